Background: an optimization exercise with open tools, aiming at small area, a short achievable clock period and few clock cycles. Do not read the settings as production practice. RTL that was checked went through simulation tests only; none was proved equivalent to the original. Runs are listed by start time; runs that overlapped did not see each other's results, and the first one shown may already differ from the original design. Not every run is shown, and edits may drop behaviour that the tests do not exercise. Only the layout flow was run in runs 2, 3 and 5 to 7; the RTL was not checked for function there. No activity file was given, so power comes from the tool's default toggle rates.

## design.v

```verilog
module tape_core (
    input  wire        clk,
    input  wire        rst,             
    input  wire        ld_tape,         
    input  wire        ld_exp,          
    input  wire        ld_plen,         
    input  wire        ld_elen,         
    input  wire [3:0]  ld_addr,
    input  wire [4:0]  ld_data,
    input  wire        launch,
    input  wire        launch_mode,     
    input  wire [63:0] launch_a,
    input  wire [63:0] launch_b,
    input  wire [63:0] launch_c,
    output reg  [2:0]  status,
    output reg  [1:0]  result,
    output reg  [2:0]  cause,
    output reg  [4:0]  epc,
    output reg  [5:0]  einsn,
    output reg  [15:0] ocnt,
    output reg  [4:0]  ip,
    output reg  [63:0] reg_a,
    output reg  [63:0] reg_b,
    output reg  [63:0] reg_c,
    output reg         emit_valid,
    output reg  [15:0] emit_index,
    output reg  [2:0]  emit_digit
);
    localparam ST_IDLE    = 3'd0;
    localparam ST_RUNNING = 3'd1;
    localparam ST_HALTED  = 3'd2;
    localparam ST_ABORTED = 3'd3;
    localparam ST_FAULTED = 3'd4;
    localparam RES_NONE     = 2'd0;
    localparam RES_SUCCESS  = 2'd1;
    localparam RES_SHORT    = 2'd2;
    localparam RES_MISMATCH = 2'd3;
    localparam CAUSE_RSV_COMBO = 3'd1;
    localparam CAUSE_ODD_LEN   = 3'd2;
    localparam CAUSE_NEG_EXP   = 3'd3;
    reg [2:0] tape [0:15];
    reg [2:0] expd [0:15];
    reg [4:0] plen;
    reg [4:0] elen;
    reg       mode;
    wire running = (status == ST_RUNNING);
    wire       halt_now = ({1'b0, ip} + 6'd1) >= {1'b0, plen};
    wire [3:0] ip_lo    = ip[3:0];
    wire [3:0] ip_hi    = ip[3:0] + 4'd1;
    wire [2:0] opc      = tape[ip_lo];
    wire [2:0] opr      = tape[ip_hi];
    wire uses_combo = (opc == 3'd0) || (opc == 3'd2) || (opc == 3'd5) ||
                      (opc == 3'd6) || (opc == 3'd7);
    wire is_div     = (opc == 3'd0) || (opc == 3'd6) || (opc == 3'd7);
    reg [63:0] combo;
    always @(*) begin
        case (opr)
            3'd4:    combo = reg_a;
            3'd5:    combo = reg_b;
            3'd6:    combo = reg_c;
            default: combo = {61'd0, opr};
        endcase
    end
    wire rsv_fault = uses_combo && (opr == 3'd7);
    wire neg_fault = is_div && combo[63];
    wire        big_exp = (combo[63:6] != 58'd0);    
    wire [5:0]  k       = combo[5:0];
    wire [63:0] bias    = reg_a[63] ? ~({64{1'b1}} << k) : 64'd0;
    wire [63:0] biased  = reg_a + bias;
    wire [63:0] quot    = $signed(biased) >>> k;
    wire [63:0] div_res = big_exp ? 64'd0 : quot;
    wire [2:0]  digit   = combo[2:0];
    wire [4:0]  ip_next = ip + 5'd2;
    wire        past_end = (ocnt >= {11'd0, elen});
    wire        mismatch = past_end || (expd[ocnt[3:0]] != digit);
    always @(posedge clk) begin
        if (!running) begin
            if (ld_tape) tape[ld_addr] <= ld_data[2:0];
            if (ld_exp)  expd[ld_addr] <= ld_data[2:0];
        end
    end
    always @(posedge clk) begin
        if (rst) begin
            status     <= ST_IDLE;
            result     <= RES_NONE;
            cause      <= 3'd0;
            epc        <= 5'd0;
            einsn      <= 6'd0;
            ocnt       <= 16'd0;
            ip         <= 5'd0;
            reg_a      <= 64'd0;
            reg_b      <= 64'd0;
            reg_c      <= 64'd0;
            plen       <= 5'd0;
            elen       <= 5'd0;
            mode       <= 1'b0;
            emit_valid <= 1'b0;
            emit_index <= 16'd0;
            emit_digit <= 3'd0;
        end else begin
            emit_valid <= 1'b0;
            if (!running) begin
                if (ld_plen) plen <= ld_data;
                if (ld_elen) elen <= ld_data;
                if (launch) begin
                    reg_a  <= launch_a;
                    reg_b  <= launch_b;
                    reg_c  <= launch_c;
                    mode   <= launch_mode;
                    ip     <= 5'd0;
                    ocnt   <= 16'd0;
                    result <= RES_NONE;
                    einsn  <= 6'd0;
                    if (plen[0]) begin
                        status <= ST_FAULTED;
                        cause  <= CAUSE_ODD_LEN;
                        epc    <= plen - 5'd1;
                    end else begin
                        status <= ST_RUNNING;
                        cause  <= 3'd0;
                        epc    <= 5'd0;
                    end
                end
            end else if (halt_now) begin
                status <= ST_HALTED;
                if (!mode)
                    result <= RES_NONE;
                else if (ocnt == {11'd0, elen})
                    result <= RES_SUCCESS;
                else
                    result <= RES_SHORT;
            end else if (rsv_fault || neg_fault) begin
                status <= ST_FAULTED;
                cause  <= rsv_fault ? CAUSE_RSV_COMBO : CAUSE_NEG_EXP;
                epc    <= ip;
                einsn  <= {opc, opr};
            end else begin
                ip <= ip_next;
                case (opc)
                    3'd0: reg_a <= div_res;                        
                    3'd1: reg_b <= reg_b ^ {61'd0, opr};           
                    3'd2: reg_b <= {61'd0, digit};                 
                    3'd3: if (reg_a != 64'd0) ip <= {2'b00, opr};  
                    3'd4: reg_b <= reg_b ^ reg_c;                  
                    3'd5: begin                                    
                        emit_valid <= 1'b1;
                        emit_index <= ocnt;
                        emit_digit <= digit;
                        ocnt       <= ocnt + 16'd1;
                        if (mode && mismatch) begin
                            status <= ST_ABORTED;
                            result <= RES_MISMATCH;
                        end
                    end
                    3'd6: reg_b <= div_res;                        
                    3'd7: reg_c <= div_res;                        
                endcase
            end
        end
    end
endmodule
```

## run.sh

```bash
#!/bin/bash
# synth_recipe.tcl (not shown) runs the flow's synth.tcl, then flattens the netlist and writes it again
# the make line also repeats each setting of config.mk as NAME=value (left out here)
make -C /OpenROAD-flow-scripts/flow DESIGN_CONFIG=/design/flow/config.mk WORK_HOME=/design/flow/orfs CLKGATE_MAP_FILE= SYNTH_SCRIPT=/design/flow/synth_recipe.tcl finish
```

## config.mk

```make
export PLATFORM = sky130hd
export DESIGN_NAME = tape_core
export DESIGN_NICKNAME = tape_core
export VERILOG_FILES = /design/flow/design.v
export SDC_FILE = /design/flow/constraint.sdc
export NUM_CORES = 4
export LEC_CHECK = 0
export CAP_MARGIN = 20
export CORE_MARGIN = 2
export CORE_UTILIZATION = 40
export SLEW_MARGIN = 20
```

## constraint.sdc

```tcl
create_clock -name core_clock -period 9.0 [get_ports {clk}]
set_input_delay 1.8000 -clock core_clock [delete_from_list [all_inputs] [get_ports {clk}]]
set_output_delay 1.8000 -clock core_clock [all_outputs]
set_load 0.01 [all_outputs]
```

==> results.sh, run 1 <==
export IMPL_status="no timing/DRC/antenna violations"
export IMPL_clockBufferDepth=3
export IMPL_rsz0062_at_grt="false"
export IMPL_yosys_warnings=1
export IMPL_crit_family="compound AO/OA/AOI/OAI gates"
export IMPL_vias_per_cell=6.647
export IMPL_rr_worst_depth=30
export IMPL_ys_top_cells_by_area="dfxtp_1 19%, edfxtp_1 10%, a21oi_1 6.5%"
export IMPL_final_nets=4499
export IMPL_synth_common_cells="370 x a21oi_1, 367 x nor2_1, 358 x nand2_1"
export IMPL_final_util_pct=53.38
export IMPL_synth_edf_count=96
export IMPL_cap_violations=0
export IMPL_antenna_found_initial=4
export IMPL_rows=97
export IMPL_hold_viol_final=0
export IMPL_synth_area_leader_cell="dfxtp_1"
export IMPL_reg2reg_from="ip[1]"
export IMPL_power_density_mw_per_mm2=192.0
export IMPL_max_freq_mhz=115.6
export IMPL_post_cts_buffers=0
export IMPL_die_w_um=270.5
export IMPL_async_flop_share_pct=0
export IMPL_arrival_ns=9.12
export IMPL_drcViolationCount=0
export IMPL_initial_utilization_pct=40.49
export IMPL_fin_crit_ns=8.654
export IMPL_post_route_period_util_pct=96.15
export IMPL_place_hpwl_um=129100
export IMPL_slew_viol_final=0
export IMPL_placedCellCount=5109
export IMPL_ys_seq_area_share_pct=29.18
export IMPL_p_leak_nw=14.04
export IMPL_hold_depth=2
export IMPL_synth_top_area_share_pct=19.03
export IMPL_cts_num_sinks=366
export IMPL_dr_pass1_iters=6
export IMPL_fin_skew_ns=0.05475
export IMPL_wl_um=162300
export IMPL_clk_insertion_delay_late_ns=0.60
export IMPL_drtIter0Drc=4699
export IMPL_hold_path_end="elen[1]"
export IMPL_vias=34460
export IMPL_die_h_um=270.5
export IMPL_place_congestion=1.071
export IMPL_wl_per_cell_um=31.30
export IMPL_setup_tns_ns=0
export IMPL_grt_pass1_wl_um=229100
export IMPL_ys_ff_latch=366
export IMPL_layout_drive_gt1_share_pct=13.91
export IMPL_relSlewSlack_pct=30.81
export IMPL_io_pins=461
export IMPL_cp_start_kind="flip-flop"
export IMPL_synth_area_mm2=0.02840
export IMPL_cp_required_ns=9.47
export IMPL_numCtsBuffers=41
export IMPL_critical_path_buf_inv_count=7
export IMPL_ir_worst_vdd_v=0.0001996
export IMPL_avgSynthCellArea_um2=7.894
export IMPL_setup_violations=0
export IMPL_rrSetupSlack_ns=0.35
export IMPL_synth_cells=3598
export IMPL_cp_common_cell="buf_4"
export IMPL_synth_ff_type="dfxtp_1"
export IMPL_hp_class="flip-flop to flip-flop"
export IMPL_syn_nets=3884
export IMPL_portBuffers=459
export IMPL_syn_to_final_growth_pct=31.85
export IMPL_worstHoldStart="elen[1]"
export IMPL_gr_total_overflow=0
export IMPL_yosysMostFrequentCell="a21oi_1"
export IMPL_crit_fanout=13
export IMPL_worst_slew_pin_slew_ns=1.028
export IMPL_r2r_end="reg_c[51]"
export IMPL_crit_type="flip-flop to flip-flop"
export IMPL_cpPeakStageDelay_ns=0.73
export IMPL_grt_usage_pct=42.22
export IMPL_h_tree_depth=2
export IMPL_root_buffer="clkbuf_16"
export IMPL_drtAntennaViolNets=0
export IMPL_slowest_stage="a21oi_1"
export IMPL_grt_pass1_vias=32050
export IMPL_stdcell_count=5185
export IMPL_core_area_mm2=0.07015
export IMPL_endpoint_kind="flip-flop"
export IMPL_tritoncts="built"
export IMPL_path_clk_slew_ns=0.06
export IMPL_die_area_mm2=0.07315
export IMPL_grt_max_degree=77
export IMPL_synth_cell_type_count=112
final cells by class:
type                            instances  area [um2]
Sequential cell                       366        8288
Clock inverter                         17       286.5
Tap cell                              940        1176
Antenna cell                            2       5.005
Multi-Input combinational cell       2920       18910
Fill cell                            6812       32700
Inverter                               51       192.7
Clock buffer                           56        1164
Timing Repair Buffer                  833        7422
repair_timing:
item,in CTS,in global routing
hold buffers,0,0
resized for setup,0,6
setup endpoints to repair,0,97
placed cells by master (no fill, tap or decap), types with 50 or more instances in the layout:
master           Yosys  routed
clkdlybuf4s50_1      0     458
buf_4               19     372
a21oi_1            370     369
nor2_1             367     364
nand2_1            358     358
o21ai_0            273     273
dfxtp_1            270     270
mux2i_1            127     126
nand3_1             99      99
nor3_1             103      97
edfxtp_1            96      96
a211oi_1            79      77
ha_1                76      75
nor4_1              71      71
nand4_1             65      65
xor2_1              58      58
inv_1               51      50
state kept, by name, summed over array words and instances (netlist names), named ones only:
signal	cells
reg_a	64
reg_b	64
reg_c	64
expd	48
tape	48
emit_index	16
ocnt	16
einsn	6
elen	5
epc	5
ip	5
plen	5
emit_digit	3
status	3
cause	2
result	2
emit_valid	1
mode	1
per-layer routing:
metal / part of all wire (%) / routed length, um / up-vias / global-route usage [%]
li1: - / - / 15050 / -
met1: 39 / 64030 / 16580 / 54.50
met2: 44 / 70610 / 2323 / 64.84
met3: 10 / 16770 / 516 / 9.843
met4: 6.7 / 10850 / 2 / 23.67
met5: 0.0080 / 13 / - / 0
worst min-delay path: stages (launching register included):
cell and delay [ns]:
dfxtp_1 0.31, nand2_1 0.05, a21oi_1 0.05
stage by stage:
step                power, mW  hold slack [ns]  cell area [um2]  worst slack (ns)
detailed placement      5.225           0.4478            35960            0.2954
global route            7.359           0.4780            37450           0.03852
finish                  7.188           0.4550            37450            0.3464
CTS                     7.047           0.4576            37410            0.2331
floorplan               3.599           0.4363            28400             1.163
global placement        5.234           0.4460            35960            0.4264
power by group:
group | internal, mW | switching [mW]
registers | 1.84 | 0.305
logic | 1.24 | 1.96
clock network | 1.09 | 0.749
cell families after synthesis:
group	after synthesis	share of synthesized area, %
and+or+nand+nor	1244	20.62
other	1	0.01320
AOI/OAI and AO/OA	1316	30.47
muxes	191	8.568
xor gates and xnor gates	91	2.833
DFF	366	29.18
buffers and inverters	312	4.903
adders and majority gates	77	3.418
worst max path at each step:
stage | end | slack, ns | cells after the start | start
2_1_floorplan | reg_b[14] | 1.16 | 29 | ip[0]
6_report | reg_c[51] | 0.35 | 30 | ip[1]
3_5_place_dp | reg_b[37] | 0.30 | 27 | ip[1]
5_1_grt | reg_b[37] | 0.04 | 30 | ip[1]
3_3_place_gp | reg_c[2] | 0.43 | 29 | ip[1]
4_1_cts | reg_b[37] | 0.23 | 29 | ip[1]
Testbench counts, summed over its fixed seeds: cycles 62,215.
==> inputs of run 2 (changes only) <==
==> design.v (replaced) <==
module tape_core (
    input  wire        clk,
    input  wire        rst,             
    input  wire        ld_tape,         
    input  wire        ld_exp,          
    input  wire        ld_plen,         
    input  wire        ld_elen,         
    input  wire [3:0]  ld_addr,
    input  wire [4:0]  ld_data,
    input  wire        launch,
    input  wire        launch_mode,     
    input  wire [63:0] launch_a,
    input  wire [63:0] launch_b,
    input  wire [63:0] launch_c,
    output reg  [2:0]  status,
    output reg  [1:0]  result,
    output reg  [2:0]  cause,
    output reg  [4:0]  epc,
    output reg  [5:0]  einsn,
    output reg  [15:0] ocnt,
    output reg  [4:0]  ip,
    output reg  [63:0] reg_a,
    output reg  [63:0] reg_b,
    output reg  [63:0] reg_c,
    output reg         emit_valid,
    output reg  [15:0] emit_index,
    output reg  [2:0]  emit_digit
);
    localparam ST_IDLE    = 3'd0;
    localparam ST_RUNNING = 3'd1;
    localparam ST_HALTED  = 3'd2;
    localparam ST_ABORTED = 3'd3;
    localparam ST_FAULTED = 3'd4;
    localparam RES_NONE     = 2'd0;
    localparam RES_SUCCESS  = 2'd1;
    localparam RES_SHORT    = 2'd2;
    localparam RES_MISMATCH = 2'd3;
    localparam CAUSE_RSV_COMBO = 3'd1;
    localparam CAUSE_ODD_LEN   = 3'd2;
    localparam CAUSE_NEG_EXP   = 3'd3;
    reg [2:0] tape [0:15];
    reg [2:0] expd [0:15];
    reg [4:0] plen;
    reg [4:0] elen;
    reg       mode;
    reg       running;
    reg [2:0] o0, r0, o1, r1, o2, r2;
    reg       v1, v2;         
    function [17:0] window;
        input [4:0] p;
        reg [3:0] a;
        begin
            a = {p[3:1], 1'b0};
            if (p[0])
                window = {tape[a + 4'd1], tape[a + 4'd2], 12'd0};
            else
                window = {tape[a], tape[a + 4'd1], tape[a + 4'd2],
                          tape[a + 4'd3], tape[a + 4'd4], tape[a + 4'd5]};
        end
    endfunction
    wire combo0   = (o0 == 3'd0) || (o0 == 3'd2) || (o0 == 3'd5) || (o0 == 3'd6) || (o0 == 3'd7);
    wire combo1   = (o1 == 3'd0) || (o1 == 3'd2) || (o1 == 3'd5) || (o1 == 3'd6) || (o1 == 3'd7);
    wire isdiv0   = (o0 == 3'd0) || (o0 == 3'd6) || (o0 == 3'd7);
    wire isdiv1   = (o1 == 3'd0) || (o1 == 3'd6) || (o1 == 3'd7);
    wire s0_wrb_lit = (o0 == 3'd1);
    wire s0_wrb_mod = (o0 == 3'd2);
    wire s0_wrb_xr  = (o0 == 3'd4);
    function [63:0] cval;
        input [2:0] r;
        input [63:0] a, b, c;
        begin
            case (r)
                3'd4: cval = a;
                3'd5: cval = b;
                3'd6: cval = c;
                default: cval = {61'd0, r};
            endcase
        end
    endfunction
    wire [63:0] cv0 = cval(r0, reg_a, reg_b, reg_c);
    wire [2:0]  lo0 = cv0[2:0];
    reg  [63:0] b_s0;
    always @(*) begin
        case (o0)
            3'd1: b_s0 = reg_b ^ {61'd0, r0};
            3'd2: b_s0 = {61'd0, lo0};
            3'd4: b_s0 = reg_b ^ reg_c;
            default: b_s0 = reg_b;
        endcase
    end
    wire haz_k   = isdiv1 && (r1 == 3'd5) && s0_wrb_xr;
    wire s0_div_a = (o0 == 3'd0);
    wire s0_div_b = (o0 == 3'd6);
    wire s0_div_c = (o0 == 3'd7);
    wire rsv1    = combo1 && (r1 == 3'd7);
    wire [63:0] cv1_nofwd = cval(r1, reg_a, b_s0, reg_c);
    wire neg1    = isdiv1 && cv1_nofwd[63];
    wire a_pos   = !reg_a[63];
    wire nz_a    = (reg_a != 64'd0);
    reg  nz_lit;
    always @(*) begin
        case (r0[1:0])
            2'd0: nz_lit = nz_a;
            2'd1: nz_lit = (reg_a[63:1] != 63'd0);
            2'd2: nz_lit = (reg_a[63:2] != 62'd0);
            default: nz_lit = (reg_a[63:3] != 61'd0);
        endcase
    end
    wire a0_known = !s0_div_a || (!r0[2] && a_pos);
    wire nz_a0    = s0_div_a ? nz_lit : nz_a;    
    wire pair_ok =
        v1 && (o0 != 3'd3) &&
        !(isdiv0 && isdiv1) &&
        !(o0 == 3'd5 && o1 == 3'd5) &&
        !rsv1 && !neg1 && !haz_k &&
        !(o1 == 3'd3 && !a0_known);
    wire rsv0  = combo0 && (r0 == 3'd7);
    wire neg0  = isdiv0 && cv0[63];
    wire fault0 = rsv0 || neg0;
    wire        div_s1 = !isdiv0;
    wire [2:0]  kr     = div_s1 ? r1 : r0;
    wire        big_a  = (reg_a[63:6] != 58'd0);
    wire        big_b  = (reg_b[63:6] != 58'd0) && !(div_s1 && s0_wrb_mod);
    wire        big_c  = (reg_c[63:6] != 58'd0);
    wire [5:0]  kb     = !div_s1    ? reg_b[5:0] :
                         s0_wrb_lit ? reg_b[5:0] ^ {3'd0, r0} :
                         s0_wrb_mod ? {3'd0, lo0} : reg_b[5:0];
    reg  [5:0]  k;
    reg         big;
    always @(*) begin
        case (kr)
            3'd4: begin k = reg_a[5:0]; big = big_a; end
            3'd5: begin k = kb;         big = big_b; end
            3'd6: begin k = reg_c[5:0]; big = big_c; end
            default: begin k = {3'd0, kr}; big = 1'b0; end
        endcase
    end
    wire [63:0] sh     = $signed(reg_a) >>> k;
    wire        sticky = reg_a[63] && ((reg_a & ~({64{1'b1}} << k)) != 64'd0);
    wire [63:0] dres   = big ? 64'd0 : (sh + {63'd0, sticky});
    wire [2:0] exp_d    = expd[ocnt[3:0]];
    wire       past_end = (ocnt >= {11'd0, elen});
    wire       mis0     = mode && (past_end || (exp_d != lo0));
    wire       abort0   = (o0 == 3'd5) && mis0;
    wire issue1 = pair_ok && !fault0 && !abort0;
    wire [63:0] a_s0 = s0_div_a ? dres : reg_a;
    wire [63:0] b_s0d = s0_div_b ? dres : b_s0;
    wire [63:0] c_s0 = s0_div_c ? dres : reg_c;
    wire [63:0] cv1 = cval(r1, a_s0, b_s0d, c_s0);
    wire [2:0]  lo1 = cv1[2:0];
    wire        mis1   = mode && (past_end || (exp_d != lo1));
    wire        abort1 = issue1 && (o1 == 3'd5) && mis1;
    wire a1_known = a0_known && !(o1 == 3'd0 && !(!r1[2] && a_pos && !s0_div_a));
    reg  nz_lit1;
    always @(*) begin
        case (r1[1:0])
            2'd0: nz_lit1 = nz_a;
            2'd1: nz_lit1 = (reg_a[63:1] != 63'd0);
            2'd2: nz_lit1 = (reg_a[63:2] != 62'd0);
            default: nz_lit1 = (reg_a[63:3] != 61'd0);
        endcase
    end
    wire nz_a1  = (o1 == 3'd0) ? nz_lit1 : nz_a0;
    wire issue2 = issue1 && v2 && (o2 == 3'd3) && (o1 != 3'd3) && a1_known;
    wire [4:0] ip2 = ip + 5'd2;
    wire [4:0] ip4 = ip + 5'd4;
    wire [4:0] ip6 = ip + 5'd6;
    reg  [4:0] nip;
    always @(*) begin
        if (o0 == 3'd3)
            nip = nz_a ? {2'b00, r0} : ip2;
        else if (!issue1)
            nip = ip2;
        else if (o1 == 3'd3)
            nip = nz_a0 ? {2'b00, r1} : ip4;
        else if (issue2)
            nip = nz_a1 ? {2'b00, r2} : ip6;
        else
            nip = ip4;
    end
    wire halt_next = ({1'b0, nip} + 6'd1) >= {1'b0, plen};
    reg [63:0] a_n, b_n, c_n;
    reg        emit0, emit1;
    always @(*) begin
        a_n = a_s0;
        c_n = c_s0;
        b_n = b_s0d;
        if (issue1) begin
            case (o1)
                3'd0: a_n = dres;
                3'd1: b_n = b_s0d ^ {61'd0, r1};
                3'd2: b_n = {61'd0, lo1};
                3'd4: b_n = b_s0d ^ c_s0;
                3'd6: b_n = dres;
                3'd7: c_n = dres;
                default: ;
            endcase
        end
    end
    wire       emitted = (o0 == 3'd5) || (issue1 && o1 == 3'd5);
    wire [2:0] edig    = (o0 == 3'd5) ? lo0 : lo1;
    wire [15:0] ocnt_n = ocnt + {15'd0, emitted};
    wire       abort   = abort0 || abort1;
    always @(posedge clk) begin
        if (!running) begin
            if (ld_tape) tape[ld_addr] <= ld_data[2:0];
            if (ld_exp)  expd[ld_addr] <= ld_data[2:0];
        end
    end
    wire [17:0] win_n = window(nip);
    wire [17:0] win_0 = window(5'd0);
    always @(posedge clk) begin
        if (rst) begin
            status     <= ST_IDLE;
            running    <= 1'b0;
            result     <= RES_NONE;
            cause      <= 3'd0;
            epc        <= 5'd0;
            einsn      <= 6'd0;
            ocnt       <= 16'd0;
            ip         <= 5'd0;
            reg_a      <= 64'd0;
            reg_b      <= 64'd0;
            reg_c      <= 64'd0;
            plen       <= 5'd0;
            elen       <= 5'd0;
            mode       <= 1'b0;
            emit_valid <= 1'b0;
            emit_index <= 16'd0;
            emit_digit <= 3'd0;
        end else begin
            emit_valid <= 1'b0;
            if (!running) begin
                if (ld_plen) plen <= ld_data;
                if (ld_elen) elen <= ld_data;
                if (launch) begin
                    reg_a  <= launch_a;
                    reg_b  <= launch_b;
                    reg_c  <= launch_c;
                    mode   <= launch_mode;
                    ip     <= 5'd0;
                    ocnt   <= 16'd0;
                    einsn  <= 6'd0;
                    if (plen[0]) begin
                        status  <= ST_FAULTED;
                        result  <= RES_NONE;
                        cause   <= CAUSE_ODD_LEN;
                        epc     <= plen - 5'd1;
                    end else if (plen == 5'd0) begin
                        status  <= ST_HALTED;
                        result  <= !launch_mode ? RES_NONE :
                                   (elen == 5'd0) ? RES_SUCCESS : RES_SHORT;
                        cause   <= 3'd0;
                        epc     <= 5'd0;
                    end else begin
                        status  <= ST_RUNNING;
                        running <= 1'b1;
                        result  <= RES_NONE;
                        cause   <= 3'd0;
                        epc     <= 5'd0;
                    end
                end
            end else if (fault0) begin
                status  <= ST_FAULTED;
                running <= 1'b0;
                cause   <= rsv0 ? CAUSE_RSV_COMBO : CAUSE_NEG_EXP;
                epc     <= ip;
                einsn   <= {o0, r0};
            end else begin
                reg_a <= a_n;
                reg_b <= b_n;
                reg_c <= c_n;
                ocnt  <= ocnt_n;
                if (emitted) begin
                    emit_valid <= 1'b1;
                    emit_index <= ocnt;
                    emit_digit <= edig;
                end
                if (abort) begin
                    status  <= ST_ABORTED;
                    running <= 1'b0;
                    result  <= RES_MISMATCH;
                    ip      <= abort0 ? ip2 : ip4;
                end else begin
                    ip <= nip;
                    if (halt_next) begin
                        status  <= ST_HALTED;
                        running <= 1'b0;
                        if (!mode)
                            result <= RES_NONE;
                        else if (ocnt_n == {11'd0, elen})
                            result <= RES_SUCCESS;
                        else
                            result <= RES_SHORT;
                    end
                end
            end
        end
    end
    always @(posedge clk) begin
        if (!running) begin
            {o0, r0, o1, r1, o2, r2} <= win_0;
            v1 <= (plen > 5'd3);
            v2 <= (plen > 5'd5);
        end else begin
            {o0, r0, o1, r1, o2, r2} <= win_n;
            v1 <= !nip[0] && ({1'b0, nip} + 6'd3 < {1'b0, plen});
            v2 <= !nip[0] && ({1'b0, nip} + 6'd5 < {1'b0, plen});
        end
    end
endmodule
==> results.sh, run 2 <==
export IMPL_path_clk_slew_ns=0.07
export IMPL_setup_tns_ns=0
export IMPL_die_h_um=296.9
export IMPL_r2r_end="reg_b[38]"
export IMPL_reg2reg_from="o0[2]"
export IMPL_fin_crit_ns=8.173
export IMPL_p_leak_nw=14.40
export IMPL_nFillCells=8462
export IMPL_antenna_found_initial=15
export IMPL_synth_cell_type_count=124
export IMPL_power_density_mw_per_mm2=312.2
export IMPL_drtAntennaViolNets=0
export IMPL_rrSetupSlack_ns=0.83
export IMPL_worstHoldStart="emit_index[9]"
export IMPL_synth_edf_count=96
export IMPL_hold_path_end="emit_index[9]"
export IMPL_h_tree_depth=2
export IMPL_synth_cells=4664
export IMPL_cts_num_sinks=383
export IMPL_core_area_mm2=0.08501
export IMPL_fin_skew_ns=0.04485
export IMPL_synth_compound_area_share_pct=38.02
export IMPL_final_common_cell="nand2_1"
export IMPL_final_util_pct=49.74
export IMPL_rows=107
export IMPL_hold_depth=2
export IMPL_relSlewSlack_pct=17.66
export IMPL_synth_top_area_share_pct=16.75
export IMPL_synth_mux_area_share_pct=5.967
export IMPL_crit_type="flip-flop to flip-flop"
export IMPL_postCtsHoldBufs=0
export IMPL_tritoncts="built"
export IMPL_die_area_mm2=0.08812
export IMPL_arrival_ns=8.73
export IMPL_post_cts_buffers=0
export IMPL_cp_common_cell="buf_4"
export IMPL_max_freq_mhz=122.4
export IMPL_synth_common_cells="561 x nand2_1, 476 x nor2_1, 414 x a21oi_1"
export IMPL_portBuffers=459
export IMPL_synth_adder_area_share_pct=1.167
export IMPL_crit_fanout=41
export IMPL_io_pins=461
export IMPL_synth_ff_type="dfxtp_1"
export IMPL_ys_ff_latch=383
export IMPL_slew_viol_final=0
export IMPL_worst_slew_pin_slew_ns=1.224
export IMPL_status="no timing/DRC/antenna violations"
export IMPL_syn_to_final_growth_pct=23.26
export IMPL_initial_utilization_pct=40.35
export IMPL_slowest_stage="nor4_2"
export IMPL_crit_chain="or3_1 -> and3_1 -> o22ai_2 -> o21ai_4 -> buf_4 -> a211oi_1 -> buf_4 -> a22oi_1 -> a21oi_1 -> nor4_1 -> buf_4 -> nor2_1 -> a31oi_1 -> ha_1 -> ha_1 -> inv_1 -> a211oi_4 -> nand4_2 -> nor4_2 -> nor2_1 -> or2_1 -> nor2b_1 -> or4_1 -> a311oi_2"
export IMPL_synth_area_mm2=0.03430
export IMPL_endpoint_kind="flip-flop"
export IMPL_hp_class="flip-flop to flip-flop"
export IMPL_die_w_um=296.9
export IMPL_post_route_period_util_pct=90.81
export IMPL_clockBufferDepth=3
export IMPL_wl_met3_um=25670
export IMPL_synth_comb_area_leader="compound AO/OA/AOI/OAI gates"
export IMPL_wl_met1_um=77290
export IMPL_vias_per_cell=6.959
export IMPL_ys_top_cells_by_area="dfxtp_1 17%, edfxtp_1 8.4%, a211oi_1 6.8%"
export IMPL_yosysMostFrequentCell="nand2_1"
export IMPL_setup_violations=0
export IMPL_reg_top3="reg_a (64), reg_b (64), reg_c (64)"
export IMPL_post_cts_resized=0
export IMPL_wl_met2_um=84670
export IMPL_place_congestion=1.051
export IMPL_async_flop_share_pct=0
export IMPL_cpPeakStageDelay_ns=0.72
export IMPL_hold_viol_final=0
export IMPL_grt_pass1_wl_um=289900
export IMPL_vias=42930
export IMPL_root_buffer="clkbuf_16"
export IMPL_drcViolationCount=0
export IMPL_ir_worst_vdd_v=0.0002600
export IMPL_cap_violations=0
export IMPL_synth_xor_area_share_pct=1.966
export IMPL_gr_total_overflow=0
export IMPL_dr_pass1_iters=7
export IMPL_rsz0062_at_grt="false"
export IMPL_ys_seq_area_share_pct=25.15
export IMPL_final_cell_mix="559 x nand2_1, 463 x nor2_1, 458 x clkdlybuf4s50_1, 411 x a21oi_1, 393 x o21ai_0"
export IMPL_drtIter0Drc=6303
export IMPL_grt_usage_pct=43.97
export IMPL_layout_drive_gt1_share_pct=10.45
export IMPL_synth_simple_gate_area_share_pct=21.10
export IMPL_rr_worst_depth=24
export IMPL_place_hpwl_um=149900
export IMPL_final_nets=5215
export IMPL_avgSynthCellArea_um2=7.355
export IMPL_grt_max_degree=140
export IMPL_syn_nets=4905
export IMPL_wl_um=203900
export IMPL_synth_area_leader_cell="dfxtp_1"
export IMPL_cp_required_ns=9.55
export IMPL_numCtsBuffers=50
export IMPL_cp_start_kind="flip-flop"
export IMPL_wl_per_cell_um=33.05
export IMPL_routed_top_layer="met5"
export IMPL_grt_pass1_vias=39070
export IMPL_yosys_warnings=1
export IMPL_clk_insertion_delay_late_ns=0.66
## run 2: cell count changes after synthesis, sizes merged, moves of 34 or more
cell	delta
a2111oi	+37
nand2	+203
ha	-44
o21ai	+115
a21oi	+46
a221oi	+60
clkbuf	+136
inv	+53
nor2	+107
buf	+34
a211oi	+239
a22oi	+101
## run 2: how the worst max path moves through the flow
stage / from / end / slack [ns]
after detailed placement: o0[2] / reg_b[44] / 1.09
after global placement: o0[2] / reg_b[44] / 1.13
after CTS: o0[2] / reg_b[44] / 1.02
after global routing: o0[2] / status[1] / 0.34
after floorplan: o0[1] / status[1] / 1.99
final: o0[2] / reg_b[38] / 0.83
## run 2: per-stage QoR
| stage | instance area [um2] | setup WS [ns] | power, mW | cells | hold WS [ns] |
|---|---|---|---|---|---|
| 2_1_floorplan | 34300 | 1.994 | 6.870 | 4664 | 0.4597 |
| 3_3_place_gp | 40550 | 1.134 | 10.65 | 6064 | 0.4435 |
| 3_5_place_dp | 40550 | 1.087 | 10.62 | 6064 | 0.4468 |
| 4_1_cts | 42230 | 1.018 | 12.73 | 6155 | 0.4550 |
| 5_1_grt | 42250 | 0.3356 | 13.49 | 6157 | 0.4712 |
| 6_report | 42280 | 0.8270 | 13.20 | 6169 | 0.4520 |
## run 2: critical path, delay by kind of cell (launching register included)
family,cells,cell delay (ns)
flops,1,0.69
fa+ha+maj,2,0.42
buf+inv,4,1.02
compound gates,8,2.23
simple gates,10,3.64
## run 2: kinds of logic after synthesis
group / after synthesis
AO/OA/AOI/OAI: 1914
XOR/XNOR: 77
adder cells (fa/ha/maj): 32
buffers and inverters: 538
flip-flops: 383
multiplexers: 153
other: 1
AND/OR/NAND/NOR: 1566
## run 2: where the power goes
group	internal (mW)	switching [mW]	total, mW
combinational	2.71	5.96	8.68
clock	1.20	0.915	2.11
sequential	1.94	0.469	2.41
## run 2: layout make-up
class / instances / area (um2) / area share (%)
clock buffer: 65 / 1368 / 3.234
multi-input combinational: 3743 / 23680 / 56.00
tap: 1144 / 1431 / 3.385
sequential: 383 / 8643 / 20.44
inverter: 107 / 401.6 / 0.9498
antenna: 12 / 30.03 / 0.07102
timing repair buffer: 689 / 6417 / 15.18
clock inverter: 26 / 315.3 / 0.7457
## run 2: metal layers
metal	vias to the layer above	global-route usage, %
li1	18420	-
met4	10	28.85
met2	3334	64.17
met1	20390	55.87
met3	781	13.45
met5	-	0
==> inputs of run 3 (changes only) <==
==> design.v (replaced) <==
module tape_core (
    input  wire        clk,
    input  wire        rst,             
    input  wire        ld_tape,         
    input  wire        ld_exp,          
    input  wire        ld_plen,         
    input  wire        ld_elen,         
    input  wire [3:0]  ld_addr,
    input  wire [4:0]  ld_data,
    input  wire        launch,
    input  wire        launch_mode,     
    input  wire [63:0] launch_a,
    input  wire [63:0] launch_b,
    input  wire [63:0] launch_c,
    output reg  [2:0]  status,
    output reg  [1:0]  result,
    output reg  [2:0]  cause,
    output reg  [4:0]  epc,
    output reg  [5:0]  einsn,
    output reg  [15:0] ocnt,
    output reg  [4:0]  ip,
    output reg  [63:0] reg_a,
    output reg  [63:0] reg_b,
    output reg  [63:0] reg_c,
    output reg         emit_valid,
    output reg  [15:0] emit_index,
    output reg  [2:0]  emit_digit
);
    localparam ST_IDLE    = 3'd0;
    localparam ST_RUNNING = 3'd1;
    localparam ST_HALTED  = 3'd2;
    localparam ST_ABORTED = 3'd3;
    localparam ST_FAULTED = 3'd4;
    localparam RES_NONE     = 2'd0;
    localparam RES_SUCCESS  = 2'd1;
    localparam RES_SHORT    = 2'd2;
    localparam RES_MISMATCH = 2'd3;
    localparam CAUSE_RSV_COMBO = 3'd1;
    localparam CAUSE_ODD_LEN   = 3'd2;
    localparam CAUSE_NEG_EXP   = 3'd3;
    reg [2:0] tape [0:15];
    reg [2:0] expd [0:15];
    reg [4:0] plen;
    reg [4:0] elen;
    reg       mode;
    reg       running;
    reg       ph_shift;       
    reg       ph_inc;         
    reg [1:0] dsel;           
    reg [6:0] rem;            
    reg       carry;          
    reg       stk_acc;        
    wire      micro = ph_shift || ph_inc;
    reg [2:0] o0, r0, o1, r1, o2, r2;
    reg       v1, v2;         
    function [17:0] window;
        input [4:0] p;
        reg [3:0] a;
        begin
            a = {p[3:1], 1'b0};
            if (p[0])
                window = {tape[a + 4'd1], tape[a + 4'd2], 12'd0};
            else
                window = {tape[a], tape[a + 4'd1], tape[a + 4'd2],
                          tape[a + 4'd3], tape[a + 4'd4], tape[a + 4'd5]};
        end
    endfunction
    wire combo0 = (o0 == 3'd0) || (o0 == 3'd2) || (o0 == 3'd5) || (o0 == 3'd6) || (o0 == 3'd7);
    wire combo1 = (o1 == 3'd0) || (o1 == 3'd2) || (o1 == 3'd5) || (o1 == 3'd6) || (o1 == 3'd7);
    wire isdiv0 = (o0 == 3'd0) || (o0 == 3'd6) || (o0 == 3'd7);
    wire isdiv1 = (o1 == 3'd0) || (o1 == 3'd6) || (o1 == 3'd7);
    wire emit0  = (o0 == 3'd5);
    wire emit1  = (o1 == 3'd5);
    wire jmp0   = (o0 == 3'd3);
    wire jmp1   = (o1 == 3'd3);
    wire a_neg = reg_a[63];
    wire [2:0] a_lo = reg_a[2:0];
    wire [2:0] b_lo = reg_b[2:0];
    wire [2:0] c_lo = reg_c[2:0];
    reg       s0_sign;
    reg [2:0] lo0;
    always @(*) begin
        case (r0)
            3'd4: begin s0_sign = reg_a[63]; lo0 = a_lo; end
            3'd5: begin s0_sign = reg_b[63]; lo0 = b_lo; end
            3'd6: begin s0_sign = reg_c[63]; lo0 = c_lo; end
            default: begin s0_sign = 1'b0; lo0 = r0; end
        endcase
    end
    wire rsv0   = combo0 && (r0 == 3'd7);
    wire neg0   = isdiv0 && s0_sign;
    wire fault0 = rsv0 || neg0;
    reg s1_sign;
    always @(*) begin
        case (r1)
            3'd4: s1_sign = reg_a[63];
            3'd5: s1_sign = reg_b[63] && (o0 != 3'd2);
            3'd6: s1_sign = reg_c[63];
            default: s1_sign = 1'b0;
        endcase
    end
    wire rsv1  = combo1 && (r1 == 3'd7);
    wire neg1  = isdiv1 && s1_sign;
    wire haz_k = isdiv1 && (r1 == 3'd5) && (o0 == 3'd4);
    wire       div_s1 = !isdiv0;
    wire [2:0] kr     = div_s1 ? r1 : r0;
    wire       big_a  = (reg_a[63:6] != 58'd0);
    wire       big_b  = (reg_b[63:6] != 58'd0) && !(div_s1 && o0 == 3'd2);
    wire       big_c  = (reg_c[63:6] != 58'd0);
    wire [5:0] kb     = !div_s1        ? reg_b[5:0] :
                        (o0 == 3'd1)   ? reg_b[5:0] ^ {3'd0, r0} :
                        (o0 == 3'd2)   ? {3'd0, lo0} : reg_b[5:0];
    reg  [5:0] k;
    reg        big;
    always @(*) begin
        case (kr)
            3'd4: begin k = reg_a[5:0]; big = big_a; end
            3'd5: begin k = kb;         big = big_b; end
            3'd6: begin k = reg_c[5:0]; big = big_c; end
            default: begin k = {3'd0, kr}; big = 1'b0; end
        endcase
    end
    wire       k_short = (k[5:3] == 3'd0);
    wire       fast_k  = big || k_short;         
    reg [63:0] src;
    always @(*) begin
        if (!micro)
            src = reg_a;
        else case (dsel)
            2'd1:    src = reg_b;
            2'd2:    src = reg_c;
            default: src = reg_a;
        endcase
    end
    wire [2:0]  f      = (ph_inc && carry) ? 3'd1 :
                         micro ? ((rem[6:3] != 4'd0) ? 3'd7 : rem[2:0]) :
                         (k_short ? k[2:0] : 3'd7);
    wire        fill   = src[63];
    wire [63:0] sh1    = f[0] ? {(ph_inc ? src[0]   : fill),      src[63:1]} : src;
    wire [63:0] sh2    = f[1] ? {(ph_inc ? sh1[1:0] : {2{fill}}), sh1[63:2]} : sh1;
    wire [63:0] sh     = f[2] ? {(ph_inc ? sh2[3:0] : {4{fill}}), sh2[63:4]} : sh2;
    wire [6:0]  lmask  = ~(7'h7f << f);
    wire        stk    = src[63] && ((src[6:0] & lmask) != 7'd0);
    wire [63:0] dres   = (ph_inc && carry) ? {~src[0], src[63:1]} :
                         ((big && !micro) ? 64'd0 : sh);
    wire        nz_a   = (reg_a != 64'd0);
    wire [7:0]  a_lsh  = reg_a[7:0] >> f;
    wire        nz_q   = !big && ((reg_a[63:8] != 56'd0) || (a_lsh != 8'd0));
    wire div_any = isdiv0 || isdiv1;
    wire pair_ok =
        v1 && !jmp0 &&
        !(isdiv0 && isdiv1) &&
        !(emit0 && emit1) &&
        !rsv1 && !neg1 && !haz_k &&
        !(div_any && !(fast_k && !a_neg));
    wire [2:0] exp_d    = expd[ocnt[3:0]];
    wire       past_end = (ocnt >= {11'd0, elen});
    wire       abort0   = emit0 && mode && (past_end || (exp_d != lo0));
    wire       issue1   = pair_ok && !fault0 && !abort0;
    reg       hB, hC, hD;                    
    reg       lA, lB, lC, lD; reg [2:0] lL;  
    reg       dA, dB, dC, dD; reg [2:0] dL;  
    reg       wrA, wrB, wrC;
    always @(*) begin
        hB = 1'b1; hC = 1'b0; hD = 1'b0;
        lA = 1'b0; lB = 1'b1; lC = 1'b0; lD = 1'b0; lL = 3'd0;
        dA = 1'b0; dB = 1'b0; dC = 1'b0; dD = 1'b0; dL = 3'd0;
        wrA = 1'b0; wrB = 1'b0; wrC = 1'b0;
        if (micro) begin
            case (dsel)
                2'd1: begin
                    wrB = 1'b1;
                    hB = 1'b0; hD = 1'b1; lB = 1'b0; lD = 1'b1;
                end
                2'd2: wrC = 1'b1;
                default: wrA = 1'b1;
            endcase
        end else begin
            case (o0)
                3'd0: wrA = 1'b1;
                3'd1: begin wrB = 1'b1; lL = r0; end
                3'd2: begin
                    wrB = 1'b1;
                    hB = 1'b0; lB = 1'b0;
                    case (r0)
                        3'd4: lA = 1'b1;
                        3'd5: lB = 1'b1;
                        3'd6: lC = 1'b1;
                        default: lL = r0;
                    endcase
                end
                3'd4: begin wrB = 1'b1; hC = 1'b1; lC = 1'b1; end
                3'd5: begin
                    case (r0)
                        3'd4: dA = 1'b1;
                        3'd5: dB = 1'b1;
                        3'd6: dC = 1'b1;
                        default: dL = r0;
                    endcase
                end
                3'd6: begin
                    wrB = 1'b1;
                    hB = 1'b0; hD = 1'b1; lB = 1'b0; lD = 1'b1;
                end
                3'd7: wrC = 1'b1;
                default: ;
            endcase
            if (issue1) begin
                case (o1)
                    3'd0: wrA = 1'b1;
                    3'd1: begin wrB = 1'b1; lL = lL ^ r1; end
                    3'd2: begin
                        wrB = 1'b1;
                        hB = 1'b0; hC = 1'b0; hD = 1'b0;
                        case (r1)
                            3'd4: begin
                                lB = 1'b0; lC = 1'b0; lL = 3'd0;
                                if (o0 == 3'd0) begin lA = 1'b0; lD = 1'b1; end
                                else begin lA = 1'b1; lD = 1'b0; end
                            end
                            3'd5: ;  
                            3'd6: begin
                                lA = 1'b0; lB = 1'b0; lL = 3'd0;
                                if (o0 == 3'd7) begin lC = 1'b0; lD = 1'b1; end
                                else begin lC = 1'b1; lD = 1'b0; end
                            end
                            default: begin
                                lA = 1'b0; lB = 1'b0; lC = 1'b0; lD = 1'b0; lL = r1;
                            end
                        endcase
                    end
                    3'd4: begin
                        wrB = 1'b1;
                        if (o0 == 3'd7) begin hD = !hD; lD = !lD; end
                        else begin hC = !hC; lC = !lC; end
                    end
                    3'd5: begin
                        case (r1)
                            3'd4: if (o0 == 3'd0) dD = 1'b1; else dA = 1'b1;
                            3'd5: begin dA = lA; dB = lB; dC = lC; dD = lD; dL = lL; end
                            3'd6: if (o0 == 3'd7) dD = 1'b1; else dC = 1'b1;
                            default: dL = r1;
                        endcase
                    end
                    3'd6: begin
                        wrB = 1'b1;
                        hB = 1'b0; hC = 1'b0; hD = 1'b1;
                        lA = 1'b0; lB = 1'b0; lC = 1'b0; lD = 1'b1; lL = 3'd0;
                    end
                    3'd7: wrC = 1'b1;
                    default: ;
                endcase
            end
        end
    end
    wire [63:0] b_new;
    assign b_new[63:3] = ({61{hD}} & dres[63:3]) ^ ({61{hB}} & reg_b[63:3]) ^
                         ({61{hC}} & reg_c[63:3]);
    assign b_new[2:0]  = ({3{lD}} & dres[2:0]) ^ ({3{lB}} & b_lo) ^
                         ({3{lC}} & c_lo) ^ ({3{lA}} & a_lo) ^ lL;
    wire [2:0]  edig   = ({3{dD}} & dres[2:0]) ^ ({3{dB}} & b_lo) ^
                         ({3{dC}} & c_lo) ^ ({3{dA}} & a_lo) ^ dL;
    wire emitted = !micro && (emit0 || (issue1 && emit1));
    wire abort1  = issue1 && emit1 && mode && (past_end || (exp_d != edig));
    wire [15:0] ocnt_n = ocnt + {15'd0, emitted};
    wire nz_after = ((o0 == 3'd0) || (o1 == 3'd0)) ? nz_q : nz_a;
    wire issue2   = issue1 && v2 && (o2 == 3'd3) && !jmp1;
    wire [4:0] ip2 = ip + 5'd2;
    wire [4:0] ip4 = ip + 5'd4;
    wire [4:0] ip6 = ip + 5'd6;
    wire h_ip2 = ({1'b0, ip} + 6'd3) >= {1'b0, plen};
    wire h_ip4 = ({1'b0, ip} + 6'd5) >= {1'b0, plen};
    wire h_ip6 = ({1'b0, ip} + 6'd7) >= {1'b0, plen};
    wire h_r0  = ({3'd0, r0} + 6'd1) >= {1'b0, plen};
    wire h_r1  = ({3'd0, r1} + 6'd1) >= {1'b0, plen};
    wire h_r2  = ({3'd0, r2} + 6'd1) >= {1'b0, plen};
    function [1:0] vv;
        input [4:0] p;
        begin
            vv[0] = !p[0] && ({1'b0, p} + 6'd3 < {1'b0, plen});
            vv[1] = !p[0] && ({1'b0, p} + 6'd5 < {1'b0, plen});
        end
    endfunction
    wire [1:0] v_ip2 = vv(ip2), v_ip4 = vv(ip4), v_ip6 = vv(ip6);
    wire [1:0] v_r0 = vv({2'b00, r0}), v_r1 = vv({2'b00, r1}), v_r2 = vv({2'b00, r2});
    reg  [4:0] nip;
    reg        halt_next;
    reg  [1:0] v_next;
    always @(*) begin
        if (jmp0) begin
            nip = nz_a ? {2'b00, r0} : ip2;       halt_next = nz_a ? h_r0 : h_ip2;
            v_next = nz_a ? v_r0 : v_ip2;
        end else if (!issue1) begin
            nip = ip2;                            halt_next = h_ip2;
            v_next = v_ip2;
        end else if (jmp1) begin
            nip = nz_after ? {2'b00, r1} : ip4;   halt_next = nz_after ? h_r1 : h_ip4;
            v_next = nz_after ? v_r1 : v_ip4;
        end else if (issue2) begin
            nip = nz_after ? {2'b00, r2} : ip6;   halt_next = nz_after ? h_r2 : h_ip6;
            v_next = nz_after ? v_r2 : v_ip6;
        end else begin
            nip = ip4;                            halt_next = h_ip4;
            v_next = v_ip4;
        end
    end
    wire halt_ip   = ({1'b0, ip} + 6'd1) >= {1'b0, plen};
    wire go_shift = isdiv0 && !fast_k;
    wire go_inc   = isdiv0 && fast_k && !big && a_neg && stk;
    wire [6:0] rem_n   = rem - {4'd0, f};
    wire       stk_n   = stk_acc || stk;
    always @(posedge clk) begin
        if (!running) begin
            if (ld_tape) tape[ld_addr] <= ld_data[2:0];
            if (ld_exp)  expd[ld_addr] <= ld_data[2:0];
        end
    end
    always @(posedge clk) begin
        if (rst) begin
            status     <= ST_IDLE;
            running    <= 1'b0;
            ph_shift   <= 1'b0;
            ph_inc     <= 1'b0;
            result     <= RES_NONE;
            cause      <= 3'd0;
            epc        <= 5'd0;
            einsn      <= 6'd0;
            ocnt       <= 16'd0;
            ip         <= 5'd0;
            reg_a      <= 64'd0;
            reg_b      <= 64'd0;
            reg_c      <= 64'd0;
            plen       <= 5'd0;
            elen       <= 5'd0;
            mode       <= 1'b0;
            emit_valid <= 1'b0;
            emit_index <= 16'd0;
            emit_digit <= 3'd0;
        end else begin
            emit_valid <= 1'b0;
            if (!running) begin
                if (ld_plen) plen <= ld_data;
                if (ld_elen) elen <= ld_data;
                if (launch) begin
                    reg_a  <= launch_a;
                    reg_b  <= launch_b;
                    reg_c  <= launch_c;
                    mode   <= launch_mode;
                    ip     <= 5'd0;
                    ocnt   <= 16'd0;
                    einsn  <= 6'd0;
                    if (plen[0]) begin
                        status  <= ST_FAULTED;
                        result  <= RES_NONE;
                        cause   <= CAUSE_ODD_LEN;
                        epc     <= plen - 5'd1;
                    end else if (plen == 5'd0) begin
                        status  <= ST_HALTED;
                        result  <= !launch_mode ? RES_NONE :
                                   (elen == 5'd0) ? RES_SUCCESS : RES_SHORT;
                        cause   <= 3'd0;
                        epc     <= 5'd0;
                    end else begin
                        status  <= ST_RUNNING;
                        running <= 1'b1;
                        result  <= RES_NONE;
                        cause   <= 3'd0;
                        epc     <= 5'd0;
                    end
                end
            end else if (micro) begin
                if (wrA) reg_a <= dres;
                if (wrB) reg_b <= b_new;
                if (wrC) reg_c <= dres;
                rem <= rem_n;
                if (ph_shift)
                    stk_acc <= stk_n;
                if (ph_inc && carry)
                    carry <= src[0];
                if (rem_n != 7'd0) begin
                end else if (ph_shift && stk_n) begin
                    ph_shift <= 1'b0;
                    ph_inc   <= 1'b1;
                    rem      <= 7'd64;
                    carry    <= 1'b1;
                end else begin
                    ph_shift <= 1'b0;
                    ph_inc   <= 1'b0;
                    if (halt_ip) begin
                        status  <= ST_HALTED;
                        running <= 1'b0;
                        if (!mode)
                            result <= RES_NONE;
                        else if (ocnt == {11'd0, elen})
                            result <= RES_SUCCESS;
                        else
                            result <= RES_SHORT;
                    end
                end
            end else if (fault0) begin
                status  <= ST_FAULTED;
                running <= 1'b0;
                cause   <= rsv0 ? CAUSE_RSV_COMBO : CAUSE_NEG_EXP;
                epc     <= ip;
                einsn   <= {o0, r0};
            end else begin
                if (wrA) reg_a <= dres;
                if (wrB) reg_b <= b_new;
                if (wrC) reg_c <= dres;
                ocnt <= ocnt_n;
                if (emitted) begin
                    emit_valid <= 1'b1;
                    emit_index <= ocnt;
                    emit_digit <= edig;
                end
                dsel    <= (o0 == 3'd0) ? 2'd0 : (o0 == 3'd6) ? 2'd1 : 2'd2;
                rem     <= go_inc ? 7'd64 : {1'b0, k} - 7'd7;
                carry   <= 1'b1;
                stk_acc <= stk;
                if (abort0 || abort1) begin
                    status  <= ST_ABORTED;
                    running <= 1'b0;
                    result  <= RES_MISMATCH;
                    ip      <= abort0 ? ip2 : ip4;
                end else begin
                    ip <= nip;
                    if (go_shift)
                        ph_shift <= 1'b1;
                    else if (go_inc)
                        ph_inc <= 1'b1;
                    else if (halt_next) begin
                        status  <= ST_HALTED;
                        running <= 1'b0;
                        if (!mode)
                            result <= RES_NONE;
                        else if (ocnt_n == {11'd0, elen})
                            result <= RES_SUCCESS;
                        else
                            result <= RES_SHORT;
                    end
                end
            end
        end
    end
    always @(posedge clk) begin
        if (!running) begin
            {o0, r0, o1, r1, o2, r2} <= window(5'd0);
            v1 <= (plen > 5'd3);
            v2 <= (plen > 5'd5);
        end else if (!micro) begin
            {o0, r0, o1, r1, o2, r2} <= window(nip);
            v1 <= v_next[0];
            v2 <= v_next[1];
        end
    end
endmodule
--- a/config.mk
+++ b/config.mk
@@ -9,3 +9,4 @@
 export CORE_MARGIN = 2
 export CORE_UTILIZATION = 40
+export SETUP_SLACK_MARGIN = 4.5
 export SLEW_MARGIN = 20
==> results.sh, run 3 <==
export IMPL_place_congestion=0.9492
export IMPL_p_comb_share_pct=53.6
export IMPL_final_util_pct=56.22
export IMPL_worst_slew_pin_slew_ns=1.143
export IMPL_dr_pass1_iters=8
export IMPL_r2r_end="r0[2]"
export IMPL_die_h_um=275.2
export IMPL_hp_class="flip-flop to flip-flop"
export IMPL_rrSetupSlack_ns=3.65
export IMPL_drtAntennaViolNets=0
export IMPL_synth_simple_gate_area_share_pct=19.59
export IMPL_drcViolationCount=0
export IMPL_relSlewSlack_pct=23.78
export IMPL_layout_drive_gt1_share_pct=17.91
export IMPL_crit_chain="nor4_1 -> nand4_1 -> nor4_4 -> nor2b_2 -> nand3_1 -> nand2_1 -> a211oi_1 -> or4_4 -> o211ai_1 -> buf_4 -> clkbuf_16 -> inv_8 -> ha_4 -> mux4_2 -> mux2i_4 -> o221ai_1"
export IMPL_final_common_cell="nand2_1"
export IMPL_initial_utilization_pct=40.39
export IMPL_synth_area_leader_cell="dfxtp_1"
export IMPL_rsz0062_at_grt="true"
export IMPL_antenna_found_initial=8
export IMPL_crit_family="simple AND/OR/NAND/NOR gates"
export IMPL_place_hpwl_um=93780
export IMPL_avgSynthCellArea_um2=7.986
export IMPL_clk_insertion_delay_late_ns=0.65
export IMPL_max_freq_mhz=186.8
export IMPL_wl_um=141000
export IMPL_p_sw_share_pct=42.88
export IMPL_ys_seq_area_share_pct=31.27
export IMPL_synth_top_area_share_pct=18.30
export IMPL_pwr_share_seq_pct=24.4
export IMPL_synth_ff_type="dfxtp_1"
export IMPL_drtIter0Drc=4129
export IMPL_ys_ff_latch=396
export IMPL_place_area_mm2=0.03475
export IMPL_synth_cell_type_count=90
export IMPL_path_clk_slew_ns=0.06
export IMPL_syn_nets=3994
export IMPL_hold_depth=2
export IMPL_cp_required_ns=9.35
export IMPL_die_w_um=275.2
export IMPL_syn_to_final_growth_pct=39.17
export IMPL_grt_usage_pct=35.24
export IMPL_ir_worst_vdd_v=0.0001863
export IMPL_portBuffers=459
export IMPL_fin_area_mm2=0.04095
export IMPL_grt_pass1_vias=29610
export IMPL_h_tree_depth=2
export IMPL_endpoint_kind="flip-flop"
export IMPL_io_pins=461
export IMPL_crit_type="flip-flop to flip-flop"
export IMPL_cap_violations=0
export IMPL_final_cell_mix="530 x nand2_1, 458 x clkdlybuf4s50_1, 284 x a21oi_1, 282 x nor2_1, 264 x dfxtp_1"
export IMPL_intPower_mw=5.379
export IMPL_cts_num_sinks=396
export IMPL_final_nets=4491
export IMPL_reg2reg_from="reg_a[45]"
export IMPL_cp_start_kind="flip-flop"
export IMPL_power_density_mw_per_mm2=230.0
export IMPL_wl_per_cell_um=27.20
export IMPL_slew_viol_final=0
export IMPL_postCtsHoldBufs=0
export IMPL_yosys_warnings=1
export IMPL_setup_tns_ns=0
export IMPL_vias_per_cell=6.291
export IMPL_fin_skew_ns=0.07286
export IMPL_tritoncts="built"
export IMPL_synth_cells=3684
export IMPL_synth_area_mm2=0.02942
export IMPL_clockBufferDepth=3
export IMPL_status="no timing/DRC/antenna violations"
export IMPL_numCtsBuffers=48
export IMPL_p_leak_nw=14.98
export IMPL_stdcell_count=5184
export IMPL_synth_comb_area_leader="compound AO/OA/AOI/OAI gates"
export IMPL_core_area_mm2=0.07283
export IMPL_gr_total_overflow=0
export IMPL_placedCellCount=4862
export IMPL_grt_max_degree=94
export IMPL_async_flop_share_pct=0
export IMPL_die_area_mm2=0.07574
export IMPL_clockPowerShare_pct=21.9
export IMPL_cp_depth=16
export IMPL_fin_crit_ns=5.354
export IMPL_critical_path_buf_inv_count=3
export IMPL_yosysMostFrequentCell="nand2_1"
export IMPL_synth_xor_area_share_pct=6.064
export IMPL_synth_edf_count=127
export IMPL_root_buffer="clkbuf_16"
export IMPL_hold_viol_final=0
export IMPL_total_power_mw=9.417
export IMPL_synth_compound_area_share_pct=24.64
export IMPL_vias=32610
export IMPL_synth_adder_area_share_pct=4.321
export IMPL_rr_worst_depth=16
export IMPL_rows=99
export IMPL_crit_fanout=8
export IMPL_post_route_period_util_pct=59.48
export IMPL_ys_top_cells_by_area="dfxtp_1 18%, edfxtp_1 13%, nand2_1 7.2%"
export IMPL_grt_pass1_wl_um=201400
export IMPL_setup_violations=0
export IMPL_synth_common_cells="567 x nand2_1, 324 x nor2_1, 305 x a21oi_1"
export IMPL_reg_top3="reg_a (64), reg_b (64), reg_c (64)"
export IMPL_slowest_stage="mux4_2"
export IMPL_synth_mux_area_share_pct=9.263
export IMPL_arrival_ns=5.70
export IMPL_power_switching_mw=4.038
export IMPL_cpPeakStageDelay_ns=0.54
export IMPL_endpoint="r0[2]"
export IMPL_critPathLaunch="reg_a[45]"
[run 3: how the worst min path moves through the flow]
stage          slack, ns       endpoint     startpoint
2_1_floorplan       0.48      status[2]      status[2]
3_3_place_gp        0.44  emit_index[0]  emit_index[0]
3_5_place_dp        0.45  emit_index[7]  emit_index[7]
4_1_cts             0.45  emit_index[7]  emit_index[7]
5_1_grt             0.47  emit_index[9]  emit_index[9]
6_report            0.45  emit_index[7]  emit_index[7]
[run 3: timing repair]
action	CTS	global route
endpoints found under the setup margin	274	238
setup buffers	135	61
pin swaps	157	181
gates cloned	27	5
gates resized for setup	252	236
[run 3: worst register-to-register path, delay by kind of cell (launching register included)]
kind | cells | cell delay [ns]
AOI/OAI and AO/OA | 3 | 0.53
adders and majority gates | 1 | 0.29
buffers and inverters | 3 | 0.35
DFF | 1 | 0.46
muxes | 2 | 0.74
and+or+nand+nor | 7 | 2.69
[run 3: cell type report]
cell class                 count  area (um2)
timing repair buffer         729        7677
clock buffer                  64        1331
multi-input combinational   2934       20840
inverter                      68       306.5
sequential                   396        9213
fill                        6664       31890
antenna                        5       12.51
timing repair inverter         4       31.28
tap                          959        1200
clock inverter                25       331.6
[run 3: logic make-up (layout without fill, tap and decap cells)]
group | count (synthesis) | in the layout
simple gates | 1298 | 1301
compound gates | 1097 | 1100
flops | 396 | 396
buf+inv | 360 | 890
mux | 233 | 233
xor+xnor | 198 | 198
fa+ha+maj | 101 | 101
other cells | 1 | 6
[run 3: layer usage]
metal,GRT usage [%],share of wire [%],wire length [um]
met3,7.768,11,15390
met1,46.77,40,55790
met2,54.34,44,61940
met5,0,0.028,39
met4,16.74,5.6,7854
[run 3: metrics by stage]
step / hold slack, ns / setup slack (ns)
3_5_place_dp: 0.4465 / 2.078
4_1_cts: 0.4547 / 3.770
2_1_floorplan: 0.4760 / 3.616
5_1_grt: 0.4681 / 3.577
6_report: 0.4547 / 3.646
3_3_place_gp: 0.4419 / 2.193
[run 3: power groups by stage]
stage | Combinational [mW] | Clock, mW | Sequential (mW)
floorplan | 2.55 | 0 | 2.22
global placement | 3.71 | 0 | 2.32
detailed placement | 3.71 | 0 | 2.33
CTS | 4.53 | 2.08 | 2.27
global route | 5.30 | 2.15 | 2.31
finish | 5.05 | 2.07 | 2.30
==> inputs of run 4 (changes only) <==
--- a/design.v
+++ b/design.v
@@ -51,19 +51,23 @@
     reg       carry;          
     reg       stk_acc;        
-    wire      micro = ph_shift || ph_inc;
-    reg [2:0] o0, r0, o1, r1, o2, r2;
+    reg       ph_end;         
+    reg       meas;           
+    reg [2:0] fr;             
+    wire      micro = ph_shift || ph_inc || ph_end;
+    wire      micro_wr = ph_shift || (ph_inc && !meas);
+    reg [5:0] w0, w1, w2;
     reg       v1, v2;         
-    function [17:0] window;
-        input [4:0] p;
-        reg [3:0] a;
-        begin
-            a = {p[3:1], 1'b0};
-            if (p[0])
-                window = {tape[a + 4'd1], tape[a + 4'd2], 12'd0};
-            else
-                window = {tape[a], tape[a + 4'd1], tape[a + 4'd2],
-                          tape[a + 4'd3], tape[a + 4'd4], tape[a + 4'd5]};
-        end
+    reg [2:0] exp_cur;        
+    reg       past_cur;       
+    function [5:0] pair;
+        input [2:0] i;
+        pair = {tape[{i, 1'b0}], tape[{i, 1'b1}]};
     endfunction
+    wire [2:0] o0 = ip[0] ? w0[2:0] : w0[5:3];
+    wire [2:0] r0 = ip[0] ? w1[5:3] : w0[2:0];
+    wire [2:0] o1 = w1[5:3];
+    wire [2:0] r1 = w1[2:0];
+    wire [2:0] o2 = w2[5:3];
+    wire [2:0] r2 = w2[2:0];
     wire combo0 = (o0 == 3'd0) || (o0 == 3'd2) || (o0 == 3'd5) || (o0 == 3'd6) || (o0 == 3'd7);
     wire combo1 = (o1 == 3'd0) || (o1 == 3'd2) || (o1 == 3'd5) || (o1 == 3'd6) || (o1 == 3'd7);
@@ -133,19 +137,47 @@
         endcase
     end
-    wire [2:0]  f      = (ph_inc && carry) ? 3'd1 :
-                         micro ? ((rem[6:3] != 4'd0) ? 3'd7 : rem[2:0]) :
+    reg  [2:0]  t1;
+    integer     ti;
+    always @(*) begin
+        t1 = 3'd7;
+        for (ti = 6; ti >= 0; ti = ti - 1)
+            if (!src[ti]) t1 = ti[2:0];
+    end
+    wire [2:0]  rem7   = (rem[6:3] != 4'd0) ? 3'd7 : rem[2:0];
+    wire [2:0]  t1p    = (t1 == 3'd7) ? 3'd7 : t1 + 3'd1;
+    wire [2:0]  f_meas = carry ? ((t1p < rem7) ? t1p : rem7) : rem7;
+    wire [2:0]  f      = ph_inc ? fr : micro ? rem7 :
                          (k_short ? k[2:0] : 3'd7);
+    wire [6:0]  lmask  = ~(7'h7f << f);
+    wire        addc   = ph_inc && !meas && carry;
+    wire [63:0] srcm   = {src[63:7], src[6:0] ^ (lmask & {7{addc}})};
     wire        fill   = src[63];
-    wire [63:0] sh1    = f[0] ? {(ph_inc ? src[0]   : fill),      src[63:1]} : src;
+    wire [63:0] sh1    = f[0] ? {(ph_inc ? srcm[0]  : fill),      srcm[63:1]} : srcm;
     wire [63:0] sh2    = f[1] ? {(ph_inc ? sh1[1:0] : {2{fill}}), sh1[63:2]} : sh1;
     wire [63:0] sh     = f[2] ? {(ph_inc ? sh2[3:0] : {4{fill}}), sh2[63:4]} : sh2;
-    wire [6:0]  lmask  = ~(7'h7f << f);
     wire        stk    = src[63] && ((src[6:0] & lmask) != 7'd0);
-    wire [63:0] dres   = (ph_inc && carry) ? {~src[0], src[63:1]} :
-                         ((big && !micro) ? 64'd0 : sh);
+    wire [63:0] dres   = (big && !micro) ? 64'd0 : sh;
     wire        nz_a   = (reg_a != 64'd0);
-    wire [7:0]  a_lsh  = reg_a[7:0] >> f;
-    wire        nz_q   = !big && ((reg_a[63:8] != 56'd0) || (a_lsh != 8'd0));
+    wire [1:0]  lsh    = isdiv0 ? r0[1:0] : r1[1:0];
+    wire [5:0]  a_lsh  = reg_a[5:0] >> lsh;
+    wire [2:0]  d_lo   = a_lsh[2:0];
+    wire        nz_q   = (reg_a[63:6] != 58'd0) || (a_lsh != 6'd0);
+    wire sm_a = (reg_a[63:3] == 61'd0);
+    wire sm_b = (reg_b[63:3] == 61'd0);
+    wire sm_c = (reg_c[63:3] == 61'd0);
+    reg  small_k;
+    always @(*) begin
+        case (kr)
+            3'd4: small_k = sm_a;
+            3'd5: small_k = sm_b || (div_s1 && o0 == 3'd2);
+            3'd6: small_k = sm_c;
+            default: small_k = 1'b1;
+        endcase
+    end
     wire div_any = isdiv0 || isdiv1;
+    wire lit0    = !r0[2];
+    wire d_emit1 = emit1 && ((r1 == 3'd4 && o0 == 3'd0) || (r1 == 3'd5 && o0 == 3'd6) ||
+                             (r1 == 3'd6 && o0 == 3'd7));
+    wire d_jmp1  = jmp1 && (o0 == 3'd0);
     wire pair_ok =
         v1 && !jmp0 &&
@@ -153,7 +185,8 @@
         !(emit0 && emit1) &&
         !rsv1 && !neg1 && !haz_k &&
-        !(div_any && !(fast_k && !a_neg));
-    wire [2:0] exp_d    = expd[ocnt[3:0]];
-    wire       past_end = (ocnt >= {11'd0, elen});
+        !(div_any && !(small_k && !a_neg)) &&
+        !((d_emit1 || d_jmp1) && !lit0);
+    wire [2:0] exp_d    = exp_cur;
+    wire       past_end = past_cur;
     wire       abort0   = emit0 && mode && (past_end || (exp_d != lo0));
     wire       issue1   = pair_ok && !fault0 && !abort0;
@@ -259,11 +292,16 @@
     assign b_new[2:0]  = ({3{lD}} & dres[2:0]) ^ ({3{lB}} & b_lo) ^
                          ({3{lC}} & c_lo) ^ ({3{lA}} & a_lo) ^ lL;
-    wire [2:0]  edig   = ({3{dD}} & dres[2:0]) ^ ({3{dB}} & b_lo) ^
+    wire [2:0]  edig   = ({3{dD}} & d_lo) ^ ({3{dB}} & b_lo) ^
                          ({3{dC}} & c_lo) ^ ({3{dA}} & a_lo) ^ dL;
     wire emitted = !micro && (emit0 || (issue1 && emit1));
+    wire [15:0] ocnt_p1 = ocnt + 16'd1;
     wire abort1  = issue1 && emit1 && mode && (past_end || (exp_d != edig));
-    wire [15:0] ocnt_n = ocnt + {15'd0, emitted};
+    wire [15:0] ocnt_n = emitted ? ocnt_p1 : ocnt;
+    wire        eq0    = (ocnt == {11'd0, elen});
+    wire        eq1    = (ocnt_p1 == {11'd0, elen});
+    wire [1:0]  res_h  = !mode ? RES_NONE : (emitted ? eq1 : eq0) ? RES_SUCCESS : RES_SHORT;
     wire nz_after = ((o0 == 3'd0) || (o1 == 3'd0)) ? nz_q : nz_a;
-    wire issue2   = issue1 && v2 && (o2 == 3'd3) && !jmp1;
+    wire issue2   = issue1 && v2 && (o2 == 3'd3) && !jmp1 &&
+                    !(o0 == 3'd0 && !lit0) && !(o1 == 3'd0 && r1[2]);
     wire [4:0] ip2 = ip + 5'd2;
     wire [4:0] ip4 = ip + 5'd4;
@@ -272,7 +310,16 @@
     wire h_ip4 = ({1'b0, ip} + 6'd5) >= {1'b0, plen};
     wire h_ip6 = ({1'b0, ip} + 6'd7) >= {1'b0, plen};
-    wire h_r0  = ({3'd0, r0} + 6'd1) >= {1'b0, plen};
-    wire h_r1  = ({3'd0, r1} + 6'd1) >= {1'b0, plen};
-    wire h_r2  = ({3'd0, r2} + 6'd1) >= {1'b0, plen};
+    reg [7:0] ht, vt1, vt2;
+    integer t;
+    always @(*) begin
+        for (t = 0; t < 8; t = t + 1) begin
+            ht[t]  = (t + 1 >= plen);
+            vt1[t] = (t % 2 == 0) && (t + 3 < plen);
+            vt2[t] = (t % 2 == 0) && (t + 5 < plen);
+        end
+    end
+    wire h_r0  = ht[r0];
+    wire h_r1  = ht[r1];
+    wire h_r2  = ht[r2];
     function [1:0] vv;
         input [4:0] p;
@@ -283,29 +330,41 @@
     endfunction
     wire [1:0] v_ip2 = vv(ip2), v_ip4 = vv(ip4), v_ip6 = vv(ip6);
-    wire [1:0] v_r0 = vv({2'b00, r0}), v_r1 = vv({2'b00, r1}), v_r2 = vv({2'b00, r2});
-    reg  [4:0] nip;
-    reg        halt_next;
-    reg  [1:0] v_next;
+    wire [1:0] v_r0 = {vt2[r0], vt1[r0]};
+    wire [1:0] v_r1 = {vt2[r1], vt1[r1]};
+    wire [1:0] v_r2 = {vt2[r2], vt1[r2]};
+    wire [2:0]  qq   = ip[3:1];
+    wire [5:0]  p3   = pair(qq + 3'd3);
+    wire [5:0]  p4   = pair(qq + 3'd4);
+    wire [5:0]  p5   = pair(qq + 3'd5);
+    wire [2:0]  jt   = jmp0 ? r0 : jmp1 ? r1 : r2;
+    wire [1:0]  jq   = jt[2:1];
+    wire [17:0] w_jt = {pair({1'b0, jq}), pair({1'b0, jq} + 3'd1), pair({1'b0, jq} + 3'd2)};
+    wire [17:0] w_a1 = {w1, w2, p3};
+    wire [17:0] w_a2 = {w2, p3, p4};
+    wire [17:0] w_a3 = {p3, p4, p5};
+    reg  [4:0]  nip;
+    reg         halt_next;
+    reg  [1:0]  v_next;
+    reg  [17:0] w_next;
     always @(*) begin
         if (jmp0) begin
             nip = nz_a ? {2'b00, r0} : ip2;       halt_next = nz_a ? h_r0 : h_ip2;
-            v_next = nz_a ? v_r0 : v_ip2;
+            v_next = nz_a ? v_r0 : v_ip2;         w_next = nz_a ? w_jt : w_a1;
         end else if (!issue1) begin
             nip = ip2;                            halt_next = h_ip2;
-            v_next = v_ip2;
+            v_next = v_ip2;                       w_next = w_a1;
         end else if (jmp1) begin
             nip = nz_after ? {2'b00, r1} : ip4;   halt_next = nz_after ? h_r1 : h_ip4;
-            v_next = nz_after ? v_r1 : v_ip4;
+            v_next = nz_after ? v_r1 : v_ip4;     w_next = nz_after ? w_jt : w_a2;
         end else if (issue2) begin
             nip = nz_after ? {2'b00, r2} : ip6;   halt_next = nz_after ? h_r2 : h_ip6;
-            v_next = nz_after ? v_r2 : v_ip6;
+            v_next = nz_after ? v_r2 : v_ip6;     w_next = nz_after ? w_jt : w_a3;
         end else begin
             nip = ip4;                            halt_next = h_ip4;
-            v_next = v_ip4;
+            v_next = v_ip4;                       w_next = w_a2;
         end
     end
     wire halt_ip   = ({1'b0, ip} + 6'd1) >= {1'b0, plen};
-    wire go_shift = isdiv0 && !fast_k;
-    wire go_inc   = isdiv0 && fast_k && !big && a_neg && stk;
+    wire go_micro = isdiv0 && !(small_k && !a_neg);
     wire [6:0] rem_n   = rem - {4'd0, f};
     wire       stk_n   = stk_acc || stk;
@@ -322,4 +381,5 @@
             ph_shift   <= 1'b0;
             ph_inc     <= 1'b0;
+            ph_end     <= 1'b0;
             result     <= RES_NONE;
             cause      <= 3'd0;
@@ -370,30 +430,39 @@
                 end
             end else if (micro) begin
-                if (wrA) reg_a <= dres;
-                if (wrB) reg_b <= b_new;
-                if (wrC) reg_c <= dres;
-                rem <= rem_n;
-                if (ph_shift)
+                if (wrA && micro_wr) reg_a <= dres;
+                if (wrB && micro_wr) reg_b <= b_new;
+                if (wrC && micro_wr) reg_c <= dres;
+                if (ph_shift) begin
+                    rem     <= rem_n;
                     stk_acc <= stk_n;
-                if (ph_inc && carry)
-                    carry <= src[0];
-                if (rem_n != 7'd0) begin
-                end else if (ph_shift && stk_n) begin
-                    ph_shift <= 1'b0;
-                    ph_inc   <= 1'b1;
-                    rem      <= 7'd64;
-                    carry    <= 1'b1;
+                    if (rem[6:3] == 4'd0) begin
+                        ph_shift <= 1'b0;
+                        if (stk_n) begin
+                            ph_inc <= 1'b1;
+                            meas   <= 1'b1;
+                            rem    <= 7'd64;
+                            carry  <= 1'b1;
+                        end else
+                            ph_end <= 1'b1;
+                    end
+                end else if (ph_inc) begin
+                    if (meas) begin
+                        fr   <= f_meas;
+                        meas <= 1'b0;
+                    end else begin
+                        rem   <= rem_n;
+                        carry <= carry && (fr <= t1);
+                        meas  <= 1'b1;
+                        if ({4'd0, fr} == rem) begin
+                            ph_inc <= 1'b0;
+                            ph_end <= 1'b1;
+                        end
+                    end
                 end else begin
-                    ph_shift <= 1'b0;
-                    ph_inc   <= 1'b0;
+                    ph_end <= 1'b0;
                     if (halt_ip) begin
                         status  <= ST_HALTED;
                         running <= 1'b0;
-                        if (!mode)
-                            result <= RES_NONE;
-                        else if (ocnt == {11'd0, elen})
-                            result <= RES_SUCCESS;
-                        else
-                            result <= RES_SHORT;
+                        result  <= !mode ? RES_NONE : eq0 ? RES_SUCCESS : RES_SHORT;
                     end
                 end
@@ -415,7 +484,7 @@
                 end
                 dsel    <= (o0 == 3'd0) ? 2'd0 : (o0 == 3'd6) ? 2'd1 : 2'd2;
-                rem     <= go_inc ? 7'd64 : {1'b0, k} - 7'd7;
+                rem     <= (big || k_short) ? 7'd0 : {1'b0, k} - 7'd7;
                 carry   <= 1'b1;
-                stk_acc <= stk;
+                stk_acc <= stk && !big;
                 if (abort0 || abort1) begin
                     status  <= ST_ABORTED;
@@ -425,17 +494,10 @@
                 end else begin
                     ip <= nip;
-                    if (go_shift)
+                    if (go_micro)
                         ph_shift <= 1'b1;
-                    else if (go_inc)
-                        ph_inc <= 1'b1;
                     else if (halt_next) begin
                         status  <= ST_HALTED;
                         running <= 1'b0;
-                        if (!mode)
-                            result <= RES_NONE;
-                        else if (ocnt_n == {11'd0, elen})
-                            result <= RES_SUCCESS;
-                        else
-                            result <= RES_SHORT;
+                        result  <= res_h;
                     end
                 end
@@ -445,11 +507,17 @@
     always @(posedge clk) begin
         if (!running) begin
-            {o0, r0, o1, r1, o2, r2} <= window(5'd0);
+            {w0, w1, w2} <= {pair(3'd0), pair(3'd1), pair(3'd2)};
             v1 <= (plen > 5'd3);
             v2 <= (plen > 5'd5);
+            exp_cur  <= expd[4'd0];
+            past_cur <= (elen == 5'd0);
         end else if (!micro) begin
-            {o0, r0, o1, r1, o2, r2} <= window(nip);
+            {w0, w1, w2} <= w_next;
             v1 <= v_next[0];
             v2 <= v_next[1];
+            if (emitted) begin
+                exp_cur  <= expd[ocnt_p1[3:0]];
+                past_cur <= (ocnt_p1 >= {11'd0, elen});
+            end
         end
     end
--- a/config.mk
+++ b/config.mk
@@ -9,4 +9,4 @@
 export CORE_MARGIN = 2
 export CORE_UTILIZATION = 40
-export SETUP_SLACK_MARGIN = 4.5
+export SETUP_SLACK_MARGIN = 4
 export SLEW_MARGIN = 20
==> results.sh, run 4 <==
export IMPL_status="no timing/DRC/antenna violations"
export IMPL_crit_family="simple AND/OR/NAND/NOR gates"
export IMPL_io_pins=461
export IMPL_grt_pass1_vias=30350
export IMPL_crit_type="flip-flop to flip-flop"
export IMPL_reg_top3="reg_a (64), reg_b (64), reg_c (64)"
export IMPL_final_cell_mix="599 x nand2_1, 456 x clkdlybuf4s50_1, 340 x nor2_1, 263 x dfxtp_1, 241 x mux2i_1"
export IMPL_tritoncts="built"
export IMPL_slowest_stage="or4b_4"
export IMPL_layout_drive_gt1_share_pct=9.295
export IMPL_critical_path_buf_inv_count=3
export IMPL_avgSynthCellArea_um2=8.119
export IMPL_synth_top_area_share_pct=17.27
export IMPL_setup_tns_ns=0
export IMPL_grt_usage_pct=33.99
export IMPL_path_clk_slew_ns=0.07
export IMPL_portBuffers=459
export IMPL_initial_utilization_pct=40.53
export IMPL_h_tree_depth=2
export IMPL_place_area_mm2=0.03605
export IMPL_slew_viol_final=0
export IMPL_vias=33010
export IMPL_multi_input_area_mm2=0.02035
export IMPL_antenna_found_initial=12
export IMPL_fin_skew_ns=0.03455
export IMPL_yosysMostFrequentCell="nand2_1"
export IMPL_ir_worst_vdd_v=0.0002489
export IMPL_die_area_mm2=0.07933
export IMPL_core_area_mm2=0.07608
export IMPL_ys_seq_area_share_pct=30.41
export IMPL_synth_common_cells="604 x nand2_1, 346 x nor2_1, 266 x dfxtp_1"
export IMPL_fin_crit_ns=4.897
export IMPL_gr_total_overflow=0
export IMPL_clk_insertion_delay_late_ns=0.63
export IMPL_place_congestion=0.9589
export IMPL_dr_pass1_iters=5
export IMPL_hp_class="flip-flop to flip-flop"
export IMPL_hold_viol_final=0
export IMPL_met3_usage_pct=6.331
export IMPL_endpoint_kind="flip-flop"
export IMPL_numCtsBuffers=50
export IMPL_synth_cells=3798
export IMPL_synth_cell_type_count=104
export IMPL_rows=101
export IMPL_syn_nets=4072
export IMPL_grt_max_degree=92
export IMPL_crit_chain="buf_12 -> mux2_4 -> nor3_4 -> nor2_1 -> a31o_4 -> or4b_4 -> a21o_2 -> nor2_4 -> buf_6 -> nand2_1 -> a31o_2 -> buf_8 -> nand2_1 -> xnor2_1 -> xnor2_1 -> a2111oi_1"
export IMPL_place_hpwl_um=100100
export IMPL_drtAntennaViolNets=0
export IMPL_crit_fanout=61
export IMPL_yosys_warnings=1
export IMPL_die_w_um=281.7
export IMPL_cp_required_ns=9.49
export IMPL_die_h_um=281.7
export IMPL_grt_use_met1_pct=46.79
export IMPL_max_freq_mhz=204.2
export IMPL_grt_use_met2_pct=51.65
export IMPL_synth_ff_type="dfxtp_1"
export IMPL_cp_start_kind="flip-flop"
export IMPL_rsz0062_at_grt="true"
export IMPL_fin_area_mm2=0.03871
export IMPL_ys_ff_latch=401
export IMPL_root_buffer="clkbuf_16"
export IMPL_top_usage_layer="met2"
export IMPL_p_leak_nw=14.04
export IMPL_setup_violations=0
export IMPL_relSlewSlack_pct=24.80
export IMPL_synth_area_mm2=0.03084
export IMPL_async_flop_share_pct=0
export IMPL_post_route_period_util_pct=54.41
export IMPL_cpPeakStageDelay_ns=0.55
export IMPL_power_density_mw_per_mm2=229.0
export IMPL_final_common_cell="nand2_1"
export IMPL_postCtsHoldBufs=0
export IMPL_syn_to_final_growth_pct=25.54
export IMPL_drtIter0Drc=4127
export IMPL_wl_um=141700
export IMPL_vias_per_cell=6.377
export IMPL_worst_slew_pin_slew_ns=1.125
export IMPL_cts_num_sinks=401
export IMPL_final_seq_area_mm2=0.009385
export IMPL_synth_area_leader_cell="dfxtp_1"
export IMPL_cap_violations=0
export IMPL_ys_top_cells_by_area="dfxtp_1 17%, edfxtp_1 13%, mux2i_1 7.9%"
export IMPL_grt_pass1_wl_um=204700
export IMPL_clockBufferDepth=3
export IMPL_drcViolationCount=0
export IMPL_wl_per_cell_um=27.38
export IMPL_final_nets=4374
export IMPL_nFillCells=7365
export IMPL_arrival_ns=5.39
export IMPL_synth_edf_count=135
==> run 4: cell count changes after synthesis, sizes merged, moves of 45 or more <==
| cell | previous run | this run |
|---|---|---|
| xnor2 | 65 | 152 |
| o21ai | 163 | 249 |
| a21oi | 309 | 203 |
| a311oi | 9 | 111 |
| and4 | 3 | 56 |
| o211ai | 138 | 39 |
| and2 | 60 | 15 |
| a22oi | 108 | 31 |
| xor2 | 130 | 40 |
| a31oi | 23 | 85 |
| mux2i | 153 | 247 |
| a211oi | 181 | 70 |
| a221o | 1 | 62 |
==> run 4: where the power goes <==
group          switching, mW  total [mW]  internal (mW)
clock                  0.917        2.20           1.28
combinational           2.65        4.33           1.68
sequential             0.290        2.33           2.04
==> run 4: timing repair <==
item                       in CTS  in global routing
setup buffers                  21                 24
pin swaps                       6                  6
setup endpoints to repair     239                145
gates resized for setup        56                 32
cloned                          2                  3
==> run 4: metrics by stage <==
stage | utilization, % | hold slack (ns) | setup slack, ns | total power [mW] | cells
final | 50.89 | 0.4532 | 4.103 | 8.865 | 5176
after global routing | 50.89 | 0.4710 | 3.932 | 9.215 | 5176
after CTS | 50.34 | 0.4555 | 4.009 | 8.674 | 5145
after detailed placement | 47.39 | 0.4475 | 2.575 | 6.377 | 5028
after global placement | 47.39 | 0.4418 | 2.768 | 6.361 | 5028
after floorplan | - | 0.4751 | 4.381 | 4.943 | 3798
==> run 4: cells by family (layout without fill, tap and decap cells) <==
logic type / count (synthesis) / in the layout / synth area share (%)
AO/OA/AOI/OAI: 1045 / 1046 / 23.25
XOR/XNOR: 194 / 194 / 5.624
adder cells (fa/ha/maj): 66 / 66 / 2.694
buffers and inverters: 403 / 744 / 5.287
flip-flops: 401 / 401 / 30.41
multiplexers: 320 / 320 / 12.44
other: 1 / 5 / 0.01216
AND/OR/NAND/NOR: 1368 / 1370 / 20.28
==> run 4: area by class of cell <==
class	instances	share of cell area, %
multi-input combinational	2997	52.56
sequential	401	24.24
timing repair buffer	577	14.55
clock buffer	67	3.636
tap	1030	3.329
clock inverter	27	0.9179
inverter	73	0.7304
antenna	4	0.02586
==> run 4: path summary, 6_finish.rpt <==
check                           cells past startpoint  slack [ns]            end     startpoint
worst max-delay path                               16        4.10      reg_b[60]          ip[0]
worst max register to register                     16        4.10      reg_b[60]          ip[0]
worst min register to register                      2        0.45  emit_index[9]  emit_index[9]
worst min-delay path                                2        0.45  emit_index[9]  emit_index[9]
==> run 4: routing by layer <==
metal | share of wire, % | vias up
met5 | 0.054 | -
met4 | 5.1 | 12
met3 | 10 | 353
met2 | 44 | 1852
met1 | 41 | 16010
li1 | - | 14780
==> run 4: tightest hold or removal path: stages, from the launching register on <==
cell and delay, ns:
dfxtp_1 0.31, nand2_1 0.05, a21oi_1 0.05
Testbench counts for the RTL of run 4, summed over its fixed seeds: cycles 30,018.
==> inputs of run 5 (changes only) <==
--- a/design.v
+++ b/design.v
@@ -64,6 +64,34 @@
         pair = {tape[{i, 1'b0}], tape[{i, 1'b1}]};
     endfunction
-    wire [2:0] o0 = ip[0] ? w0[2:0] : w0[5:3];
-    wire [2:0] r0 = ip[0] ? w1[5:3] : w0[2:0];
+    reg [5:0] s0;
+    reg       pst;
+    wire [2:0] o0 = s0[5:3];
+    wire [2:0] r0 = s0[2:0];
+    function pstatic;
+        input [5:0] a;      
+        input [5:0] b;      
+        input       v;      
+        reg [2:0] oa, ra, ob, rb;
+        reg da, db, cb;
+        begin
+            oa = a[5:3]; ra = a[2:0]; ob = b[5:3]; rb = b[2:0];
+            da = (oa == 3'd0) || (oa == 3'd6) || (oa == 3'd7);
+            db = (ob == 3'd0) || (ob == 3'd6) || (ob == 3'd7);
+            cb = db || (ob == 3'd2) || (ob == 3'd5);
+            pstatic = v && (oa != 3'd3) && !(da && db) &&
+                      !(oa == 3'd5 && ob == 3'd5) &&
+                      !(cb && rb == 3'd7) &&
+                      !(db && rb == 3'd5 && oa == 3'd4) &&
+                      !(ra[2] && ((ob == 3'd3 && oa == 3'd0) ||
+                                  (ob == 3'd5 && ((rb == 3'd4 && oa == 3'd0) ||
+                                                  (rb == 3'd5 && oa == 3'd6) ||
+                                                  (rb == 3'd6 && oa == 3'd7)))));
+        end
+    endfunction
+    function [5:0] slot0;
+        input [17:0] w;
+        input        odd;
+        slot0 = odd ? {w[14:12], w[11:9]} : w[17:12];
+    endfunction
     wire [2:0] o1 = w1[5:3];
     wire [2:0] r1 = w1[2:0];
@@ -181,10 +209,6 @@
     wire d_jmp1  = jmp1 && (o0 == 3'd0);
     wire pair_ok =
-        v1 && !jmp0 &&
-        !(isdiv0 && isdiv1) &&
-        !(emit0 && emit1) &&
-        !rsv1 && !neg1 && !haz_k &&
-        !(div_any && !(small_k && !a_neg)) &&
-        !((d_emit1 || d_jmp1) && !lit0);
+        pst && !neg1 &&
+        !(div_any && !(small_k && !a_neg));
     wire [2:0] exp_d    = exp_cur;
     wire       past_end = past_cur;
@@ -343,26 +367,46 @@
     wire [17:0] w_a2 = {w2, p3, p4};
     wire [17:0] w_a3 = {p3, p4, p5};
+    wire [1:0]  v_jt   = jmp0 ? v_r0 : jmp1 ? v_r1 : v_r2;
+    wire [5:0]  s0_a1  = slot0(w_a1, ip[0]);
+    wire [5:0]  s0_a2  = slot0(w_a2, ip[0]);
+    wire [5:0]  s0_a3  = slot0(w_a3, ip[0]);
+    wire [5:0]  s0_jt  = slot0(w_jt, jt[0]);
+    wire        ps_a1  = pstatic(s0_a1, w_a1[11:6], v_ip2[0]);
+    wire        ps_a2  = pstatic(s0_a2, w_a2[11:6], v_ip4[0]);
+    wire        ps_a3  = pstatic(s0_a3, w_a3[11:6], v_ip6[0]);
+    wire        ps_jt  = pstatic(s0_jt, w_jt[11:6], v_jt[0]);
     reg  [4:0]  nip;
     reg         halt_next;
     reg  [1:0]  v_next;
-    reg  [17:0] w_next;
+    reg  [1:0]  nsel;      
     always @(*) begin
         if (jmp0) begin
             nip = nz_a ? {2'b00, r0} : ip2;       halt_next = nz_a ? h_r0 : h_ip2;
-            v_next = nz_a ? v_r0 : v_ip2;         w_next = nz_a ? w_jt : w_a1;
+            nsel = nz_a ? 2'd3 : 2'd0;
         end else if (!issue1) begin
             nip = ip2;                            halt_next = h_ip2;
-            v_next = v_ip2;                       w_next = w_a1;
+            nsel = 2'd0;
         end else if (jmp1) begin
             nip = nz_after ? {2'b00, r1} : ip4;   halt_next = nz_after ? h_r1 : h_ip4;
-            v_next = nz_after ? v_r1 : v_ip4;     w_next = nz_after ? w_jt : w_a2;
+            nsel = nz_after ? 2'd3 : 2'd1;
         end else if (issue2) begin
             nip = nz_after ? {2'b00, r2} : ip6;   halt_next = nz_after ? h_r2 : h_ip6;
-            v_next = nz_after ? v_r2 : v_ip6;     w_next = nz_after ? w_jt : w_a3;
+            nsel = nz_after ? 2'd3 : 2'd2;
         end else begin
             nip = ip4;                            halt_next = h_ip4;
-            v_next = v_ip4;                       w_next = w_a2;
+            nsel = 2'd1;
         end
     end
+    reg  [17:0] w_next;
+    reg  [5:0]  s0_next;
+    reg         ps_next;
+    always @(*) begin
+        case (nsel)
+            2'd0: begin w_next = w_a1; s0_next = s0_a1; ps_next = ps_a1; v_next = v_ip2; end
+            2'd1: begin w_next = w_a2; s0_next = s0_a2; ps_next = ps_a2; v_next = v_ip4; end
+            2'd2: begin w_next = w_a3; s0_next = s0_a3; ps_next = ps_a3; v_next = v_ip6; end
+            default: begin w_next = w_jt; s0_next = s0_jt; ps_next = ps_jt; v_next = v_jt; end
+        endcase
+    end
     wire halt_ip   = ({1'b0, ip} + 6'd1) >= {1'b0, plen};
     wire go_micro = isdiv0 && !(small_k && !a_neg);
@@ -508,4 +552,6 @@
         if (!running) begin
             {w0, w1, w2} <= {pair(3'd0), pair(3'd1), pair(3'd2)};
+            s0  <= pair(3'd0);
+            pst <= pstatic(pair(3'd0), pair(3'd1), plen > 5'd3);
             v1 <= (plen > 5'd3);
             v2 <= (plen > 5'd5);
@@ -514,4 +560,6 @@
         end else if (!micro) begin
             {w0, w1, w2} <= w_next;
+            s0  <= s0_next;
+            pst <= ps_next;
             v1 <= v_next[0];
             v2 <= v_next[1];
==> results.sh, run 5 <==
export IMPL_status="no timing/DRC/antenna violations"
export IMPL_synth_common_cells="431 x nor2_1, 412 x nand2_1, 358 x o21ai_0"
export IMPL_die_h_um=279.6
export IMPL_synth_area_leader_cell="dfxtp_1"
export IMPL_synth_xor_area_share_pct=5.760
export IMPL_vias_per_cell=6.287
export IMPL_synth_compound_area_share_pct=22.26
export IMPL_core_area_mm2=0.07557
export IMPL_hold_viol_final=0
export IMPL_gr_total_overflow=0
export IMPL_rrSetupSlack_ns=3.97
export IMPL_slowest_stage="o21a_4"
export IMPL_r2r_end="reg_a[9]"
export IMPL_layout_drive_gt1_share_pct=10.64
export IMPL_power_density_mw_per_mm2=200.7
export IMPL_reg2reg_from="reg_c[47]"
export IMPL_ys_seq_area_share_pct=30.86
export IMPL_wl_per_cell_um=26.63
export IMPL_hold_depth=2
export IMPL_ys_top_cells_by_area="dfxtp_1 18%, edfxtp_1 13%, o21ai_0 5.9%"
export IMPL_dr_pass1_iters=8
export IMPL_rows=101
export IMPL_synth_simple_gate_area_share_pct=18.09
export IMPL_synth_area_mm2=0.03039
export IMPL_ir_worst_vdd_v=0.0001589
export IMPL_avgSynthCellArea_um2=8.064
export IMPL_grt_max_degree=135
export IMPL_ys_ff_latch=401
export IMPL_syn_nets=4047
export IMPL_yosysMostFrequentCell="nor2_1"
export IMPL_tritoncts="built"
export IMPL_hp_class="flip-flop to flip-flop"
export IMPL_wl_um=135500
export IMPL_endpoint_kind="flip-flop"
export IMPL_place_hpwl_um=96320
export IMPL_arrival_ns=5.50
export IMPL_cp_start_kind="flip-flop"
export IMPL_post_route_period_util_pct=55.88
export IMPL_synth_mux_area_share_pct=14.02
export IMPL_crit_type="flip-flop to flip-flop"
export IMPL_cpPeakStageDelay_ns=0.77
export IMPL_worstHoldStart="emit_index[15]"
export IMPL_synth_ff_type="dfxtp_1"
export IMPL_synth_top_area_share_pct=17.52
export IMPL_root_buffer="clkbuf_16"
export IMPL_fin_area_mm2=0.03784
export IMPL_async_flop_share_pct=0
export IMPL_setup_tns_ns=0
export IMPL_drtAntennaViolNets=0
export IMPL_synth_cell_type_count=89
export IMPL_relSlewSlack_pct=24.43
export IMPL_grt_usage_pct=32.83
export IMPL_drcViolationCount=0
export IMPL_numCtsBuffers=48
export IMPL_io_pins=461
export IMPL_slew_viol_final=0
export IMPL_worst_slew_pin_slew_ns=1.122
export IMPL_yosys_warnings=1
export IMPL_clk_insertion_delay_late_ns=0.61
export IMPL_p_leak_nw=13.66
export IMPL_vias=32000
export IMPL_rsz0062_at_grt="true"
export IMPL_final_nets=4346
export IMPL_syn_to_final_growth_pct=24.52
export IMPL_grt_pass1_wl_um=196800
export IMPL_synth_comb_area_leader="compound AO/OA/AOI/OAI gates"
export IMPL_fin_crit_ns=5.029
export IMPL_clockBufferDepth=3
export IMPL_crit_fanout=77
export IMPL_grt_pass1_vias=29220
export IMPL_max_freq_mhz=198.9
export IMPL_final_common_cell="clkdlybuf4s50_1"
export IMPL_antenna_found_initial=8
export IMPL_synth_edf_count=135
export IMPL_place_area_mm2=0.03565
export IMPL_drtIter0Drc=4218
export IMPL_synth_adder_area_share_pct=2.898
export IMPL_h_tree_depth=2
export IMPL_setup_violations=0
export IMPL_synth_cells=3769
export IMPL_rr_worst_depth=14
export IMPL_final_cell_mix="458 x clkdlybuf4s50_1, 427 x nor2_1, 409 x nand2_1, 355 x o21ai_0, 264 x dfxtp_1"
export IMPL_fin_skew_ns=0.01496
export IMPL_initial_utilization_pct=40.22
export IMPL_cts_num_sinks=401
export IMPL_die_w_um=279.6
export IMPL_hold_path_end="emit_index[15]"
export IMPL_portBuffers=459
export IMPL_path_clk_slew_ns=0.06
export IMPL_place_congestion=0.9684
export IMPL_die_area_mm2=0.07820
export IMPL_cp_common_cell="buf_4"
export IMPL_cap_violations=0
export IMPL_critPathLaunch="reg_c[47]"
export IMPL_cp_required_ns=9.47
export IMPL_reg_top3="reg_a (64), reg_b (64), reg_c (64)"
export IMPL_crit_chain="nor4_1 -> nand3_1 -> nor4_4 -> nand4b_1 -> a41oi_4 -> buf_4 -> o211a_4 -> a211oi_1 -> o31ai_1 -> o21a_4 -> buf_4 -> o21ai_0 -> o22ai_1 -> nor2_1"
run 5: cell types whose count changed after synthesis, sizes merged, moves of 45 or more:
| cell | before | now |
|---|---|---|
| nand2 | 606 | 412 |
| o21ai | 249 | 367 |
| inv | 71 | 170 |
| a311oi | 111 | 13 |
| o22ai | 34 | 129 |
| mux2 | 28 | 119 |
| nor2 | 347 | 431 |
| mux2i | 247 | 168 |
| and4 | 56 | 0 |
| a221oi | 9 | 61 |
| a211oi | 70 | 21 |
| a31oi | 85 | 37 |
| xnor2 | 152 | 107 |
| xor2 | 40 | 85 |
run 5: how the worst max path moves through the flow:
stage / to / slack [ns]
2_1_floorplan: pst / 4.00
3_3_place_gp: pst / 3.16
3_5_place_dp: pst / 2.96
4_1_cts: pst / 3.98
5_1_grt: pst / 3.81
6_report: reg_a[9] / 3.97
run 5: area by class of cell:
| type | instances | area (um2) |
|---|---|---|
| Inverter | 171 | 651.9 |
| Clock buffer | 71 | 1379 |
| Clock inverter | 18 | 161.4 |
| Tap cell | 978 | 1224 |
| Timing Repair Buffer | 555 | 5370 |
| Multi-Input combinational cell | 2891 | 19660 |
| Sequential cell | 401 | 9384 |
| Fill cell | 7280 | 37730 |
| Antenna cell | 5 | 12.51 |
run 5: worst max-delay path: cells and delay by family (launching register included):
kind | cells | cell delay (ns)
buf+inv | 2 | 0.57
compound gates | 7 | 2.29
simple gates | 5 | 1.61
flops | 1 | 0.35
run 5: timing repair:
item,4_1_cts,5_1_grt
hold endpoints to repair,0,0
pin swaps,2,10
gates cloned,1,1
resized for setup,34,41
setup buffers,10,21
hold buffers,0,0
setup endpoints to repair,240,194
run 5: kinds of logic (layout without fill, tap and decap cells):
kind of cell,after synthesis,after routing
simple gates,1230,1231
other cells,1,6
flops,401,401
xor+xnor,195,195
compound gates,1051,1052
fa+ha+maj,70,70
buf+inv,479,815
mux,342,342
run 5: power by group:
part           switching (mW)  internal (mW)  total [mW]
Clock                   0.856           1.10        1.95
Sequential              0.286           2.04        2.32
Combinational            1.97           1.34        3.32
Total                    3.12           4.48        7.59
run 5: per-stage QoR:
step                      hold slack (ns)  instances  util [%]  total power, mW  worst slack, ns
after floorplan                    0.4761       3769         -            4.260            4.004
after global placement             0.4396       4962     47.16            5.472            3.156
after detailed placement           0.4493       4962     47.17            5.475            2.958
after CTS                          0.4581       5062     49.53            7.467            3.978
after global routing               0.4710       5089     50.07            7.879            3.812
final                              0.4548       5090     50.08            7.595            3.971
run 5: routing by layer:
metal	global-route usage (%)	vias to the layer above	share of wire (%)
met2	50.63	1878	44
met4	16.99	8	5.8
met1	43.53	15410	40
met5	0	-	0.036
met3	6.505	347	9.7
li1	-	14350	-
==> inputs of run 6 (changes only) <==
--- a/design.v
+++ b/design.v
@@ -263,5 +263,5 @@
                 default: ;
             endcase
-            if (issue1) begin
+            if (pair_ok) begin
                 case (o1)
                     3'd0: wrA = 1'b1;
@@ -518,7 +518,7 @@
                 einsn   <= {o0, r0};
             end else begin
-                if (wrA) reg_a <= dres;
-                if (wrB) reg_b <= b_new;
-                if (wrC) reg_c <= dres;
+                if (wrA && !abort0) reg_a <= dres;
+                if (wrB && !abort0) reg_b <= b_new;
+                if (wrC && !abort0) reg_c <= dres;
                 ocnt <= ocnt_n;
                 if (emitted) begin
--- a/config.mk
+++ b/config.mk
@@ -9,4 +9,4 @@
 export CORE_MARGIN = 2
 export CORE_UTILIZATION = 40
-export SETUP_SLACK_MARGIN = 4
+export SETUP_SLACK_MARGIN = 4.5
 export SLEW_MARGIN = 20
==> results.sh, run 6 <==
export IMPL_crit_type="flip-flop to flip-flop"
export IMPL_vias_per_cell=6.415
export IMPL_wl_per_cell_um=28.24
export IMPL_synth_ff_type="dfxtp_1"
export IMPL_clockBufferDepth=3
export IMPL_critPathLaunch="reg_b[18]"
export IMPL_clk_insertion_delay_late_ns=0.63
export IMPL_die_area_mm2=0.07811
export IMPL_hp_class="flip-flop to flip-flop"
export IMPL_status="no timing/DRC/antenna violations"
export IMPL_yosys_warnings=1
export IMPL_tritoncts="built"
export IMPL_cp_required_ns=9.48
export IMPL_die_w_um=279.5
export IMPL_dr_pass1_iters=9
export IMPL_worstHoldStart="emit_index[15]"
export IMPL_synth_area_leader_cell="dfxtp_1"
export IMPL_max_freq_mhz=200.3
export IMPL_final_nets=4347
export IMPL_synth_edf_count=135
export IMPL_fin_area_mm2=0.04120
export IMPL_finalWorstSetupSlack_ns=4.007
export IMPL_crit_chain="nor4_2 -> nand4_1 -> or4_4 -> or4b_4 -> nand2_4 -> o211ai_4 -> a21boi_4 -> mux2i_1 -> xor2_1 -> xnor3_2 -> o41ai_4 -> buf_4 -> nor2_4 -> mux2_4 -> a22o_1"
export IMPL_setup_violations=0
export IMPL_io_pins=461
export IMPL_place_hpwl_um=97030
export IMPL_endpoint_kind="flip-flop"
export IMPL_root_buffer="clkbuf_16"
export IMPL_place_congestion=0.9778
export IMPL_fin_skew_ns=0.04644
export IMPL_final_common_cell="clkdlybuf4s50_1"
export IMPL_place_area_mm2=0.03566
export IMPL_critical_path_buf_inv_count=1
export IMPL_vias=32690
export IMPL_die_h_um=279.5
export IMPL_synth_top_area_share_pct=17.54
export IMPL_crit_fanout=7
export IMPL_drtIter0Drc=4238
export IMPL_slowest_stage="or4_4"
export IMPL_power_density_mw_per_mm2=250.8
export IMPL_cap_violations=0
export IMPL_drcViolationCount=0
export IMPL_synth_cells=3672
export IMPL_total_power_mw=10.33
export IMPL_ys_seq_area_share_pct=30.90
export IMPL_syn_to_final_growth_pct=35.71
export IMPL_worst_slew_pin_slew_ns=1.295
export IMPL_setup_tns_ns=0
export IMPL_post_route_period_util_pct=55.48
export IMPL_synth_area_mm2=0.03036
export IMPL_initial_utilization_pct=40.17
export IMPL_grt_max_degree=187
export IMPL_ys_top_cells_by_area="dfxtp_1 18%, edfxtp_1 13%, mux2i_1 9.8%"
export IMPL_core_area_mm2=0.07557
export IMPL_synth_cell_type_count=96
export IMPL_cp_start_kind="flip-flop"
export IMPL_arrival_ns=5.47
export IMPL_antenna_found_initial=10
export IMPL_async_flop_share_pct=0
export IMPL_avgSynthCellArea_um2=8.267
export IMPL_cpPeakStageDelay_ns=0.61
export IMPL_layout_drive_gt1_share_pct=17.10
export IMPL_p_leak_nw=15.17
export IMPL_fin_crit_ns=4.993
export IMPL_cts_num_sinks=401
export IMPL_postCtsHoldBufs=0
export IMPL_drtAntennaViolNets=0
export IMPL_reg2reg_from="reg_b[18]"
export IMPL_syn_nets=3950
export IMPL_synth_common_cells="493 x nand2_1, 386 x nor2_1, 298 x mux2i_1"
export IMPL_path_clk_slew_ns=0.06
export IMPL_rows=101
export IMPL_numCtsBuffers=50
export IMPL_rsz0062_at_grt="true"
export IMPL_wl_um=143900
export IMPL_slew_viol_final=0
export IMPL_grt_usage_pct=34.47
export IMPL_hold_viol_final=0
export IMPL_relSlewSlack_pct=13.64
export IMPL_gr_total_overflow=0
export IMPL_grt_pass1_wl_um=204700
export IMPL_preCtsSetupSlack_ns=2.654
export IMPL_portBuffers=459
export IMPL_final_cell_mix="458 x clkdlybuf4s50_1, 427 x nand2_1, 373 x nor2_1, 272 x mux2i_1, 266 x a21oi_1"
export IMPL_yosysMostFrequentCell="nand2_1"
export IMPL_reg_top3="reg_a (64), reg_b (64), reg_c (64)"
export IMPL_crit_family="simple AND/OR/NAND/NOR gates"
export IMPL_ys_ff_latch=401
export IMPL_h_tree_depth=2
export IMPL_ir_worst_vdd_v=0.0001681
export IMPL_grt_pass1_vias=29740
## run 6: cell count changes after synthesis, moves of 18 or more
cell | previous run | this run
o22ai_1 | 129 | 23
nor2_1 | 431 | 386
a211oi_1 | 20 | 202
a221oi_1 | 61 | 23
mux2i_1 | 168 | 298
mux2_2 | 118 | 54
clkbuf_1 | 254 | 229
a21oi_1 | 179 | 280
nand2_1 | 412 | 493
inv_1 | 168 | 66
nand2b_1 | 48 | 30
o21ai_0 | 358 | 177
## run 6: final timing paths
| kind | end | slack (ns) | depth (start not counted) |
|---|---|---|---|
| setup / recovery | ip[4] | 4.01 | 15 |
| hold / removal | emit_index[15] | 0.46 | 2 |
| setup reg to reg | ip[4] | 4.01 | 15 |
| hold reg to reg | emit_index[15] | 0.46 | 2 |
## run 6: area by class of cell
class / instances / area, um2
fillers: 6878 / 34370
multi-input cells: 2899 / 21740
flip-flops and latches: 401 / 9397
repair buffers: 641 / 6792
clock buffers: 59 / 1295
well taps: 978 / 1224
clock inverters: 35 / 417.9
inverters: 76 / 315.3
diodes: 7 / 17.52
## run 6: power by group
group / leakage, nW / switching (mW) / total (mW) / internal, mW
clock: 0.830 / 0.906 / 2.15 / 1.24
combinational: 10.9 / 3.29 / 5.68 / 2.40
sequential: 3.46 / 0.416 / 2.50 / 2.09
## run 6: through the flow
stage / cells / utilization, % / hold slack (ns)
after floorplan: 3672 / - / 0.4805
after global placement: 4862 / 47.16 / 0.4415
after detailed placement: 4863 / 47.19 / 0.4467
after CTS: 5032 / 51.61 / 0.4548
after global routing: 5095 / 54.51 / 0.4751
final: 5096 / 54.51 / 0.4551
## run 6: per-layer routing
layer  track usage [%]  up-vias  wire (um)
li1                  -    14340          -
met1             47.37    15810      58290
met2             53.22     2103      62960
met3             5.930      434      14570
met4             14.93        8       8038
met5                 0        -         54
## run 6: worst register-to-register path: cells and delay by family, from the launching register on
kind | cells | cell delay, ns
mux | 2 | 0.54
flops | 1 | 0.39
compound gates | 4 | 0.96
xor+xnor | 2 | 0.73
simple gates | 6 | 1.99
buf+inv | 1 | 0.22
## run 6: cells by family after synthesis
| logic type | count (synthesis) | synth area share (%) |
|---|---|---|
| other | 1 | 0.01235 |
| buffers and inverters | 376 | 4.810 |
| flip-flops | 401 | 30.90 |
| XOR/XNOR | 197 | 5.849 |
| AO/OA/AOI/OAI | 998 | 21.95 |
| multiplexers | 407 | 15.87 |
| adder cells (fa/ha/maj) | 69 | 2.869 |
| AND/OR/NAND/NOR | 1223 | 17.74 |
## run 6: what timing repair did
item	CTS	global route
setup buffers	61	49
gates resized for setup	169	330
cloned	14	8
pin swaps	79	191
endpoints found under the setup margin	252	245
==> inputs of run 7 (changes only) <==
--- a/config.mk
+++ b/config.mk
@@ -9,4 +9,4 @@
 export CORE_MARGIN = 2
 export CORE_UTILIZATION = 40
-export SETUP_SLACK_MARGIN = 4.5
+export SETUP_SLACK_MARGIN = 3.5
 export SLEW_MARGIN = 20
==> results.sh, run 7 <==
export IMPL_place_area_mm2=0.03564
export IMPL_wl_um=135400
export IMPL_core_area_mm2=0.07557
export IMPL_relSlewSlack_pct=21.52
export IMPL_worst_slew_pin_slew_ns=1.176
export IMPL_avgSynthCellArea_um2=8.267
export IMPL_synth_area_leader_cell="dfxtp_1"
export IMPL_multi_input_area_mm2=0.01984
export IMPL_gr_total_overflow=0
export IMPL_final_seq_area_mm2=0.009384
export IMPL_io_pins=461
export IMPL_arrival_ns=6.05
export IMPL_synth_cell_type_count=96
export IMPL_p_leak_nw=13.45
export IMPL_grt_pass1_wl_um=197800
export IMPL_die_w_um=279.5
export IMPL_synth_top_area_share_pct=17.54
export IMPL_path_clk_slew_ns=0.07
export IMPL_synth_ff_type="dfxtp_1"
export IMPL_grt_max_degree=95
export IMPL_nFillCells=7242
export IMPL_place_congestion=0.9586
export IMPL_fin_area_mm2=0.03765
export IMPL_postCtsHoldBufs=0
export IMPL_die_area_mm2=0.07811
export IMPL_slowest_stage="nor4_1"
export IMPL_die_h_um=279.5
export IMPL_cp_start_kind="flip-flop"
export IMPL_power_density_mw_per_mm2=245.5
export IMPL_setup_violations=0
export IMPL_portBuffers=459
export IMPL_synth_common_cells="493 x nand2_1, 386 x nor2_1, 298 x mux2i_1"
export IMPL_rows=101
export IMPL_endpoint_kind="flip-flop"
export IMPL_vias_per_cell=6.276
export IMPL_grt_pass1_vias=28770
export IMPL_max_freq_mhz=181.4
export IMPL_layout_drive_gt1_share_pct=8.475
export IMPL_fin_crit_ns=5.513
export IMPL_antenna_found_initial=11
export IMPL_status="no timing/DRC/antenna violations"
export IMPL_cp_required_ns=9.54
export IMPL_root_buffer="clkbuf_16"
export IMPL_rsz0062_at_grt="true"
export IMPL_fin_skew_ns=0.03548
export IMPL_reg_top3="reg_a (64), reg_b (64), reg_c (64)"
export IMPL_dr_pass1_iters=6
export IMPL_yosys_warnings=1
export IMPL_grt_usage_pct=33.11
export IMPL_setup_tns_ns=0
export IMPL_drtIter0Drc=3694
export IMPL_ys_top_cells_by_area="dfxtp_1 18%, edfxtp_1 13%, mux2i_1 9.8%"
export IMPL_initial_utilization_pct=40.17
export IMPL_post_route_period_util_pct=61.25
export IMPL_numCtsBuffers=49
export IMPL_hold_viol_final=0
export IMPL_cts_num_sinks=401
export IMPL_crit_chain="nor4_1 -> nand3_1 -> nor4_2 -> nand3_1 -> a31oi_1 -> nor3_2 -> buf_4 -> o32ai_1 -> xnor2_1 -> xnor3_1 -> o41ai_4 -> buf_4 -> nor2_2 -> or4b_1 -> nand3_1"
export IMPL_clk_insertion_delay_late_ns=0.62
export IMPL_cp_common_cell="nand3_1"
export IMPL_total_power_mw=9.245
export IMPL_crit_fanout=21
export IMPL_hp_class="flip-flop to flip-flop"
export IMPL_vias=31280
export IMPL_wl_per_cell_um=27.17
export IMPL_place_hpwl_um=97370
export IMPL_ir_worst_vdd_v=0.0001494
export IMPL_syn_nets=3950
export IMPL_ys_seq_area_share_pct=30.90
export IMPL_crit_type="flip-flop to flip-flop"
export IMPL_drtAntennaViolNets=0
export IMPL_tritoncts="built"
export IMPL_synth_cells=3672
export IMPL_final_nets=4238
export IMPL_drcViolationCount=0
export IMPL_slew_viol_final=0
export IMPL_clockBufferDepth=3
export IMPL_cpPeakStageDelay_ns=0.89
export IMPL_syn_to_final_growth_pct=24.03
export IMPL_ys_ff_latch=401
export IMPL_final_cell_mix="491 x nand2_1, 458 x clkdlybuf4s50_1, 383 x nor2_1, 296 x mux2i_1, 277 x a21oi_1"
export IMPL_cap_violations=0
export IMPL_yosysMostFrequentCell="nand2_1"
export IMPL_final_common_cell="nand2_1"
export IMPL_synth_edf_count=135
export IMPL_async_flop_share_pct=0
export IMPL_h_tree_depth=2
export IMPL_synth_area_mm2=0.03036
==> run 7: layout make-up <==
class                   count  area share, %
inverters                  76         0.7943
multi-input cells        2897          52.69
repair buffers            535          13.91
clock buffers              69          3.705
clock inverters            22         0.6879
flip-flops and latches    401          24.92
diodes                      6        0.03988
well taps                 978          3.250
==> run 7: final timing paths <==
kind	from	endpoint	slack, ns	cells after the start
max	reg_c[48]	ip[2]	3.49	15
min reg2reg	emit_index[8]	emit_index[8]	0.46	2
min	emit_index[8]	emit_index[8]	0.46	2
max reg2reg	reg_c[48]	ip[2]	3.49	15
==> run 7: per-stage QoR <==
| stage | std cells | hold slack (ns) | setup WS (ns) | util (%) |
|---|---|---|---|---|
| 2_1_floorplan | 3672 | 0.4805 | 3.539 | - |
| 3_3_place_gp | 4867 | 0.4412 | 2.573 | 47.09 |
| 3_5_place_dp | 4869 | 0.4471 | 2.745 | 47.16 |
| 4_1_cts | 4965 | 0.4572 | 3.408 | 49.50 |
| 5_1_grt | 4982 | 0.4796 | 3.365 | 49.81 |
| 6_report | 4984 | 0.4565 | 3.487 | 49.82 |
==> run 7: what timing repair did <==
item                       4_1_cts  5_1_grt
pin swaps                        2        4
setup buffers                    4       12
setup endpoints to repair      217      191
gates cloned                     1        1
gates resized for setup         17       22
==> run 7: power breakdown <==
group	switching, mW	internal, mW	total [mW]	leakage, nW
combinational	2.83	1.85	4.68	9.19
clock	0.882	1.21	2.09	0.805
sequential	0.387	2.09	2.47	3.46
total	4.10	5.14	9.24	13.4
==> run 7: layer usage <==
metal	up-vias	track usage, %	routed length, um
li1	14140	-	-
met1	15040	45.14	56300
met2	1762	51.04	59800
met3	334	6.580	12820
met4	8	14.01	6429
met5	-	0	46
==> run 7: worst max-delay path, delay by kind of cell, from the launching register on <==
family,cells,cell delay [ns]
and+or+nand+nor,8,2.78
AOI/OAI and AO/OA,3,1.13
xor gates and xnor gates,2,0.72
buffers and inverters,2,0.43
DFF,1,0.36
==> run 7: cell families (layout without fill, tap and decap cells) <==
kind of cell	count (synthesis)	after routing	synth area share [%]
and+or+nand+nor	1223	1225	17.74
AOI/OAI and AO/OA	998	998	21.95
muxes	407	407	15.87
DFF	401	401	30.90
buffers and inverters	376	702	4.810
xor gates and xnor gates	197	197	5.849
adders and majority gates	69	69	2.869
other	1	7	0.01235
==> inputs of run 8 (changes only) <==
--- a/design.v
+++ b/design.v
@@ -24,5 +24,5 @@
     output reg  [63:0] reg_c,
     output reg         emit_valid,
-    output reg  [15:0] emit_index,
+    output wire [15:0] emit_index,
     output reg  [2:0]  emit_digit
 );
@@ -191,7 +191,5 @@
     wire [2:0]  d_lo   = a_lsh[2:0];
     wire        nz_q   = (reg_a[63:6] != 58'd0) || (a_lsh != 6'd0);
-    wire sm_a = (reg_a[63:3] == 61'd0);
-    wire sm_b = (reg_b[63:3] == 61'd0);
-    wire sm_c = (reg_c[63:3] == 61'd0);
+    reg  sm_a, sm_b, sm_c;
     reg  small_k;
     always @(*) begin
@@ -318,4 +316,5 @@
     wire [2:0]  edig   = ({3{dD}} & d_lo) ^ ({3{dB}} & b_lo) ^
                          ({3{dC}} & c_lo) ^ ({3{dA}} & a_lo) ^ dL;
+    assign emit_index = ocnt - {15'd0, emit_valid};
     wire emitted = !micro && (emit0 || (issue1 && emit1));
     wire [15:0] ocnt_p1 = ocnt + 16'd1;
@@ -433,4 +432,7 @@
             ip         <= 5'd0;
             reg_a      <= 64'd0;
+            sm_a       <= 1'b1;
+            sm_b       <= 1'b1;
+            sm_c       <= 1'b1;
             reg_b      <= 64'd0;
             reg_c      <= 64'd0;
@@ -439,5 +441,4 @@
             mode       <= 1'b0;
             emit_valid <= 1'b0;
-            emit_index <= 16'd0;
             emit_digit <= 3'd0;
         end else begin
@@ -448,4 +449,7 @@
                 if (launch) begin
                     reg_a  <= launch_a;
+                    sm_a   <= (launch_a[63:3] == 61'd0);
+                    sm_b   <= (launch_b[63:3] == 61'd0);
+                    sm_c   <= (launch_c[63:3] == 61'd0);
                     reg_b  <= launch_b;
                     reg_c  <= launch_c;
@@ -475,4 +479,6 @@
             end else if (micro) begin
                 if (wrA && micro_wr) reg_a <= dres;
+                if (wrB && micro_wr) sm_b <= 1'b0;
+                if (wrC && micro_wr) sm_c <= 1'b0;
                 if (wrB && micro_wr) reg_b <= b_new;
                 if (wrC && micro_wr) reg_c <= dres;
@@ -519,4 +525,6 @@
             end else begin
                 if (wrA && !abort0) reg_a <= dres;
+                if (wrB && !abort0) sm_b <= (!hB || sm_b) && (!hC || sm_c) && (!hD || sm_a);
+                if (wrC && !abort0) sm_c <= sm_a;
                 if (wrB && !abort0) reg_b <= b_new;
                 if (wrC && !abort0) reg_c <= dres;
@@ -524,5 +532,4 @@
                 if (emitted) begin
                     emit_valid <= 1'b1;
-                    emit_index <= ocnt;
                     emit_digit <= edig;
                 end
--- a/config.mk
+++ b/config.mk
@@ -9,4 +9,4 @@
 export CORE_MARGIN = 2
 export CORE_UTILIZATION = 40
-export SETUP_SLACK_MARGIN = 3.5
+export SETUP_SLACK_MARGIN = 4.5
 export SLEW_MARGIN = 20
==> results.sh, run 8 <==
export IMPL_yosysMostFrequentCell="nor3_1"
export IMPL_post_route_period_util_pct=50.51
export IMPL_hold_path_end="einsn[1]"
export IMPL_r2r_end="reg_b[63]"
export IMPL_hold_depth=2
export IMPL_p_comb_share_pct=51.6
export IMPL_power_switching_mw=4.069
export IMPL_die_w_um=285.7
export IMPL_arrival_ns=5.07
export IMPL_synth_area_mm2=0.03174
export IMPL_cap_violations=0
export IMPL_setup_tns_ns=0
export IMPL_synth_adder_area_share_pct=2.823
export IMPL_final_nets=4597
export IMPL_hp_class="flip-flop to flip-flop"
export IMPL_synth_cells=3970
export IMPL_power_density_mw_per_mm2=221.8
export IMPL_wl_per_cell_um=29.79
export IMPL_tritoncts="built"
export IMPL_synth_mux_area_share_pct=8.110
export IMPL_finalWorstSetupSlack_ns=4.454
export IMPL_antenna_found_initial=13
export IMPL_worstHoldStart="einsn[1]"
export IMPL_gr_total_overflow=0
export IMPL_clockBufferDepth=3
export IMPL_path_clk_slew_ns=0.07
export IMPL_syn_to_final_growth_pct=28.19
export IMPL_ys_top_cells_by_area="dfxtp_1 16%, edfxtp_1 13%, nor3_1 5.9%"
export IMPL_root_buffer="clkbuf_16"
export IMPL_placedCellCount=5210
export IMPL_cp_start_kind="flip-flop"
export IMPL_fin_skew_ns=0.02481
export IMPL_synth_ff_type="dfxtp_1"
export IMPL_final_cell_mix="450 x clkdlybuf4s50_1, 353 x nor3_1, 341 x o21ai_0, 336 x nand2_1, 296 x nor2_1"
export IMPL_syn_nets=4250
export IMPL_cts_num_sinks=388
export IMPL_reg_top3="reg_a (64), reg_b (64), reg_c (64)"
export IMPL_die_area_mm2=0.08161
export IMPL_fin_crit_ns=4.546
export IMPL_drtAntennaViolNets=0
export IMPL_p_sw_share_pct=45.10
export IMPL_setup_violations=0
export IMPL_yosys_warnings=1
export IMPL_drcViolationCount=0
export IMPL_ir_worst_vdd_v=0.0001599
export IMPL_hold_viol_final=0
export IMPL_synth_area_leader_cell="dfxtp_1"
export IMPL_clockPowerShare_pct=21.8
export IMPL_core_area_mm2=0.07874
export IMPL_layout_drive_gt1_share_pct=14.09
export IMPL_ys_seq_area_share_pct=28.73
export IMPL_die_h_um=285.7
export IMPL_slew_viol_final=0
export IMPL_clk_insertion_delay_late_ns=0.61
export IMPL_endpoint_kind="flip-flop"
export IMPL_vias_per_cell=6.672
export IMPL_worst_slew_pin_slew_ns=1.201
export IMPL_avgSynthCellArea_um2=7.994
export IMPL_grt_max_degree=102
export IMPL_portBuffers=459
export IMPL_synth_top_area_share_pct=15.96
export IMPL_rr_worst_depth=16
export IMPL_grt_pass1_vias=32520
export IMPL_crit_chain="buf_4 -> nand2_2 -> a21oi_4 -> buf_4 -> o211a_4 -> a21oi_4 -> a21oi_4 -> or2_4 -> o21ai_0 -> o21ai_0 -> a21oi_4 -> buf_12 -> nor2_1 -> nor3_1 -> o21ai_0 -> o21ai_0"
export IMPL_synth_edf_count=135
export IMPL_crit_family="compound AO/OA/AOI/OAI gates"
export IMPL_critical_path_buf_inv_count=3
export IMPL_max_freq_mhz=220.0
export IMPL_synth_xor_area_share_pct=6.079
export IMPL_place_hpwl_um=113300
export IMPL_crit_fanout=63
export IMPL_drtIter0Drc=5616
export IMPL_status="no timing/DRC/antenna violations"
export IMPL_stdcell_count=5408
export IMPL_pwr_share_seq_pct=26.6
export IMPL_wl_um=161100
export IMPL_intPower_mw=4.953
export IMPL_final_common_cell="clkdlybuf4s50_1"
export IMPL_rrSetupSlack_ns=4.45
export IMPL_cp_required_ns=9.52
export IMPL_async_flop_share_pct=0
export IMPL_place_congestion=1.035
export IMPL_cpPeakStageDelay_ns=0.51
export IMPL_synth_simple_gate_area_share_pct=23.67
export IMPL_preCtsSetupSlack_ns=2.987
export IMPL_final_util_pct=51.66
export IMPL_io_pins=461
export IMPL_synth_comb_area_leader="compound AO/OA/AOI/OAI gates"
export IMPL_ys_ff_latch=388
export IMPL_grt_usage_pct=37.32
export IMPL_reg2reg_from="s0[5]"
export IMPL_rsz0062_at_grt="true"
export IMPL_h_tree_depth=2
export IMPL_synth_compound_area_share_pct=24.80
export IMPL_slowest_stage="edfxtp_1"
export IMPL_vias=36080
export IMPL_crit_type="flip-flop to flip-flop"
export IMPL_synth_common_cells="376 x nor3_1, 349 x o21ai_0, 343 x nand2_1"
export IMPL_initial_utilization_pct=40.30
export IMPL_p_leak_nw=13.97
export IMPL_rows=103
export IMPL_grt_pass1_wl_um=229800
export IMPL_synth_cell_type_count=115
export IMPL_dr_pass1_iters=9
export IMPL_numCtsBuffers=47
export IMPL_relSlewSlack_pct=19.22
## run 8: cell count changes after synthesis, sizes merged, moves of 55 or more
cell / previous run / this run
nand2b: 30 / 139
nor3: 53 / 379
a31oi: 27 / 121
mux2i: 298 / 67
a211oi: 203 / 20
o21ai: 186 / 414
a2111oi: 5 / 60
nand2: 494 / 344
nor2: 387 / 303
## run 8: area by class of cell
class,count,area [um2]
diodes,6,15.01
repair inverters,1,8.758
fillers,7419,38060
flip-flops and latches,388,9135
well taps,1050,1314
clock buffers,71,1360
clock inverters,13,170.2
repair buffers,633,6367
multi-input cells,3155,21890
inverters,91,417.9
## run 8: logic make-up (layout without fill, tap and decap cells)
group	Yosys count	in the layout
DFF	388	388
AOI/OAI and AO/OA	1168	1170
adders and majority gates	71	71
xor gates and xnor gates	213	213
and+or+nand+nor	1527	1528
other	1	7
muxes	172	172
buffers and inverters	430	809
## run 8: through the flow
step,total power [mW],cell area [um2],hold slack [ns]
after global routing,9.326,40680,0.4977
after floorplan,4.885,31790,0.4468
final,9.022,40680,0.4726
after CTS,8.592,39680,0.4717
after global placement,6.288,36890,0.4559
after detailed placement,6.291,36900,0.4613
## run 8: layer usage
metal	vias up	wire length (um)	global-route usage [%]
li1	15620	-	-
met1	17220	63410	51.07
met2	2716	66500	53.76
met3	513	21440	10.90
met4	14	9655	17.59
met5	-	95	0
## run 8: how the worst max path moves through the flow
stage / startpoint / to / slack, ns / cells after the start
after floorplan: w1[4] / pst / 4.50 / 18
after global placement: s0[4] / reg_c[63] / 3.02 / 16
after detailed placement: s0[4] / reg_c[63] / 2.99 / 16
after CTS: ocnt[0] / emit_index[14] / 4.36 / 9
after global routing: s0[4] / reg_b[34] / 4.41 / 14
final: s0[5] / reg_b[63] / 4.45 / 16
## run 8: power groups by stage
stage / Combinational (mW) / Sequential (mW) / Clock (mW)
after floorplan: 2.62 / 2.27 / 0
after global placement: 3.88 / 2.41 / 0
after detailed placement: 3.88 / 2.41 / 0
after CTS: 4.26 / 2.36 / 1.98
after global routing: 4.89 / 2.40 / 2.04
final: 4.65 / 2.40 / 1.97
## run 8: tightest hold or removal path, stage by stage (launching register included)
cell,delay (ns)
dfxtp_1,0.31
nand3_1,0.06
a21oi_1,0.05
## run 8: repair_timing
item | 4_1_cts | 5_1_grt
endpoints found under the setup margin | 250 | 195
pin swaps | 16 | 34
gates cloned | 10 | 4
hold buffers | 0 | 0
resized for setup | 134 | 130
setup buffers | 53 | 41
Testbench counts for the RTL of run 8, summed over its fixed seeds: cycles 30,018.
==> inputs of run 9 (changes only) <==
--- a/config.mk
+++ b/config.mk
@@ -9,4 +9,4 @@
 export CORE_MARGIN = 2
 export CORE_UTILIZATION = 40
-export SETUP_SLACK_MARGIN = 4.5
+export SETUP_SLACK_MARGIN = 4
 export SLEW_MARGIN = 20
==> results.sh, run 9 <==
export IMPL_fin_skew_ns=0.03059
export IMPL_setup_tns_ns=0
export IMPL_postCtsHoldBufs=0
export IMPL_synth_edf_count=135
export IMPL_grt_usage_pct=36.09
export IMPL_ys_top_cells_by_area="dfxtp_1 16%, edfxtp_1 13%, nor3_1 5.9%"
export IMPL_io_pins=461
export IMPL_max_freq_mhz=200.9
export IMPL_drtIter0Drc=5071
export IMPL_clockBufferDepth=3
export IMPL_dr_pass1_iters=8
export IMPL_wl_per_cell_um=28.88
export IMPL_layout_drive_gt1_share_pct=10.68
export IMPL_worst_slew_pin_slew_ns=1.242
export IMPL_hp_class="flip-flop to flip-flop"
export IMPL_fin_area_mm2=0.03895
export IMPL_synth_area_mm2=0.03174
export IMPL_syn_to_final_growth_pct=22.74
export IMPL_total_power_mw=8.598
export IMPL_relSlewSlack_pct=16.43
export IMPL_final_common_cell="clkdlybuf4s50_1"
export IMPL_synth_ff_type="dfxtp_1"
export IMPL_final_seq_area_mm2=0.009128
export IMPL_async_flop_share_pct=0
export IMPL_grt_pass1_wl_um=223400
export IMPL_placedCellCount=5203
export IMPL_place_area_mm2=0.03682
export IMPL_tritoncts="built"
export IMPL_antenna_found_initial=11
export IMPL_finalWorstSetupSlack_ns=4.024
export IMPL_p_leak_nw=13.18
export IMPL_final_nets=4506
export IMPL_post_route_period_util_pct=55.29
export IMPL_nFillCells=7657
export IMPL_path_clk_slew_ns=0.06
export IMPL_syn_nets=4250
export IMPL_vias_per_cell=6.586
export IMPL_synth_top_area_share_pct=15.96
export IMPL_power_density_mw_per_mm2=220.7
export IMPL_synth_area_leader_cell="dfxtp_1"
export IMPL_slew_viol_final=0
export IMPL_drcViolationCount=0
export IMPL_grt_pass1_vias=32160
export IMPL_ir_worst_vdd_v=0.0002877
export IMPL_grt_max_degree=158
export IMPL_portBuffers=459
export IMPL_synth_cells=3970
export IMPL_die_area_mm2=0.08161
export IMPL_place_congestion=1.033
export IMPL_wl_um=153600
export IMPL_ys_ff_latch=388
export IMPL_arrival_ns=5.34
export IMPL_avgSynthCellArea_um2=7.994
export IMPL_crit_type="flip-flop to flip-flop"
export IMPL_die_h_um=285.7
export IMPL_crit_fanout=15
export IMPL_clk_insertion_delay_late_ns=0.62
export IMPL_multi_input_area_mm2=0.02120
export IMPL_rows=103
export IMPL_fin_crit_ns=4.976
export IMPL_stdcell_count=5318
export IMPL_cap_violations=0
export IMPL_drtAntennaViolNets=0
export IMPL_synth_common_cells="376 x nor3_1, 349 x o21ai_0, 343 x nand2_1"
export IMPL_ys_seq_area_share_pct=28.73
export IMPL_synth_cell_type_count=115
export IMPL_cp_start_kind="flip-flop"
export IMPL_cts_num_sinks=388
export IMPL_rsz0062_at_grt="true"
export IMPL_cp_required_ns=9.36
export IMPL_preCtsSetupSlack_ns=2.873
export IMPL_numCtsBuffers=48
export IMPL_gr_total_overflow=0
export IMPL_endpoint_kind="flip-flop"
export IMPL_final_cell_mix="458 x clkdlybuf4s50_1, 371 x nor3_1, 347 x o21ai_0, 339 x nand2_1, 297 x nor2_1"
export IMPL_die_w_um=285.7
export IMPL_yosys_warnings=1
export IMPL_core_area_mm2=0.07874
export IMPL_h_tree_depth=2
export IMPL_vias=35030
export IMPL_status="no timing/DRC/antenna violations"
export IMPL_yosysMostFrequentCell="nor3_1"
export IMPL_root_buffer="clkbuf_16"
export IMPL_setup_violations=0
export IMPL_final_util_pct=49.47
export IMPL_hold_viol_final=0
export IMPL_holdWs_ns=0.4665
export IMPL_place_hpwl_um=112900
export IMPL_reg_top3="reg_a (64), reg_b (64), reg_c (64)"
export IMPL_initial_utilization_pct=40.30
run 9: cell type report:
class                           count  area share (%)
Multi-Input combinational cell   3152           54.42
Sequential cell                   388           23.43
Timing Repair Buffer              545           13.65
Clock buffer                       64           3.505
Tap cell                         1050           3.373
Inverter                           91          0.9412
Clock inverter                     21          0.6328
Antenna cell                        7         0.04497
run 9: kinds of logic after synthesis:
| logic type | after synthesis | share of synthesized area [%] |
|---|---|---|
| simple gates | 1527 | 23.67 |
| flops | 388 | 28.73 |
| other cells | 1 | 0.01182 |
| buf+inv | 430 | 5.772 |
| xor+xnor | 213 | 6.079 |
| fa+ha+maj | 71 | 2.823 |
| mux | 172 | 8.110 |
| compound gates | 1168 | 24.80 |
run 9: path summary, 6_finish.rpt:
| check | startpoint | to | slack [ns] | depth (start not counted) |
|---|---|---|---|---|
| max | s0[4] | pst | 4.02 | 20 |
| min | epc[0] | epc[0] | 0.47 | 2 |
| max reg2reg | s0[4] | pst | 4.02 | 20 |
| min reg2reg | epc[0] | epc[0] | 0.47 | 2 |
run 9: worst max-delay path: stages (launching register included):
cell and delay (ns):
edfxtp_1 0.53, buf_4 0.21, nor3_4 0.29, nor3_2 0.14
o211a_2 0.32, a21oi_2 0.24, a21oi_2 0.16, or2_4 0.36
nor3b_4 0.32, nand2_2 0.17, nor2_1 0.17, nor2_2 0.09
ha_4 0.26, inv_2 0.16, nor3_1 0.07, and3_1 0.21
o21ai_0 0.07, a211o_1 0.13, a31oi_1 0.04, or4_1 0.52
a32o_1 0.27
run 9: timing repair:
item                                    4_1_cts  5_1_grt
pin swaps                                     0        4
endpoints found under the setup margin      235      185
gates resized for setup                      33       46
cloned                                        0        0
setup buffers                                15        7
run 9: report_power, final:
group	leakage (nW)	internal (mW)	switching (mW)
clock network	0.801	1.19	0.872
registers	3.35	2.00	0.356
logic	9.03	1.53	2.65
total	13.2	4.72	3.87
run 9: per-layer routing:
metal | vias to the layer above | GRT usage [%] | share of wire [%]
li1 | 15420 | - | -
met1 | 16840 | 49.99 | 41
met2 | 2355 | 52.25 | 42
met3 | 404 | 8.700 | 11
met4 | 8 | 17.93 | 5.8
met5 | - | 0 | 0.033
==> inputs of run 10 (changes only) <==
==> flow/run.sh (new file) <==
#!/bin/bash
# The standard layout, with plain buffers (buf_1) on the ports in place of
# the delay buffers buffer_ports picks by default. Every tool's output goes
# to a log in this folder (and ORFS's own logs under orfs/logs).
set -euo pipefail
bash standard.sh "BUFFER_PORTS_ARGS=-buffer_cell sky130_fd_sc_hd__buf_1" finish > standard_flow.log 2>&1
==> standard.sh (new file) <==
#!/bin/bash
# synth_recipe.tcl (not shown) runs the flow's synth.tcl, then flattens the netlist and writes it again
# the make line also repeats each setting of config.mk as NAME=value (left out here)
make -C /OpenROAD-flow-scripts/flow DESIGN_CONFIG=/design/flow/config.mk WORK_HOME=/design/flow/orfs CLKGATE_MAP_FILE= SYNTH_SCRIPT=/design/flow/synth_recipe.tcl "${@:-finish}"
--- a/config.mk
+++ b/config.mk
@@ -9,4 +9,4 @@
 export CORE_MARGIN = 2
 export CORE_UTILIZATION = 40
-export SETUP_SLACK_MARGIN = 4
+export SETUP_SLACK_MARGIN = 4.5
 export SLEW_MARGIN = 20
removed: run.sh
==> results.sh, run 10 <==
export IMPL_hold_viol_final=0
export IMPL_final_common_cell="buf_1"
export IMPL_ys_seq_area_share_pct=28.73
export IMPL_fin_area_mm2=0.03871
export IMPL_initial_utilization_pct=40.30
export IMPL_dr_pass1_iters=14
export IMPL_cp_common_cell="buf_6"
export IMPL_crit_family="simple AND/OR/NAND/NOR gates"
export IMPL_reg_top3="reg_a (64), reg_b (64), reg_c (64)"
export IMPL_die_w_um=285.7
export IMPL_grt_max_degree=117
export IMPL_crit_type="flip-flop to flip-flop"
export IMPL_rows=103
export IMPL_hp_class="flip-flop to flip-flop"
export IMPL_placedCellCount=5211
export IMPL_endpoint_kind="flip-flop"
export IMPL_synth_ff_type="dfxtp_1"
export IMPL_max_freq_mhz=215.6
export IMPL_cpPeakStageDelay_ns=0.53
export IMPL_syn_to_final_growth_pct=21.97
export IMPL_arrival_ns=5.08
export IMPL_place_area_mm2=0.03403
export IMPL_cts_num_sinks=388
export IMPL_drtIter0Drc=5560
export IMPL_root_buffer="clkbuf_16"
export IMPL_vias_per_cell=6.664
export IMPL_synth_cells=3970
export IMPL_wl_per_cell_um=28.79
export IMPL_place_hpwl_um=109000
export IMPL_slowest_stage="edfxtp_1"
export IMPL_cp_required_ns=9.45
export IMPL_wl_um=157100
export IMPL_status="no timing/DRC/antenna violations"
export IMPL_setup_violations=0
export IMPL_gr_total_overflow=0
export IMPL_grt_pass1_vias=31960
export IMPL_core_area_mm2=0.07874
export IMPL_drcViolationCount=0
export IMPL_cp_start_kind="flip-flop"
export IMPL_p_leak_nw=13.10
export IMPL_post_route_period_util_pct=51.53
export IMPL_stdcell_count=5456
export IMPL_fin_skew_ns=0.05998
export IMPL_multi_input_area_mm2=0.02214
export IMPL_slew_viol_final=0
export IMPL_crit_fanout=8
export IMPL_yosys_warnings=1
export IMPL_synth_common_cells="376 x nor3_1, 349 x o21ai_0, 343 x nand2_1"
export IMPL_nFillCells=7752
export IMPL_vias=36360
export IMPL_numCtsBuffers=47
export IMPL_ys_top_cells_by_area="dfxtp_1 16%, edfxtp_1 13%, nor3_1 5.9%"
export IMPL_final_nets=4639
export IMPL_clockBufferDepth=3
export IMPL_worst_slew_pin_slew_ns=1.102
export IMPL_grt_usage_pct=35.71
export IMPL_clk_insertion_delay_late_ns=0.64
export IMPL_h_tree_depth=2
export IMPL_fin_crit_ns=4.638
export IMPL_ys_ff_latch=388
export IMPL_cap_violations=0
export IMPL_avgSynthCellArea_um2=7.994
export IMPL_final_seq_area_mm2=0.009131
export IMPL_holdWs_ns=0.4593
export IMPL_synth_area_mm2=0.03174
export IMPL_relSlewSlack_pct=26.52
export IMPL_critical_path_buf_inv_count=8
export IMPL_syn_nets=4250
export IMPL_setup_tns_ns=0
export IMPL_io_pins=461
export IMPL_ir_worst_vdd_v=0.0001632
export IMPL_synth_edf_count=135
export IMPL_place_congestion=1.026
export IMPL_die_h_um=285.7
export IMPL_drtAntennaViolNets=0
export IMPL_synth_area_leader_cell="dfxtp_1"
export IMPL_grt_pass1_wl_um=221600
export IMPL_tritoncts="built"
export IMPL_rsz0062_at_grt="true"
export IMPL_power_density_mw_per_mm2=238.8
export IMPL_yosysMostFrequentCell="nor3_1"
export IMPL_synth_top_area_share_pct=15.96
export IMPL_postCtsHoldBufs=0
export IMPL_path_clk_slew_ns=0.07
export IMPL_async_flop_share_pct=0
export IMPL_layout_drive_gt1_share_pct=16.58
export IMPL_final_cell_mix="455 x buf_1, 340 x o21ai_0, 340 x nor3_1, 332 x nand2_1, 292 x nor2_1"
export IMPL_die_area_mm2=0.08161
export IMPL_antenna_found_initial=19
export IMPL_synth_cell_type_count=115
export IMPL_portBuffers=459
export IMPL_crit_chain="buf_6 -> nor3_4 -> buf_6 -> o21ai_4 -> and2_4 -> buf_12 -> buf_6 -> nor4_4 -> buf_4 -> nand4_1 -> a31oi_2 -> nor2_4 -> a21oi_4 -> buf_6 -> buf_12 -> clkbuf_16 -> and2_4 -> a32oi_2 -> mux2i_1 -> a21oi_1"
-- run 10: routing by layer --
| metal | part of all wire [%] | vias to the layer above | wire length (um) | global-route usage [%] |
|---|---|---|---|---|
| met5 | 0.097 | - | 152 | 0 |
| met4 | 6.1 | 22 | 9519 | 16.31 |
| met3 | 15 | 628 | 23250 | 11.75 |
| met2 | 41 | 2872 | 63660 | 50.72 |
| met1 | 39 | 17140 | 60470 | 48.84 |
| li1 | - | 15700 | - | - |
-- run 10: metrics by stage --
stage	utilization (%)	total power [mW]	setup WS, ns
final	49.16	9.243	4.362
after CTS	46.92	8.556	4.344
after detailed placement	43.21	6.024	3.020
after floorplan	-	4.885	4.505
after global routing	49.14	9.535	4.339
after global placement	43.21	6.017	3.073
-- run 10: tightest hold or removal path: stages (launching register included) --
cell	delay, ns
dfxtp_1	0.31
nand2_1	0.05
a21oi_1	0.05
-- run 10: final cells by class --
type | count | share of cell area, %
repair buffers | 674 | 10.14
well taps | 1050 | 3.394
inverters | 91 | 1.041
multi-input cells | 3153 | 57.20
clock inverters | 30 | 1.128
diodes | 9 | 0.05818
clock buffers | 57 | 3.378
flip-flops and latches | 388 | 23.59
repair inverters | 4 | 0.07111
-- run 10: cell families (layout without fill, tap and decap cells) --
group	Yosys count	count (layout)	share of synthesized area [%]
simple gates	1527	1528	23.67
compound gates	1168	1168	24.80
buf+inv	430	856	5.772
flops	388	388	28.73
xor+xnor	213	213	6.079
mux	172	172	8.110
fa+ha+maj	71	71	2.823
other cells	1	10	0.01182
-- run 10: path summary, 6_finish.rpt --
| kind | startpoint | end | slack [ns] | cells past startpoint |
|---|---|---|---|---|
| max | s0[5] | reg_b[62] | 4.36 | 20 |
| min | einsn[2] | einsn[2] | 0.46 | 2 |
| max reg2reg | s0[5] | reg_b[62] | 4.36 | 20 |
| min reg2reg | einsn[2] | einsn[2] | 0.46 | 2 |
-- run 10: timing repair --
item | in CTS | in global routing
gates resized for setup | 130 | 206
pin swaps | 18 | 99
endpoints found under the hold margin | 0 | 0
setup endpoints to repair | 249 | 229
setup buffers | 53 | 78
gates cloned | 7 | 11
-- run 10: power by group --
part           internal (mW)  switching (mW)
Clock                   1.31           0.900
Sequential              2.00           0.350
Combinational           1.70            2.98
Total                   5.01            4.23
==> inputs of run 11 (changes only) <==
--- a/design.v
+++ b/design.v
@@ -66,4 +66,24 @@
     reg [5:0] s0;
     reg       pst;
+    reg [3:0] ks;
+    reg [2:0] klit;
+    reg [1:0] kbm;
+    function [8:0] kdec;    
+        input [5:0] a;
+        input [5:0] b;
+        reg [2:0] oa, ob, kr;
+        reg da;
+        begin
+            oa = a[5:3]; ob = b[5:3];
+            da = (oa == 3'd0) || (oa == 3'd6) || (oa == 3'd7);
+            kr = da ? a[2:0] : b[2:0];
+            kdec[8] = !kr[2] || kr == 3'd7;
+            kdec[7] = kr == 3'd4;
+            kdec[6] = kr == 3'd5;
+            kdec[5] = kr == 3'd6;
+            kdec[4:2] = kr;
+            kdec[1:0] = da ? 2'd0 : (oa == 3'd1) ? 2'd1 : (oa == 3'd2) ? 2'd2 : 2'd0;
+        end
+    endfunction
     wire [2:0] o0 = s0[5:3];
     wire [2:0] r0 = s0[2:0];
@@ -136,21 +156,12 @@
     wire haz_k = isdiv1 && (r1 == 3'd5) && (o0 == 3'd4);
     wire       div_s1 = !isdiv0;
-    wire [2:0] kr     = div_s1 ? r1 : r0;
     wire       big_a  = (reg_a[63:6] != 58'd0);
-    wire       big_b  = (reg_b[63:6] != 58'd0) && !(div_s1 && o0 == 3'd2);
+    wire       big_b  = (reg_b[63:6] != 58'd0) && (kbm != 2'd2);
     wire       big_c  = (reg_c[63:6] != 58'd0);
-    wire [5:0] kb     = !div_s1        ? reg_b[5:0] :
-                        (o0 == 3'd1)   ? reg_b[5:0] ^ {3'd0, r0} :
-                        (o0 == 3'd2)   ? {3'd0, lo0} : reg_b[5:0];
-    reg  [5:0] k;
-    reg        big;
-    always @(*) begin
-        case (kr)
-            3'd4: begin k = reg_a[5:0]; big = big_a; end
-            3'd5: begin k = kb;         big = big_b; end
-            3'd6: begin k = reg_c[5:0]; big = big_c; end
-            default: begin k = {3'd0, kr}; big = 1'b0; end
-        endcase
-    end
+    wire [5:0] kb     = (kbm == 2'd1) ? reg_b[5:0] ^ {3'd0, r0} :
+                        (kbm == 2'd2) ? {3'd0, lo0} : reg_b[5:0];
+    wire [5:0] k      = ({6{ks[3]}} & {3'd0, klit}) | ({6{ks[2]}} & reg_a[5:0]) |
+                        ({6{ks[1]}} & kb) | ({6{ks[0]}} & reg_c[5:0]);
+    wire       big    = (ks[2] && big_a) || (ks[1] && big_b) || (ks[0] && big_c);
     wire       k_short = (k[5:3] == 3'd0);
     wire       fast_k  = big || k_short;         
@@ -194,10 +205,6 @@
     reg  small_k;
     always @(*) begin
-        case (kr)
-            3'd4: small_k = sm_a;
-            3'd5: small_k = sm_b || (div_s1 && o0 == 3'd2);
-            3'd6: small_k = sm_c;
-            default: small_k = 1'b1;
-        endcase
+        small_k = ks[3] || (ks[2] && sm_a) || (ks[1] && (sm_b || kbm == 2'd2)) ||
+                  (ks[0] && sm_c);
     end
     wire div_any = isdiv0 || isdiv1;
@@ -375,4 +382,8 @@
     wire        ps_a3  = pstatic(s0_a3, w_a3[11:6], v_ip6[0]);
     wire        ps_jt  = pstatic(s0_jt, w_jt[11:6], v_jt[0]);
+    wire [8:0]  kd_a1  = kdec(s0_a1, w_a1[11:6]);
+    wire [8:0]  kd_a2  = kdec(s0_a2, w_a2[11:6]);
+    wire [8:0]  kd_a3  = kdec(s0_a3, w_a3[11:6]);
+    wire [8:0]  kd_jt  = kdec(s0_jt, w_jt[11:6]);
     reg  [4:0]  nip;
     reg         halt_next;
@@ -400,10 +411,11 @@
     reg  [5:0]  s0_next;
     reg         ps_next;
+    reg  [8:0]  kd_next;
     always @(*) begin
         case (nsel)
-            2'd0: begin w_next = w_a1; s0_next = s0_a1; ps_next = ps_a1; v_next = v_ip2; end
-            2'd1: begin w_next = w_a2; s0_next = s0_a2; ps_next = ps_a2; v_next = v_ip4; end
-            2'd2: begin w_next = w_a3; s0_next = s0_a3; ps_next = ps_a3; v_next = v_ip6; end
-            default: begin w_next = w_jt; s0_next = s0_jt; ps_next = ps_jt; v_next = v_jt; end
+            2'd0: begin w_next = w_a1; s0_next = s0_a1; ps_next = ps_a1; v_next = v_ip2; kd_next = kd_a1; end
+            2'd1: begin w_next = w_a2; s0_next = s0_a2; ps_next = ps_a2; v_next = v_ip4; kd_next = kd_a2; end
+            2'd2: begin w_next = w_a3; s0_next = s0_a3; ps_next = ps_a3; v_next = v_ip6; kd_next = kd_a3; end
+            default: begin w_next = w_jt; s0_next = s0_jt; ps_next = ps_jt; v_next = v_jt; kd_next = kd_jt; end
         endcase
     end
@@ -561,4 +573,5 @@
             s0  <= pair(3'd0);
             pst <= pstatic(pair(3'd0), pair(3'd1), plen > 5'd3);
+            {ks, klit, kbm} <= kdec(pair(3'd0), pair(3'd1));
             v1 <= (plen > 5'd3);
             v2 <= (plen > 5'd5);
@@ -569,4 +582,5 @@
             s0  <= s0_next;
             pst <= ps_next;
+            {ks, klit, kbm} <= kd_next;
             v1 <= v_next[0];
             v2 <= v_next[1];
==> results.sh, run 11 <==
export IMPL_drtAntennaViolNets=0
export IMPL_h_tree_depth=2
export IMPL_synth_area_leader_cell="dfxtp_1"
export IMPL_place_hpwl_um=108900
export IMPL_core_area_mm2=0.07861
export IMPL_endpoint_kind="flip-flop"
export IMPL_tritoncts="built"
export IMPL_final_nets=4695
export IMPL_synth_cells=4117
export IMPL_path_clk_slew_ns=0.06
export IMPL_postCtsHoldBufs=0
export IMPL_max_freq_mhz=222.4
export IMPL_syn_nets=4397
export IMPL_post_route_period_util_pct=49.96
export IMPL_slew_viol_final=0
export IMPL_synth_ff_type="dfxtp_1"
export IMPL_ys_top_cells_by_area="dfxtp_1 16%, edfxtp_1 14%, nor2_1 5.7%"
export IMPL_vias_per_cell=6.522
export IMPL_p_comb_share_pct=46.1
export IMPL_root_buffer="clkbuf_16"
export IMPL_holdWs_ns=0.4583
export IMPL_relSlewSlack_pct=16.82
export IMPL_crit_fanout=62
export IMPL_fin_skew_ns=0.03211
export IMPL_reg_top3="reg_a (64), reg_b (64), reg_c (64)"
export IMPL_vias=35950
export IMPL_hold_viol_final=0
export IMPL_die_w_um=285.3
export IMPL_pwr_share_seq_pct=28.0
export IMPL_synth_area_mm2=0.03166
export IMPL_fin_crit_ns=4.496
export IMPL_cp_start_kind="flip-flop"
export IMPL_initial_utilization_pct=40.28
export IMPL_avgSynthCellArea_um2=7.690
export IMPL_rsz0062_at_grt="true"
export IMPL_hp_class="flip-flop to flip-flop"
export IMPL_gr_total_overflow=0
export IMPL_wl_per_cell_um=27.69
export IMPL_clk_insertion_delay_late_ns=0.63
export IMPL_cts_num_sinks=397
export IMPL_rows=103
export IMPL_power_density_mw_per_mm2=227.2
export IMPL_grt_pass1_vias=32420
export IMPL_setup_violations=0
export IMPL_dr_pass1_iters=8
export IMPL_ys_seq_area_share_pct=29.65
export IMPL_syn_to_final_growth_pct=16.80
export IMPL_nFillCells=8045
export IMPL_fin_area_mm2=0.03698
export IMPL_place_area_mm2=0.03398
export IMPL_synth_top_area_share_pct=16.00
export IMPL_place_congestion=1.008
export IMPL_final_cell_mix="470 x nor2_1, 457 x buf_1, 391 x nand2_1, 329 x o21ai_0, 307 x nor3_1"
export IMPL_grt_max_degree=98
export IMPL_async_flop_share_pct=0
export IMPL_yosysMostFrequentCell="nor2_1"
export IMPL_cpPeakStageDelay_ns=0.74
export IMPL_arrival_ns=5.02
export IMPL_final_common_cell="nor2_1"
export IMPL_yosys_warnings=1
export IMPL_ir_worst_vdd_v=0.0001478
export IMPL_clockPowerShare_pct=25.9
export IMPL_clockBufferDepth=3
export IMPL_cap_violations=0
export IMPL_drcViolationCount=0
export IMPL_intPower_mw=4.648
export IMPL_numCtsBuffers=49
export IMPL_die_h_um=285.3
export IMPL_layout_drive_gt1_share_pct=10.64
export IMPL_portBuffers=459
export IMPL_ys_ff_latch=397
export IMPL_cp_required_ns=9.52
export IMPL_synth_cell_type_count=104
export IMPL_wl_um=152600
export IMPL_p_sw_share_pct=44.68
export IMPL_worst_slew_pin_slew_ns=1.236
export IMPL_crit_chain="nor4_1 -> nand4_1 -> nor4_1 -> o21ai_0 -> a21oi_1 -> nand2b_2 -> buf_6 -> a21boi_0 -> o21ai_0 -> xnor2_1 -> nand2_1 -> a211oi_1"
export IMPL_final_seq_area_mm2=0.009397
export IMPL_synth_common_cells="480 x nor2_1, 393 x nand2_1, 348 x o21ai_0"
export IMPL_power_switching_mw=3.754
export IMPL_status="no timing/DRC/antenna violations"
export IMPL_antenna_found_initial=13
export IMPL_slowest_stage="nor4_1"
export IMPL_drtIter0Drc=5002
export IMPL_synth_edf_count=144
export IMPL_final_util_pct=47.04
export IMPL_multi_input_area_mm2=0.02097
export IMPL_grt_usage_pct=35.36
export IMPL_io_pins=461
export IMPL_die_area_mm2=0.08142
export IMPL_setup_tns_ns=0
export IMPL_p_leak_nw=13.10
export IMPL_crit_type="flip-flop to flip-flop"
export IMPL_grt_pass1_wl_um=219600
## run 11: cell count changes after synthesis, moves of 65 or more
cell,delta
nor2_1,+179
nand2b_1,-108
inv_1,+86
o22ai_1,+75
a221oi_1,+66
nor3_1,-65
## run 11: routing by layer
metal,track usage (%),vias up,part of all wire (%)
li1,-,15800,-
met1,49.84,17160,41
met2,50.51,2561,40
met3,9.392,419,13
met4,15.25,16,5.7
met5,0,-,0.077
## run 11: kinds of logic (layout without fill, tap and decap cells)
logic type | after synthesis | count (layout) | synth area share (%)
compound gates | 1122 | 1124 | 23.13
xor+xnor | 217 | 217 | 6.094
fa+ha+maj | 71 | 71 | 2.829
buf+inv | 522 | 858 | 6.386
flops | 397 | 397 | 29.65
mux | 180 | 180 | 8.172
other cells | 1 | 7 | 0.01184
simple gates | 1607 | 1608 | 23.72
## run 11: power by group through the flow
stage          sequential (mW)  clock [mW]  combinational [mW]
6_report                  2.35        2.18                3.88
5_1_grt                   2.36        2.26                4.10
4_1_cts                   2.33        2.19                3.61
3_5_place_dp              2.38           0                3.44
3_3_place_gp              2.37           0                3.45
2_1_floorplan             2.28           0                2.37
## run 11: final timing paths
| check | endpoint | depth (start not counted) | start | slack, ns |
|---|---|---|---|---|
| hold / removal | einsn[2] | 2 | einsn[2] | 0.46 |
| setup reg to reg | reg_b[1] | 12 | reg_b[33] | 4.50 |
| hold reg to reg | einsn[2] | 2 | einsn[2] | 0.46 |
| setup / recovery | reg_b[1] | 12 | reg_b[33] | 4.50 |
## run 11: final cells by class
class	instances	area share, %
repair buffers	591	7.718
clock inverters	24	0.9136
diodes	6	0.04060
flip-flops and latches	397	25.41
multi-input cells	3201	56.71
well taps	1050	3.553
inverters	175	1.871
clock buffers	68	3.783
## run 11: timing repair
| action | 4_1_cts | 5_1_grt |
|---|---|---|
| gates resized for setup | 91 | 70 |
| pin swaps | 11 | 13 |
| setup endpoints to repair | 215 | 211 |
| setup buffers | 40 | 29 |
| gates cloned | 2 | 2 |
## run 11: metrics by stage
step | total power, mW | setup WS, ns | std cells
6_report | 8.402 | 4.504 | 5512
2_1_floorplan | 4.644 | 4.510 | 4117
5_1_grt | 8.714 | 4.463 | 5510
3_5_place_dp | 5.818 | 2.748 | 5341
4_1_cts | 8.132 | 4.454 | 5475
3_3_place_gp | 5.819 | 2.961 | 5341
## run 11: worst max-delay path, delay by kind of cell, from the launching register on
family	cells	cell delay, ns
xor+xnor	1	0.21
buf+inv	1	0.38
simple gates	5	1.99
compound gates	5	1.38
flops	1	0.37
Testbench counts for the RTL of run 11, summed over its fixed seeds: cycles 30,018.
==> inputs of run 12 (changes only) <==
--- a/config.mk
+++ b/config.mk
@@ -9,4 +9,5 @@
 export CORE_MARGIN = 2
 export CORE_UTILIZATION = 40
+export GPL_TIMING_DRIVEN = 1
 export SETUP_SLACK_MARGIN = 4.5
 export SLEW_MARGIN = 20
==> results.sh, run 12 <==
export IMPL_wl_per_cell_um=27.69
export IMPL_grt_max_degree=98
export IMPL_cpPeakStageDelay_ns=0.74
export IMPL_hp_class="flip-flop to flip-flop"
export IMPL_crit_family="simple AND/OR/NAND/NOR gates"
export IMPL_critical_path_buf_inv_count=1
export IMPL_wl_um=152600
export IMPL_worst_slew_pin_slew_ns=1.236
export IMPL_clockBufferDepth=3
export IMPL_avgSynthCellArea_um2=7.690
export IMPL_die_w_um=285.3
export IMPL_final_nets=4695
export IMPL_drtIter0Drc=5002
export IMPL_initial_utilization_pct=40.28
export IMPL_dr_pass1_iters=8
export IMPL_syn_nets=4397
export IMPL_root_buffer="clkbuf_16"
export IMPL_antenna_found_initial=13
export IMPL_yosys_warnings=1
export IMPL_synth_cells=4117
export IMPL_drcViolationCount=0
export IMPL_r2r_end="reg_b[1]"
export IMPL_setup_tns_ns=0
export IMPL_status="no timing/DRC/antenna violations"
export IMPL_place_hpwl_um=108900
export IMPL_rows=103
export IMPL_finalWorstSetupSlack_ns=4.504
export IMPL_io_pins=461
export IMPL_synth_common_cells="480 x nor2_1, 393 x nand2_1, 348 x o21ai_0"
export IMPL_reg2reg_from="reg_b[33]"
export IMPL_slowest_stage="nor4_1"
export IMPL_cp_required_ns=9.52
export IMPL_hold_viol_final=0
export IMPL_numCtsBuffers=49
export IMPL_power_switching_mw=3.754
export IMPL_cts_num_sinks=397
export IMPL_intPower_mw=4.648
export IMPL_endpoint_kind="flip-flop"
export IMPL_fin_skew_ns=0.03211
export IMPL_die_area_mm2=0.08142
export IMPL_reg_top3="reg_a (64), reg_b (64), reg_c (64)"
export IMPL_crit_chain="nor4_1 -> nand4_1 -> nor4_1 -> o21ai_0 -> a21oi_1 -> nand2b_2 -> buf_6 -> a21boi_0 -> o21ai_0 -> xnor2_1 -> nand2_1 -> a211oi_1"
export IMPL_arrival_ns=5.02
export IMPL_path_clk_slew_ns=0.06
export IMPL_synth_area_mm2=0.03166
export IMPL_max_freq_mhz=222.4
export IMPL_synth_top_area_share_pct=16.00
export IMPL_vias_per_cell=6.522
export IMPL_ys_seq_area_share_pct=29.65
export IMPL_vias=35950
export IMPL_setup_violations=0
export IMPL_post_route_period_util_pct=49.96
export IMPL_syn_to_final_growth_pct=16.80
export IMPL_synth_ff_type="dfxtp_1"
export IMPL_h_tree_depth=2
export IMPL_rsz0062_at_grt="true"
export IMPL_layout_drive_gt1_share_pct=10.64
export IMPL_portBuffers=459
export IMPL_tritoncts="built"
export IMPL_fin_crit_ns=4.496
export IMPL_synth_area_leader_cell="dfxtp_1"
export IMPL_clk_insertion_delay_late_ns=0.63
export IMPL_grt_usage_pct=35.36
export IMPL_place_congestion=1.008
export IMPL_preCtsSetupSlack_ns=2.748
export IMPL_power_density_mw_per_mm2=227.2
export IMPL_drtAntennaViolNets=0
export IMPL_slew_viol_final=0
export IMPL_critPathLaunch="reg_b[33]"
export IMPL_p_sw_share_pct=44.68
export IMPL_cap_violations=0
export IMPL_ir_worst_vdd_v=0.0001478
export IMPL_final_cell_mix="470 x nor2_1, 457 x buf_1, 391 x nand2_1, 329 x o21ai_0, 307 x nor3_1"
export IMPL_pwr_share_seq_pct=28.0
export IMPL_ys_top_cells_by_area="dfxtp_1 16%, edfxtp_1 14%, nor2_1 5.7%"
export IMPL_fin_area_mm2=0.03698
export IMPL_synth_edf_count=144
export IMPL_rrSetupSlack_ns=4.50
export IMPL_hold_path_end="einsn[2]"
export IMPL_clockPowerShare_pct=25.9
export IMPL_worstHoldStart="einsn[2]"
export IMPL_final_common_cell="nor2_1"
export IMPL_ys_ff_latch=397
export IMPL_relSlewSlack_pct=16.82
export IMPL_place_area_mm2=0.03398
export IMPL_cp_start_kind="flip-flop"
export IMPL_nFillCells=8045
export IMPL_crit_type="flip-flop to flip-flop"
export IMPL_p_comb_share_pct=46.1
export IMPL_holdWs_ns=0.4583
export IMPL_grt_pass1_wl_um=219600
export IMPL_postCtsHoldBufs=0
export IMPL_core_area_mm2=0.07861
export IMPL_async_flop_share_pct=0
export IMPL_grt_pass1_vias=32420
export IMPL_crit_fanout=62
export IMPL_rr_worst_depth=12
export IMPL_die_h_um=285.3
export IMPL_p_leak_nw=13.10
export IMPL_gr_total_overflow=0
export IMPL_yosysMostFrequentCell="nor2_1"
export IMPL_hold_depth=2
export IMPL_synth_cell_type_count=104
[run 12: cell counts after synthesis]
No cell type changed its count.
[run 12: through the flow]
stage | utilization [%] | cells | power (mW)
after floorplan | - | 4117 | 4.644
after global placement | 43.22 | 5341 | 5.819
after detailed placement | 43.22 | 5341 | 5.818
after CTS | 46.29 | 5475 | 8.132
after global routing | 47.03 | 5510 | 8.714
final | 47.04 | 5512 | 8.402
[run 12: per-layer routing]
layer  share of wire (%)  track usage, %
met2                  40           50.51
met5               0.077               0
met1                  41           49.84
met3                  13           9.392
met4                 5.7           15.25
[run 12: cell families after synthesis]
logic type | Yosys count | share of synthesized area, %
compound gates | 1122 | 23.13
xor+xnor | 217 | 6.094
fa+ha+maj | 71 | 2.829
buf+inv | 522 | 6.386
flops | 397 | 29.65
mux | 180 | 8.172
other cells | 1 | 0.01184
simple gates | 1607 | 23.72
[run 12: layout make-up]
class | count | area (um2) | share of cell area, %
Clock buffer | 68 | 1399 | 3.783
Tap cell | 1050 | 1314 | 3.553
Clock inverter | 24 | 337.8 | 0.9136
Multi-Input combinational cell | 3201 | 20970 | 56.71
Antenna cell | 6 | 15.01 | 0.04060
Timing Repair Buffer | 591 | 2854 | 7.718
Inverter | 175 | 691.9 | 1.871
Sequential cell | 397 | 9397 | 25.41
[run 12: tightest hold or removal path: cells and delay by family, from the launching register on]
kind               cells  cell delay [ns]
AOI/OAI and AO/OA      1             0.05
DFF                    1             0.31
and+or+nand+nor        1             0.05
[run 12: repair_timing]
action / CTS / global route
setup endpoints to repair: 215 / 211
cloned: 2 / 2
gates resized for setup: 91 / 70
pin swaps: 11 / 13
setup buffers: 40 / 29
[run 12: worst max-delay path by stage]
stage	endpoint	slack, ns	depth (start not counted)
3_3_place_gp	ks[1]	2.96	16
4_1_cts	fr[1]	4.45	16
2_1_floorplan	ks[0]	4.51	17
6_report	reg_b[1]	4.50	12
3_5_place_dp	ks[1]	2.75	16
5_1_grt	pst	4.46	18
[run 12: power by group through the flow]
stage          Combinational [mW]  Sequential, mW  Clock, mW
2_1_floorplan                2.37            2.28          0
3_3_place_gp                 3.45            2.37          0
3_5_place_dp                 3.44            2.38          0
4_1_cts                      3.61            2.33       2.19
5_1_grt                      4.10            2.36       2.26
6_report                     3.88            2.35       2.18
==> inputs of run 13 (changes only) <==
--- a/config.mk
+++ b/config.mk
@@ -9,5 +9,4 @@
 export CORE_MARGIN = 2
 export CORE_UTILIZATION = 40
-export GPL_TIMING_DRIVEN = 1
-export SETUP_SLACK_MARGIN = 4.5
+export SETUP_SLACK_MARGIN = 4.75
 export SLEW_MARGIN = 20
==> results.sh, run 13 <==
export IMPL_status="no timing/DRC/antenna violations"
export IMPL_gr_total_overflow=0
export IMPL_antenna_found_initial=16
export IMPL_fin_skew_ns=0.02975
export IMPL_postCtsHoldBufs=0
export IMPL_final_seq_area_mm2=0.009403
export IMPL_hold_depth=2
export IMPL_grt_pass1_wl_um=222500
export IMPL_cp_start_kind="flip-flop"
export IMPL_worstHoldStart="einsn[2]"
export IMPL_finalWorstSetupSlack_ns=4.701
export IMPL_hold_viol_final=0
export IMPL_cp_required_ns=9.46
export IMPL_synth_ff_type="dfxtp_1"
export IMPL_drcViolationCount=0
export IMPL_rr_worst_depth=12
export IMPL_drtAntennaViolNets=0
export IMPL_synth_top_area_share_pct=16.00
export IMPL_rows=103
export IMPL_synth_edf_count=144
export IMPL_yosys_warnings=1
export IMPL_io_pins=461
export IMPL_preCtsSetupSlack_ns=2.915
export IMPL_grt_pass1_vias=32550
export IMPL_stdcell_count=5538
export IMPL_clockBufferDepth=3
export IMPL_syn_nets=4397
export IMPL_ir_worst_vdd_v=0.0001332
export IMPL_synth_area_mm2=0.03166
export IMPL_hold_path_end="einsn[2]"
export IMPL_p_sw_share_pct=45.34
export IMPL_rrSetupSlack_ns=4.70
export IMPL_fin_crit_ns=4.299
export IMPL_slowest_stage="o31ai_1"
export IMPL_async_flop_share_pct=0
export IMPL_crit_chain="buf_4 -> or3b_4 -> a311o_1 -> a21oi_1 -> o211ai_1 -> o31ai_1 -> o22ai_4 -> buf_4 -> nor3b_1 -> xnor2_1 -> a221oi_1 -> nor2_1"
export IMPL_p_leak_nw=13.35
export IMPL_final_common_cell="nor2_1"
export IMPL_wl_um=153900
export IMPL_cts_num_sinks=397
export IMPL_worst_slew_pin_slew_ns=1.228
export IMPL_hp_class="flip-flop to flip-flop"
export IMPL_synth_cells=4117
export IMPL_rsz0062_at_grt="true"
export IMPL_drtIter0Drc=4962
export IMPL_dr_pass1_iters=9
export IMPL_relSlewSlack_pct=17.38
export IMPL_slew_viol_final=0
export IMPL_setup_tns_ns=0
export IMPL_clockPowerShare_pct=24.0
export IMPL_core_area_mm2=0.07861
export IMPL_r2r_end="reg_b[54]"
export IMPL_crit_family="compound AO/OA/AOI/OAI gates"
export IMPL_syn_to_final_growth_pct=19.33
export IMPL_intPower_mw=4.604
export IMPL_cp_common_cell="buf_4"
export IMPL_path_clk_slew_ns=0.06
export IMPL_placedCellCount=5335
export IMPL_reg_top3="reg_a (64), reg_b (64), reg_c (64)"
export IMPL_post_route_period_util_pct=47.77
export IMPL_synth_common_cells="480 x nor2_1, 393 x nand2_1, 348 x o21ai_0"
export IMPL_crit_fanout=51
export IMPL_portBuffers=459
export IMPL_grt_usage_pct=35.77
export IMPL_reg2reg_from="s0[5]"
export IMPL_synth_cell_type_count=104
export IMPL_power_switching_mw=3.818
export IMPL_cap_violations=0
export IMPL_critical_path_buf_inv_count=2
export IMPL_setup_violations=0
export IMPL_yosysMostFrequentCell="nor2_1"
export IMPL_grt_max_degree=186
export IMPL_vias_per_cell=6.522
export IMPL_ys_top_cells_by_area="dfxtp_1 16%, edfxtp_1 14%, nor2_1 5.7%"
export IMPL_crit_type="flip-flop to flip-flop"
export IMPL_die_h_um=285.3
export IMPL_numCtsBuffers=48
export IMPL_final_cell_mix="465 x nor2_1, 453 x buf_1, 390 x nand2_1, 335 x o21ai_0, 304 x nor3_1"
export IMPL_final_nets=4726
export IMPL_initial_utilization_pct=40.28
export IMPL_endpoint_kind="flip-flop"
export IMPL_place_hpwl_um=107500
export IMPL_arrival_ns=4.76
export IMPL_max_freq_mhz=232.6
export IMPL_wl_per_cell_um=27.80
export IMPL_ys_ff_latch=397
export IMPL_place_congestion=0.9953
export IMPL_avgSynthCellArea_um2=7.690
export IMPL_h_tree_depth=2
export IMPL_die_w_um=285.3
export IMPL_layout_drive_gt1_share_pct=12.40
export IMPL_multi_input_area_mm2=0.02139
export IMPL_root_buffer="clkbuf_16"
export IMPL_synth_area_leader_cell="dfxtp_1"
export IMPL_ys_seq_area_share_pct=29.65
export IMPL_pwr_share_seq_pct=28.1
export IMPL_nFillCells=7961
export IMPL_vias=36120
export IMPL_tritoncts="built"
export IMPL_cpPeakStageDelay_ns=0.60
export IMPL_p_comb_share_pct=48.0
export IMPL_power_density_mw_per_mm2=222.9
export IMPL_die_area_mm2=0.08142
export IMPL_clk_insertion_delay_late_ns=0.63
[run 13: logic make-up after synthesis]
logic type | count (synthesis) | share of synthesized area, %
muxes | 180 | 8.172
adders and majority gates | 71 | 2.829
AOI/OAI and AO/OA | 1122 | 23.13
DFF | 397 | 29.65
and+or+nand+nor | 1607 | 23.72
other | 1 | 0.01184
buffers and inverters | 522 | 6.386
xor gates and xnor gates | 217 | 6.094
[run 13: area by class of cell]
cell class,instances,share of cell area [%]
multi-input cells,3201,56.61
flip-flops and latches,397,24.89
repair buffers,623,8.925
clock buffers,67,3.586
well taps,1050,3.477
inverters,175,1.924
clock inverters,21,0.5663
diodes,4,0.02649
[run 13: worst reg2reg max path, stage by stage (launching register included)]
cell      delay (ns)
edfxtp_1        0.40
buf_4           0.18
or3b_4          0.44
a311o_1         0.35
a21oi_1         0.29
o211ai_1        0.27
o31ai_1         0.60
o22ai_4         0.13
buf_4           0.35
nor3b_1         0.57
xnor2_1         0.21
a221oi_1        0.29
nor2_1          0.07
[run 13: what timing repair did]
item / in CTS / in global routing
pin swaps: 23 / 45
endpoints found under the setup margin: 250 / 197
gates resized for setup: 129 / 147
setup buffers: 68 / 34
cloned: 4 / 5
[run 13: worst max path at each step]
| stage | start | endpoint | cells past startpoint |
|---|---|---|---|
| 2_1_floorplan | ip[1] | ks[0] | 17 |
| 3_3_place_gp | s0[1] | ks[1] | 17 |
| 3_5_place_dp | s0[1] | pst | 16 |
| 4_1_cts | ip[1] | pst | 16 |
| 5_1_grt | s0[5] | reg_b[1] | 13 |
| 6_report | s0[5] | reg_b[54] | 12 |
[run 13: power groups by stage]
stage	Combinational (mW)	Sequential, mW	Clock [mW]
floorplan	2.38	2.28	0
global placement	3.41	2.40	0
detailed placement	3.41	2.40	0
CTS	3.69	2.34	2.02
global route	4.27	2.37	2.09
finish	4.04	2.36	2.02
[run 13: through the flow]
| step | hold slack (ns) | instance area (um2) | power [mW] | utilization, % |
|---|---|---|---|---|
| after floorplan | 0.4734 | 31700 | 4.651 | - |
| after global placement | 0.4455 | 33990 | 5.812 | 43.24 |
| after detailed placement | 0.4539 | 33990 | 5.807 | 43.24 |
| after CTS | 0.4625 | 36760 | 8.048 | 46.76 |
| after global routing | 0.4918 | 37780 | 8.735 | 48.06 |
| final | 0.4574 | 37780 | 8.422 | 48.06 |
[run 13: layer usage]
layer | part of all wire, % | global-route usage [%]
met5 | 0.090 | 0
met4 | 5.4 | 15.16
met2 | 41 | 51.74
met1 | 40 | 49.74
met3 | 13 | 9.976
==> inputs of run 14 (changes only) <==
--- a/design.v
+++ b/design.v
@@ -367,23 +367,36 @@
     wire [5:0]  p4   = pair(qq + 3'd4);
     wire [5:0]  p5   = pair(qq + 3'd5);
-    wire [2:0]  jt   = jmp0 ? r0 : jmp1 ? r1 : r2;
-    wire [1:0]  jq   = jt[2:1];
-    wire [17:0] w_jt = {pair({1'b0, jq}), pair({1'b0, jq} + 3'd1), pair({1'b0, jq} + 3'd2)};
+    function [17:0] wtarget;
+        input [2:0] t;
+        wtarget = {pair({1'b0, t[2:1]}), pair({1'b0, t[2:1]} + 3'd1),
+                   pair({1'b0, t[2:1]} + 3'd2)};
+    endfunction
+    wire [17:0] w_t0 = wtarget(r0), w_t1 = wtarget(r1), w_t2 = wtarget(r2);
     wire [17:0] w_a1 = {w1, w2, p3};
     wire [17:0] w_a2 = {w2, p3, p4};
     wire [17:0] w_a3 = {p3, p4, p5};
-    wire [1:0]  v_jt   = jmp0 ? v_r0 : jmp1 ? v_r1 : v_r2;
     wire [5:0]  s0_a1  = slot0(w_a1, ip[0]);
     wire [5:0]  s0_a2  = slot0(w_a2, ip[0]);
     wire [5:0]  s0_a3  = slot0(w_a3, ip[0]);
-    wire [5:0]  s0_jt  = slot0(w_jt, jt[0]);
+    wire [5:0]  s0_t0  = slot0(w_t0, r0[0]);
+    wire [5:0]  s0_t1  = slot0(w_t1, r1[0]);
+    wire [5:0]  s0_t2  = slot0(w_t2, r2[0]);
     wire        ps_a1  = pstatic(s0_a1, w_a1[11:6], v_ip2[0]);
     wire        ps_a2  = pstatic(s0_a2, w_a2[11:6], v_ip4[0]);
     wire        ps_a3  = pstatic(s0_a3, w_a3[11:6], v_ip6[0]);
-    wire        ps_jt  = pstatic(s0_jt, w_jt[11:6], v_jt[0]);
+    wire        ps_t0  = pstatic(s0_t0, w_t0[11:6], v_r0[0]);
+    wire        ps_t1  = pstatic(s0_t1, w_t1[11:6], v_r1[0]);
+    wire        ps_t2  = pstatic(s0_t2, w_t2[11:6], v_r2[0]);
     wire [8:0]  kd_a1  = kdec(s0_a1, w_a1[11:6]);
     wire [8:0]  kd_a2  = kdec(s0_a2, w_a2[11:6]);
     wire [8:0]  kd_a3  = kdec(s0_a3, w_a3[11:6]);
-    wire [8:0]  kd_jt  = kdec(s0_jt, w_jt[11:6]);
+    wire [8:0]  kd_t0  = kdec(s0_t0, w_t0[11:6]);
+    wire [8:0]  kd_t1  = kdec(s0_t1, w_t1[11:6]);
+    wire [8:0]  kd_t2  = kdec(s0_t2, w_t2[11:6]);
+    wire [17:0] w_jt   = jmp0 ? w_t0  : jmp1 ? w_t1  : w_t2;
+    wire [5:0]  s0_jt  = jmp0 ? s0_t0 : jmp1 ? s0_t1 : s0_t2;
+    wire        ps_jt  = jmp0 ? ps_t0 : jmp1 ? ps_t1 : ps_t2;
+    wire [8:0]  kd_jt  = jmp0 ? kd_t0 : jmp1 ? kd_t1 : kd_t2;
+    wire [1:0]  v_jt   = jmp0 ? v_r0  : jmp1 ? v_r1  : v_r2;
     reg  [4:0]  nip;
     reg         halt_next;
--- a/config.mk
+++ b/config.mk
@@ -9,4 +9,4 @@
 export CORE_MARGIN = 2
 export CORE_UTILIZATION = 40
-export SETUP_SLACK_MARGIN = 4.75
+export SETUP_SLACK_MARGIN = 4.5
 export SLEW_MARGIN = 20
==> results.sh, run 14 <==
export IMPL_preCtsSetupSlack_ns=3.185
export IMPL_initial_utilization_pct=40.41
export IMPL_h_tree_depth=2
export IMPL_yosys_warnings=1
export IMPL_gr_total_overflow=0
export IMPL_core_area_mm2=0.08515
export IMPL_crit_chain="nor4_1 -> nand4_1 -> or4_1 -> a32o_1 -> o21ai_1 -> buf_4 -> nand2_2 -> buf_4 -> a21oi_1 -> a21oi_1 -> a211oi_1"
export IMPL_p_comb_share_pct=43.9
export IMPL_setup_tns_ns=0
export IMPL_vias_per_cell=6.646
export IMPL_crit_family="simple AND/OR/NAND/NOR gates"
export IMPL_die_h_um=297.3
export IMPL_ir_worst_vdd_v=0.0001477
export IMPL_power_density_mw_per_mm2=205.6
export IMPL_fin_area_mm2=0.03950
export IMPL_avgSynthCellArea_um2=7.912
export IMPL_clockBufferDepth=3
export IMPL_synth_top_area_share_pct=15.07
export IMPL_total_power_mw=8.122
export IMPL_endpoint_kind="flip-flop"
export IMPL_synth_area_mm2=0.03441
export IMPL_intPower_mw=4.490
export IMPL_cpPeakStageDelay_ns=0.72
export IMPL_portBuffers=459
export IMPL_layout_drive_gt1_share_pct=11.15
export IMPL_clockPowerShare_pct=25.9
export IMPL_worst_slew_pin_slew_ns=1.113
export IMPL_multi_input_area_mm2=0.02371
export IMPL_grt_usage_pct=36.35
export IMPL_syn_nets=4631
export IMPL_nFillCells=8572
export IMPL_cp_required_ns=9.56
export IMPL_status="no timing/DRC/antenna violations"
export IMPL_die_area_mm2=0.08839
export IMPL_arrival_ns=5.17
export IMPL_post_route_period_util_pct=51.20
export IMPL_ys_top_cells_by_area="dfxtp_1 15%, edfxtp_1 13%, mux4_2 7.4%"
export IMPL_synth_area_leader_cell="dfxtp_1"
export IMPL_stdcell_count=5787
export IMPL_vias=38460
export IMPL_wl_um=169500
export IMPL_die_w_um=297.3
export IMPL_drtAntennaViolNets=0
export IMPL_numCtsBuffers=49
export IMPL_root_buffer="clkbuf_16"
export IMPL_synth_edf_count=144
export IMPL_max_freq_mhz=217.0
export IMPL_fin_skew_ns=0.04789
export IMPL_p_sw_share_pct=44.72
export IMPL_syn_to_final_growth_pct=14.78
export IMPL_antenna_found_initial=14
export IMPL_crit_fanout=51
export IMPL_yosysMostFrequentCell="nand2_1"
export IMPL_cp_start_kind="flip-flop"
export IMPL_synth_cell_type_count=97
export IMPL_ys_ff_latch=403
export IMPL_placedCellCount=5638
export IMPL_pwr_share_seq_pct=30.1
export IMPL_final_common_cell="buf_1"
export IMPL_io_pins=461
export IMPL_drtIter0Drc=5633
export IMPL_dr_pass1_iters=9
export IMPL_drcViolationCount=0
export IMPL_power_switching_mw=3.632
export IMPL_synth_ff_type="dfxtp_1"
export IMPL_synth_common_cells="452 x nand2_1, 442 x a21oi_1, 357 x nor2_1"
export IMPL_grt_max_degree=100
export IMPL_reg_top3="reg_a (64), reg_b (64), reg_c (64)"
export IMPL_grt_pass1_vias=34410
export IMPL_crit_type="flip-flop to flip-flop"
export IMPL_wl_per_cell_um=29.29
export IMPL_rows=107
export IMPL_critical_path_buf_inv_count=2
export IMPL_synth_cells=4349
export IMPL_slew_viol_final=0
export IMPL_rsz0062_at_grt="true"
export IMPL_final_nets=4878
export IMPL_relSlewSlack_pct=25.78
export IMPL_final_cell_mix="458 x buf_1, 447 x nand2_1, 425 x a21oi_1, 353 x nor2_1, 341 x nand3_1"
export IMPL_place_area_mm2=0.03680
export IMPL_place_hpwl_um=123700
export IMPL_slowest_stage="or4_1"
export IMPL_tritoncts="built"
export IMPL_final_seq_area_mm2=0.009524
export IMPL_grt_pass1_wl_um=242800
export IMPL_fin_crit_ns=4.608
export IMPL_cts_num_sinks=403
export IMPL_ys_seq_area_share_pct=27.63
export IMPL_clk_insertion_delay_late_ns=0.65
export IMPL_place_congestion=1.052
export IMPL_setup_violations=0
export IMPL_cap_violations=0
export IMPL_finalWorstSetupSlack_ns=4.392
export IMPL_p_leak_nw=13.36
export IMPL_hp_class="flip-flop to flip-flop"
export IMPL_async_flop_share_pct=0
export IMPL_hold_viol_final=0
export IMPL_path_clk_slew_ns=0.06
## run 14: cells by family (layout without fill, tap and decap cells)
group	after synthesis	in the layout	share of synthesized area, %
DFF	403	403	27.63
xor gates and xnor gates	214	214	5.767
and+or+nand+nor	1552	1555	21.06
other	1	9	0.01090
muxes	303	303	13.26
adders and majority gates	73	73	2.676
buffers and inverters	468	750	5.258
AOI/OAI and AO/OA	1335	1336	24.34
## run 14: metal layers
metal | wire length (um) | up-vias | global-route usage, % | share of wire [%]
met5 | 77 | - | 0 | 0.045
met4 | 10520 | 12 | 17.95 | 6.2
met3 | 22430 | 492 | 10.14 | 13
met2 | 71740 | 2823 | 54.47 | 42
met1 | 64760 | 18250 | 48.00 | 38
li1 | - | 16880 | - | -
## run 14: final timing paths
kind	startpoint	end	slack [ns]	cells past startpoint
min	einsn[1]	einsn[1]	0.47	2
max	reg_b[50]	reg_a[33]	4.39	11
max reg2reg	reg_b[50]	reg_a[33]	4.39	11
min reg2reg	einsn[1]	einsn[1]	0.47	2
## run 14: area by class of cell
class | count | share of cell area, %
clock buffer | 64 | 3.456
tap | 1144 | 3.624
multi-input combinational | 3482 | 60.03
clock inverter | 26 | 0.7793
sequential | 403 | 24.11
timing repair buffer | 577 | 7.071
antenna | 8 | 0.05069
inverter | 83 | 0.8712
## run 14: repair_timing
item                       CTS  global route
pin swaps                    2            12
cloned                       4             2
setup buffers               25            20
resized for setup           46            79
hold buffers                 0             0
setup endpoints to repair  251           205
## run 14: power by group through the flow
| stage | logic (mW) | registers, mW | clock network [mW] |
|---|---|---|---|
| 2_1_floorplan | 2.23 | 2.32 | 0 |
| 3_3_place_gp | 3.26 | 2.46 | 0 |
| 3_5_place_dp | 3.26 | 2.46 | 0 |
| 4_1_cts | 3.35 | 2.41 | 2.12 |
| 5_1_grt | 3.79 | 2.45 | 2.19 |
| 6_report | 3.57 | 2.45 | 2.11 |
## run 14: metrics by stage
stage          util, %  hold WS (ns)
2_1_floorplan        -        0.4555
3_3_place_gp     43.22        0.4592
3_5_place_dp     43.22        0.4641
4_1_cts          45.67        0.4723
5_1_grt          46.39        0.4864
6_report         46.39        0.4685
## run 14: tightest hold or removal path, stage by stage (launching register included)
cell and delay, ns:
dfxtp_1 0.30, nand3_1 0.06, a21oi_1 0.06
Testbench counts for the RTL of run 14, summed over its fixed seeds: cycles 30,018.
==> inputs of run 15 (changes only) <==
--- a/design.v
+++ b/design.v
@@ -367,36 +367,23 @@
     wire [5:0]  p4   = pair(qq + 3'd4);
     wire [5:0]  p5   = pair(qq + 3'd5);
-    function [17:0] wtarget;
-        input [2:0] t;
-        wtarget = {pair({1'b0, t[2:1]}), pair({1'b0, t[2:1]} + 3'd1),
-                   pair({1'b0, t[2:1]} + 3'd2)};
-    endfunction
-    wire [17:0] w_t0 = wtarget(r0), w_t1 = wtarget(r1), w_t2 = wtarget(r2);
+    wire [2:0]  jt   = jmp0 ? r0 : jmp1 ? r1 : r2;
+    wire [1:0]  jq   = jt[2:1];
+    wire [17:0] w_jt = {pair({1'b0, jq}), pair({1'b0, jq} + 3'd1), pair({1'b0, jq} + 3'd2)};
     wire [17:0] w_a1 = {w1, w2, p3};
     wire [17:0] w_a2 = {w2, p3, p4};
     wire [17:0] w_a3 = {p3, p4, p5};
+    wire [1:0]  v_jt   = jmp0 ? v_r0 : jmp1 ? v_r1 : v_r2;
     wire [5:0]  s0_a1  = slot0(w_a1, ip[0]);
     wire [5:0]  s0_a2  = slot0(w_a2, ip[0]);
     wire [5:0]  s0_a3  = slot0(w_a3, ip[0]);
-    wire [5:0]  s0_t0  = slot0(w_t0, r0[0]);
-    wire [5:0]  s0_t1  = slot0(w_t1, r1[0]);
-    wire [5:0]  s0_t2  = slot0(w_t2, r2[0]);
+    wire [5:0]  s0_jt  = slot0(w_jt, jt[0]);
     wire        ps_a1  = pstatic(s0_a1, w_a1[11:6], v_ip2[0]);
     wire        ps_a2  = pstatic(s0_a2, w_a2[11:6], v_ip4[0]);
     wire        ps_a3  = pstatic(s0_a3, w_a3[11:6], v_ip6[0]);
-    wire        ps_t0  = pstatic(s0_t0, w_t0[11:6], v_r0[0]);
-    wire        ps_t1  = pstatic(s0_t1, w_t1[11:6], v_r1[0]);
-    wire        ps_t2  = pstatic(s0_t2, w_t2[11:6], v_r2[0]);
+    wire        ps_jt  = pstatic(s0_jt, w_jt[11:6], v_jt[0]);
     wire [8:0]  kd_a1  = kdec(s0_a1, w_a1[11:6]);
     wire [8:0]  kd_a2  = kdec(s0_a2, w_a2[11:6]);
     wire [8:0]  kd_a3  = kdec(s0_a3, w_a3[11:6]);
-    wire [8:0]  kd_t0  = kdec(s0_t0, w_t0[11:6]);
-    wire [8:0]  kd_t1  = kdec(s0_t1, w_t1[11:6]);
-    wire [8:0]  kd_t2  = kdec(s0_t2, w_t2[11:6]);
-    wire [17:0] w_jt   = jmp0 ? w_t0  : jmp1 ? w_t1  : w_t2;
-    wire [5:0]  s0_jt  = jmp0 ? s0_t0 : jmp1 ? s0_t1 : s0_t2;
-    wire        ps_jt  = jmp0 ? ps_t0 : jmp1 ? ps_t1 : ps_t2;
-    wire [8:0]  kd_jt  = jmp0 ? kd_t0 : jmp1 ? kd_t1 : kd_t2;
-    wire [1:0]  v_jt   = jmp0 ? v_r0  : jmp1 ? v_r1  : v_r2;
+    wire [8:0]  kd_jt  = kdec(s0_jt, w_jt[11:6]);
     reg  [4:0]  nip;
     reg         halt_next;
--- a/config.mk
+++ b/config.mk
@@ -8,5 +8,5 @@
 export CAP_MARGIN = 20
 export CORE_MARGIN = 2
-export CORE_UTILIZATION = 40
-export SETUP_SLACK_MARGIN = 4.5
+export CORE_UTILIZATION = 50
+export SETUP_SLACK_MARGIN = 4.75
 export SLEW_MARGIN = 20
==> results.sh, run 15 <==
export IMPL_status="no timing/DRC/antenna violations"
export IMPL_rsz0062_at_grt="true"
export IMPL_tritoncts="built"
export IMPL_drcViolationCount=0
export IMPL_synth_edf_count=144
export IMPL_intPower_mw=4.576
export IMPL_wl_per_cell_um=28.62
export IMPL_numCtsBuffers=48
export IMPL_p_leak_nw=13.39
export IMPL_crit_type="flip-flop to flip-flop"
export IMPL_p_comb_share_pct=47.7
export IMPL_synth_area_leader_cell="dfxtp_1"
export IMPL_die_area_mm2=0.06535
export IMPL_cp_required_ns=9.48
export IMPL_final_cell_mix="462 x nor2_1, 453 x buf_1, 390 x nand2_1, 337 x o21ai_0, 305 x nor3_1"
export IMPL_setup_tns_ns=0
export IMPL_dr_pass1_iters=7
export IMPL_antenna_found_initial=11
export IMPL_portBuffers=459
export IMPL_grt_pass1_wl_um=220500
export IMPL_core_area_mm2=0.06285
export IMPL_layout_drive_gt1_share_pct=12.54
export IMPL_gr_total_overflow=0
export IMPL_avgSynthCellArea_um2=7.690
export IMPL_power_switching_mw=3.796
export IMPL_hp_class="flip-flop to flip-flop"
export IMPL_postCtsHoldBufs=0
export IMPL_ir_worst_vdd_v=0.0001750
export IMPL_worst_slew_pin_slew_ns=1.287
export IMPL_worstHoldStart="einsn[2]"
export IMPL_synth_common_cells="480 x nor2_1, 393 x nand2_1, 348 x o21ai_0"
export IMPL_p_sw_share_pct=45.34
export IMPL_drtAntennaViolNets=0
export IMPL_io_pins=461
export IMPL_pwr_share_seq_pct=28.2
export IMPL_drtIter0Drc=4887
export IMPL_rows=92
export IMPL_grt_pass1_vias=32780
export IMPL_reg2reg_from="reg_b[9]"
export IMPL_fin_crit_ns=4.296
export IMPL_cap_violations=0
export IMPL_grt_max_degree=166
export IMPL_max_freq_mhz=232.8
export IMPL_preCtsSetupSlack_ns=3.364
export IMPL_final_nets=4729
export IMPL_clockPowerShare_pct=24.1
export IMPL_h_tree_depth=2
export IMPL_slowest_stage="nor4_1"
export IMPL_place_hpwl_um=106800
export IMPL_vias_per_cell=6.799
export IMPL_critPathLaunch="reg_b[9]"
export IMPL_arrival_ns=4.78
export IMPL_rr_worst_depth=12
export IMPL_wl_um=152700
export IMPL_post_route_period_util_pct=47.73
export IMPL_syn_to_final_growth_pct=18.54
export IMPL_cts_num_sinks=397
export IMPL_place_congestion=1.005
export IMPL_power_density_mw_per_mm2=223.1
export IMPL_clockBufferDepth=3
export IMPL_initial_utilization_pct=50.38
export IMPL_holdWs_ns=0.4616
export IMPL_crit_chain="nor4_1 -> nand4_1 -> nor4_1 -> o21ai_0 -> a21oi_1 -> nand2b_2 -> buf_6 -> o21ai_0 -> nor2_1 -> xnor2_1 -> a221oi_1 -> nor2_1"
export IMPL_relSlewSlack_pct=13.42
export IMPL_root_buffer="clkbuf_16"
export IMPL_final_common_cell="nor2_1"
export IMPL_hold_viol_final=0
export IMPL_synth_ff_type="dfxtp_1"
export IMPL_synth_cells=4117
export IMPL_die_w_um=255.6
export IMPL_async_flop_share_pct=0
export IMPL_cp_start_kind="flip-flop"
export IMPL_synth_area_mm2=0.03166
export IMPL_ys_top_cells_by_area="dfxtp_1 16%, edfxtp_1 14%, nor2_1 5.7%"
export IMPL_grt_usage_pct=44.05
export IMPL_cpPeakStageDelay_ns=0.64
export IMPL_ys_seq_area_share_pct=29.65
export IMPL_fin_skew_ns=0.01339
export IMPL_hold_depth=2
export IMPL_path_clk_slew_ns=0.07
export IMPL_slew_viol_final=0
export IMPL_endpoint_kind="flip-flop"
export IMPL_crit_fanout=61
export IMPL_reg_top3="reg_a (64), reg_b (64), reg_c (64)"
export IMPL_syn_nets=4397
export IMPL_yosys_warnings=1
export IMPL_setup_violations=0
export IMPL_clk_insertion_delay_late_ns=0.63
export IMPL_finalWorstSetupSlack_ns=4.704
export IMPL_synth_cell_type_count=104
export IMPL_synth_top_area_share_pct=16.00
export IMPL_yosysMostFrequentCell="nor2_1"
export IMPL_die_h_um=255.6
export IMPL_vias=36270
export IMPL_num_antenna_cells=0
export IMPL_ys_ff_latch=397
==> run 15: worst max-delay path: cells and delay by family (launching register included) <==
| kind | cells | cell delay, ns |
|---|---|---|
| xor gates and xnor gates | 1 | 0.13 |
| DFF | 1 | 0.41 |
| and+or+nand+nor | 6 | 2.04 |
| AOI/OAI and AO/OA | 4 | 1.15 |
| buffers and inverters | 1 | 0.37 |
==> run 15: area by class of cell <==
cell class / instances / area [um2]
Clock buffer: 63 / 1360
Fill cell: 5985 / 25320
Tap cell: 846 / 1059
Multi-Input combinational cell: 3200 / 21370
Clock inverter: 27 / 249.0
Sequential cell: 397 / 9412
Timing Repair Buffer: 627 / 3367
Inverter: 175 / 714.4
==> run 15: repair_timing <==
item / CTS / global route
resized for setup: 119 / 151
setup buffers: 50 / 51
pin swaps: 20 / 45
cloned: 2 / 5
endpoints found under the setup margin: 221 / 194
==> run 15: layer usage <==
layer	track usage, %	part of all wire (%)	routed length (um)
met5	0	0.078	119
met4	27.99	8.3	12700
met2	67.53	43	65750
met1	55.00	37	55900
met3	11.75	12	18200
==> run 15: logic make-up (layout without fill, tap and decap cells) <==
group,count (synthesis),count (layout),synth area share (%)
xor gates and xnor gates,217,217,6.094
AOI/OAI and AO/OA,1122,1124,23.13
and+or+nand+nor,1607,1607,23.72
muxes,180,180,8.172
adders and majority gates,71,71,2.829
buffers and inverters,522,892,6.386
other,1,1,0.01184
DFF,397,397,29.65
==> run 15: final timing paths <==
kind / to / slack [ns]
hold reg to reg: einsn[2] / 0.46
hold / removal: einsn[2] / 0.46
setup reg to reg: reg_b[10] / 4.70
setup / recovery: reg_b[10] / 4.70
==> run 15: stage by stage <==
step	power (mW)	cell area (um2)	util [%]	instances
finish	8.372	37530	59.71	5335
detailed placement	5.808	33780	53.75	5137
global placement	5.818	33780	53.75	5137
floorplan	4.651	31700	-	4117
CTS	7.986	36360	57.85	5279
global route	8.674	37530	59.71	5335
==> run 15: power groups by stage <==
| stage | sequential (mW) | clock, mW | combinational, mW |
|---|---|---|---|
| 6_report | 2.36 | 2.02 | 3.99 |
| 5_1_grt | 2.37 | 2.09 | 4.22 |
| 4_1_cts | 2.34 | 2.02 | 3.63 |
| 3_5_place_dp | 2.39 | 0 | 3.42 |
| 3_3_place_gp | 2.38 | 0 | 3.43 |
| 2_1_floorplan | 2.28 | 0 | 2.38 |
Testbench counts for the RTL of run 15, summed over its fixed seeds: cycles 30,018.
==> inputs of run 16 (changes only) <==
--- a/config.mk
+++ b/config.mk
@@ -8,5 +8,5 @@
 export CAP_MARGIN = 20
 export CORE_MARGIN = 2
-export CORE_UTILIZATION = 50
-export SETUP_SLACK_MARGIN = 4.75
+export CORE_UTILIZATION = 40
+export SETUP_SLACK_MARGIN = 5
 export SLEW_MARGIN = 20
==> results.sh, run 16 <==
export IMPL_synth_common_cells="480 x nor2_1, 393 x nand2_1, 348 x o21ai_0"
export IMPL_yosysMostFrequentCell="nor2_1"
export IMPL_synth_edf_count=144
export IMPL_setup_violations=0
export IMPL_io_pins=461
export IMPL_slowest_stage="or3_4"
export IMPL_hp_class="flip-flop to flip-flop"
export IMPL_hold_viol_final=0
export IMPL_ys_seq_area_share_pct=29.65
export IMPL_final_nets=4779
export IMPL_clockBufferDepth=3
export IMPL_die_w_um=285.3
export IMPL_initial_utilization_pct=40.28
export IMPL_rrSetupSlack_ns=4.87
export IMPL_yosys_warnings=1
export IMPL_grt_pass1_vias=32790
export IMPL_slew_viol_final=0
export IMPL_cap_violations=0
export IMPL_rr_worst_depth=17
export IMPL_fin_skew_ns=0.03874
export IMPL_ir_worst_vdd_v=0.0001616
export IMPL_preCtsSetupSlack_ns=2.521
export IMPL_layout_drive_gt1_share_pct=14.75
export IMPL_synth_cells=4117
export IMPL_status="no timing/DRC/antenna violations"
export IMPL_core_area_mm2=0.07861
export IMPL_drtIter0Drc=6100
export IMPL_rows=103
export IMPL_synth_area_leader_cell="dfxtp_1"
export IMPL_hold_depth=2
export IMPL_ys_ff_latch=397
export IMPL_final_common_cell="nor2_1"
export IMPL_die_area_mm2=0.08142
export IMPL_vias=37070
export IMPL_vias_per_cell=6.627
export IMPL_reg_top3="reg_a (64), reg_b (64), reg_c (64)"
export IMPL_final_util_pct=49.20
export IMPL_arrival_ns=4.52
export IMPL_grt_max_degree=187
export IMPL_synth_area_mm2=0.03166
export IMPL_wl_per_cell_um=27.99
export IMPL_crit_type="flip-flop to flip-flop"
export IMPL_ys_top_cells_by_area="dfxtp_1 16%, edfxtp_1 14%, nor2_1 5.7%"
export IMPL_cp_required_ns=9.39
export IMPL_die_h_um=285.3
export IMPL_drtAntennaViolNets=0
export IMPL_synth_ff_type="dfxtp_1"
export IMPL_path_clk_slew_ns=0.07
export IMPL_final_cell_mix="457 x nor2_1, 448 x buf_1, 386 x nand2_1, 305 x o21ai_0, 295 x nor3_1"
export IMPL_p_leak_nw=13.78
export IMPL_max_freq_mhz=242.3
export IMPL_synth_top_area_share_pct=16.00
export IMPL_power_density_mw_per_mm2=223.6
export IMPL_post_route_period_util_pct=45.87
export IMPL_holdWs_ns=0.4613
export IMPL_cp_start_kind="flip-flop"
export IMPL_numCtsBuffers=48
export IMPL_place_congestion=1.004
export IMPL_worstHoldStart="cause[0]"
export IMPL_relSlewSlack_pct=18.94
export IMPL_antenna_found_initial=16
export IMPL_gr_total_overflow=0
export IMPL_crit_chain="buf_6 -> or3_4 -> nand3_4 -> o21ai_4 -> a211o_1 -> a2111oi_4 -> a21oi_4 -> or3_4 -> a21oi_4 -> buf_4 -> ha_4 -> clkinvlp_4 -> nor2_4 -> a2111oi_4 -> a311oi_2 -> nand2b_4 -> nor2_1"
export IMPL_r2r_end="ks[1]"
export IMPL_cts_num_sinks=397
export IMPL_dr_pass1_iters=9
export IMPL_async_flop_share_pct=0
export IMPL_syn_nets=4397
export IMPL_portBuffers=459
export IMPL_root_buffer="clkbuf_16"
export IMPL_crit_fanout=6
export IMPL_drcViolationCount=0
export IMPL_synth_cell_type_count=104
export IMPL_rsz0062_at_grt="true"
export IMPL_endpoint_kind="flip-flop"
export IMPL_tritoncts="built"
export IMPL_hold_path_end="cause[0]"
export IMPL_h_tree_depth=2
export IMPL_setup_tns_ns=0
export IMPL_worst_slew_pin_slew_ns=1.205
export IMPL_finalWorstSetupSlack_ns=4.872
export IMPL_grt_pass1_wl_um=223500
export IMPL_clk_insertion_delay_late_ns=0.63
export IMPL_reg2reg_from="s0[4]"
export IMPL_cpPeakStageDelay_ns=0.43
export IMPL_place_hpwl_um=106000
export IMPL_syn_to_final_growth_pct=22.15
export IMPL_avgSynthCellArea_um2=7.690
export IMPL_fin_crit_ns=4.128
export IMPL_wl_um=156600
export IMPL_grt_usage_pct=35.90
==> run 16: cells by family after synthesis <==
logic type / count (synthesis) / share of synthesized area, %
xor+xnor: 217 / 6.094
buf+inv: 522 / 6.386
other cells: 1 / 0.01184
flops: 397 / 29.65
mux: 180 / 8.172
fa+ha+maj: 71 / 2.829
simple gates: 1607 / 23.72
compound gates: 1122 / 23.13
==> run 16: worst max-delay path, delay by kind of cell (launching register included) <==
kind | cells | cell delay (ns)
adder cells (fa/ha/maj) | 1 | 0.20
flip-flops | 1 | 0.40
buffers and inverters | 3 | 0.46
AO/OA/AOI/OAI | 7 | 1.49
AND/OR/NAND/NOR | 6 | 1.34
==> run 16: routing by layer <==
metal	vias to the layer above	global-route usage (%)	share of wire [%]
met5	-	0	0.061
met4	16	17.33	6.0
met3	521	10.33	14
met2	2978	49.79	40
met1	17560	50.64	40
li1	16000	-	-
==> run 16: final cells by class <==
class / instances / area [um2]
Multi-Input combinational cell: 3203 / 21780
Sequential cell: 397 / 9415
Tap cell: 1050 / 1314
Antenna cell: 7 / 17.52
Fill cell: 7852 / 39940
Clock inverter: 21 / 242.7
Clock buffer: 67 / 1385
Timing Repair Buffer: 674 / 3796
Inverter: 175 / 726.9
==> run 16: worst max-delay path by stage <==
stage	from	end	slack [ns]	cells after the start
global placement	s0[1]	ks[1]	2.67	16
detailed placement	s0[1]	ks[1]	2.52	16
floorplan	ip[1]	ks[0]	5.00	17
finish	s0[4]	ks[1]	4.87	17
global route	s0[4]	pst	4.74	17
CTS	ocnt[0]	emit_index[15]	4.85	9
==> run 16: report_power, final <==
part | switching, mW | internal, mW | total [mW]
clock | 0.890 | 1.20 | 2.09
sequential | 0.322 | 2.04 | 2.36
combinational | 2.69 | 1.51 | 4.20
==> run 16: timing repair <==
action	CTS	global route
pin swaps	29	76
cloned	7	6
setup endpoints to repair	268	164
setup buffers	79	74
hold buffers	0	0
endpoints found under the hold margin	0	0
resized for setup	200	191
==> run 16: stage by stage <==
step	total power, mW	instances	cell area, um2
after global placement	5.799	5333	34010
final	8.648	5594	38680
after floorplan	4.665	4117	31800
after global routing	8.929	5591	38670
after CTS	8.169	5507	37290
after detailed placement	5.799	5333	34010
==> inputs of run 17 (changes only) <==
--- a/config.mk
+++ b/config.mk
@@ -8,5 +8,5 @@
 export CAP_MARGIN = 20
 export CORE_MARGIN = 2
-export CORE_UTILIZATION = 40
+export CORE_UTILIZATION = 50
 export SETUP_SLACK_MARGIN = 5
 export SLEW_MARGIN = 20
==> results.sh, run 17 <==
export IMPL_holdWs_ns=0.4612
export IMPL_nFillCells=5831
export IMPL_synth_edf_count=144
export IMPL_place_hpwl_um=107200
export IMPL_vias_per_cell=6.838
export IMPL_clockPowerShare_pct=23.4
export IMPL_synth_area_mm2=0.03166
export IMPL_avgSynthCellArea_um2=7.690
export IMPL_hold_viol_final=0
export IMPL_crit_fanout=6
export IMPL_power_switching_mw=3.936
export IMPL_synth_xor_area_share_pct=6.094
export IMPL_async_flop_share_pct=0
export IMPL_wl_per_cell_um=29.24
export IMPL_synth_cells=4117
export IMPL_synth_compound_area_share_pct=23.13
export IMPL_die_area_mm2=0.06535
export IMPL_reg2reg_from="s0[3]"
export IMPL_portBuffers=459
export IMPL_die_w_um=255.6
export IMPL_endpoint_kind="flip-flop"
export IMPL_place_congestion=1.022
export IMPL_final_cell_mix="457 x nor2_1, 449 x buf_1, 381 x nand2_1, 322 x o21ai_0, 296 x nor3_1"
export IMPL_antenna_found_initial=14
export IMPL_setup_tns_ns=0
export IMPL_rsz0062_at_grt="true"
export IMPL_clk_insertion_delay_late_ns=0.63
export IMPL_fin_crit_ns=4.346
export IMPL_grt_pass1_wl_um=222100
export IMPL_intPower_mw=4.719
export IMPL_clockBufferDepth=3
export IMPL_ir_worst_vdd_v=0.0001842
export IMPL_drtIter0Drc=5157
export IMPL_layout_drive_gt1_share_pct=15.47
export IMPL_rrSetupSlack_ns=4.65
export IMPL_path_clk_slew_ns=0.06
export IMPL_final_nets=4764
export IMPL_worst_slew_pin_slew_ns=1.195
export IMPL_die_h_um=255.6
export IMPL_synth_area_leader_cell="dfxtp_1"
export IMPL_setup_violations=0
export IMPL_synth_adder_area_share_pct=2.829
export IMPL_drtAntennaViolNets=0
export IMPL_root_buffer="clkbuf_16"
export IMPL_rows=92
export IMPL_reg_top3="reg_a (64), reg_b (64), reg_c (64)"
export IMPL_yosysMostFrequentCell="nor2_1"
export IMPL_preCtsSetupSlack_ns=3.506
export IMPL_max_freq_mhz=230.1
export IMPL_vias=36740
export IMPL_final_common_cell="nor2_1"
export IMPL_cts_num_sinks=397
export IMPL_crit_type="flip-flop to flip-flop"
export IMPL_syn_nets=4397
export IMPL_status="no timing/DRC/antenna violations"
export IMPL_rr_worst_depth=15
export IMPL_wl_um=157100
export IMPL_synth_simple_gate_area_share_pct=23.72
export IMPL_slew_viol_final=0
export IMPL_synth_comb_area_leader="simple AND/OR/NAND/NOR gates"
export IMPL_r2r_end="s0[0]"
export IMPL_grt_pass1_vias=33000
export IMPL_hold_depth=2
export IMPL_ys_seq_area_share_pct=29.65
export IMPL_synth_top_area_share_pct=16.00
export IMPL_cp_start_kind="flip-flop"
export IMPL_drcViolationCount=0
export IMPL_placedCellCount=5138
export IMPL_hold_path_end="emit_digit[1]"
export IMPL_io_pins=461
export IMPL_core_area_mm2=0.06285
export IMPL_worstHoldStart="emit_digit[1]"
export IMPL_gr_total_overflow=0
export IMPL_post_route_period_util_pct=48.29
export IMPL_cp_required_ns=9.36
export IMPL_grt_usage_pct=44.52
export IMPL_initial_utilization_pct=50.38
export IMPL_relSlewSlack_pct=19.66
export IMPL_arrival_ns=4.71
export IMPL_total_power_mw=8.654
export IMPL_fin_area_mm2=0.03876
export IMPL_h_tree_depth=2
export IMPL_power_density_mw_per_mm2=223.3
export IMPL_syn_to_final_growth_pct=22.42
export IMPL_yosys_warnings=1
export IMPL_synth_common_cells="480 x nor2_1, 393 x nand2_1, 348 x o21ai_0"
export IMPL_p_leak_nw=13.85
export IMPL_cap_violations=0
export IMPL_grt_max_degree=90
export IMPL_p_comb_share_pct=49.1
export IMPL_tritoncts="built"
export IMPL_synth_mux_area_share_pct=8.172
export IMPL_synth_cell_type_count=104
export IMPL_p_sw_share_pct=45.48
export IMPL_numCtsBuffers=48
export IMPL_final_util_pct=61.67
export IMPL_dr_pass1_iters=9
export IMPL_ys_ff_latch=397
export IMPL_place_area_mm2=0.03381
export IMPL_finalWorstSetupSlack_ns=4.654
export IMPL_fin_skew_ns=0.03296
export IMPL_synth_ff_type="dfxtp_1"
export IMPL_pwr_share_seq_pct=27.5
export IMPL_ys_top_cells_by_area="dfxtp_1 16%, edfxtp_1 14%, nor2_1 5.7%"
export IMPL_hp_class="flip-flop to flip-flop"
export IMPL_stdcell_count=5373
export IMPL_postCtsHoldBufs=0
run 17: layout make-up:
cell class                 instances  area [um2]  share of cell area, %
sequential                       397        9415                  24.29
antenna                            3       7.507                0.01937
inverter                         175       752.0                  1.940
tap                              846        1059                  2.731
timing repair buffer             661        3830                  9.881
multi-input combinational       3201       22100                  57.02
clock buffer                      66        1350                  3.483
clock inverter                    24       245.2                 0.6327
run 17: layer usage:
| layer | wire, um | vias up | GRT usage, % |
|---|---|---|---|
| met5 | 125 | - | 0 |
| met4 | 14020 | 20 | 30.34 |
| met3 | 19250 | 648 | 10.79 |
| met2 | 66550 | 2696 | 67.08 |
| met1 | 57170 | 17420 | 56.43 |
| li1 | - | 15960 | - |
run 17: kinds of logic after synthesis:
logic type / count (synthesis)
simple gates: 1607
compound gates: 1122
buf+inv: 522
flops: 397
xor+xnor: 217
mux: 180
fa+ha+maj: 71
other cells: 1
run 17: critical path, cell delays in order, from the launching register on:
cell and delay [ns]:
edfxtp_1 0.48, buf_6 0.17, nor3_4 0.26, nor3_4 0.07, or2_4 0.27, a211o_1 0.29, a2111oi_4 0.41, a21oi_4 0.14
or3_4 0.43, a21oi_4 0.20, inv_2 0.10, ha_4 0.20, buf_8 0.14, a222oi_1 0.48, mux2i_1 0.15, mux2_2 0.29
run 17: what timing repair did:
action	4_1_cts	5_1_grt
endpoints found under the setup margin	260	204
pin swaps	46	74
endpoints found under the hold margin	0	0
gates resized for setup	190	255
setup buffers	73	54
cloned	7	8
run 17: worst max path at each step:
stage | from | end | slack, ns
global route | s0[3] | ks[0] | 4.63
floorplan | ip[1] | ks[0] | 5.00
CTS | s0[3] | ks[3] | 4.85
finish | s0[3] | s0[0] | 4.65
global placement | s0[2] | ks[1] | 3.59
detailed placement | s0[2] | ks[1] | 3.51
run 17: power by group through the flow:
stage	Combinational, mW	Clock, mW	Sequential [mW]
finish	4.25	2.03	2.38
global route	4.45	2.10	2.39
floorplan	2.39	0	2.28
global placement	3.44	0	2.39
detailed placement	3.43	0	2.40
CTS	3.76	2.04	2.35
==> inputs of run 18 (changes only) <==
--- a/config.mk
+++ b/config.mk
@@ -6,7 +6,7 @@
 export NUM_CORES = 4
 export LEC_CHECK = 0
-export CAP_MARGIN = 20
+export CAP_MARGIN = 0
 export CORE_MARGIN = 2
-export CORE_UTILIZATION = 50
+export CORE_UTILIZATION = 40
 export SETUP_SLACK_MARGIN = 5
-export SLEW_MARGIN = 20
+export SLEW_MARGIN = 0
==> results.sh, run 18 <==
export IMPL_wl_um=156600
export IMPL_dr_pass1_iters=9
export IMPL_reg_top3="reg_a (64), reg_b (64), reg_c (64)"
export IMPL_grt_use_met1_pct=50.64
export IMPL_avgSynthCellArea_um2=7.690
export IMPL_syn_to_final_growth_pct=22.15
export IMPL_portBuffers=459
export IMPL_p_leak_nw=13.78
export IMPL_h_tree_depth=2
export IMPL_grt_max_degree=187
export IMPL_setup_violations=0
export IMPL_crit_fanout=6
export IMPL_critPathLaunch="s0[4]"
export IMPL_root_buffer="clkbuf_16"
export IMPL_worst_slew_pin_slew_ns=1.205
export IMPL_ys_top_cells_by_area="dfxtp_1 16%, edfxtp_1 14%, nor2_1 5.7%"
export IMPL_synth_top_area_share_pct=16.00
export IMPL_holdWs_ns=0.4613
export IMPL_clockBufferDepth=3
export IMPL_synth_ff_type="dfxtp_1"
export IMPL_synth_area_leader_cell="dfxtp_1"
export IMPL_endpoint_kind="flip-flop"
export IMPL_place_hpwl_um=106000
export IMPL_final_common_cell="nor2_1"
export IMPL_fin_crit_ns=4.128
export IMPL_setup_tns_ns=0
export IMPL_stdcell_count=5594
export IMPL_ys_ff_latch=397
export IMPL_synth_common_cells="480 x nor2_1, 393 x nand2_1, 348 x o21ai_0"
export IMPL_ys_seq_area_share_pct=29.65
export IMPL_grt_usage_pct=35.90
export IMPL_cts_num_sinks=397
export IMPL_rr_worst_depth=17
export IMPL_hold_viol_final=0
export IMPL_power_density_mw_per_mm2=223.6
export IMPL_drtIter0Drc=6100
export IMPL_die_w_um=285.3
export IMPL_post_route_period_util_pct=45.87
export IMPL_vias_per_cell=6.627
export IMPL_relSlewSlack_pct=18.94
export IMPL_die_area_mm2=0.08142
export IMPL_layout_drive_gt1_share_pct=14.75
export IMPL_cap_violations=0
export IMPL_rows=103
export IMPL_async_flop_share_pct=0
export IMPL_yosysMostFrequentCell="nor2_1"
export IMPL_yosys_warnings=1
export IMPL_grt_pass1_wl_um=223500
export IMPL_clk_insertion_delay_late_ns=0.63
export IMPL_core_area_mm2=0.07861
export IMPL_drcViolationCount=0
export IMPL_reg2reg_from="s0[4]"
export IMPL_vias=37070
export IMPL_synth_cell_type_count=104
export IMPL_drtAntennaViolNets=0
export IMPL_synth_area_mm2=0.03166
export IMPL_final_cell_mix="457 x nor2_1, 448 x buf_1, 386 x nand2_1, 305 x o21ai_0, 295 x nor3_1"
export IMPL_rsz0062_at_grt="true"
export IMPL_antenna_found_initial=16
export IMPL_initial_utilization_pct=40.28
export IMPL_ir_worst_vdd_v=0.0001616
export IMPL_endpoint="ks[1]"
export IMPL_final_util_pct=49.20
export IMPL_path_clk_slew_ns=0.07
export IMPL_gr_total_overflow=0
export IMPL_met3_usage_pct=10.33
export IMPL_fin_skew_ns=0.03874
export IMPL_grt_pass1_vias=32790
export IMPL_status="no timing/DRC/antenna violations"
export IMPL_numCtsBuffers=48
export IMPL_arrival_ns=4.52
export IMPL_cp_required_ns=9.39
export IMPL_io_pins=461
export IMPL_wl_per_cell_um=27.99
export IMPL_slew_viol_final=0
export IMPL_top_usage_layer="met1"
export IMPL_rrSetupSlack_ns=4.87
export IMPL_place_congestion=1.004
export IMPL_r2r_end="ks[1]"
export IMPL_placedCellCount=5333
export IMPL_grt_use_met2_pct=49.79
export IMPL_final_nets=4779
export IMPL_die_h_um=285.3
export IMPL_synth_cells=4117
export IMPL_crit_type="flip-flop to flip-flop"
export IMPL_max_freq_mhz=242.3
export IMPL_cp_start_kind="flip-flop"
export IMPL_synth_edf_count=144
export IMPL_hp_class="flip-flop to flip-flop"
export IMPL_syn_nets=4397
export IMPL_postCtsHoldBufs=0
export IMPL_tritoncts="built"
run 18: cell counts after synthesis:
No cell type changed its count.
run 18: final cells by class:
| type | count | area (um2) |
|---|---|---|
| diodes | 7 | 17.52 |
| repair buffers | 674 | 3796 |
| flip-flops and latches | 397 | 9415 |
| clock buffers | 67 | 1385 |
| fillers | 7852 | 39940 |
| multi-input cells | 3203 | 21780 |
| clock inverters | 21 | 242.7 |
| well taps | 1050 | 1314 |
| inverters | 175 | 726.9 |
run 18: power by group:
group / total (mW) / internal (mW) / switching [mW]
clock network: 2.09 / 1.20 / 0.890
logic: 4.20 / 1.51 / 2.69
registers: 2.36 / 2.04 / 0.322
run 18: worst max-delay path, cell delays in order, from the launching register on:
cell and delay, ns:
edfxtp_1 0.40, buf_6 0.15, or3_4 0.42, nand3_4 0.12, o21ai_4 0.08, a211o_1 0.31, a2111oi_4 0.40, a21oi_4 0.13
or3_4 0.43, a21oi_4 0.18, buf_4 0.15, ha_4 0.20, clkinvlp_4 0.16, nor2_4 0.14, a2111oi_4 0.07, a311oi_2 0.32
nand2b_4 0.19, nor2_1 0.04
run 18: per-layer routing:
layer | part of all wire [%] | routed length, um
met5 | 0.061 | 96
met1 | 40 | 62150
met3 | 14 | 22210
met4 | 6.0 | 9378
met2 | 40 | 62770
run 18: kinds of logic after synthesis:
family,share of synthesized area (%)
other cells,0.01184
xor+xnor,6.094
fa+ha+maj,2.829
flops,29.65
buf+inv,6.386
simple gates,23.72
compound gates,23.13
mux,8.172
run 18: what timing repair did:
| action | in CTS | in global routing |
|---|---|---|
| setup buffers | 79 | 74 |
| cloned | 7 | 6 |
| resized for setup | 200 | 191 |
| pin swaps | 29 | 76 |
| endpoints found under the setup margin | 268 | 164 |
run 18: per-stage QoR:
stage	instance area, um2	setup WS [ns]	total power, mW
3_3_place_gp	34010	2.672	5.799
5_1_grt	38670	4.735	8.929
2_1_floorplan	31800	4.999	4.665
6_report	38680	4.872	8.648
4_1_cts	37290	4.845	8.169
3_5_place_dp	34010	2.521	5.799
run 18: worst min-delay path by stage:
stage                         from        to  slack (ns)  cells after the start
final                     cause[0]  cause[0]        0.46                      2
after global routing      cause[0]  cause[0]        0.49                      2
after CTS                 cause[0]  cause[0]        0.46                      2
after detailed placement  cause[0]  cause[0]        0.45                      2
after global placement    einsn[2]  einsn[2]        0.45                      2
after floorplan               sm_b      sm_b        0.47                      2

==> what the ideal ports hide <==
Ports are ideal in the flow. The routed layouts listed here were re-timed in OpenROAD. Step 1: set_driving_cell puts a clkbuf_16 on clk and a buf_2 on each other input, an assumption about the parent block. Step 2 also shifts input and output timing later by t, the mid clock arrival at the registers, as if the neighbouring blocks saw the same clock. Slacks: ideal / step 1 / step 2; pairs: ideal / step 1.
run	t, ns	slack for setup (ns)	worst setup path after step 2	worst data-port slew with drivers (ns)	cell pins on the clock port's net
run 1	0.641	0.346 / 0.346 / 0.346	register to register	0.10	1
run 2	0.716	0.827 / 0.827 / 0.827	register to register	0.09	1
run 3	0.674	3.646 / 3.646 / 3.646	register to register	0.14	1
run 4	0.687	4.103 / 4.103 / 4.103	register to register	0.12	1
run 5	0.673	3.971 / 3.971 / 3.963	input to register	0.14	1
run 6	0.679	4.007 / 4.007 / 4.007	register to register	0.12	1
run 7	0.669	3.487 / 3.487 / 3.487	register to register	0.18	1
run 8	0.673	4.454 / 4.454 / 3.966	input to register	0.13	1
run 9	0.675	4.024 / 4.024 / 3.804	input to register	0.13	1
run 10	0.678	4.362 / 4.362 / 4.157	input to register	0.12	1
run 11	0.685	4.504 / 4.504 / 4.063	input to register	0.12	1
run 12	0.685	4.504 / 4.504 / 4.063	input to register	0.12	1
run 13	0.688	4.701 / 4.701 / 4.270	input to register	0.13	1
run 14	0.699	4.392 / 4.392 / 4.217	input to register	0.18	1
run 15	0.690	4.704 / 4.704 / 4.287	input to register	0.14	1
run 16	0.681	4.872 / 4.842 / 4.384	input to register	0.14	1
run 17	0.681	4.654 / 4.654 / 4.591	input to register	0.14	1
run 18	0.681	4.872 / 4.842 / 4.384	input to register	0.14	1
After both steps every run listed still meets setup and hold.
